Background: an optimization exercise with open tools, aiming at small area, a short achievable clock period and few clock cycles. Do not read the settings as production practice.
RTL that was checked went through simulation tests only; none was proved equivalent to the original.
Runs are listed by start time; runs that overlapped did not see each other's results, and the first one shown may already differ from the original design.
Not every run is shown, and edits may drop behaviour that the tests do not exercise.
No functional check of the RTL was part of runs 2 to 4, 6 to 9 and 11.
Power and IR drop assume default switching activity.

## run.sh

```bash
#!/bin/bash
# synth_recipe.tcl (not shown) runs the flow's synth.tcl, then flattens the netlist and writes it again
# the make line also repeats each setting of config.mk as NAME=value (left out here)
make -C /OpenROAD-flow-scripts/flow DESIGN_CONFIG=/design/flow/config.mk WORK_HOME=/design/flow/orfs CLKGATE_MAP_FILE= SYNTH_SCRIPT=/design/flow/synth_recipe.tcl finish
```

## config.mk

```make
export PLATFORM = sky130hd
export DESIGN_NAME = cv_repack
export DESIGN_NICKNAME = cv_repack
export VERILOG_FILES = /design/flow/design.v
export SDC_FILE = /design/flow/constraint.sdc
export NUM_CORES = 4
export LEC_CHECK = 0
export ABC_AREA = 1
export CAP_MARGIN = 20
export CORE_MARGIN = 2
export CORE_UTILIZATION = 40
export PLACE_DENSITY = 0.6
export SLEW_MARGIN = 20
```

## constraint.sdc

```tcl
create_clock -name core_clock -period 8.0 [get_ports {clk}]
set_input_delay 1.6000 -clock core_clock [delete_from_list [all_inputs] [get_ports {clk}]]
set_output_delay 1.6000 -clock core_clock [all_outputs]
set_load 0.01 [all_outputs]
```

## design.v

```verilog
module cv_repack (
    input  wire        clk,
    input  wire        rst,
    input  wire        cmd_valid,
    output wire        cmd_ready,
    input  wire [5:0]  cmd_old_w,
    input  wire [5:0]  cmd_new_w,
    input  wire [8:0]  cmd_count,
    input  wire        in_valid,
    output wire        in_ready,
    input  wire [31:0] in_data,
    output wire        out_valid,
    input  wire        out_ready,
    output wire [31:0] out_data,
    output reg         done_valid,
    output reg  [5:0]  done_bits,
    output reg         done_err
);
    localparam S_IDLE = 2'd0;
    localparam S_RUN  = 2'd1;
    localparam S_DONE = 2'd2;
    reg  [1:0]  state;
    reg  [5:0]  old_w;
    reg  [5:0]  new_w;
    reg  [8:0]  elems_left;    
    reg  [8:0]  words_left;    
    reg  [63:0] rbuf;          
    reg  [6:0]  rcnt;
    reg  [63:0] wbuf;          
    reg  [6:0]  wcnt;
    reg  [31:0] val_or;        
    function [31:0] low_mask;
        input [5:0] w;
        begin
            if (w >= 6'd32)
                low_mask = 32'hffff_ffff;
            else
                low_mask = (32'd1 << w) - 32'd1;
        end
    endfunction
    function [5:0] bits_needed;
        input [31:0] v;
        integer k;
        begin
            bits_needed = 6'd0;
            for (k = 0; k < 32; k = k + 1)
                if (v[k])
                    bits_needed = k[5:0] + 6'd1;
        end
    endfunction
    wire running = (state == S_RUN);
    assign out_valid = running && ((wcnt >= 7'd32) || (elems_left == 9'd0 && wcnt != 7'd0));
    assign out_data  = wbuf[31:0];
    wire   pop       = out_valid && out_ready;
    wire [6:0]  wcnt_p = !pop ? wcnt : (wcnt >= 7'd32 ? wcnt - 7'd32 : 7'd0);
    wire [63:0] wbuf_p = pop ? {32'd0, wbuf[63:32]} : wbuf;
    wire        elem_avail = running && (elems_left != 9'd0) && (rcnt >= {1'b0, old_w});
    wire        do_elem    = elem_avail && (wcnt_p < 7'd32);
    wire [31:0] elem       = rbuf[31:0] & low_mask(old_w);
    wire [31:0] elem_out   = elem & low_mask(new_w);
    wire [63:0] rbuf_x = do_elem ? (rbuf >> old_w) : rbuf;
    wire [6:0]  rcnt_x = do_elem ? (rcnt - {1'b0, old_w}) : rcnt;
    assign in_ready = running && (words_left != 9'd0) && (rcnt_x <= 7'd32);
    wire   load     = in_valid && in_ready;
    wire [63:0] rbuf_n = load ? (rbuf_x | ({32'd0, in_data} << rcnt_x)) : rbuf_x;
    wire [6:0]  rcnt_n = load ? (rcnt_x + 7'd32) : rcnt_x;
    wire [63:0] wbuf_n = do_elem ? (wbuf_p | ({32'd0, elem_out} << wcnt_p)) : wbuf_p;
    wire [6:0]  wcnt_n = do_elem ? (wcnt_p + {1'b0, new_w}) : wcnt_p;
    wire        finished = (elems_left == 9'd0) && (wcnt == 7'd0) && (words_left == 9'd0);
    assign cmd_ready = (state == S_IDLE);
    wire [14:0] in_bits = cmd_count * cmd_old_w;
    wire [9:0]  in_words = in_bits[14:5] + {9'd0, (in_bits[4:0] != 5'd0)};
    always @(posedge clk) begin
        if (rst) begin
            state      <= S_IDLE;
            old_w      <= 6'd0;
            new_w      <= 6'd0;
            elems_left <= 9'd0;
            words_left <= 9'd0;
            rbuf       <= 64'd0;
            rcnt       <= 7'd0;
            wbuf       <= 64'd0;
            wcnt       <= 7'd0;
            val_or     <= 32'd0;
            done_valid <= 1'b0;
            done_bits  <= 6'd0;
            done_err   <= 1'b0;
        end else begin
            done_valid <= 1'b0;
            case (state)
                S_IDLE: begin
                    if (cmd_valid) begin
                        old_w      <= cmd_old_w;
                        new_w      <= cmd_new_w;
                        elems_left <= cmd_count;
                        words_left <= in_words[8:0];
                        rbuf       <= 64'd0;
                        rcnt       <= 7'd0;
                        wbuf       <= 64'd0;
                        wcnt       <= 7'd0;
                        val_or     <= 32'd0;
                        state      <= S_RUN;
                    end
                end
                S_RUN: begin
                    rbuf <= rbuf_n;
                    rcnt <= rcnt_n;
                    wbuf <= wbuf_n;
                    wcnt <= wcnt_n;
                    if (load)
                        words_left <= words_left - 9'd1;
                    if (do_elem) begin
                        elems_left <= elems_left - 9'd1;
                        val_or     <= val_or | elem;
                    end
                    if (finished)
                        state <= S_DONE;
                end
                default: begin
                    done_valid <= 1'b1;
                    done_bits  <= bits_needed(val_or);
                    done_err   <= (bits_needed(val_or) > new_w);
                    state      <= S_IDLE;
                end
            endcase
        end
    end
endmodule
```

==> results of run 1 <==
[kinds of logic after synthesis]
| family | Yosys count | synth area share (%) |
|---|---|---|
| mux | 76 | 3.44 |
| buf+inv | 565 | 10.5 |
| flops | 214 | 19.4 |
| compound gates | 667 | 17.0 |
| fa+ha+maj | 77 | 5.38 |
| xor+xnor | 27 | 1.07 |
| simple gates | 2261 | 43.2 |
[placed cells by master (no fill, tap or decap), types with 16 or more instances in the layout]
master           instances
dfxtp_1                210
clkbuf_16               29
nor2_1                 250
buf_4                   45
inv_1                  261
mux2i_1                 76
a21oi_1                139
o21ai_0                357
a31oi_1                 27
clkdlybuf4s50_1        100
nand4_1                 28
fa_1                    30
nand2_1               1278
ha_1                    47
nand3_1                609
nor4_1                  16
nor3_1                  32
o211ai_1                55
[flip-flops by register name (all words and copies together) (netlist names)]
signal and count:
rbuf 64, wbuf 64, val_or 32, elems_left 9
words_left 9, rcnt 7, wcnt 7, done_bits 6
new_w 6, old_w 6, state 2, done_err 1
done_valid 1
[synthesized netlist by cell type (6+ instances only)]
cell,instances
inv_2,14
ha_1,47
nor4_1,16
buf_2,32
a22oi_1,7
inv_1,264
xnor2_1,13
nand3_1,609
a31oi_1,27
buf_1,37
nor2_2,8
or2_2,11
a21oi_1,139
o211ai_1,55
o21ai_0,357
xor2_1,14
dfxtp_1,214
nor2_1,254
o221ai_1,8
nand4_1,28
o22ai_2,7
clkbuf_1,176
buf_4,37
o21a_1,6
o21ai_2,7
nand2_1,1279
a211oi_1,7
nor3_1,32
o21ai_1,17
fa_1,30
mux2i_1,76
[through the flow]
step	util (%)	instances	hold WS [ns]
2_1_floorplan	-	3887	0.416
3_3_place_gp	42.1	4452	0.428
3_5_place_dp	42.1	4452	0.427
4_1_cts	43.9	4506	0.436
5_1_grt	43.9	4506	0.472
6_report	43.9	4507	0.436
[per-layer routing]
metal  vias up  part of all wire, %  GRT usage [%]
met5         -                    0              0
met4         0                  3.5           9.94
met3       163                  9.5           6.45
met2      1002                   41           42.5
met1     11600                   46           41.6
li1      12700                    -              -
[worst min-delay path by stage]
stage	slack, ns	to
floorplan	0.42	wbuf[63]$_SDFFE_PP0P_
global placement	0.43	wbuf[63]$_SDFFE_PP0P_
detailed placement	0.43	wbuf[63]$_SDFFE_PP0P_
CTS	0.44	wbuf[63]$_SDFFE_PP0P_
global route	0.47	wbuf[56]$_SDFFE_PP0P_
finish	0.44	wbuf[63]$_SDFFE_PP0P_
[power by group through the flow]
stage / Clock (mW) / Sequential, mW / Combinational, mW
6_report: 1.39 / 1.23 / 2.55
5_1_grt: 1.44 / 1.23 / 2.84
4_1_cts: 1.41 / 1.22 / 2.50
3_5_place_dp: 0 / 1.24 / 2.48
3_3_place_gp: 0 / 1.24 / 2.48
2_1_floorplan: 0 / 1.21 / 1.83
[area by class of cell]
| type | instances | area share [%] |
|---|---|---|
| Tap cell | 704 | 3.65 |
| Clock buffer | 35 | 3.31 |
| Inverter | 281 | 4.39 |
| Multi-Input combinational cell | 3108 | 64.4 |
| Sequential cell | 214 | 17.8 |
| Clock inverter | 19 | 0.856 |
| Timing Repair Buffer | 145 | 5.55 |
| Antenna cell | 1 | 0.0104 |
[tightest hold or removal path: cells and delay by family, from the launching register on]
kind / cells / cell delay [ns]
buf+inv: 1 / 0.06
flops: 1 / 0.30
simple gates: 1 / 0.04
==> flow_metrics.env, run 1 <==
export IMPL_status="finished clean"
export IMPL_seq_power_share_pct=23.7
export IMPL_vias_per_cell=5.65
export IMPL_worstRegToRegCells=21
export IMPL_synth_ff_type="dfxtp_1"
export IMPL_cts_tree="built"
export IMPL_drtIter0Drc=2881
export IMPL_cap_violations=0
export IMPL_intPower_mw=2.72
export IMPL_die_h_um=239
export IMPL_critPathTopFamily="buffers and inverters"
export IMPL_start_util_pct=40.3
export IMPL_hold_buffers=0
export IMPL_cp_endpoint="in_ready"
export IMPL_route_vias_total=25500
export IMPL_nFillCells=6160
export IMPL_final_min_clock_period_ns=6.78
export IMPL_drive_above_1_share_pct=4.55
export IMPL_swShare_pct=47.3
export IMPL_cp_num_buf_inv=6
export IMPL_hold_path_depth=2
export IMPL_p_sw_mw=2.44
export IMPL_fin_tns_setup_ns=0
export IMPL_ys_ff_latch=214
export IMPL_grt_antenna_before_repair=1
export IMPL_wl_per_cell_um=18.8
export IMPL_synth_area_um2=22100
export IMPL_dp_hpwl_um=62800
export IMPL_ir_drop_v=0.000166
export IMPL_dp_slack_ns=1.43
export IMPL_setup_violations=0
export IMPL_crit_start="state[1]$_SDFFE_PP0P_"
export IMPL_rrSetupSlack_ns=2.53
export IMPL_crit_chain="inv_1 > nand2_1 > buf_4 > nor2_1 > and2_4 > nand2_2 > nand2_2 > nand2_2 > buf_4 > o21a_1 > buf_4 > nand2_1 > inv_1 > nand4_1 > a21boi_0 > clkdlybuf4s50_1"
export IMPL_cp_data_required_time_ns=6.40
export IMPL_crit_fanout=41
export IMPL_power_frac_clock_pct=26.9
export IMPL_slew_viol_final=0
export IMPL_fin_ws_ns=1.22
export IMPL_r2r_start="state[1]$_SDFFE_PP0P_"
export IMPL_grt_pass1_wl_um=132000
export IMPL_cts_buffers=29
export IMPL_die_x_um=239
export IMPL_portBuffers=100
export IMPL_cp_slowest_cell="clkdlybuf4s50_1"
export IMPL_tightest_slew_ns=1.01
export IMPL_yosysTopAreaCell="nand2_1"
export IMPL_ioPinCount=101
export IMPL_path_depth=16
export IMPL_pwr_share_comb_pct=49.4
export IMPL_regArea_um2=4290
export IMPL_critPathKind="reg2out"
export IMPL_syn_num_nets=4022
export IMPL_drc=0
export IMPL_finalCritPeriodShare_pct=84.8
export IMPL_relSlewSlack_pct=32.4
export IMPL_drtAntennaViolNets=0
export IMPL_ctsResizeCount=0
export IMPL_areaGrowthSynthToFinish_pct=9.07
export IMPL_hold_class="reg2reg"
export IMPL_async_flop_share_pct=0
export IMPL_rr_endpoint="rbuf[28]$_SDFFE_PP0P_"
export IMPL_placed_area_um2=23100
export IMPL_synth_edf_count=0
export IMPL_worstPathArrival_ns=5.18
export IMPL_multiInputGateArea_um2=15500
export IMPL_clk_pin_slew_ns=0.06
export IMPL_post_cts_setup_buffers=0
export IMPL_startpoint_type="flip-flop"
export IMPL_timing_fmax_mhz=147
export IMPL_end_kind="output pin"
export IMPL_clock_latency_ns=0.61
export IMPL_first_global_vias=23300
export IMPL_fin_area_um2=24100
export IMPL_yosys_warnings=1
export IMPL_synth_top_area_share_pct=21.7
export IMPL_syn_instance_count=3887
export IMPL_slowest_delay_ns=0.63
export IMPL_hold_start="wbuf[63]$_SDFFE_PP0P_"
export IMPL_overflow=0
export IMPL_ys_seq_area_share_pct=19.4
export IMPL_netlist_top_cells_area="nand2_1, dfxtp_1, nand3_1, o21ai_0, inv_1"
export IMPL_nNetsFinal=3914
export IMPL_wirelength_um=84800
export IMPL_die_area_um2=57200
export IMPL_synth_cell_types=58
export IMPL_track_usage_pct=29.0
export IMPL_p_total_mw=5.16
export IMPL_clockRootBuffer="clkbuf_16"
export IMPL_firstDrtPassIters=8
export IMPL_grt_max_degree=87
export IMPL_rsz0062_at_grt="no"
export IMPL_clock_sinks=214
export IMPL_clock_skew_final_ns=0.0224
export IMPL_cts_htree_levels=1
export IMPL_core_area_um2=54900
export IMPL_syn_avg_cell_area_um2=5.69
export IMPL_cts_buffer_depth=3
export IMPL_p_leak_nw=11.2
export IMPL_gp_congestion=0.975
export IMPL_power_density_nw_per_um2=214
export IMPL_hold_violations=0
export IMPL_rows=86
Testbench counts, summed over its fixed seeds: cycles 37,853.
==> inputs of run 2 (changes only) <==
==> design.v (replaced) <==
module cv_repack (
    input  wire        clk,
    input  wire        rst,
    input  wire        cmd_valid,
    output wire        cmd_ready,
    input  wire [5:0]  cmd_old_w,
    input  wire [5:0]  cmd_new_w,
    input  wire [8:0]  cmd_count,
    input  wire        in_valid,
    output wire        in_ready,
    input  wire [31:0] in_data,
    output wire        out_valid,
    input  wire        out_ready,
    output wire [31:0] out_data,
    output reg         done_valid,
    output reg  [5:0]  done_bits,
    output reg         done_err
);
    function [31:0] low_mask;
        input [5:0] w;
        begin
            if (w >= 6'd32)
                low_mask = 32'hffff_ffff;
            else
                low_mask = (32'd1 << w) - 32'd1;
        end
    endfunction
    function [5:0] bits_needed;
        input [31:0] v;
        integer k;
        begin
            bits_needed = 6'd0;
            for (k = 0; k < 32; k = k + 1)
                if (v[k])
                    bits_needed = k[5:0] + 6'd1;
        end
    endfunction
    reg  [5:0]  ow, nw;
    reg  [8:0]  ecnt;          
    reg         busy;          
    reg         finp;          
    reg         fz;            
    reg         dpend;         
    reg         lastq;         
    reg  [31:0] b0, b1, b2;
    reg  [1:0]  wr, rw, cnt;
    reg  [4:0]  rp;
    reg  [5:0]  sp;            
    reg  [8:0]  secnt;         
    reg  [8:0]  cr;            
    reg  [31:0] val_or;
    reg         ev;
    reg  [31:0] e;
    reg  [4:0]  e_wp;
    reg         e_cpl, e_last, e_fl;
    reg  [4:0]  wpr;           
    reg  [31:0] wacc;
    reg  [31:0] obuf;
    reg         ov;
    reg         fl;            
    assign cmd_ready = !busy && !(finp && dpend);
    wire   accept    = cmd_valid && cmd_ready;
    assign in_ready  = (cr != 9'd0) && (cnt != 2'd3);
    wire   load      = in_valid && in_ready;
    assign out_valid = ov;
    assign out_data  = obuf;
    wire   pop       = ov && out_ready;
    wire   ofree     = !ov || out_ready;
    wire [6:0]  s     = {2'b0, rp} + {1'b0, ow};        
    wire        avail = busy && ((ow == 6'd0) || cnt[1] || (cnt == 2'd1 && !(s[5] && s[4:0] != 5'd0)));
    wire [1:0]  rw1   = (rw == 2'd2) ? 2'd0 : rw + 2'd1;
    reg  [31:0] blo, bhi;
    always @(*) begin
        case (rw)
            2'd0:    blo = b0;
            2'd1:    blo = b1;
            default: blo = b2;
        endcase
        case (rw1)
            2'd0:    bhi = b0;
            2'd1:    bhi = b1;
            default: bhi = b2;
        endcase
    end
    wire [63:0] fun   = {bhi, blo} >> rp;
    wire [31:0] m_ow  = low_mask(ow);
    wire [31:0] m_nw  = low_mask(nw);
    wire [31:0] elem  = fun[31:0] & m_ow;
    wire        last  = (ecnt == 9'd1);
    wire        pop_w = s[5];
    wire [6:0]  t     = {2'b0, wpr} + {1'b0, nw};
    wire [63:0] rot2  = {e, e} << e_wp;
    wire [31:0] rot   = rot2[63:32];
    wire [31:0] lm    = low_mask({1'b0, e_wp});
    wire [31:0] hi    = rot & ~lm;
    wire [31:0] lo    = rot & lm;
    wire [31:0] wm    = wacc & lm;
    wire        wstall = fl || (e_cpl && !ofree) || (e_last && lastq);
    wire        wtake  = ev && !wstall;
    wire        take   = avail && (!ev || wtake);
    wire        flush  = fl && ofree;
    wire        fin_now  = finp && !dpend;
    wire        done_now = dpend && lastq && ofree;
    wire [6:0]  s2    = {1'b0, sp} + {1'b0, ow};
    wire        sinc  = (secnt != 9'd0) && (s2 > 7'd32);
    wire [6:0]  s2m   = s2 - 7'd32;
    always @(posedge clk) begin
        if (rst) begin
            busy       <= 1'b0;
            finp       <= 1'b0;
            fz         <= 1'b0;
            dpend      <= 1'b0;
            lastq      <= 1'b0;
            ecnt       <= 9'd0;
            wr         <= 2'd0;
            rw         <= 2'd0;
            cnt        <= 2'd0;
            rp         <= 5'd0;
            secnt      <= 9'd0;
            cr         <= 9'd0;
            ev         <= 1'b0;
            wpr        <= 5'd0;
            ov         <= 1'b0;
            fl         <= 1'b0;
            done_valid <= 1'b0;
        end else begin
            if (accept) begin
                ow     <= cmd_old_w;
                nw     <= cmd_new_w;
                ecnt   <= cmd_count;
                busy   <= (cmd_count != 9'd0);
                secnt  <= (cmd_count != 9'd0) ? cmd_count - 9'd1 : 9'd0;
                sp     <= (cmd_count != 9'd0) ? cmd_old_w : 6'd0;
                wpr    <= 5'd0;
                rp     <= 5'd0;
            end else begin
                if (secnt != 9'd0) begin
                    secnt <= secnt - 9'd1;
                    sp    <= sinc ? s2m[5:0] : s2[5:0];
                end
                if (take) begin
                    ecnt <= ecnt - 9'd1;
                    busy <= !last;
                    rp   <= last ? 5'd0 : s[4:0];
                    wpr  <= last ? 5'd0 : t[4:0];
                end
            end
            if (accept)
                cr <= {8'd0, (cmd_count != 9'd0) && (cmd_old_w != 6'd0)};
            else
                cr <= cr + {8'd0, sinc} - {8'd0, load};
            if (take && last) begin
                wr  <= 2'd0;
                rw  <= 2'd0;
                cnt <= 2'd0;
            end else begin
                if (load)
                    wr <= (wr == 2'd2) ? 2'd0 : wr + 2'd1;
                if (take && pop_w)
                    rw <= rw1;
                cnt <= cnt + {1'b0, load} - {1'b0, take && pop_w};
            end
            if (take)
                ev <= 1'b1;
            else if (wtake)
                ev <= 1'b0;
            if (accept)
                fz <= (cmd_count == 9'd0);
            finp  <= (finp && !fin_now) || (accept && cmd_count == 9'd0) || (take && last);
            dpend <= fin_now || (dpend && !done_now);
            lastq <= (lastq && !done_now) || (fin_now && fz) || flush || (wtake && e_last && !e_fl);
            done_valid <= done_now;
            if (flush)
                fl <= 1'b0;
            else if (wtake && e_last)
                fl <= e_fl;
            if (flush || (wtake && e_cpl))
                ov <= 1'b1;
            else if (pop)
                ov <= 1'b0;
        end
        if (in_ready) begin
            case (wr)
                2'd0:    b0 <= in_data;
                2'd1:    b1 <= in_data;
                default: b2 <= in_data;
            endcase
        end
        if (accept)
            val_or <= 32'd0;
        else if (avail)
            val_or <= val_or | elem;
        if (take) begin
            e      <= elem & m_nw;
            e_wp   <= wpr;
            e_cpl  <= t[5];
            e_last <= last;
            e_fl   <= (t[4:0] != 5'd0);
        end
        if (fin_now) begin
            done_bits <= bits_needed(val_or);
            done_err  <= (bits_needed(val_or) > nw);
        end
        if (flush) begin
            obuf <= wacc;
        end else if (wtake) begin
            if (e_cpl) begin
                obuf <= wm | hi;
                wacc <= lo;
            end else begin
                wacc <= wm | hi;
            end
        end
    end
endmodule
==> flow_metrics.env, run 2 <==
export IMPL_grt_antenna_before_repair=0
export IMPL_clockRootBuffer="clkbuf_16"
export IMPL_syn_num_nets=2853
export IMPL_core_area_um2=51500
export IMPL_synth_comb_area_leader="simple AND/OR/NAND/NOR gates"
export IMPL_timing_fmax_mhz=179
export IMPL_ioPinCount=101
export IMPL_cts_buffer_depth=3
export IMPL_final_min_clock_period_ns=5.59
export IMPL_async_flop_share_pct=0
export IMPL_ys_seq_area_share_pct=40.4
export IMPL_setup_violations=0
export IMPL_first_global_vias=17900
export IMPL_layout_commonest_cell="nand2_1"
export IMPL_fin_tns_setup_ns=0
export IMPL_nFillCells=5216
export IMPL_crit_fanout=64
export IMPL_grt_pass1_wl_um=98700
export IMPL_clock_skew_final_ns=0.0314
export IMPL_status="finished clean"
export IMPL_cts_buffers=37
export IMPL_synth_compound_area_share_pct=15.0
export IMPL_synth_cell_types=64
export IMPL_yosys_area_share_simple_pct=25.0
export IMPL_route_vias_total=18700
export IMPL_synth_most_common_cell="nand2_1"
export IMPL_nNetsFinal=2877
export IMPL_drtAntennaViolNets=0
export IMPL_syn_instance_count=2748
export IMPL_layout_common_cells="nand2_1, o21ai_0, inv_1, edfxtp_1, nor2_1"
export IMPL_cp_common_cell="buf_4"
export IMPL_diodes=0
export IMPL_clk_pin_slew_ns=0.06
export IMPL_crit_chain="buf_4 > inv_2 > buf_4 > fa_1 > o21ai_0 > xor2_1 > nor4_1 > a21oi_1 > o211ai_1 > nand2_2 > clkinv_1 > nand2_1 > clkinv_2 > o211a_1"
export IMPL_track_usage_pct=23.3
export IMPL_die_area_um2=54100
export IMPL_hold_violations=0
export IMPL_cp_slowest_cell="clkinv_2"
export IMPL_synthTopCellsByCount="nand2_1, o21ai_0, inv_1"
export IMPL_hold_buffers=0
export IMPL_drive_above_1_share_pct=6.07
export IMPL_cp_data_required_time_ns=8.44
export IMPL_synth_ff_type="edfxtp_1"
export IMPL_rsz0062_at_grt="no"
export IMPL_synthMuxAreaShare_pct=6.66
export IMPL_netlist_top_cells_area="edfxtp_1, nand2_1, dfxtp_1, o21ai_0, mux2i_1"
export IMPL_die_x_um=233
export IMPL_vias_per_cell=5.37
export IMPL_end_kind="flip-flop"
export IMPL_place_inst=3412
export IMPL_cap_violations=0
export IMPL_synth_top_area_share_pct=32.3
export IMPL_clock_sinks=309
export IMPL_layout_cells_non_filler=3479
export IMPL_die_h_um=233
export IMPL_overflow=0
export IMPL_ctsResizeCount=0
export IMPL_power_density_nw_per_um2=291
export IMPL_finalCritPeriodShare_pct=69.8
export IMPL_clock_latency_ns=0.56
export IMPL_slowest_delay_ns=0.93
export IMPL_grt_max_degree=67
export IMPL_portBuffers=100
export IMPL_rows=83
export IMPL_gp_congestion=0.937
export IMPL_yosysTopAreaCell="edfxtp_1"
export IMPL_synth_fa_ha_area_share_pct=2.96
export IMPL_cts_htree_levels=2
export IMPL_dp_hpwl_um=48200
export IMPL_start_util_pct=40.6
export IMPL_yosys_warnings=1
export IMPL_post_cts_setup_buffers=0
export IMPL_wl_per_cell_um=18.0
export IMPL_startpoint_type="flip-flop"
export IMPL_p_leak_nw=9.87
export IMPL_wirelength_um=62500
export IMPL_areaGrowthSynthToFinish_pct=13.3
export IMPL_cts_tree="built"
export IMPL_final_util_pct=46.0
export IMPL_relSlewSlack_pct=35.5
export IMPL_synth_area_um2=20900
export IMPL_firstDrtPassIters=5
export IMPL_hold_class="reg2reg"
export IMPL_critPathKind="reg2reg"
export IMPL_ys_ff_latch=309
export IMPL_synth_xor_area_share_pct=1.89
export IMPL_syn_avg_cell_area_um2=7.60
export IMPL_drc=0
export IMPL_drtIter0Drc=1448
export IMPL_synth_edf_count=225
export IMPL_ir_drop_v=0.000543
export IMPL_slew_viol_final=0
export IMPL_worstPathArrival_ns=6.03
export IMPL_tightest_slew_ns=0.955
[run 2: cell count changes after synthesis, sizes merged, moves of 46 or more]
cell    before  now
clkbuf     176   82
buf        108   59
mux2i       76  139
edfxtp       0  225
nand3      612  113
o21ai      381  330
nand2     1284  695
and3         2   48
dfxtp      214   84
[run 2: report_power, final]
group          internal [mW]  leakage [nW]  switching [mW]
Clock                   1.10         0.625           0.680
Combinational          0.916          6.48            1.88
Sequential              2.16          2.77           0.160
[run 2: layout make-up]
type	count	area, µm²	area share, %
clock buffer	43	980	4.14
clock inverter	23	299	1.26
inverter	289	1090	4.60
multi-input combinational	2009	10800	45.7
sequential	309	8440	35.6
tap	680	851	3.59
timing repair buffer	126	1200	5.08
[run 2: path summary, 6_finish.rpt]
| check | startpoint | to | slack, ns | cells after the start |
|---|---|---|---|---|
| min reg2reg | val_or[28]$_SDFFE_PP0P_ | val_or[28]$_SDFFE_PP0P_ | 0.48 | 2 |
| max | rp[1]$_SDFFE_PP0P_ | wpr[4]$_SDFFE_PP0P_ | 2.41 | 14 |
| max reg2reg | rp[1]$_SDFFE_PP0P_ | wpr[4]$_SDFFE_PP0P_ | 2.41 | 14 |
| min | val_or[28]$_SDFFE_PP0P_ | val_or[28]$_SDFFE_PP0P_ | 0.48 | 2 |
[run 2: per-stage QoR]
step | hold WS [ns] | power (mW) | area [µm²] | setup slack [ns]
2_1_floorplan | 0.435 | 4.18 | 20900 | 3.64
3_3_place_gp | 0.454 | 5.07 | 22400 | 2.98
3_5_place_dp | 0.459 | 5.11 | 22400 | 2.80
4_1_cts | 0.473 | 6.92 | 23700 | 2.76
5_1_grt | 0.495 | 7.38 | 23700 | 1.95
6_report | 0.476 | 6.90 | 23700 | 2.41
[run 2: cells by family (layout without fill, tap and decap cells)]
group | Yosys count | after routing
muxes | 139 | 139
and+or+nand+nor | 1215 | 1215
buffers and inverters | 430 | 481
xor gates and xnor gates | 45 | 45
adders and majority gates | 47 | 47
DFF | 309 | 309
AOI/OAI and AO/OA | 563 | 563
[run 2: worst max-delay path, delay by kind of cell (launching register included)]
family / cells / cell delay (ns)
AO/OA/AOI/OAI: 4 / 1.01
XOR/XNOR: 1 / 0.23
adder cells (fa/ha/maj): 1 / 0.50
buffers and inverters: 5 / 2.21
flip-flops: 1 / 0.31
AND/OR/NAND/NOR: 3 / 1.15
[run 2: per-layer routing]
layer	up-vias	share of wire (%)	track usage [%]
li1	9346	-	-
met1	8807	48	33.5
met2	463	45	36.8
met3	63	5.9	3.76
met4	0	1.7	4.76
met5	-	0	0
==> inputs of run 3 (changes only) <==
--- a/config.mk
+++ b/config.mk
@@ -10,4 +10,5 @@
 export CORE_MARGIN = 2
 export CORE_UTILIZATION = 40
 export PLACE_DENSITY = 0.6
+export SETUP_SLACK_MARGIN = 4.5
 export SLEW_MARGIN = 20
==> flow_metrics.env, run 3 <==
export IMPL_route_vias_total=19800
export IMPL_relSlewSlack_pct=39.0
export IMPL_hold_class="reg2reg"
export IMPL_fin_tns_setup_ns=0
export IMPL_cp_slowest_cell="fa_2"
export IMPL_wirelength_um=67600
export IMPL_netlist_top_cells_area="edfxtp_1, nand2_1, dfxtp_1, o21ai_0, mux2i_1"
export IMPL_crit_start="ow[0]$_DFFE_PP_"
export IMPL_final_min_clock_period_ns=3.79
export IMPL_yosys_area_share_simple_pct=25.0
export IMPL_cts_htree_levels=2
export IMPL_crit_fanout=2
export IMPL_ys_seq_area_share_pct=40.4
export IMPL_syn_num_nets=2853
export IMPL_multiInputGateArea_um2=11400
export IMPL_synthMuxAreaShare_pct=6.66
export IMPL_rrSetupSlack_ns=4.21
export IMPL_nFillCells=5012
export IMPL_worstPathArrival_ns=4.24
export IMPL_die_x_um=233
export IMPL_syn_avg_cell_area_um2=7.60
export IMPL_drtIter0Drc=1760
export IMPL_slowest_delay_ns=0.42
export IMPL_async_flop_share_pct=0
export IMPL_synth_most_common_cell="nand2_1"
export IMPL_synthTopCellsByCount="nand2_1, o21ai_0, inv_1"
export IMPL_hold_violations=0
export IMPL_syn_instance_count=2748
export IMPL_tightest_slew_ns=0.907
export IMPL_die_area_um2=54100
export IMPL_gp_congestion=0.950
export IMPL_synth_xor_area_share_pct=1.89
export IMPL_p_leak_nw=10.7
export IMPL_clk_pin_slew_ns=0.06
export IMPL_clock_latency_ns=0.57
export IMPL_grt_pass1_wl_um=100000
export IMPL_vias_per_cell=5.51
export IMPL_diodes=0
export IMPL_finalCritPeriodShare_pct=47.4
export IMPL_worstRegToRegCells=23
export IMPL_synth_area_um2=20900
export IMPL_grt_antenna_before_repair=0
export IMPL_layout_common_cells="nand2_1, o21ai_0, inv_1, edfxtp_1, nor2_1"
export IMPL_r2r_start="ow[0]$_DFFE_PP_"
export IMPL_hold_ws_ns=0.466
export IMPL_cp_common_cell="inv_2"
export IMPL_cp_data_required_time_ns=8.45
export IMPL_firstDrtPassIters=5
export IMPL_die_h_um=233
export IMPL_cts_buffers=37
export IMPL_cap_violations=0
export IMPL_core_area_um2=51500
export IMPL_rows=83
export IMPL_start_util_pct=40.6
export IMPL_rsz0062_at_grt="yes"
export IMPL_synth_top_area_share_pct=32.3
export IMPL_nNetsFinal=2989
export IMPL_track_usage_pct=23.7
export IMPL_regArea_um2=8440
export IMPL_wl_per_cell_um=18.8
export IMPL_status="finished clean"
export IMPL_dp_hpwl_um=47900
export IMPL_portBuffers=100
export IMPL_synth_comb_area_leader="simple AND/OR/NAND/NOR gates"
export IMPL_grt_max_degree=67
export IMPL_startpoint_type="flip-flop"
export IMPL_ys_ff_latch=309
export IMPL_ioPinCount=101
export IMPL_cp_endpoint="cr[8]$_SDFF_PP0_"
export IMPL_first_global_vias=18300
export IMPL_drive_above_1_share_pct=13.1
export IMPL_ir_drop_v=0.000386
export IMPL_overflow=0
export IMPL_path_depth=23
export IMPL_end_kind="flip-flop"
export IMPL_rr_endpoint="cr[8]$_SDFF_PP0_"
export IMPL_power_density_nw_per_um2=292
export IMPL_critPathTopFamily="adder cells"
export IMPL_areaGrowthSynthToFinish_pct=21.9
export IMPL_setup_violations=0
export IMPL_layout_commonest_cell="nand2_1"
export IMPL_clock_sinks=309
export IMPL_drtAntennaViolNets=0
export IMPL_synth_ff_type="edfxtp_1"
export IMPL_synth_edf_count=225
export IMPL_synth_compound_area_share_pct=15.0
export IMPL_cts_tree="built"
export IMPL_synth_cell_types=64
export IMPL_slew_viol_final=0
export IMPL_timing_fmax_mhz=264
export IMPL_critPathKind="reg2reg"
export IMPL_yosys_warnings=1
export IMPL_clockRootBuffer="clkbuf_16"
export IMPL_crit_chain="ha_2 > inv_2 > fa_2 > o21ai_4 > xor2_2 > o21ai_1 > a21oi_2 > inv_2 > ha_4 > inv_2 > ha_4 > inv_2 > fa_2 > o31ai_4 > inv_1 > nor2_2 > nor2_1 > o21bai_1 > nand2_1 > a21oi_2 > nor2_1 > o21ai_1 > a21oi_1"
export IMPL_drc=0
export IMPL_synth_fa_ha_area_share_pct=2.96
export IMPL_cp_num_buf_inv=5
export IMPL_clock_skew_final_ns=0.0253
export IMPL_cts_buffer_depth=3
export IMPL_yosysTopAreaCell="edfxtp_1"
## run 3: layout make-up
type / count / area share, %
Tap cell: 680 / 3.34
Clock inverter: 16 / 0.742
Timing Repair Buffer: 233 / 8.91
Multi-Input combinational cell: 2010 / 44.7
Inverter: 289 / 4.81
Timing Repair inverter: 4 / 0.147
Clock buffer: 51 / 4.24
Sequential cell: 309 / 33.1
## run 3: cells by family (layout without fill, tap and decap cells)
logic type                 Yosys count  in the layout
muxes                              139            139
and+or+nand+nor                   1215           1216
buffers and inverters              430            593
AOI/OAI and AO/OA                  563            563
adders and majority gates           47             47
DFF                                309            309
xor gates and xnor gates            45             45
## run 3: power by group
part	switching (mW)	total, mW	internal [mW]	leakage [nW]
logic	2.10	3.35	1.25	7.26
clock network	0.711	1.76	1.05	0.623
registers	0.160	2.31	2.16	2.77
total	2.97	7.43	4.46	10.7
## run 3: timing repair
item | 4_1_cts | 5_1_grt
setup endpoints to repair | 175 | 128
hold buffers | 0 | 0
pin swaps | 24 | 54
gates resized for setup | 67 | 145
setup buffers | 52 | 52
gates cloned | 1 | 10
## run 3: metrics by stage
stage	worst slack, ns	instances	utilization, %	power, mW	area, µm²
after CTS	4.21	3530	47.2	7.11	24300
after global routing	4.04	3592	49.5	7.89	25500
final	4.21	3592	49.5	7.43	25500
after detailed placement	3.25	3410	43.6	5.15	22400
after floorplan	4.42	2748	-	4.21	21000
after global placement	3.36	3410	43.6	5.10	22400
## run 3: how the worst min path moves through the flow
stage	depth (start not counted)	slack, ns	endpoint	startpoint
5_1_grt	1	0.48	val_or[5]$_SDFFE_PP0P_	val_or[5]$_SDFFE_PP0P_
4_1_cts	1	0.47	val_or[5]$_SDFFE_PP0P_	val_or[5]$_SDFFE_PP0P_
2_1_floorplan	0	0.43	e_wp[0]$_DFFE_PP_	wpr[0]$_SDFFE_PP0P_
3_5_place_dp	1	0.45	val_or[5]$_SDFFE_PP0P_	val_or[5]$_SDFFE_PP0P_
3_3_place_gp	1	0.45	val_or[6]$_SDFFE_PP0P_	val_or[6]$_SDFFE_PP0P_
6_report	1	0.47	val_or[5]$_SDFFE_PP0P_	val_or[5]$_SDFFE_PP0P_
## run 3: per-layer routing
layer	global-route usage (%)	part of all wire [%]	vias up
met5	0	0	-
met4	6.59	2.4	0
met3	4.30	6.5	97
met2	37.9	46	658
met1	32.8	45	9464
li1	-	-	9562
==> inputs of run 4 (changes only) <==
--- a/config.mk
+++ b/config.mk
@@ -5,7 +5,8 @@
 export SDC_FILE = /design/flow/constraint.sdc
 export NUM_CORES = 4
 export LEC_CHECK = 0
-export ABC_AREA = 1
+export ABC_AREA = 0
+export ABC_CLOCK_PERIOD_IN_PS = 3000
 export CAP_MARGIN = 20
 export CORE_MARGIN = 2
 export CORE_UTILIZATION = 40
==> flow_metrics.env, run 4 <==
export IMPL_synth_compound_area_share_pct=13.5
export IMPL_synth_top_area_share_pct=31.5
export IMPL_clock_latency_ns=0.58
export IMPL_ioPinCount=101
export IMPL_cts_tree="built"
export IMPL_fin_tns_setup_ns=0
export IMPL_synth_comb_area_leader="multiplexers"
export IMPL_worstPathArrival_ns=4.16
export IMPL_cp_slowest_cell="clkdlybuf4s50_1"
export IMPL_cp_common_cell="inv_2"
export IMPL_grt_max_degree=78
export IMPL_synthTopCellsByCount="edfxtp_1, nor2_1, nand2_1"
export IMPL_layout_commonest_cell="edfxtp_1"
export IMPL_finalCritPeriodShare_pct=46.9
export IMPL_wl_per_cell_um=23.2
export IMPL_gp_congestion=0.936
export IMPL_yosysTopAreaCell="edfxtp_1"
export IMPL_grt_pass1_wl_um=101000
export IMPL_hold_class="reg2reg"
export IMPL_firstDrtPassIters=6
export IMPL_netlist_top_cells_area="edfxtp_1, mux4_2, dfxtp_1, mux2i_1, mux2_2"
export IMPL_relSlewSlack_pct=31.3
export IMPL_track_usage_pct=23.2
export IMPL_power_density_nw_per_um2=286
export IMPL_cap_violations=0
export IMPL_layout_common_cells="edfxtp_1, nor2_1, nand2_1, mux2i_1, mux4_2"
export IMPL_synth_edf_count=225
export IMPL_nNetsFinal=2200
export IMPL_route_vias_total=17400
export IMPL_core_area_um2=52800
export IMPL_synthMuxAreaShare_pct=26.3
export IMPL_cts_buffer_depth=3
export IMPL_dp_slack_ns=3.30
export IMPL_timing_fmax_mhz=267
export IMPL_overflow=0
export IMPL_die_x_um=235
export IMPL_rrSetupSlack_ns=4.27
export IMPL_ir_drop_v=0.000194
export IMPL_final_min_clock_period_ns=3.75
export IMPL_wirelength_um=65300
export IMPL_syn_instance_count=2015
export IMPL_slowest_delay_ns=0.48
export IMPL_hold_ws_ns=0.447
export IMPL_clock_sinks=309
export IMPL_rows=84
export IMPL_first_global_vias=16900
export IMPL_syn_avg_cell_area_um2=10.6
export IMPL_rsz0062_at_grt="yes"
export IMPL_ys_seq_area_share_pct=39.4
export IMPL_portBuffers=100
export IMPL_clockRootBuffer="clkbuf_16"
export IMPL_fin_ws_ns=4.25
export IMPL_end_kind="flip-flop"
export IMPL_slew_viol_final=0
export IMPL_yosys_warnings=1
export IMPL_grt_antenna_before_repair=0
export IMPL_critPathKind="in2reg"
export IMPL_hold_violations=0
export IMPL_synth_xor_area_share_pct=1.47
export IMPL_clock_skew_final_ns=0.0325
export IMPL_drive_above_1_share_pct=20.4
export IMPL_synth_cell_types=79
export IMPL_synth_most_common_cell="edfxtp_1"
export IMPL_vias_per_cell=6.19
export IMPL_syn_num_nets=2120
export IMPL_crit_chain="clkdlybuf4s50_1 > nand2_1 > inv_1 > ha_1 > inv_2 > ha_4 > inv_2 > fa_2 > nand2b_4 > a21oi_4 > o21ai_2 > a21oi_2 > o211ai_1 > a21oi_1 > nor3b_1"
export IMPL_drtAntennaViolNets=0
export IMPL_status="finished clean"
export IMPL_startpoint_type="input pin"
export IMPL_hold_buffers=0
export IMPL_cts_buffers=37
export IMPL_synth_area_um2=21400
export IMPL_cp_data_required_time_ns=8.41
export IMPL_p_total_mw=7.15
export IMPL_tightest_slew_ns=1.03
export IMPL_clk_pin_slew_ns=0.06
export IMPL_cts_htree_levels=2
export IMPL_place_inst=2684
export IMPL_drtIter0Drc=1733
export IMPL_p_leak_nw=9.03
export IMPL_die_area_um2=55400
export IMPL_start_util_pct=40.6
export IMPL_synth_ff_type="edfxtp_1"
export IMPL_setup_violations=0
export IMPL_die_h_um=235
export IMPL_drc=0
export IMPL_yosys_area_share_simple_pct=12.2
export IMPL_synth_fa_ha_area_share_pct=2.89
export IMPL_layout_cells_non_filler=2813
export IMPL_dp_hpwl_um=46400
export IMPL_crit_fanout=6
export IMPL_async_flop_share_pct=0
export IMPL_areaGrowthSynthToFinish_pct=16.7
export IMPL_ys_ff_latch=309
-- run 4: cell types whose count changed after synthesis, moves of 32 or more --
cell / before / now
nand3_1: 109 / 40
nor2_1: 221 / 189
and3_1: 48 / 7
inv_1: 270 / 61
o21ai_0: 320 / 106
nand2_1: 689 / 163
mux2_1: 0 / 49
mux4_2: 0 / 128
mux2_2: 0 / 69
-- run 4: path summary, 6_finish.rpt --
path                            end                start  cells past startpoint
setup / recovery   cr[8]$_SDFF_PP0_             in_valid                     15
hold / removal    e_wp[0]$_DFFE_PP_  wpr[0]$_SDFFE_PP0P_                      0
setup reg to reg   cr[8]$_SDFF_PP0_      ow[1]$_DFFE_PP_                     21
hold reg to reg   e_wp[0]$_DFFE_PP_  wpr[0]$_SDFFE_PP0P_                      0
-- run 4: per-stage QoR --
stage / cell area, µm² / utilization [%]
3_3_place_gp: 22900 / 43.4
5_1_grt: 25000 / 47.3
4_1_cts: 24600 / 46.7
3_5_place_dp: 22900 / 43.4
2_1_floorplan: 21500 / -
6_report: 25000 / 47.3
-- run 4: repair_timing --
action / in CTS / in global routing
resized for setup: 51 / 46
gates cloned: 5 / 0
setup buffers: 35 / 20
setup endpoints to repair: 210 / 57
pin swaps: 20 / 26
-- run 4: layout make-up --
type | count | area [µm²]
Antenna cell | 1 | 2.50
Clock buffer | 47 | 1010
Clock inverter | 21 | 209
Fill cell | 4905 | 27800
Inverter | 70 | 285
Multi-Input combinational cell | 1492 | 12400
Sequential cell | 309 | 8450
Tap cell | 688 | 861
Timing Repair Buffer | 182 | 1700
Timing Repair inverter | 3 | 17.5
-- run 4: worst max-delay path, delay by kind of cell --
family	cells	cell delay, ns
AOI/OAI and AO/OA	5	0.72
adders and majority gates	3	0.76
buffers and inverters	4	0.67
and+or+nand+nor	3	0.43
-- run 4: cell families after synthesis --
| group | Yosys count |
|---|---|
| compound gates | 452 |
| xor+xnor | 36 |
| fa+ha+maj | 47 |
| buf+inv | 216 |
| flops | 309 |
| mux | 389 |
| simple gates | 566 |
-- run 4: metal layers --
layer | wire length [µm] | GRT usage [%]
met4 | 2090 | 6.83
met2 | 31800 | 39.6
met3 | 4220 | 3.58
met1 | 27200 | 30.3
met5 | 0 | 0
-- run 4: report_power, final --
group          switching [mW]  internal [mW]  leakage [nW]
Sequential              0.232           2.12          2.77
Combinational            1.74           1.35          5.67
Clock                   0.725          0.980         0.588
==> inputs of run 5 (changes only) <==
--- a/design.v
+++ b/design.v
@@ -46,8 +46,8 @@
     reg  [1:0]  wr, rw, cnt;
     reg  [4:0]  rp;
     reg  [5:0]  sp;            
-    reg  [8:0]  secnt;         
-    reg  [8:0]  cr;            
+    reg  [1:0]  lead;          
+    reg  [2:0]  cr;            
     reg  [31:0] val_or;
     reg         ev;
     reg  [31:0] e;
@@ -60,7 +60,7 @@
     reg         fl;            
     assign cmd_ready = !busy && !(finp && dpend);
     wire   accept    = cmd_valid && cmd_ready;
-    assign in_ready  = (cr != 9'd0) && (cnt != 2'd3);
+    assign in_ready  = (cr != 3'd0) && (cnt != 2'd3);
     wire   load      = in_valid && in_ready;
     assign out_valid = ov;
     assign out_data  = obuf;
@@ -82,15 +82,23 @@
             default: bhi = b2;
         endcase
     end
-    wire [63:0] fun   = {bhi, blo} >> rp;
+    wire [63:0] fx    = {bhi, blo};
+    wire [47:0] f4    = rp[4] ? fx[63:16] : fx[47:0];
+    wire [39:0] f3    = rp[3] ? f4[47:8]  : f4[39:0];
+    wire [35:0] f2    = rp[2] ? f3[39:4]  : f3[35:0];
+    wire [33:0] f1    = rp[1] ? f2[35:2]  : f2[33:0];
+    wire [31:0] fun   = rp[0] ? f1[32:1]  : f1[31:0];
     wire [31:0] m_ow  = low_mask(ow);
     wire [31:0] m_nw  = low_mask(nw);
-    wire [31:0] elem  = fun[31:0] & m_ow;
+    wire [31:0] elem  = fun & m_ow;
     wire        last  = (ecnt == 9'd1);
     wire        pop_w = s[5];
     wire [6:0]  t     = {2'b0, wpr} + {1'b0, nw};
-    wire [63:0] rot2  = {e, e} << e_wp;
-    wire [31:0] rot   = rot2[63:32];
+    wire [31:0] r0    = e_wp[0] ? {e[30:0],  e[31]}     : e;
+    wire [31:0] r1    = e_wp[1] ? {r0[29:0], r0[31:30]} : r0;
+    wire [31:0] r2    = e_wp[2] ? {r1[27:0], r1[31:28]} : r1;
+    wire [31:0] r3    = e_wp[3] ? {r2[23:0], r2[31:24]} : r2;
+    wire [31:0] rot   = e_wp[4] ? {r3[15:0], r3[31:16]} : r3;
     wire [31:0] lm    = low_mask({1'b0, e_wp});
     wire [31:0] hi    = rot & ~lm;
     wire [31:0] lo    = rot & lm;
@@ -102,7 +110,8 @@
     wire        fin_now  = finp && !dpend;
     wire        done_now = dpend && lastq && ofree;
     wire [6:0]  s2    = {1'b0, sp} + {1'b0, ow};
-    wire        sinc  = (secnt != 9'd0) && (s2 > 7'd32);
+    wire        step  = (lead != 2'd3) && ((ecnt[8:2] != 7'd0) || (ecnt[1:0] > lead));
+    wire        sinc  = step && (s2 > 7'd32);
     wire [6:0]  s2m   = s2 - 7'd32;
     always @(posedge clk) begin
         if (rst) begin
@@ -116,8 +125,8 @@
             rw         <= 2'd0;
             cnt        <= 2'd0;
             rp         <= 5'd0;
-            secnt      <= 9'd0;
-            cr         <= 9'd0;
+            lead       <= 2'd0;
+            cr         <= 3'd0;
             ev         <= 1'b0;
             wpr        <= 5'd0;
             ov         <= 1'b0;
@@ -129,15 +138,14 @@
                 nw     <= cmd_new_w;
                 ecnt   <= cmd_count;
                 busy   <= (cmd_count != 9'd0);
-                secnt  <= (cmd_count != 9'd0) ? cmd_count - 9'd1 : 9'd0;
+                lead   <= {1'b0, cmd_count != 9'd0};
                 sp     <= (cmd_count != 9'd0) ? cmd_old_w : 6'd0;
                 wpr    <= 5'd0;
                 rp     <= 5'd0;
             end else begin
-                if (secnt != 9'd0) begin
-                    secnt <= secnt - 9'd1;
+                if (step)
                     sp    <= sinc ? s2m[5:0] : s2[5:0];
-                end
+                lead <= lead + {1'b0, step} - {1'b0, take};
                 if (take) begin
                     ecnt <= ecnt - 9'd1;
                     busy <= !last;
@@ -146,9 +154,9 @@
                 end
             end
             if (accept)
-                cr <= {8'd0, (cmd_count != 9'd0) && (cmd_old_w != 6'd0)};
+                cr <= {2'd0, (cmd_count != 9'd0) && (cmd_old_w != 6'd0)};
             else
-                cr <= cr + {8'd0, sinc} - {8'd0, load};
+                cr <= cr + {2'd0, sinc} - {2'd0, load};
             if (take && last) begin
                 wr  <= 2'd0;
                 rw  <= 2'd0;
--- a/config.mk
+++ b/config.mk
@@ -11,5 +11,5 @@
 export CORE_MARGIN = 2
 export CORE_UTILIZATION = 40
 export PLACE_DENSITY = 0.6
-export SETUP_SLACK_MARGIN = 4.5
+export SETUP_SLACK_MARGIN = 5
 export SLEW_MARGIN = 20
==> flow_metrics.env, run 5 <==
export IMPL_layout_commonest_cell="edfxtp_1"
export IMPL_netlist_top_cells_area="edfxtp_1, mux4_2, dfxtp_1, mux2i_1, mux2_2"
export IMPL_synth_ff_type="edfxtp_1"
export IMPL_wl_per_cell_um=22.4
export IMPL_setup_violations=0
export IMPL_die_x_um=223
export IMPL_gp_congestion=0.887
export IMPL_regArea_um2=8200
export IMPL_hold_buffers=0
export IMPL_r2r_start="ow[0]$_DFFE_PP_"
export IMPL_first_global_vias=14600
export IMPL_final_min_clock_period_ns=3.28
export IMPL_syn_instance_count=1739
export IMPL_finalCritPeriodShare_pct=40.9
export IMPL_grtUsageMet3_pct=3.89
export IMPL_synth_top_area_share_pct=35.2
export IMPL_syn_num_nets=1836
export IMPL_critPathTopFamily="adder cells"
export IMPL_core_area_um2=47500
export IMPL_tightest_slew_ns=0.864
export IMPL_yosys_warnings=1
export IMPL_fin_tns_setup_ns=0
export IMPL_ir_drop_v=0.000169
export IMPL_drc=0
export IMPL_met2_usage_pct=36.5
export IMPL_startpoint_type="flip-flop"
export IMPL_hold_violations=0
export IMPL_relSlewSlack_pct=42.3
export IMPL_seq_power_share_pct=33.0
export IMPL_rr_endpoint="cr[2]$_SDFF_PP0_"
export IMPL_clock_latency_ns=0.57
export IMPL_synth_most_common_cell="edfxtp_1"
export IMPL_overflow=0
export IMPL_ys_seq_area_share_pct=42.6
export IMPL_fin_ws_ns=4.72
export IMPL_intPower_mw=4.25
export IMPL_rows=80
export IMPL_swShare_pct=34.7
export IMPL_clockRootBuffer="clkbuf_16"
export IMPL_hold_class="reg2reg"
export IMPL_drive_above_1_share_pct=29.3
export IMPL_diodes=0
export IMPL_wirelength_um=56300
export IMPL_p_sw_mw=2.25
export IMPL_track_usage_pct=21.9
export IMPL_cts_buffer_depth=3
export IMPL_crit_fanout=2
export IMPL_end_kind="flip-flop"
export IMPL_route_vias_total=15200
export IMPL_cp_data_required_time_ns=8.41
export IMPL_cp_num_buf_inv=4
export IMPL_slew_viol_final=0
export IMPL_worstPathArrival_ns=3.69
export IMPL_power_frac_clock_pct=25.6
export IMPL_grt_max_degree=65
export IMPL_cp_endpoint="cr[2]$_SDFF_PP0_"
export IMPL_cap_violations=0
export IMPL_syn_avg_cell_area_um2=11.0
export IMPL_rrSetupSlack_ns=4.72
export IMPL_vias_per_cell=6.03
export IMPL_portBuffers=100
export IMPL_drtAntennaViolNets=0
export IMPL_rsz0062_at_grt="yes"
export IMPL_pwr_share_comb_pct=41.5
export IMPL_drtIter0Drc=1317
export IMPL_async_flop_share_pct=0
export IMPL_hold_ws_ns=0.478
export IMPL_nNetsFinal=1968
export IMPL_dp_slack_ns=2.79
export IMPL_worstRegToRegCells=18
export IMPL_synthTopCellsByCount="edfxtp_1, nand2_1, nor2_1"
export IMPL_clock_sinks=296
export IMPL_multiInputGateArea_um2=11400
export IMPL_status="finished clean"
export IMPL_dp_hpwl_um=37200
export IMPL_path_depth=18
export IMPL_cts_buffers=37
export IMPL_placed_area_um2=20700
export IMPL_yosysTopAreaCell="edfxtp_1"
export IMPL_critPathKind="reg2reg"
export IMPL_synth_area_um2=19200
export IMPL_layout_cells_non_filler=2513
export IMPL_place_inst=2352
export IMPL_areaGrowthSynthToFinish_pct=24.3
export IMPL_die_area_um2=49700
export IMPL_timing_fmax_mhz=305
export IMPL_grt_pass1_wl_um=85100
export IMPL_layout_common_cells="edfxtp_1, nand2_1, nor2_1, o21ai_0, mux2i_1"
export IMPL_grt_antenna_before_repair=0
export IMPL_crit_chain="buf_6 > ha_4 > inv_2 > fa_2 > nor2b_1 > o21ai_1 > nor3b_1 > or2_4 > a31oi_1 > o21ai_1 > ha_1 > inv_1 > ha_2 > inv_2 > fa_2 > xor2_1 > xnor2_1 > nor2_1"
export IMPL_synth_edf_count=225
export IMPL_power_density_nw_per_um2=273
export IMPL_start_util_pct=40.3
export IMPL_clock_skew_final_ns=0.0382
export IMPL_crit_start="ow[0]$_DFFE_PP_"
export IMPL_die_h_um=223
export IMPL_synth_cell_types=69
export IMPL_cts_htree_levels=2
export IMPL_firstDrtPassIters=6
export IMPL_fin_area_um2=23800
export IMPL_clk_pin_slew_ns=0.06
export IMPL_gr_max_usage_layer="met2"
export IMPL_ys_ff_latch=296
export IMPL_nFillCells=4187
export IMPL_cts_tree="built"
export IMPL_grt_use_met1_pct=28.6
export IMPL_p_leak_nw=8.71
export IMPL_cp_slowest_cell="edfxtp_1"
export IMPL_ioPinCount=101
export IMPL_slowest_delay_ns=0.36
[run 5: per-stage QoR]
step	power, mW	util (%)
floorplan	3.65	-
global placement	4.28	43.5
detailed placement	4.33	43.5
CTS	6.27	48.3
global route	6.80	50.1
finish	6.50	50.1
[run 5: kinds of logic after synthesis]
family	share of synthesized area, %
xor gates and xnor gates	1.46
muxes	25.7
DFF	42.6
AOI/OAI and AO/OA	12.0
adders and majority gates	2.70
and+or+nand+nor	11.9
buffers and inverters	3.56
[run 5: what timing repair did]
action / CTS / global route
endpoints found under the setup margin: 258 / 148
pin swaps: 40 / 47
gates cloned: 12 / 3
endpoints found under the hold margin: 0 / 0
resized for setup: 188 / 131
setup buffers: 54 / 26
[run 5: power by group through the flow]
stage	registers [mW]	logic, mW	clock network [mW]
2_1_floorplan	2.11	1.55	0
3_3_place_gp	2.16	2.13	0
3_5_place_dp	2.17	2.16	0
4_1_cts	2.13	2.44	1.70
5_1_grt	2.17	2.88	1.74
6_report	2.14	2.70	1.66
[run 5: worst min-delay path by stage]
stage | from | end | slack (ns) | cells past startpoint
2_1_floorplan | val_or[31]$_SDFFE_PP0P_ | done_bits[5]$_DFFE_PP_ | 0.43 | 0
3_3_place_gp | val_or[0]$_SDFFE_PP0P_ | val_or[0]$_SDFFE_PP0P_ | 0.46 | 1
3_5_place_dp | val_or[0]$_SDFFE_PP0P_ | val_or[0]$_SDFFE_PP0P_ | 0.46 | 1
4_1_cts | val_or[0]$_SDFFE_PP0P_ | val_or[0]$_SDFFE_PP0P_ | 0.47 | 1
5_1_grt | val_or[0]$_SDFFE_PP0P_ | val_or[0]$_SDFFE_PP0P_ | 0.49 | 1
6_report | val_or[0]$_SDFFE_PP0P_ | val_or[0]$_SDFFE_PP0P_ | 0.48 | 1
[run 5: area by class of cell]
| type | count | share of cell area [%] |
|---|---|---|
| Timing Repair inverter | 4 | 0.131 |
| Timing Repair Buffer | 210 | 8.79 |
| Inverter | 43 | 0.777 |
| Tap cell | 615 | 3.23 |
| Clock buffer | 45 | 4.01 |
| Clock inverter | 21 | 0.919 |
| Sequential cell | 296 | 34.4 |
| Multi-Input combinational cell | 1279 | 47.7 |
[run 5: routing by layer]
layer / vias up / routed length, µm
met4: 0 / 2110
met1: 7524 / 23400
met3: 116 / 3680
li1: 6955 / -
met5: - / 0
met2: 566 / 27100
Testbench counts for the RTL of run 5, summed over its fixed seeds: cycles 37,273.
==> inputs of run 6 (changes only) <==
==> design.v (replaced) <==
module cv_repack (
    input  wire        clk,
    input  wire        rst,
    input  wire        cmd_valid,
    output wire        cmd_ready,
    input  wire [5:0]  cmd_old_w,
    input  wire [5:0]  cmd_new_w,
    input  wire [8:0]  cmd_count,
    input  wire        in_valid,
    output wire        in_ready,
    input  wire [31:0] in_data,
    output wire        out_valid,
    input  wire        out_ready,
    output wire [31:0] out_data,
    output reg         done_valid,
    output reg  [5:0]  done_bits,
    output reg         done_err
);
    function [31:0] low_mask;
        input [5:0] w;
        begin
            if (w >= 6'd32)
                low_mask = 32'hffff_ffff;
            else
                low_mask = (32'd1 << w) - 32'd1;
        end
    endfunction
    function [5:0] bits_needed;
        input [31:0] v;
        integer k;
        begin
            bits_needed = 6'd0;
            for (k = 0; k < 32; k = k + 1)
                if (v[k])
                    bits_needed = k[5:0] + 6'd1;
        end
    endfunction
    reg  [5:0]  ow, nw;
    reg  [8:0]  ecnt;          
    reg         busy;          
    reg  [31:0] r0, r1, r2;
    reg  [1:0]  cnt;           
    reg  [4:0]  rp;
    reg  [4:0]  wpr;           
    reg  [5:0]  sp;            
    reg  [1:0]  lead;          
    reg  [2:0]  cr;            
    reg         ev;
    reg  [31:0] e;             
    reg  [5:0]  e_nw;
    reg  [4:0]  e_wp;
    reg         e_cpl, e_last, e_fl;
    reg  [31:0] wacc;          
    reg  [31:0] obuf;
    reg         ov;
    reg         fl;            
    reg         dpend;         
    reg  [5:0]  maxb;          
    reg         errb;          
    assign cmd_ready = !busy;
    wire   accept    = cmd_valid && !busy;
    assign in_ready  = (cr != 3'd0) && (cnt != 2'd3);
    wire   load      = in_valid && in_ready;
    assign out_valid = ov;
    assign out_data  = obuf;
    wire   ofree     = !ov || out_ready;
    wire [6:0]  s     = {2'b0, rp} + {1'b0, ow};        
    wire        fits  = !(s[5] && s[4:0] != 5'd0);      
    wire        avail = busy && ((ow == 6'd0) || cnt[1] || (cnt[0] && fits));
    wire        last  = (ecnt == 9'd1);
    wire [6:0]  t     = {2'b0, wpr} + {1'b0, nw};
    wire [63:0] fx    = {r1, r0};
    wire [47:0] f4    = rp[4] ? fx[63:16] : fx[47:0];
    wire [39:0] f3    = rp[3] ? f4[47:8]  : f4[39:0];
    wire [35:0] f2    = rp[2] ? f3[39:4]  : f3[35:0];
    wire [33:0] f1    = rp[1] ? f2[35:2]  : f2[33:0];
    wire [31:0] fun   = rp[0] ? f1[32:1]  : f1[31:0];
    wire [31:0] elem  = fun & low_mask(ow);
    wire [31:0] m_e   = low_mask(e_nw);
    wire [31:0] en    = e & m_e;
    wire        e_err = ((e & ~m_e) != 32'd0);
    wire [5:0]  e_bn  = bits_needed(e);
    wire [31:0] q0    = e_wp[0] ? {en[30:0], en[31]}    : en;
    wire [31:0] q1    = e_wp[1] ? {q0[29:0], q0[31:30]} : q0;
    wire [31:0] q2    = e_wp[2] ? {q1[27:0], q1[31:28]} : q1;
    wire [31:0] q3    = e_wp[3] ? {q2[23:0], q2[31:24]} : q2;
    wire [31:0] rot   = e_wp[4] ? {q3[15:0], q3[31:16]} : q3;
    wire [31:0] lm    = low_mask({1'b0, e_wp});
    wire [31:0] merged = (wacc & lm) | (rot & ~lm);
    wire        wstall = fl || (e_cpl && !ofree) || (e_last && dpend);
    wire        wtake  = ev && !wstall;
    wire        take   = avail && (!ev || wtake);
    wire        pop_w  = take && s[5];
    wire        flush  = fl && ofree;
    wire        done_now = dpend && !fl && ofree;
    wire [6:0]  s2    = {1'b0, sp} + {1'b0, ow};
    wire [6:0]  s2m   = s2 - 7'd32;
    wire        step  = (lead != 2'd3) && ((ecnt[8:2] != 7'd0) || (ecnt[1:0] > lead));
    wire        sinc  = step && (s2 > 7'd32);
    wire        cmd_zero = (cmd_count == 9'd0);
    always @(posedge clk) begin
        if (rst) begin
            busy       <= 1'b0;
            ecnt       <= 9'd0;
            cnt        <= 2'd0;
            lead       <= 2'd0;
            cr         <= 3'd0;
            ev         <= 1'b0;
            ov         <= 1'b0;
            fl         <= 1'b0;
            dpend      <= 1'b0;
            maxb       <= 6'd0;
            errb       <= 1'b0;
            done_valid <= 1'b0;
        end else begin
            if (accept) begin
                ow   <= cmd_zero ? 6'd0 : cmd_old_w;
                nw   <= cmd_zero ? 6'd0 : cmd_new_w;
                ecnt <= cmd_zero ? 9'd1 : cmd_count;
                busy <= 1'b1;
                sp   <= cmd_zero ? 6'd0 : cmd_old_w;
                lead <= 2'd1;
                cr   <= {2'd0, !cmd_zero && (cmd_old_w != 6'd0)};
                rp   <= 5'd0;
                wpr  <= 5'd0;
            end else begin
                if (step)
                    sp <= sinc ? s2m[5:0] : s2[5:0];
                lead <= lead + {1'b0, step} - {1'b0, take};
                cr   <= cr + {2'd0, sinc} - {2'd0, load};
                if (take) begin
                    ecnt <= ecnt - 9'd1;
                    busy <= !last;
                    rp   <= last ? 5'd0 : s[4:0];
                    wpr  <= last ? 5'd0 : t[4:0];
                end
            end
            if (take && last)
                cnt <= 2'd0;
            else
                cnt <= cnt + {1'b0, load} - {1'b0, pop_w};
            if (take)
                ev <= 1'b1;
            else if (wtake)
                ev <= 1'b0;
            if (flush || (wtake && e_cpl))
                ov <= 1'b1;
            else if (out_ready)
                ov <= 1'b0;
            if (flush)
                fl <= 1'b0;
            else if (wtake && e_last)
                fl <= e_fl;
            if (wtake) begin
                maxb <= e_last ? 6'd0 : ((e_bn > maxb) ? e_bn : maxb);
                errb <= e_last ? 1'b0 : (errb || e_err);
            end
            dpend      <= (wtake && e_last) || (dpend && !done_now);
            done_valid <= done_now;
        end
        if (pop_w) begin
            r0 <= (cnt == 2'd1) ? in_data : r1;
            r1 <= (cnt == 2'd2) ? in_data : r2;
        end else begin
            if (cnt == 2'd0)
                r0 <= in_data;
            if (cnt == 2'd1)
                r1 <= in_data;
        end
        if (cnt == 2'd2 && !pop_w)
            r2 <= in_data;
        if (take) begin
            e      <= elem;
            e_nw   <= nw;
            e_wp   <= wpr;
            e_cpl  <= t[5];
            e_last <= last;
            e_fl   <= (t[4:0] != 5'd0);
        end
        if (wtake && e_last) begin
            done_bits <= (e_bn > maxb) ? e_bn : maxb;
            done_err  <= errb || e_err;
        end
        if (flush) begin
            obuf <= wacc;
        end else if (wtake) begin
            if (e_cpl) begin
                obuf <= merged;
                wacc <= rot & lm;
            end else begin
                wacc <= merged;
            end
        end
    end
endmodule
--- a/config.mk
+++ b/config.mk
@@ -6,10 +6,10 @@
 export NUM_CORES = 4
 export LEC_CHECK = 0
 export ABC_AREA = 0
-export ABC_CLOCK_PERIOD_IN_PS = 3000
+export ABC_CLOCK_PERIOD_IN_PS = 2500
 export CAP_MARGIN = 20
 export CORE_MARGIN = 2
 export CORE_UTILIZATION = 40
 export PLACE_DENSITY = 0.6
-export SETUP_SLACK_MARGIN = 5
+export SETUP_SLACK_MARGIN = 4.8
 export SLEW_MARGIN = 20
==> flow_metrics.env, run 6 <==
export IMPL_status="finished clean"
export IMPL_nNetsFinal=2377
export IMPL_cp_common_cell="mux2_4"
export IMPL_synth_area_um2=19400
export IMPL_portBuffers=100
export IMPL_grt_antenna_before_repair=1
export IMPL_p_total_mw=6.19
export IMPL_fin_ws_ns=4.15
export IMPL_drtIter0Drc=2155
export IMPL_cp_endpoint="obuf[29]$_DFFE_PP_"
export IMPL_rsz0062_at_grt="yes"
export IMPL_end_kind="flip-flop"
export IMPL_synth_ff_type="edfxtp_1"
export IMPL_drtAntennaViolNets=0
export IMPL_critPathTopFamily="multiplexers"
export IMPL_ys_seq_area_share_pct=38.6
export IMPL_grt_max_degree=61
export IMPL_die_x_um=224
export IMPL_synthTopCellsByCount="nand2_1, edfxtp_1, nor2_1"
export IMPL_netlist_top_cells_area="edfxtp_1, dfxtp_1, nand2_1, mux2i_1, mux2_2"
export IMPL_synth_cell_types=106
export IMPL_tightest_slew_ns=0.991
export IMPL_yosys_warnings=1
export IMPL_yosysTopAreaCell="edfxtp_1"
export IMPL_setup_violations=0
export IMPL_slew_viol_final=0
export IMPL_layout_common_cells="nand2_1, edfxtp_1, nor2_1, buf_4, a21oi_1"
export IMPL_crit_start="e_nw[4]$_DFFE_PP_"
export IMPL_syn_num_nets=2213
export IMPL_timing_fmax_mhz=260
export IMPL_power_density_nw_per_um2=242
export IMPL_crit_chain="buf_6 > nor4_4 > nand2_1 > ha_4 > buf_8 > a221o_2 > o2111ai_4 > a31oi_4 > mux4_2 > mux2_4 > mux2_4"
export IMPL_worstPathArrival_ns=4.20
export IMPL_rows=80
export IMPL_cts_buffer_depth=3
export IMPL_layout_cells_non_filler=2921
export IMPL_first_global_vias=18200
export IMPL_start_util_pct=40.6
export IMPL_finalCritPeriodShare_pct=48.2
export IMPL_ir_drop_v=0.000219
export IMPL_layout_commonest_cell="nand2_1"
export IMPL_clock_latency_ns=0.60
export IMPL_final_min_clock_period_ns=3.85
export IMPL_areaGrowthSynthToFinish_pct=31.7
export IMPL_clock_sinks=270
export IMPL_ys_ff_latch=270
export IMPL_startpoint_type="flip-flop"
export IMPL_hold_buffers=0
export IMPL_syn_avg_cell_area_um2=9.18
export IMPL_overflow=0
export IMPL_cp_data_required_time_ns=8.35
export IMPL_cts_tree="built"
export IMPL_critPathKind="reg2reg"
export IMPL_p_leak_nw=9.21
export IMPL_ioPinCount=101
export IMPL_dp_slack_ns=2.69
export IMPL_hold_ws_ns=0.474
export IMPL_multiInputGateArea_um2=13000
export IMPL_place_inst=2704
export IMPL_drive_above_1_share_pct=27.6
export IMPL_firstDrtPassIters=8
export IMPL_synth_top_area_share_pct=32.3
export IMPL_core_area_um2=47800
export IMPL_wl_per_cell_um=24.0
export IMPL_cts_buffers=31
export IMPL_cp_slowest_cell="mux4_2"
export IMPL_cts_htree_levels=1
export IMPL_vias_per_cell=6.36
export IMPL_synth_edf_count=209
export IMPL_final_util_pct=53.5
export IMPL_placed_area_um2=21200
export IMPL_regArea_um2=7500
export IMPL_fin_area_um2=25600
export IMPL_fin_tns_setup_ns=0
export IMPL_gp_congestion=0.957
export IMPL_synth_most_common_cell="nand2_1"
export IMPL_grt_pass1_wl_um=106000
export IMPL_crit_fanout=7
export IMPL_clk_pin_slew_ns=0.06
export IMPL_dp_hpwl_um=45700
export IMPL_rr_endpoint="obuf[29]$_DFFE_PP_"
export IMPL_hold_start="wpr[3]$_SDFFCE_PP0P_"
export IMPL_slowest_delay_ns=0.55
export IMPL_syn_instance_count=2116
export IMPL_die_area_um2=50300
export IMPL_async_flop_share_pct=0
export IMPL_cap_violations=0
export IMPL_path_depth=11
export IMPL_die_h_um=224
export IMPL_cp_num_buf_inv=2
export IMPL_nFillCells=4203
export IMPL_hold_violations=0
export IMPL_relSlewSlack_pct=33.7
export IMPL_clockRootBuffer="clkbuf_16"
export IMPL_clock_skew_final_ns=0.0178
export IMPL_r2r_start="e_nw[4]$_DFFE_PP_"
export IMPL_route_vias_total=18600
export IMPL_hold_class="reg2reg"
export IMPL_track_usage_pct=26.6
export IMPL_worstRegToRegCells=11
export IMPL_wirelength_um=70100
export IMPL_drc=0
export IMPL_rrSetupSlack_ns=4.15
-- run 6: cell count changes after synthesis, sizes merged, moves of 23 or more --
| cell | before | now |
|---|---|---|
| a21oi | 91 | 124 |
| a31oi | 15 | 42 |
| a32oi | 1 | 37 |
| and2 | 10 | 39 |
| inv | 40 | 73 |
| mux2 | 131 | 72 |
| mux2i | 127 | 91 |
| mux4 | 95 | 28 |
| nand2 | 143 | 267 |
| nand3 | 35 | 58 |
| nor2 | 136 | 183 |
| o22ai | 13 | 46 |
-- run 6: final cells by class --
type / instances / area share (%)
Antenna cell: 1 / 0.00978
Clock buffer: 38 / 3.29
Clock inverter: 20 / 1.12
Inverter: 77 / 1.24
Multi-Input combinational cell: 1612 / 50.9
Sequential cell: 270 / 29.3
Tap cell: 615 / 3.01
Timing Repair Buffer: 286 / 11.1
Timing Repair inverter: 2 / 0.0636
-- run 6: cell families (layout without fill, tap and decap cells) --
family,after synthesis,after routing,share of synthesized area [%]
mux,191,191,12.1
buf+inv,237,423,5.04
xor+xnor,33,33,1.49
flops,270,270,38.6
other cells,0,1,0
fa+ha+maj,39,39,2.67
simple gates,705,707,16.9
compound gates,641,642,23.2
-- run 6: timing repair --
item / CTS / global route
resized for setup: 237 / 147
cloned: 9 / 3
endpoints found under the hold margin: 0 / 0
endpoints found under the setup margin: 370 / 263
pin swaps: 101 / 101
setup buffers: 90 / 56
-- run 6: report_power, final --
part / internal [mW] / switching, mW
sequential: 1.84 / 0.242
combinational: 1.11 / 1.42
clock: 0.948 / 0.625
-- run 6: worst min path at each step --
stage / cells after the start / endpoint / slack (ns)
5_1_grt: 0 / e_wp[3]$_DFFE_PP_ / 0.49
6_report: 0 / e_wp[3]$_DFFE_PP_ / 0.47
3_5_place_dp: 0 / e_wp[4]$_DFFE_PP_ / 0.46
2_1_floorplan: 0 / e_wp[0]$_DFFE_PP_ / 0.43
3_3_place_gp: 0 / e_wp[3]$_DFFE_PP_ / 0.45
4_1_cts: 0 / e_wp[3]$_DFFE_PP_ / 0.48
-- run 6: routing by layer --
layer	GRT usage [%]	wire, µm	share of wire (%)
met1	34.6	28400	41
met2	44.6	33700	48
met3	3.79	5030	7.2
met4	10.9	2890	4.1
met5	0	0	0
==> inputs of run 7 (changes only) <==
--- a/config.mk
+++ b/config.mk
@@ -6,10 +6,10 @@
 export NUM_CORES = 4
 export LEC_CHECK = 0
 export ABC_AREA = 0
-export ABC_CLOCK_PERIOD_IN_PS = 2500
+export ABC_CLOCK_PERIOD_IN_PS = 3000
 export CAP_MARGIN = 20
 export CORE_MARGIN = 2
 export CORE_UTILIZATION = 40
 export PLACE_DENSITY = 0.6
-export SETUP_SLACK_MARGIN = 4.8
+export SETUP_SLACK_MARGIN = 4.5
 export SLEW_MARGIN = 20
==> flow_metrics.env, run 7 <==
export IMPL_clock_sinks=270
export IMPL_overflow=0
export IMPL_critPathKind="reg2reg"
export IMPL_ir_drop_v=0.000181
export IMPL_wl_per_cell_um=23.6
export IMPL_tightest_slew_ns=1.03
export IMPL_hold_buffers=0
export IMPL_areaGrowthSynthToFinish_pct=26.3
export IMPL_clock_latency_ns=0.59
export IMPL_r2r_start="e_nw[4]$_DFFE_PP_"
export IMPL_slew_viol_final=0
export IMPL_cts_buffers=30
export IMPL_drc=0
export IMPL_grt_antenna_before_repair=0
export IMPL_syn_instance_count=2116
export IMPL_die_area_um2=50300
export IMPL_cp_endpoint="obuf[2]$_DFFE_PP_"
export IMPL_cts_htree_levels=1
export IMPL_wirelength_um=67800
export IMPL_synth_comb_area_leader="compound AO/OA/AOI/OAI gates"
export IMPL_clk_pin_slew_ns=0.06
export IMPL_synthMuxAreaShare_pct=12.1
export IMPL_vias_per_cell=6.34
export IMPL_netlist_top_cells_area="edfxtp_1, dfxtp_1, nand2_1, mux2i_1, mux2_2"
export IMPL_crit_fanout=7
export IMPL_ioPinCount=101
export IMPL_layout_common_cells="nand2_1, edfxtp_1, nor2_1, a21oi_1, clkdlybuf4s50_1"
export IMPL_hold_violations=0
export IMPL_drive_above_1_share_pct=23.0
export IMPL_rows=80
export IMPL_cp_data_required_time_ns=8.33
export IMPL_synth_top_area_share_pct=32.3
export IMPL_synth_fa_ha_area_share_pct=2.67
export IMPL_synth_area_um2=19400
export IMPL_core_area_um2=47800
export IMPL_route_vias_total=18200
export IMPL_track_usage_pct=25.9
export IMPL_nNetsFinal=2329
export IMPL_synth_edf_count=209
export IMPL_yosysTopAreaCell="edfxtp_1"
export IMPL_crit_start="e_nw[4]$_DFFE_PP_"
export IMPL_gp_congestion=0.940
export IMPL_first_global_vias=17400
export IMPL_fin_tns_setup_ns=0
export IMPL_grt_max_degree=73
export IMPL_clockRootBuffer="clkbuf_16"
export IMPL_synthTopCellsByCount="nand2_1, edfxtp_1, nor2_1"
export IMPL_fin_area_um2=24500
export IMPL_start_util_pct=40.6
export IMPL_layout_commonest_cell="nand2_1"
export IMPL_dp_hpwl_um=45600
export IMPL_synth_most_common_cell="nand2_1"
export IMPL_cts_buffer_depth=3
export IMPL_synth_cell_types=106
export IMPL_relSlewSlack_pct=30.7
export IMPL_finalCritPeriodShare_pct=47.9
export IMPL_startpoint_type="flip-flop"
export IMPL_timing_fmax_mhz=261
export IMPL_drtAntennaViolNets=0
export IMPL_placed_area_um2=20900
export IMPL_diodes=0
export IMPL_rrSetupSlack_ns=4.17
export IMPL_p_leak_nw=8.84
export IMPL_worstRegToRegCells=14
export IMPL_ys_seq_area_share_pct=38.6
export IMPL_cap_violations=0
export IMPL_firstDrtPassIters=8
export IMPL_syn_avg_cell_area_um2=9.18
export IMPL_cts_tree="built"
export IMPL_synth_compound_area_share_pct=23.2
export IMPL_worstPathArrival_ns=4.16
export IMPL_final_min_clock_period_ns=3.83
export IMPL_portBuffers=100
export IMPL_end_kind="flip-flop"
export IMPL_synth_xor_area_share_pct=1.49
export IMPL_synth_ff_type="edfxtp_1"
export IMPL_rr_endpoint="obuf[2]$_DFFE_PP_"
export IMPL_async_flop_share_pct=0
export IMPL_status="finished clean"
export IMPL_hold_class="reg2reg"
export IMPL_rsz0062_at_grt="yes"
export IMPL_drtIter0Drc=2287
export IMPL_clock_skew_final_ns=0.0219
export IMPL_die_h_um=224
export IMPL_grt_pass1_wl_um=103000
export IMPL_yosys_warnings=1
export IMPL_setup_violations=0
export IMPL_die_x_um=224
export IMPL_yosys_area_share_simple_pct=16.9
export IMPL_syn_num_nets=2213
export IMPL_ys_ff_latch=270
export IMPL_power_density_nw_per_um2=240
## run 7: power breakdown
| group | internal, mW | switching [mW] | leakage [nW] |
|---|---|---|---|
| sequential | 1.84 | 0.228 | 2.45 |
| combinational | 1.02 | 1.35 | 5.89 |
| clock | 0.857 | 0.591 | 0.504 |
| total | 3.72 | 2.17 | 8.84 |
## run 7: how the worst min path moves through the flow
stage / start / slack (ns) / depth (start not counted) / endpoint
after floorplan: wpr[0]$_SDFFCE_PP0P_ / 0.43 / 0 / e_wp[0]$_DFFE_PP_
after global placement: wpr[2]$_SDFFCE_PP0P_ / 0.44 / 0 / e_wp[2]$_DFFE_PP_
after detailed placement: wpr[4]$_SDFFCE_PP0P_ / 0.44 / 0 / e_wp[4]$_DFFE_PP_
after CTS: wpr[4]$_SDFFCE_PP0P_ / 0.46 / 0 / e_wp[4]$_DFFE_PP_
after global routing: wpr[4]$_SDFFCE_PP0P_ / 0.48 / 0 / e_wp[4]$_DFFE_PP_
final: wpr[4]$_SDFFCE_PP0P_ / 0.46 / 0 / e_wp[4]$_DFFE_PP_
## run 7: kinds of logic after synthesis
group                    count (synthesis)
XOR/XNOR                                33
AO/OA/AOI/OAI                          641
adder cells (fa/ha/maj)                 39
AND/OR/NAND/NOR                        705
multiplexers                           191
buffers and inverters                  237
flip-flops                             270
## run 7: through the flow
step | setup WS, ns | utilization (%) | cells | total power [mW] | hold slack [ns]
6_report | 4.17 | 51.2 | 2871 | 5.88 | 0.463
5_1_grt | 4.08 | 51.2 | 2871 | 6.18 | 0.485
4_1_cts | 4.22 | 49.7 | 2841 | 5.75 | 0.456
3_5_place_dp | 3.10 | 43.6 | 2702 | 4.05 | 0.443
3_3_place_gp | 2.70 | 43.6 | 2702 | 4.01 | 0.440
2_1_floorplan | 4.05 | - | 2116 | 3.45 | 0.431
## run 7: cell type report
type | instances | area, µm²
multi-input combinational | 1612 | 12500
sequential | 270 | 7500
timing repair buffer | 240 | 2410
tap | 615 | 769
inverter | 77 | 298
fill | 4340 | 23300
timing repair inverter | 1 | 5.00
clock buffer | 40 | 828
clock inverter | 16 | 208
## run 7: layer usage
layer	vias up	track usage (%)	wire length [µm]	part of all wire, %
met3	185	3.06	4890	7.2
met2	884	42.4	31500	46
li1	8338	-	-	-
met4	0	9.23	2650	3.9
met5	-	0	0	0
met1	8789	35.5	28800	43
## run 7: what timing repair did
| item | in CTS | in global routing |
|---|---|---|
| setup endpoints to repair | 343 | 153 |
| endpoints found under the hold margin | 0 | 0 |
| gates resized for setup | 234 | 102 |
| setup buffers | 75 | 28 |
| cloned | 8 | 2 |
| pin swaps | 83 | 58 |
## run 7: worst max-delay path: stages (launching register included)
cell and delay, ns:
edfxtp_1 0.43, buf_12 0.17, or2_4 0.24, nor2_4 0.11, nand3_2 0.11, ha_4 0.24, buf_8 0.16, a221o_2 0.46
o2111a_2 0.32, o31ai_4 0.27, buf_6 0.18, mux2i_4 0.07, a221oi_2 0.34, o32ai_2 0.16, mux2_4 0.30
==> inputs of run 8 (changes only) <==
--- a/design.v
+++ b/design.v
@@ -57,17 +57,21 @@
     reg         dpend;         
     reg  [5:0]  maxb;          
     reg         errb;          
-    assign cmd_ready = !busy;
-    wire   accept    = cmd_valid && !busy;
-    assign in_ready  = (cr != 3'd0) && (cnt != 2'd3);
-    wire   load      = in_valid && in_ready;
+    reg         crdy;          
+    reg         irdy;          
+    assign cmd_ready = crdy;
+    wire   accept    = cmd_valid && crdy;
+    assign in_ready  = irdy;
+    wire   load      = in_valid && irdy;
     assign out_valid = ov;
     assign out_data  = obuf;
     wire   ofree     = !ov || out_ready;
     wire [6:0]  s     = {2'b0, rp} + {1'b0, ow};        
-    wire        fits  = !(s[5] && s[4:0] != 5'd0);      
-    wire        avail = busy && ((ow == 6'd0) || cnt[1] || (cnt[0] && fits));
-    wire        last  = (ecnt == 9'd1);
+    reg         owz;           
+    reg         fits;          
+    reg         last;          
+    wire        avail = busy && (owz || cnt[1] || (cnt[0] && fits));
+    wire [5:0]  lim   = 6'd32 - ow;
     wire [6:0]  t     = {2'b0, wpr} + {1'b0, nw};
     wire [63:0] fx    = {r1, r0};
     wire [47:0] f4    = rp[4] ? fx[63:16] : fx[47:0];
@@ -77,7 +81,9 @@
     wire [31:0] fun   = rp[0] ? f1[32:1]  : f1[31:0];
     wire [31:0] elem  = fun & low_mask(ow);
     wire [31:0] m_e   = low_mask(e_nw);
-    wire [31:0] en    = e & m_e;
+    wire [31:0] en    = e;
+    wire [6:0]  e_end = {2'b0, e_wp} + {1'b0, e_nw};
+    wire [31:0] fin_m = e_last ? low_mask({1'b0, e_end[4:0]}) : 32'hffff_ffff;
     wire        e_err = ((e & ~m_e) != 32'd0);
     wire [5:0]  e_bn  = bits_needed(e);
     wire [31:0] q0    = e_wp[0] ? {en[30:0], en[31]}    : en;
@@ -98,8 +104,14 @@
     wire        step  = (lead != 2'd3) && ((ecnt[8:2] != 7'd0) || (ecnt[1:0] > lead));
     wire        sinc  = step && (s2 > 7'd32);
     wire        cmd_zero = (cmd_count == 9'd0);
+    wire        busy_n = accept || (busy && !(take && last));
+    wire [2:0]  cr_n   = accept ? {2'd0, !cmd_zero && (cmd_old_w != 6'd0)}
+                                : cr + {2'd0, sinc} - {2'd0, load};
+    wire [1:0]  cnt_n  = (take && last) ? 2'd0 : cnt + {1'b0, load} - {1'b0, pop_w};
     always @(posedge clk) begin
         if (rst) begin
+            crdy       <= 1'b1;
+            irdy       <= 1'b0;
             busy       <= 1'b0;
             ecnt       <= 9'd0;
             cnt        <= 2'd0;
@@ -113,32 +125,34 @@
             errb       <= 1'b0;
             done_valid <= 1'b0;
         end else begin
+            crdy <= !busy_n;
+            irdy <= (cr_n != 3'd0) && (cnt_n != 2'd3);
+            busy <= busy_n;
+            cr   <= cr_n;
+            cnt  <= cnt_n;
             if (accept) begin
                 ow   <= cmd_zero ? 6'd0 : cmd_old_w;
                 nw   <= cmd_zero ? 6'd0 : cmd_new_w;
                 ecnt <= cmd_zero ? 9'd1 : cmd_count;
-                busy <= 1'b1;
+                owz  <= cmd_zero || (cmd_old_w == 6'd0);
+                fits <= 1'b1;
+                last <= cmd_zero || (cmd_count == 9'd1);
                 sp   <= cmd_zero ? 6'd0 : cmd_old_w;
                 lead <= 2'd1;
-                cr   <= {2'd0, !cmd_zero && (cmd_old_w != 6'd0)};
                 rp   <= 5'd0;
                 wpr  <= 5'd0;
             end else begin
                 if (step)
                     sp <= sinc ? s2m[5:0] : s2[5:0];
                 lead <= lead + {1'b0, step} - {1'b0, take};
-                cr   <= cr + {2'd0, sinc} - {2'd0, load};
                 if (take) begin
                     ecnt <= ecnt - 9'd1;
-                    busy <= !last;
+                    last <= (ecnt == 9'd2);
+                    fits <= last || ({1'b0, s[4:0]} <= lim);
                     rp   <= last ? 5'd0 : s[4:0];
                     wpr  <= last ? 5'd0 : t[4:0];
                 end
             end
-            if (take && last)
-                cnt <= 2'd0;
-            else
-                cnt <= cnt + {1'b0, load} - {1'b0, pop_w};
             if (take)
                 ev <= 1'b1;
             else if (wtake)
@@ -186,9 +200,9 @@
         end else if (wtake) begin
             if (e_cpl) begin
                 obuf <= merged;
-                wacc <= rot & lm;
+                wacc <= rot & lm & fin_m;
             end else begin
-                wacc <= merged;
+                wacc <= merged & fin_m;
             end
         end
     end
==> flow_metrics.env, run 8 <==
export IMPL_status="finished clean"
export IMPL_cts_buffers=34
export IMPL_drtAntennaViolNets=0
export IMPL_power_density_nw_per_um2=253
export IMPL_syn_num_nets=2189
export IMPL_synth_edf_count=212
export IMPL_slew_viol_final=0
export IMPL_placed_area_um2=22000
export IMPL_clockRootBuffer="clkbuf_16"
export IMPL_layout_commonest_cell="edfxtp_1"
export IMPL_timing_fmax_mhz=291
export IMPL_final_min_clock_period_ns=3.43
export IMPL_synth_ff_type="edfxtp_1"
export IMPL_rows=82
export IMPL_core_area_um2=50400
export IMPL_ys_seq_area_share_pct=37.2
export IMPL_finalCritPeriodShare_pct=42.9
export IMPL_hold_violations=0
export IMPL_p_total_mw=6.07
export IMPL_drc=0
export IMPL_grt_max_degree=73
export IMPL_start_util_pct=40.7
export IMPL_crit_fanout=20
export IMPL_yosys_warnings=1
export IMPL_layout_cells_non_filler=2832
export IMPL_wirelength_um=61400
export IMPL_hold_class="reg2reg"
export IMPL_clk_pin_slew_ns=0.06
export IMPL_cts_tree="built"
export IMPL_ys_ff_latch=275
export IMPL_place_inst=2711
export IMPL_nFillCells=4620
export IMPL_worstPathArrival_ns=3.86
export IMPL_synthTopCellsByCount="edfxtp_1, a21oi_1, nor2_1"
export IMPL_die_h_um=230
export IMPL_multiInputGateArea_um2=12300
export IMPL_diodes=0
export IMPL_nNetsFinal=2250
export IMPL_synth_most_common_cell="edfxtp_1"
export IMPL_clock_latency_ns=0.55
export IMPL_drtIter0Drc=1850
export IMPL_clock_sinks=275
export IMPL_critPathKind="in2reg"
export IMPL_synth_cell_types=92
export IMPL_tightest_slew_ns=0.957
export IMPL_vias_per_cell=6.22
export IMPL_p_leak_nw=8.45
export IMPL_layout_common_cells="edfxtp_1, a21oi_1, nor2_1, nand2_1, mux2_2"
export IMPL_overflow=0
export IMPL_yosysTopAreaCell="edfxtp_1"
export IMPL_async_flop_share_pct=0
export IMPL_grt_antenna_before_repair=0
export IMPL_regArea_um2=7630
export IMPL_setup_violations=0
export IMPL_end_kind="flip-flop"
export IMPL_route_vias_total=17600
export IMPL_synth_top_area_share_pct=31.0
export IMPL_wl_per_cell_um=21.7
export IMPL_portBuffers=100
export IMPL_die_x_um=230
export IMPL_grt_pass1_wl_um=96200
export IMPL_syn_instance_count=2075
export IMPL_first_global_vias=16600
export IMPL_track_usage_pct=22.7
export IMPL_startpoint_type="input pin"
export IMPL_cts_htree_levels=2
export IMPL_dp_hpwl_um=41900
export IMPL_netlist_top_cells_area="edfxtp_1, mux4_2, mux2_2, dfxtp_1, mux2i_1"
export IMPL_fin_tns_setup_ns=0
export IMPL_rsz0062_at_grt="no"
export IMPL_cap_violations=0
export IMPL_fin_area_um2=24000
export IMPL_relSlewSlack_pct=35.9
export IMPL_synth_area_um2=20500
export IMPL_cp_data_required_time_ns=8.42
export IMPL_cts_buffer_depth=3
export IMPL_areaGrowthSynthToFinish_pct=17.1
export IMPL_drive_above_1_share_pct=19.6
export IMPL_die_area_um2=53100
export IMPL_ioPinCount=101
export IMPL_firstDrtPassIters=5
export IMPL_clock_skew_final_ns=0.0212
export IMPL_syn_avg_cell_area_um2=9.89
export IMPL_ir_drop_v=0.000231
export IMPL_gp_congestion=0.924
export IMPL_hold_buffers=0
[run 8: critical path, cell delays in order]
cell and delay, ns:
dlygate4sd2_1 0.26, and3b_2 0.29, o21a_4 0.20, nor3_4 0.05, mux2i_4 0.21, buf_12 0.17, inv_16 0.06, ha_1 0.27
inv_1 0.04, ha_2 0.17, xnor2_2 0.13, xnor2_1 0.19, nand3_1 0.09, o31a_1 0.11
[run 8: power breakdown]
part / internal (mW) / switching (mW)
registers: 1.88 / 0.299
clock network: 0.925 / 0.622
logic: 1.08 / 1.27
[run 8: area by class of cell]
cell class                      count  share of cell area, %
Inverter                           51                  0.864
Clock inverter                     12                  0.635
Sequential cell                   275                   31.8
Multi-Input combinational cell   1575                   51.3
Tap cell                          672                   3.50
Clock buffer                       48                   3.93
Timing Repair inverter              1                 0.0365
Timing Repair Buffer              198                   8.00
[run 8: kinds of logic (layout without fill, tap and decap cells)]
kind of cell,count (synthesis),count (layout),synth area share [%]
AND/OR/NAND/NOR,635,635,15.8
AO/OA/AOI/OAI,548,548,17.4
multiplexers,285,285,19.0
flip-flops,275,275,37.2
buffers and inverters,225,310,4.78
adder cells (fa/ha/maj),56,56,3.60
XOR/XNOR,51,51,2.29
[run 8: per-stage QoR]
| stage | worst slack, ns | hold slack, ns | util, % |
|---|---|---|---|
| 5_1_grt | 4.47 | 0.489 | 47.7 |
| 2_1_floorplan | 4.11 | 0.431 | - |
| 4_1_cts | 4.46 | 0.468 | 46.7 |
| 3_3_place_gp | 2.82 | 0.458 | 43.6 |
| 3_5_place_dp | 3.02 | 0.455 | 43.6 |
| 6_report | 4.57 | 0.469 | 47.7 |
[run 8: path summary, 6_finish.rpt]
path / startpoint / endpoint / slack (ns) / cells past startpoint
setup / recovery: out_ready / irdy$_SDFF_PP0_ / 4.57 / 14
hold / removal: wpr[4]$_SDFFCE_PP0P_ / e_wp[4]$_DFFE_PP_ / 0.47 / 0
hold reg to reg: wpr[4]$_SDFFCE_PP0P_ / e_wp[4]$_DFFE_PP_ / 0.47 / 0
setup reg to reg: ow[0]$_DFFE_PP_ / irdy$_SDFF_PP0_ / 4.65 / 16
[run 8: metal layers]
layer / GRT usage (%) / part of all wire [%] / vias to the layer above
met5: 0 / 0 / -
met1: 30.8 / 43 / 8534
met4: 8.02 / 3.2 / 0
li1: - / - / 8189
met2: 36.5 / 47 / 776
met3: 4.14 / 7.6 / 113
[run 8: what timing repair did]
item                       4_1_cts  5_1_grt
setup buffers                   24       32
gates cloned                     4        1
resized for setup               49       48
pin swaps                        8       25
setup endpoints to repair      146       76
==> inputs of run 9 (changes only) <==
--- a/config.mk
+++ b/config.mk
@@ -5,8 +5,7 @@
 export SDC_FILE = /design/flow/constraint.sdc
 export NUM_CORES = 4
 export LEC_CHECK = 0
-export ABC_AREA = 0
-export ABC_CLOCK_PERIOD_IN_PS = 3000
+export ABC_AREA = 1
 export CAP_MARGIN = 20
 export CORE_MARGIN = 2
 export CORE_UTILIZATION = 40
==> flow_metrics.env, run 9 <==
export IMPL_clock_skew_final_ns=0.0215
export IMPL_critPathTopFamily="simple AND/OR/NAND/NOR gates"
export IMPL_ir_drop_v=0.000187
export IMPL_final_util_pct=50.0
export IMPL_timing_fmax_mhz=248
export IMPL_cts_buffers=31
export IMPL_p_leak_nw=10.4
export IMPL_swShare_pct=38.6
export IMPL_crit_fanout=5
export IMPL_synthMuxAreaShare_pct=6.49
export IMPL_areaGrowthSynthToFinish_pct=24.3
export IMPL_synth_edf_count=212
export IMPL_track_usage_pct=24.7
export IMPL_syn_instance_count=2728
export IMPL_status="finished clean"
export IMPL_synth_fa_ha_area_share_pct=3.68
export IMPL_intPower_mw=3.56
export IMPL_rsz0062_at_grt="yes"
export IMPL_synth_area_um2=20100
export IMPL_layout_commonest_cell="nand2_1"
export IMPL_wl_met1_um=29500
export IMPL_power_density_nw_per_um2=232
export IMPL_die_x_um=228
export IMPL_cts_tree="built"
export IMPL_yosysTopAreaCell="edfxtp_1"
export IMPL_route_vias_total=19700
export IMPL_clock_sinks=275
export IMPL_cp_data_required_time_ns=8.35
export IMPL_nFillCells=4857
export IMPL_clk_pin_slew_ns=0.07
export IMPL_layout_cells_non_filler=3579
export IMPL_hold_ws_ns=0.461
export IMPL_vias_per_cell=5.50
export IMPL_dp_hpwl_um=47200
export IMPL_highest_layer="met4"
export IMPL_tightest_slew_ns=1.01
export IMPL_clockRootBuffer="clkbuf_16"
export IMPL_portBuffers=100
export IMPL_drtIter0Drc=2120
export IMPL_cts_htree_levels=1
export IMPL_async_flop_share_pct=0
export IMPL_synth_most_common_cell="nand2_1"
export IMPL_core_area_um2=49900
export IMPL_startpoint_type="flip-flop"
export IMPL_synth_comb_area_leader="simple AND/OR/NAND/NOR gates"
export IMPL_cap_violations=0
export IMPL_end_kind="flip-flop"
export IMPL_setup_violations=0
export IMPL_finalCritPeriodShare_pct=50.4
export IMPL_die_h_um=228
export IMPL_syn_num_nets=2842
export IMPL_ys_ff_latch=275
export IMPL_netlist_top_cells_area="edfxtp_1, nand2_1, o21ai_0, mux2i_1, nor2_1"
export IMPL_place_inst=3382
export IMPL_pwr_share_comb_pct=39.6
export IMPL_slew_viol_final=0
export IMPL_grt_antenna_before_repair=1
export IMPL_hold_class="reg2reg"
export IMPL_fin_area_um2=25000
export IMPL_yosys_area_share_simple_pct=25.2
export IMPL_synth_xor_area_share_pct=2.01
export IMPL_gp_congestion=0.939
export IMPL_grt_max_degree=66
export IMPL_hold_violations=0
export IMPL_p_sw_mw=2.23
export IMPL_power_frac_clock_pct=24.3
export IMPL_relSlewSlack_pct=32.4
export IMPL_wl_per_cell_um=18.8
export IMPL_die_area_um2=52000
export IMPL_cp_slowest_cell="edfxtp_1"
export IMPL_clock_latency_ns=0.60
export IMPL_wirelength_um=67200
export IMPL_overflow=0
export IMPL_dp_slack_ns=3.08
export IMPL_synth_cell_types=69
export IMPL_layout_common_cells="nand2_1, nor2_1, o21ai_0, inv_1, edfxtp_1"
export IMPL_grt_pass1_wl_um=102000
export IMPL_placed_area_um2=21600
export IMPL_drtAntennaViolNets=0
export IMPL_final_min_clock_period_ns=4.03
export IMPL_cp_common_cell="nor2_4"
export IMPL_drive_above_1_share_pct=15.9
export IMPL_start_util_pct=40.2
export IMPL_syn_avg_cell_area_um2=7.36
export IMPL_cp_num_buf_inv=10
export IMPL_synthTopCellsByCount="nand2_1, nor2_1, o21ai_0"
export IMPL_drc=0
export IMPL_critPathKind="reg2reg"
export IMPL_first_global_vias=18200
export IMPL_firstDrtPassIters=6
export IMPL_met2WireLength_um=30700
export IMPL_slowest_delay_ns=0.43
export IMPL_worstPathArrival_ns=4.39
export IMPL_nNetsFinal=2995
export IMPL_p_total_mw=5.79
export IMPL_ys_seq_area_share_pct=38.0
export IMPL_fin_tns_setup_ns=0
export IMPL_seq_power_share_pct=36.1
export IMPL_rows=82
export IMPL_synth_compound_area_share_pct=15.9
export IMPL_synth_ff_type="edfxtp_1"
export IMPL_ioPinCount=101
export IMPL_synth_top_area_share_pct=31.7
export IMPL_cts_buffer_depth=3
export IMPL_wl_met3_um=4650
export IMPL_yosys_warnings=1
export IMPL_fin_ws_ns=3.97
[run 9: cell types whose count changed in the layout (fill, tap and decap cells not counted), sizes merged, moves of 68 or more]
cell   delta
mux2    -121
nand2   +488
nand3    +75
mux4     -68
inv     +252
o21ai   +208
nor2    +219
[run 9: path summary, 6_finish.rpt]
kind | startpoint | end | slack [ns] | cells after the start
setup / recovery | e_wp[0]$_DFFE_PP_ | wacc[30]$_DFFE_PP_ | 3.97 | 33
hold / removal | wpr[4]$_SDFFCE_PP0P_ | e_wp[4]$_DFFE_PP_ | 0.46 | 0
setup reg to reg | e_wp[0]$_DFFE_PP_ | wacc[30]$_DFFE_PP_ | 3.97 | 33
hold reg to reg | wpr[4]$_SDFFCE_PP0P_ | e_wp[4]$_DFFE_PP_ | 0.46 | 0
[run 9: what timing repair did]
action	in CTS	in global routing
setup buffers	80	48
resized for setup	108	183
pin swaps	37	80
hold buffers	0	0
gates cloned	8	1
setup endpoints to repair	221	122
endpoints found under the hold margin	0	0
[run 9: cells by family (layout without fill, tap and decap cells)]
logic type                 Yosys count  count (layout)
and+or+nand+nor                   1214            1214
AOI/OAI and AO/OA                  558             558
buffers and inverters              451             629
adders and majority gates           56              56
xor gates and xnor gates            44              44
other                                0               1
muxes                              130             130
DFF                                275             275
[run 9: worst register-to-register path, delay by kind of cell, from the launching register on]
kind / cells / cell delay, ns
adders and majority gates: 3 / 0.63
AOI/OAI and AO/OA: 4 / 0.40
and+or+nand+nor: 15 / 1.34
xor gates and xnor gates: 1 / 0.26
DFF: 1 / 0.43
buffers and inverters: 10 / 0.72
[run 9: layout make-up]
cell class | instances | area [µm²] | area share, %
Tap cell | 672 | 841 | 3.37
Inverter | 318 | 1270 | 5.09
Timing Repair inverter | 3 | 17.5 | 0.0702
Antenna cell | 1 | 2.50 | 0.0100
Sequential cell | 275 | 7630 | 30.6
Multi-Input combinational cell | 2002 | 11700 | 47.0
Clock inverter | 17 | 151 | 0.607
Timing Repair Buffer | 250 | 2480 | 9.93
Clock buffer | 41 | 843 | 3.38
[run 9: power by group through the flow]
stage                     Clock, mW  Combinational [mW]  Sequential, mW
final                          1.41                2.29            2.09
after detailed placement          0                1.89            2.13
after floorplan                   0                1.40            2.01
after CTS                      1.44                2.09            2.09
after global placement            0                1.86            2.12
after global routing           1.50                2.54            2.11
[run 9: per-layer routing]
| layer | vias up | track usage (%) |
|---|---|---|
| met1 | 9269 | 33.8 |
| met4 | 0 | 8.44 |
| met3 | 130 | 3.44 |
| li1 | 9543 | - |
| met5 | - | 0 |
| met2 | 739 | 40.3 |
==> inputs of run 10 (changes only) <==
==> design.v: back to that of run 5 <==
--- a/config.mk
+++ b/config.mk
@@ -5,7 +5,8 @@
 export SDC_FILE = /design/flow/constraint.sdc
 export NUM_CORES = 4
 export LEC_CHECK = 0
-export ABC_AREA = 1
+export ABC_AREA = 0
+export ABC_CLOCK_PERIOD_IN_PS = 3000
 export CAP_MARGIN = 20
 export CORE_MARGIN = 2
 export CORE_UTILIZATION = 40
==> flow_metrics.env, run 10 <==
export IMPL_crit_fanout=63
export IMPL_pwr_share_comb_pct=37.6
export IMPL_layout_common_cells="edfxtp_1, nand2_1, nor2_1, mux2i_1, o21ai_0"
export IMPL_wirelength_um=52600
export IMPL_hold_violations=0
export IMPL_slew_viol_final=0
export IMPL_areaGrowthSynthToFinish_pct=16.1
export IMPL_slowest_delay_ns=0.56
export IMPL_ys_ff_latch=296
export IMPL_core_area_um2=47500
export IMPL_cts_tree="built"
export IMPL_multiInputGateArea_um2=10500
export IMPL_hold_ws_ns=0.482
export IMPL_seq_power_share_pct=35.7
export IMPL_setup_violations=0
export IMPL_timing_fmax_mhz=289
export IMPL_swShare_pct=34.2
export IMPL_gp_congestion=0.878
export IMPL_r2r_start="rw[0]$_SDFFE_PP0P_"
export IMPL_power_frac_clock_pct=26.8
export IMPL_yosys_area_share_simple_pct=11.9
export IMPL_syn_instance_count=1739
export IMPL_path_depth=7
export IMPL_synth_fa_ha_area_share_pct=2.70
export IMPL_finalCritPeriodShare_pct=43.2
export IMPL_rr_endpoint="e[26]$_DFFE_PP_"
export IMPL_synth_xor_area_share_pct=1.46
export IMPL_cp_num_buf_inv=1
export IMPL_synth_cell_types=69
export IMPL_hold_class="reg2reg"
export IMPL_syn_num_nets=1836
export IMPL_synth_compound_area_share_pct=12.0
export IMPL_firstDrtPassIters=6
export IMPL_power_density_nw_per_um2=269
export IMPL_layout_commonest_cell="edfxtp_1"
export IMPL_drtAntennaViolNets=0
export IMPL_track_usage_pct=20.8
export IMPL_yosysTopAreaCell="edfxtp_1"
export IMPL_hold_path_depth=1
export IMPL_diodes=0
export IMPL_p_leak_nw=8.12
export IMPL_vias_per_cell=5.99
export IMPL_ioPinCount=101
export IMPL_fin_ws_ns=4.54
export IMPL_startpoint_type="flip-flop"
export IMPL_fin_tns_setup_ns=0
export IMPL_portBuffers=100
export IMPL_synth_edf_count=225
export IMPL_die_h_um=223
export IMPL_ys_seq_area_share_pct=42.6
export IMPL_cp_endpoint="e[26]$_DFFE_PP_"
export IMPL_synth_comb_area_leader="multiplexers"
export IMPL_synthTopCellsByCount="edfxtp_1, nand2_1, nor2_1"
export IMPL_overflow=0
export IMPL_netlist_top_cells_area="edfxtp_1, mux4_2, dfxtp_1, mux2i_1, mux2_2"
export IMPL_syn_avg_cell_area_um2=11.0
export IMPL_critPathTopFamily="multiplexers"
export IMPL_drtIter0Drc=1461
export IMPL_yosys_warnings=1
export IMPL_intPower_mw=3.94
export IMPL_rows=80
export IMPL_worstPathArrival_ns=3.72
export IMPL_hold_buffers=0
export IMPL_clock_latency_ns=0.55
export IMPL_crit_start="rw[0]$_SDFFE_PP0P_"
export IMPL_drc=0
export IMPL_place_inst=2350
export IMPL_critPathKind="reg2reg"
export IMPL_ir_drop_v=0.000237
export IMPL_dp_slack_ns=2.84
export IMPL_nFillCells=4350
export IMPL_cap_violations=0
export IMPL_rrSetupSlack_ns=4.54
export IMPL_nNetsFinal=1909
export IMPL_clk_pin_slew_ns=0.06
export IMPL_synthMuxAreaShare_pct=25.7
export IMPL_status="finished clean"
export IMPL_synth_most_common_cell="edfxtp_1"
export IMPL_grt_max_degree=64
export IMPL_rsz0062_at_grt="yes"
export IMPL_start_util_pct=40.3
export IMPL_cts_htree_levels=2
export IMPL_p_total_mw=5.98
export IMPL_tightest_slew_ns=0.940
export IMPL_cp_slowest_cell="mux4_2"
export IMPL_end_kind="flip-flop"
export IMPL_final_util_pct=46.8
export IMPL_final_min_clock_period_ns=3.46
export IMPL_grt_antenna_before_repair=0
export IMPL_synth_ff_type="edfxtp_1"
export IMPL_p_sw_mw=2.04
export IMPL_crit_chain="buf_12 > mux2_2 > mux4_2 > mux2_2 > mux4_2 > a21oi_1 > nor3_1"
export IMPL_regArea_um2=8180
export IMPL_relSlewSlack_pct=37.2
export IMPL_layout_cells_non_filler=2453
export IMPL_grt_pass1_wl_um=81200
export IMPL_worstRegToRegCells=7
export IMPL_clock_skew_final_ns=0.0205
export IMPL_die_x_um=223
export IMPL_first_global_vias=14200
export IMPL_cts_buffers=35
export IMPL_placed_area_um2=20600
export IMPL_cts_buffer_depth=3
export IMPL_synth_area_um2=19200
export IMPL_dp_hpwl_um=37100
export IMPL_clock_sinks=296
export IMPL_async_flop_share_pct=0
export IMPL_wl_per_cell_um=21.4
export IMPL_fin_area_um2=22300
export IMPL_clockRootBuffer="clkbuf_16"
export IMPL_die_area_um2=49700
export IMPL_route_vias_total=14700
export IMPL_synth_top_area_share_pct=35.2
export IMPL_drive_above_1_share_pct=20.6
export IMPL_cp_data_required_time_ns=8.26
[run 10: how the worst min path moves through the flow]
stage	startpoint	endpoint
2_1_floorplan	val_or[31]$_SDFFE_PP0P_	done_bits[5]$_DFFE_PP_
3_3_place_gp	val_or[0]$_SDFFE_PP0P_	val_or[0]$_SDFFE_PP0P_
3_5_place_dp	val_or[0]$_SDFFE_PP0P_	val_or[0]$_SDFFE_PP0P_
4_1_cts	val_or[0]$_SDFFE_PP0P_	val_or[0]$_SDFFE_PP0P_
5_1_grt	val_or[0]$_SDFFE_PP0P_	val_or[0]$_SDFFE_PP0P_
6_report	val_or[0]$_SDFFE_PP0P_	val_or[0]$_SDFFE_PP0P_
[run 10: power by group through the flow]
stage	clock network, mW	registers, mW	logic [mW]
2_1_floorplan	0	2.11	1.54
3_3_place_gp	0	2.16	2.12
3_5_place_dp	0	2.17	2.15
4_1_cts	1.63	2.13	2.21
5_1_grt	1.69	2.16	2.44
6_report	1.60	2.13	2.25
[run 10: layout make-up]
| cell class | count | share of cell area (%) |
|---|---|---|
| Clock buffer | 43 | 4.30 |
| Clock inverter | 20 | 0.843 |
| Inverter | 43 | 0.809 |
| Multi-Input combinational cell | 1279 | 47.3 |
| Sequential cell | 296 | 36.8 |
| Tap cell | 615 | 3.46 |
| Timing Repair Buffer | 155 | 6.44 |
| Timing Repair inverter | 2 | 0.0562 |
[run 10: repair_timing]
| item | 4_1_cts | 5_1_grt |
|---|---|---|
| setup buffers | 19 | 17 |
| pin swaps | 4 | 11 |
| gates cloned | 3 | 1 |
| resized for setup | 24 | 24 |
| setup endpoints to repair | 167 | 70 |
[run 10: cell families (layout without fill, tap and decap cells)]
kind of cell	count (synthesis)	in the layout
DFF	296	296
AOI/OAI and AO/OA	371	371
xor gates and xnor gates	32	32
buffers and inverters	166	263
adders and majority gates	39	39
and+or+nand+nor	482	484
muxes	353	353
[run 10: per-layer routing]
| layer | wire (µm) | up-vias | global-route usage, % |
|---|---|---|---|
| met5 | 0 | - | 0 |
| met4 | 2150 | 0 | 8.42 |
| met3 | 3250 | 121 | 3.50 |
| met2 | 25100 | 529 | 34.3 |
| met1 | 22100 | 7222 | 27.4 |
| li1 | - | 6821 | - |
Testbench counts for the RTL of run 10, summed over its fixed seeds: cycles 37,273.
==> inputs of run 11 (changes only) <==
==> design.v (replaced) <==
module cv_repack (
    input  wire        clk,
    input  wire        rst,
    input  wire        cmd_valid,
    output wire        cmd_ready,
    input  wire [5:0]  cmd_old_w,
    input  wire [5:0]  cmd_new_w,
    input  wire [8:0]  cmd_count,
    input  wire        in_valid,
    output wire        in_ready,
    input  wire [31:0] in_data,
    output wire        out_valid,
    input  wire        out_ready,
    output wire [31:0] out_data,
    output reg         done_valid,
    output reg  [5:0]  done_bits,
    output reg         done_err
);
    function [31:0] low_mask;
        input [5:0] w;
        begin
            if (w >= 6'd32)
                low_mask = 32'hffff_ffff;
            else
                low_mask = (32'd1 << w) - 32'd1;
        end
    endfunction
    function [5:0] bits_needed;
        input [31:0] v;
        integer k;
        begin
            bits_needed = 6'd0;
            for (k = 0; k < 32; k = k + 1)
                if (v[k])
                    bits_needed = k[5:0] + 6'd1;
        end
    endfunction
    reg  [5:0]  ow, nw;
    reg  [8:0]  ecnt;          
    reg         busy;          
    reg  [31:0] r0, r1, r2;    
    reg  [1:0]  wr, rw;
    reg  [1:0]  cnt;           
    reg  [4:0]  rp;
    reg  [4:0]  wpr;           
    reg  [5:0]  sp;            
    reg  [1:0]  lead;          
    reg  [2:0]  cr;            
    reg         ev;
    reg  [31:0] e;             
    reg  [5:0]  e_nw;
    reg  [4:0]  e_wp;
    reg         e_cpl, e_last, e_fl;
    reg  [31:0] wacc;          
    reg  [31:0] obuf;
    reg         ov;
    reg         fl;            
    reg         dpend;         
    reg  [5:0]  maxb;          
    reg         errb;          
    reg         crdy;          
    reg         irdy;          
    assign cmd_ready = crdy;
    wire   accept    = cmd_valid && crdy;
    assign in_ready  = irdy;
    wire   load      = in_valid && irdy;
    assign out_valid = ov;
    assign out_data  = obuf;
    wire   ofree     = !ov || out_ready;
    wire [6:0]  s     = {2'b0, rp} + {1'b0, ow};        
    reg         owz;           
    reg         fits;          
    reg         last;          
    wire        avail = busy && (owz || cnt[1] || (cnt[0] && fits));
    wire [5:0]  lim   = 6'd32 - ow;
    wire [6:0]  t     = {2'b0, wpr} + {1'b0, nw};
    wire [1:0]  rw1   = (rw == 2'd2) ? 2'd0 : rw + 2'd1;
    reg  [31:0] blo, bhi;
    always @(*) begin
        case (rw)
            2'd0:    blo = r0;
            2'd1:    blo = r1;
            default: blo = r2;
        endcase
        case (rw1)
            2'd0:    bhi = r0;
            2'd1:    bhi = r1;
            default: bhi = r2;
        endcase
    end
    wire [63:0] fx    = {bhi, blo};
    wire [47:0] f4    = rp[4] ? fx[63:16] : fx[47:0];
    wire [39:0] f3    = rp[3] ? f4[47:8]  : f4[39:0];
    wire [35:0] f2    = rp[2] ? f3[39:4]  : f3[35:0];
    wire [33:0] f1    = rp[1] ? f2[35:2]  : f2[33:0];
    wire [31:0] fun   = rp[0] ? f1[32:1]  : f1[31:0];
    wire [31:0] elem  = fun & low_mask(ow);
    wire [31:0] m_e   = low_mask(e_nw);
    wire [31:0] en    = e;
    wire [6:0]  e_end = {2'b0, e_wp} + {1'b0, e_nw};
    wire [31:0] fin_m = e_last ? low_mask({1'b0, e_end[4:0]}) : 32'hffff_ffff;
    wire        e_err = ((e & ~m_e) != 32'd0);
    wire [5:0]  e_bn  = bits_needed(e);
    wire [31:0] q0    = e_wp[0] ? {en[30:0], en[31]}    : en;
    wire [31:0] q1    = e_wp[1] ? {q0[29:0], q0[31:30]} : q0;
    wire [31:0] q2    = e_wp[2] ? {q1[27:0], q1[31:28]} : q1;
    wire [31:0] q3    = e_wp[3] ? {q2[23:0], q2[31:24]} : q2;
    wire [31:0] rot   = e_wp[4] ? {q3[15:0], q3[31:16]} : q3;
    wire [31:0] lm    = low_mask({1'b0, e_wp});
    wire [31:0] merged = (wacc & lm) | (rot & ~lm);
    wire        wstall = fl || (e_cpl && !ofree) || (e_last && dpend);
    wire        wtake  = ev && !wstall;
    wire        take   = avail && (!ev || wtake);
    wire        pop_w  = take && s[5];
    wire        flush  = fl && ofree;
    wire        done_now = dpend && !fl && ofree;
    wire [6:0]  s2    = {1'b0, sp} + {1'b0, ow};
    wire [6:0]  s2m   = s2 - 7'd32;
    wire        step  = (lead != 2'd3) && ((ecnt[8:2] != 7'd0) || (ecnt[1:0] > lead));
    wire        sinc  = step && (s2 > 7'd32);
    wire        cmd_zero = (cmd_count == 9'd0);
    wire        busy_n = accept || (busy && !(take && last));
    wire [2:0]  cr_n   = accept ? {2'd0, !cmd_zero && (cmd_old_w != 6'd0)}
                                : cr + {2'd0, sinc} - {2'd0, load};
    wire [1:0]  cnt_n  = (take && last) ? 2'd0 : cnt + {1'b0, load} - {1'b0, pop_w};
    always @(posedge clk) begin
        if (rst) begin
            crdy       <= 1'b1;
            irdy       <= 1'b0;
            busy       <= 1'b0;
            ecnt       <= 9'd0;
            cnt        <= 2'd0;
            wr         <= 2'd0;
            rw         <= 2'd0;
            lead       <= 2'd0;
            cr         <= 3'd0;
            ev         <= 1'b0;
            ov         <= 1'b0;
            fl         <= 1'b0;
            dpend      <= 1'b0;
            maxb       <= 6'd0;
            errb       <= 1'b0;
            done_valid <= 1'b0;
        end else begin
            crdy <= !busy_n;
            irdy <= (cr_n != 3'd0) && (cnt_n != 2'd3);
            busy <= busy_n;
            cr   <= cr_n;
            cnt  <= cnt_n;
            if (take && last) begin
                wr <= 2'd0;
                rw <= 2'd0;
            end else begin
                if (load)
                    wr <= (wr == 2'd2) ? 2'd0 : wr + 2'd1;
                if (pop_w)
                    rw <= rw1;
            end
            if (accept) begin
                ow   <= cmd_zero ? 6'd0 : cmd_old_w;
                nw   <= cmd_zero ? 6'd0 : cmd_new_w;
                ecnt <= cmd_zero ? 9'd1 : cmd_count;
                owz  <= cmd_zero || (cmd_old_w == 6'd0);
                fits <= 1'b1;
                last <= cmd_zero || (cmd_count == 9'd1);
                sp   <= cmd_zero ? 6'd0 : cmd_old_w;
                lead <= 2'd1;
                rp   <= 5'd0;
                wpr  <= 5'd0;
            end else begin
                if (step)
                    sp <= sinc ? s2m[5:0] : s2[5:0];
                lead <= lead + {1'b0, step} - {1'b0, take};
                if (take) begin
                    ecnt <= ecnt - 9'd1;
                    last <= (ecnt == 9'd2);
                    fits <= last || ({1'b0, s[4:0]} <= lim);
                    rp   <= last ? 5'd0 : s[4:0];
                    wpr  <= last ? 5'd0 : t[4:0];
                end
            end
            if (take)
                ev <= 1'b1;
            else if (wtake)
                ev <= 1'b0;
            if (flush || (wtake && e_cpl))
                ov <= 1'b1;
            else if (out_ready)
                ov <= 1'b0;
            if (flush)
                fl <= 1'b0;
            else if (wtake && e_last)
                fl <= e_fl;
            if (wtake) begin
                maxb <= e_last ? 6'd0 : ((e_bn > maxb) ? e_bn : maxb);
                errb <= e_last ? 1'b0 : (errb || e_err);
            end
            dpend      <= (wtake && e_last) || (dpend && !done_now);
            done_valid <= done_now;
        end
        if (irdy) begin
            case (wr)
                2'd0:    r0 <= in_data;
                2'd1:    r1 <= in_data;
                default: r2 <= in_data;
            endcase
        end
        if (take) begin
            e      <= elem;
            e_nw   <= nw;
            e_wp   <= wpr;
            e_cpl  <= t[5];
            e_last <= last;
            e_fl   <= (t[4:0] != 5'd0);
        end
        if (wtake && e_last) begin
            done_bits <= (e_bn > maxb) ? e_bn : maxb;
            done_err  <= errb || e_err;
        end
        if (flush) begin
            obuf <= wacc;
        end else if (wtake) begin
            if (e_cpl) begin
                obuf <= merged;
                wacc <= rot & lm & fin_m;
            end else begin
                wacc <= merged & fin_m;
            end
        end
    end
endmodule
==> flow_metrics.env, run 11 <==
export IMPL_status="finished clean"
export IMPL_cts_tree="built"
export IMPL_first_global_vias=16800
export IMPL_crit_start="e_wp[0]$_DFFE_PP_"
export IMPL_critPathTopFamily="adder cells"
export IMPL_ioPinCount=101
export IMPL_ys_seq_area_share_pct=38.3
export IMPL_grt_pass1_wl_um=97800
export IMPL_dp_slack_ns=3.19
export IMPL_synth_top_area_share_pct=34.9
export IMPL_nNetsFinal=2245
export IMPL_crit_chain="buf_12 > ha_1 > fa_2 > inv_1 > nand2_2 > nor2_1 > nand2_1 > ha_4 > buf_12 > nand2_1 > o22ai_1 > a221oi_1 > a21oi_1"
export IMPL_grt_antenna_before_repair=0
export IMPL_syn_avg_cell_area_um2=10.4
export IMPL_async_flop_share_pct=0
export IMPL_netlist_top_cells_area="edfxtp_1, mux4_2, mux2i_1, mux2_2, dfxtp_1"
export IMPL_drive_above_1_share_pct=22.4
export IMPL_timing_fmax_mhz=288
export IMPL_slowest_delay_ns=0.54
export IMPL_rsz0062_at_grt="yes"
export IMPL_portBuffers=100
export IMPL_drc=0
export IMPL_synth_area_um2=21000
export IMPL_tightest_slew_ns=0.985
export IMPL_power_frac_clock_pct=26.9
export IMPL_fin_ws_ns=4.53
export IMPL_vias_per_cell=6.09
export IMPL_swShare_pct=35.2
export IMPL_pwr_share_comb_pct=39.4
export IMPL_relSlewSlack_pct=34.2
export IMPL_firstDrtPassIters=6
export IMPL_drtIter0Drc=1537
export IMPL_ir_drop_v=0.000117
export IMPL_cp_num_buf_inv=3
export IMPL_clock_sinks=279
export IMPL_cts_buffer_depth=3
export IMPL_hold_violations=0
export IMPL_cts_buffers=35
export IMPL_die_area_um2=54300
export IMPL_clock_skew_final_ns=0.0192
export IMPL_finalCritPeriodShare_pct=43.4
export IMPL_areaGrowthSynthToFinish_pct=18.6
export IMPL_ys_ff_latch=279
export IMPL_core_area_um2=51600
export IMPL_layout_common_cells="edfxtp_1, nor2_1, nand2_1, mux2i_1, a21oi_1"
export IMPL_grt_max_degree=68
export IMPL_fin_tns_setup_ns=0
export IMPL_seq_power_share_pct=33.6
export IMPL_final_min_clock_period_ns=3.47
export IMPL_track_usage_pct=23.1
export IMPL_synth_most_common_cell="edfxtp_1"
export IMPL_dp_hpwl_um=43400
export IMPL_slew_viol_final=0
export IMPL_yosys_warnings=1
export IMPL_hold_class="reg2reg"
export IMPL_cap_violations=0
export IMPL_synth_edf_count=244
export IMPL_final_util_pct=48.2
export IMPL_intPower_mw=3.85
export IMPL_r2r_start="e_wp[0]$_DFFE_PP_"
export IMPL_synth_cell_types=87
export IMPL_worstRegToRegCells=13
export IMPL_cts_htree_levels=2
export IMPL_synthTopCellsByCount="edfxtp_1, nor2_1, nand2_1"
export IMPL_syn_num_nets=2139
export IMPL_drtAntennaViolNets=0
export IMPL_diodes=0
export IMPL_nFillCells=4706
export IMPL_regArea_um2=8030
export IMPL_overflow=0
export IMPL_p_leak_nw=9.11
export IMPL_route_vias_total=17300
export IMPL_power_density_nw_per_um2=239
export IMPL_syn_instance_count=2025
export IMPL_setup_violations=0
export IMPL_cp_slowest_cell="fa_2"
export IMPL_die_x_um=233
export IMPL_cp_endpoint="wacc[12]$_DFFE_PP_"
export IMPL_rows=83
export IMPL_wl_per_cell_um=22.5
export IMPL_p_sw_mw=2.09
export IMPL_wirelength_um=63700
export IMPL_yosysTopAreaCell="edfxtp_1"
export IMPL_rr_endpoint="wacc[12]$_DFFE_PP_"
export IMPL_cp_data_required_time_ns=8.29
export IMPL_start_util_pct=40.6
export IMPL_crit_fanout=11
export IMPL_synth_ff_type="edfxtp_1"
export IMPL_startpoint_type="flip-flop"
export IMPL_end_kind="flip-flop"
export IMPL_clock_latency_ns=0.56
export IMPL_rrSetupSlack_ns=4.53
export IMPL_path_depth=13
export IMPL_die_h_um=233
export IMPL_clockRootBuffer="clkbuf_16"
export IMPL_gp_congestion=0.955
export IMPL_clk_pin_slew_ns=0.07
export IMPL_layout_commonest_cell="edfxtp_1"
export IMPL_multiInputGateArea_um2=12500
export IMPL_worstPathArrival_ns=3.76
export IMPL_critPathKind="reg2reg"
-- run 11: cell types whose count changed in the layout (fill, tap and decap cells not counted), moves of 13 or more --
cell	previous run	this run
a21oi_1	87	129
a22oi_1	3	20
a31oi_1	15	29
a32o_1	21	1
and2_1	6	30
and3_1	24	8
buf_4	46	102
dfxtp_1	67	33
edfxtp_1	225	244
ha_1	29	44
inv_1	34	57
nor2_1	132	158
o21ai_0	118	105
xnor2_1	16	30
-- run 11: repair_timing --
| item | in CTS | in global routing |
|---|---|---|
| cloned | 3 | 2 |
| setup buffers | 48 | 33 |
| hold buffers | 0 | 0 |
| gates resized for setup | 55 | 63 |
| hold endpoints to repair | 0 | 0 |
| pin swaps | 14 | 22 |
| setup endpoints to repair | 79 | 58 |
-- run 11: cells by family (layout without fill, tap and decap cells) --
family                   Yosys count  in the layout  synth area share (%)
adder cells (fa/ha/maj)           56             56                  3.52
multiplexers                     359            359                  23.6
AND/OR/NAND/NOR                  570            570                  13.1
flip-flops                       279            279                  38.3
buffers and inverters            213            343                  4.31
AO/OA/AOI/OAI                    493            493                  14.9
XOR/XNOR                          55             55                  2.30
-- run 11: stage by stage --
stage / std cells / area, µm² / hold WS, ns / total power, mW
after floorplan: 2025 / 21000 / 0.431 / 3.49
after global placement: 2687 / 22400 / 0.450 / 4.08
after detailed placement: 2687 / 22400 / 0.455 / 4.11
after CTS: 2799 / 24300 / 0.468 / 5.85
after global routing: 2835 / 24900 / 0.485 / 6.24
final: 2835 / 24900 / 0.464 / 5.94
-- run 11: how the worst min path moves through the flow --
stage / from / end / slack [ns] / cells past startpoint
2_1_floorplan: wpr[0]$_SDFFCE_PP0P_ / e_wp[0]$_DFFE_PP_ / 0.43 / 0
3_3_place_gp: wpr[4]$_SDFFCE_PP0P_ / e_wp[4]$_DFFE_PP_ / 0.45 / 0
3_5_place_dp: nw[3]$_SDFFCE_PP0P_ / e_nw[3]$_DFFE_PP_ / 0.46 / 0
4_1_cts: nw[3]$_SDFFCE_PP0P_ / e_nw[3]$_DFFE_PP_ / 0.47 / 0
5_1_grt: nw[0]$_SDFFCE_PP0P_ / e_nw[0]$_DFFE_PP_ / 0.49 / 0
6_report: nw[0]$_SDFFCE_PP0P_ / e_nw[0]$_DFFE_PP_ / 0.46 / 0
-- run 11: layout make-up --
cell class / count / area share [%]
multi-input combinational: 1533 / 50.2
sequential: 279 / 32.3
timing repair buffer: 219 / 8.46
clock buffer: 44 / 3.99
tap: 680 / 3.42
inverter: 63 / 0.981
clock inverter: 17 / 0.649
-- run 11: power groups by stage --
stage	clock network (mW)	registers [mW]	logic [mW]
after CTS	1.64	2.00	2.21
final	1.60	2.00	2.34
after detailed placement	0	2.05	2.06
after global routing	1.70	2.02	2.53
after global placement	0	2.04	2.03
after floorplan	0	1.97	1.53
-- run 11: layer usage --
| metal | share of wire, % | vias to the layer above | GRT usage, % |
|---|---|---|---|
| met3 | 6.0 | 144 | 3.62 |
| li1 | - | 7997 | - |
| met1 | 43 | 8487 | 30.8 |
| met4 | 3.6 | 0 | 8.52 |
| met5 | 0 | - | 0 |
| met2 | 48 | 638 | 37.9 |
==> inputs of run 12 (changes only) <==
==> design.v: back to that of run 5 <==
--- a/config.mk
+++ b/config.mk
@@ -11,5 +11,6 @@
 export CORE_MARGIN = 2
 export CORE_UTILIZATION = 40
 export PLACE_DENSITY = 0.6
-export SETUP_SLACK_MARGIN = 4.5
+export SETUP_SLACK_MARGIN = 5
 export SLEW_MARGIN = 20
+export TNS_END_PERCENT = 0
==> flow_metrics.env, run 12 <==
export IMPL_status="finished clean"
export IMPL_overflow=0
export IMPL_drtIter0Drc=1422
export IMPL_hold_violations=0
export IMPL_drive_above_1_share_pct=21.6
export IMPL_syn_avg_cell_area_um2=11.0
export IMPL_portBuffers=100
export IMPL_crit_fanout=17
export IMPL_synth_top_area_share_pct=35.2
export IMPL_tightest_slew_ns=0.924
export IMPL_swShare_pct=33.7
export IMPL_seq_power_share_pct=35.1
export IMPL_fin_tns_setup_ns=0
export IMPL_hold_path_depth=1
export IMPL_ir_drop_v=0.000199
export IMPL_timing_fmax_mhz=302
export IMPL_synth_most_common_cell="edfxtp_1"
export IMPL_clock_skew_final_ns=0.0301
export IMPL_startpoint_type="flip-flop"
export IMPL_synth_ff_type="edfxtp_1"
export IMPL_end_kind="flip-flop"
export IMPL_netlist_top_cells_area="edfxtp_1, mux4_2, dfxtp_1, mux2i_1, mux2_2"
export IMPL_synth_edf_count=225
export IMPL_gp_congestion=0.884
export IMPL_layout_commonest_cell="edfxtp_1"
export IMPL_synth_cell_types=69
export IMPL_clock_sinks=296
export IMPL_layout_common_cells="edfxtp_1, nand2_1, nor2_1, mux2i_1, o21ai_0"
export IMPL_ys_seq_area_share_pct=42.6
export IMPL_clockRootBuffer="clkbuf_16"
export IMPL_diodes=0
export IMPL_hold_class="reg2reg"
export IMPL_power_density_nw_per_um2=270
export IMPL_async_flop_share_pct=0
export IMPL_track_usage_pct=21.4
export IMPL_die_x_um=223
export IMPL_fin_ws_ns=4.69
export IMPL_cts_buffers=35
export IMPL_grt_max_degree=64
export IMPL_r2r_start="nw[3]$_DFFE_PP_"
export IMPL_ys_ff_latch=296
export IMPL_yosysTopAreaCell="edfxtp_1"
export IMPL_route_vias_total=14700
export IMPL_rrSetupSlack_ns=4.69
export IMPL_cts_buffer_depth=3
export IMPL_nNetsFinal=1915
export IMPL_drtAntennaViolNets=0
export IMPL_min_to="val_or[0]$_SDFFE_PP0P_"
export IMPL_clk_pin_slew_ns=0.06
export IMPL_synthTopCellsByCount="edfxtp_1, nand2_1, nor2_1"
export IMPL_final_min_clock_period_ns=3.31
export IMPL_cts_htree_levels=2
export IMPL_critPathKind="reg2reg"
export IMPL_yosys_warnings=1
export IMPL_vias_per_cell=6.00
export IMPL_syn_instance_count=1739
export IMPL_rsz0062_at_grt="yes"
export IMPL_cts_tree="built"
export IMPL_intPower_mw=4.03
export IMPL_wl_per_cell_um=21.7
export IMPL_grt_antenna_before_repair=0
export IMPL_start_util_pct=40.3
export IMPL_ioPinCount=101
export IMPL_firstDrtPassIters=5
export IMPL_die_h_um=223
export IMPL_syn_num_nets=1836
export IMPL_cap_violations=0
export IMPL_worstRegToRegCells=10
export IMPL_p_sw_mw=2.05
export IMPL_hold_buffers=0
export IMPL_cp_data_required_time_ns=8.37
export IMPL_grt_pass1_wl_um=83000
export IMPL_power_frac_clock_pct=27.5
export IMPL_areaGrowthSynthToFinish_pct=17.6
export IMPL_dp_slack_ns=2.73
export IMPL_hold_start="val_or[0]$_SDFFE_PP0P_"
export IMPL_p_leak_nw=8.19
export IMPL_relSlewSlack_pct=37.6
export IMPL_finalCritPeriodShare_pct=41.4
export IMPL_rows=80
export IMPL_first_global_vias=14500
export IMPL_drc=0
export IMPL_dp_hpwl_um=37000
export IMPL_worstPathArrival_ns=3.68
export IMPL_setup_violations=0
export IMPL_synth_area_um2=19200
export IMPL_die_area_um2=49700
export IMPL_pwr_share_comb_pct=37.4
export IMPL_core_area_um2=47500
export IMPL_clock_latency_ns=0.56
export IMPL_rr_endpoint="e[28]$_DFFE_PP_"
export IMPL_wirelength_um=53300
export IMPL_slew_viol_final=0
==> run 12: cell count changes after synthesis, sizes merged, moves of 17 or more <==
cell / change
inv: -22
edfxtp: -19
a32o: +20
a21oi: -45
a22oi: -17
xnor2: -18
nor2: -34
dfxtp: +36
and2: -20
==> run 12: kinds of logic after synthesis <==
| family | Yosys count | share of synthesized area (%) |
|---|---|---|
| simple gates | 482 | 11.9 |
| xor+xnor | 32 | 1.46 |
| flops | 296 | 42.6 |
| buf+inv | 166 | 3.56 |
| compound gates | 371 | 12.0 |
| fa+ha+maj | 39 | 2.70 |
| mux | 353 | 25.7 |
==> run 12: through the flow <==
step / power [mW] / instances / hold WS (ns) / utilization (%) / instance area, µm²
finish: 6.08 / 2459 / 0.472 / 47.4 / 22500
global route: 6.38 / 2459 / 0.509 / 47.4 / 22500
CTS: 6.09 / 2456 / 0.472 / 47.3 / 22500
detailed placement: 4.30 / 2352 / 0.449 / 43.4 / 20600
global placement: 4.26 / 2352 / 0.449 / 43.4 / 20600
floorplan: 3.64 / 1739 / 0.432 / - / 19300
==> run 12: repair_timing <==
action,in CTS,in global routing
cloned,6,0
endpoints found under the hold margin,0,0
endpoints found under the setup margin,272,240
setup buffers,35,3
gates resized for setup,76,7
pin swaps,21,4
==> run 12: worst max path at each step <==
stage                  startpoint                  to  slack (ns)  cells after the start
2_1_floorplan           out_ready   obuf[0]$_DFFE_PP_        3.84                      5
3_3_place_gp   rp[1]$_SDFFE_PP0P_  lead[1]$_SDFF_PP0_        2.92                     14
3_5_place_dp   rp[1]$_SDFFE_PP0P_  lead[1]$_SDFF_PP0_        2.73                     14
4_1_cts           ow[1]$_DFFE_PP_    cr[2]$_SDFF_PP0_        4.79                     17
5_1_grt           ow[0]$_DFFE_PP_    cr[2]$_SDFF_PP0_        4.59                     18
6_report          nw[3]$_DFFE_PP_     e[28]$_DFFE_PP_        4.69                     10
==> run 12: final cells by class <==
type                            count  area (µm²)
Clock buffer                       49        1020
Clock inverter                     14         190
Fill cell                        4268       25000
Inverter                           43         183
Multi-Input combinational cell   1278       10600
Sequential cell                   296        8190
Tap cell                          615         769
Timing Repair Buffer              161        1560
Timing Repair inverter              3        21.3
==> run 12: power groups by stage <==
stage          Combinational (mW)  Sequential [mW]  Clock, mW
6_report                     2.27             2.13       1.67
5_1_grt                      2.46             2.16       1.77
4_1_cts                      2.25             2.13       1.71
3_5_place_dp                 2.14             2.17          0
3_3_place_gp                 2.11             2.15          0
2_1_floorplan                1.53             2.11          0
==> run 12: critical path: stages (launching register included) <==
cell and delay (ns):
edfxtp_1 0.58, nor3_1 0.10, buf_4 0.19, nand2_1 0.12, ha_2 0.39, o41ai_1 0.25
a21oi_2 0.42, nor2b_1 0.24, a31oi_1 0.06, o21ai_0 0.45, and3_1 0.34
==> run 12: layer usage <==
layer / up-vias / wire length, µm / GRT usage (%)
li1: 6830 / - / -
met1: 7263 / 22300 / 28.1
met2: 547 / 25600 / 35.1
met3: 106 / 3170 / 3.49
met4: 0 / 2230 / 8.98
met5: - / 0 / 0
Testbench counts for the RTL of run 12, summed over its fixed seeds: cycles 37,273.
==> inputs of run 13 (changes only) <==
--- a/config.mk
+++ b/config.mk
@@ -6,11 +6,11 @@
 export NUM_CORES = 4
 export LEC_CHECK = 0
 export ABC_AREA = 0
-export ABC_CLOCK_PERIOD_IN_PS = 3000
 export CAP_MARGIN = 20
 export CORE_MARGIN = 2
 export CORE_UTILIZATION = 40
+export CTS_CLUSTER_DIAMETER = 80
+export CTS_CLUSTER_SIZE = 24
 export PLACE_DENSITY = 0.6
-export SETUP_SLACK_MARGIN = 5
+export SETUP_SLACK_MARGIN = 4.5
 export SLEW_MARGIN = 20
-export TNS_END_PERCENT = 0
==> flow_metrics.env, run 13 <==
export IMPL_placed_area_um2=20600
export IMPL_diodes=0
export IMPL_syn_avg_cell_area_um2=11.0
export IMPL_cts_buffer_depth=3
export IMPL_clk_pin_slew_ns=0.10
export IMPL_gp_congestion=0.878
export IMPL_end_kind="flip-flop"
export IMPL_cp_num_buf_inv=2
export IMPL_track_usage_pct=20.5
export IMPL_overflow=0
export IMPL_worstPathArrival_ns=3.86
export IMPL_vias_per_cell=6.03
export IMPL_die_area_um2=49700
export IMPL_fin_tns_setup_ns=0
export IMPL_first_global_vias=14000
export IMPL_cp_common_cell="ha_1"
export IMPL_yosys_area_share_simple_pct=11.9
export IMPL_synth_fa_ha_area_share_pct=2.70
export IMPL_synthTopCellsByCount="edfxtp_1, nand2_1, nor2_1"
export IMPL_rsz0062_at_grt="yes"
export IMPL_drtIter0Drc=1289
export IMPL_portBuffers=100
export IMPL_synth_comb_area_leader="multiplexers"
export IMPL_synth_compound_area_share_pct=12.0
export IMPL_synth_ff_type="edfxtp_1"
export IMPL_cap_violations=0
export IMPL_nFillCells=4392
export IMPL_synth_most_common_cell="edfxtp_1"
export IMPL_startpoint_type="flip-flop"
export IMPL_cp_slowest_cell="edfxtp_1"
export IMPL_synth_edf_count=225
export IMPL_areaGrowthSynthToFinish_pct=13.0
export IMPL_dp_hpwl_um=37100
export IMPL_critPathTopFamily="adder cells"
export IMPL_yosysTopAreaCell="edfxtp_1"
export IMPL_layout_common_cells="edfxtp_1, nand2_1, nor2_1, mux2i_1, o21ai_0"
export IMPL_drtAntennaViolNets=0
export IMPL_netlist_top_cells_area="edfxtp_1, mux4_2, dfxtp_1, mux2i_1, mux2_2"
export IMPL_relSlewSlack_pct=37.8
export IMPL_async_flop_share_pct=0
export IMPL_wl_per_cell_um=21.4
export IMPL_ioPinCount=101
export IMPL_cts_htree_levels=1
export IMPL_layout_commonest_cell="edfxtp_1"
export IMPL_cts_buffers=19
export IMPL_status="finished clean"
export IMPL_hold_class="reg2reg"
export IMPL_syn_instance_count=1739
export IMPL_ys_seq_area_share_pct=42.6
export IMPL_start_util_pct=40.3
export IMPL_drive_above_1_share_pct=19.3
export IMPL_clockRootBuffer="clkbuf_16"
export IMPL_p_total_mw=5.39
export IMPL_nNetsFinal=1890
export IMPL_cts_tree="built"
export IMPL_fin_area_um2=21700
export IMPL_worstRegToRegCells=16
export IMPL_timing_fmax_mhz=289
export IMPL_die_x_um=223
export IMPL_hold_path_depth=1
export IMPL_wirelength_um=51800
export IMPL_slew_viol_final=0
export IMPL_finalCritPeriodShare_pct=43.2
export IMPL_p_leak_nw=7.83
export IMPL_route_vias_total=14600
export IMPL_hold_buffers=0
export IMPL_ir_drop_v=0.000243
export IMPL_syn_num_nets=1836
export IMPL_rows=80
export IMPL_tightest_slew_ns=0.932
export IMPL_core_area_um2=47500
export IMPL_grt_pass1_wl_um=80600
export IMPL_cp_data_required_time_ns=8.41
export IMPL_synth_area_um2=19200
export IMPL_grt_antenna_before_repair=0
export IMPL_critPathKind="reg2reg"
export IMPL_synth_xor_area_share_pct=1.46
export IMPL_crit_fanout=4
export IMPL_power_density_nw_per_um2=249
export IMPL_synth_top_area_share_pct=35.2
export IMPL_path_depth=16
export IMPL_die_h_um=223
export IMPL_yosys_warnings=1
export IMPL_synthMuxAreaShare_pct=25.7
export IMPL_firstDrtPassIters=8
export IMPL_slowest_delay_ns=0.48
export IMPL_hold_violations=0
export IMPL_clock_latency_ns=0.55
export IMPL_grt_max_degree=64
export IMPL_final_min_clock_period_ns=3.46
export IMPL_clock_sinks=296
export IMPL_clock_skew_final_ns=0.0244
export IMPL_drc=0
export IMPL_synth_cell_types=69
export IMPL_ys_ff_latch=296
export IMPL_crit_chain="ha_1 > a21o_1 > a21oi_1 > o21ai_0 > a21oi_1 > xor2_1 > a31oi_1 > o21ai_1 > ha_1 > inv_1 > ha_1 > inv_1 > fa_1 > xor2_1 > xnor2_1 > nor2_1"
export IMPL_setup_violations=0
[run 13: cell counts after synthesis]
Identical to the previous run, type by type.
[run 13: worst paths after layout]
check                                       startpoint                     end  slack, ns
worst max-delay path                   ow[1]$_DFFE_PP_        cr[2]$_SDFF_PP0_       4.54
worst min register to register  val_or[0]$_SDFFE_PP0P_  val_or[0]$_SDFFE_PP0P_       0.50
worst max register to register         ow[1]$_DFFE_PP_        cr[2]$_SDFF_PP0_       4.54
worst min-delay path            val_or[0]$_SDFFE_PP0P_  val_or[0]$_SDFFE_PP0P_       0.50
[run 13: per-stage QoR]
step / utilization, % / hold WS, ns / instances / worst slack, ns
final: 45.6 / 0.496 / 2419 / 4.54
after global routing: 45.6 / 0.503 / 2419 / 4.26
after CTS: 45.2 / 0.488 / 2407 / 4.49
after detailed placement: 43.4 / 0.469 / 2350 / 2.84
after global placement: 43.4 / 0.453 / 2350 / 2.95
after floorplan: - / 0.432 / 1739 / 3.84
[run 13: metal layers]
| layer | vias up | part of all wire (%) | global-route usage, % |
|---|---|---|---|
| met3 | 97 | 5.5 | 2.38 |
| met2 | 511 | 47 | 33.9 |
| met4 | 0 | 4.1 | 7.82 |
| met5 | - | 0 | 0 |
| li1 | 6771 | - | - |
| met1 | 7205 | 43 | 27.8 |
[run 13: power breakdown]
part | leakage [nW] | total, mW | internal [mW] | switching (mW)
clock network | 0.291 | 1.03 | 0.460 | 0.568
logic | 4.89 | 2.23 | 0.998 | 1.24
registers | 2.64 | 2.13 | 1.98 | 0.150
[run 13: area by class of cell]
class	count	area [µm²]	area share (%)
clock buffer	21	483	2.23
timing repair inverter	2	12.5	0.0577
multi-input combinational	1278	10500	48.5
timing repair buffer	153	1420	6.56
inverter	43	180	0.831
sequential	296	8180	37.8
clock inverter	11	111	0.514
tap	615	769	3.55
[run 13: logic make-up (layout without fill, tap and decap cells)]
logic type | Yosys count | count (layout)
xor+xnor | 32 | 32
fa+ha+maj | 39 | 39
compound gates | 371 | 371
buf+inv | 166 | 230
mux | 353 | 353
simple gates | 482 | 483
flops | 296 | 296
[run 13: what timing repair did]
item / CTS / global route
pin swaps: 4 / 4
gates resized for setup: 24 / 20
setup endpoints to repair: 165 / 68
gates cloned: 3 / 0
setup buffers: 22 / 12
==> inputs of run 14 (changes only) <==
--- a/design.v
+++ b/design.v
@@ -43,7 +43,8 @@
     reg         dpend;         
     reg         lastq;         
     reg  [31:0] b0, b1, b2;
-    reg  [1:0]  wr, rw, cnt;
+    reg  [2:0]  wr, rw;        
+    reg  [1:0]  cnt;
     reg  [4:0]  rp;
     reg  [5:0]  sp;            
     reg  [1:0]  lead;          
@@ -58,8 +59,9 @@
     reg  [31:0] obuf;
     reg         ov;
     reg         fl;            
-    assign cmd_ready = !busy && !(finp && dpend);
-    wire   accept    = cmd_valid && cmd_ready;
+    reg         crdy;          
+    assign cmd_ready = crdy;
+    wire   accept    = cmd_valid && crdy;
     assign in_ready  = (cr != 3'd0) && (cnt != 2'd3);
     wire   load      = in_valid && in_ready;
     assign out_valid = ov;
@@ -67,21 +69,12 @@
     wire   pop       = ov && out_ready;
     wire   ofree     = !ov || out_ready;
     wire [6:0]  s     = {2'b0, rp} + {1'b0, ow};        
-    wire        avail = busy && ((ow == 6'd0) || cnt[1] || (cnt == 2'd1 && !(s[5] && s[4:0] != 5'd0)));
-    wire [1:0]  rw1   = (rw == 2'd2) ? 2'd0 : rw + 2'd1;
-    reg  [31:0] blo, bhi;
-    always @(*) begin
-        case (rw)
-            2'd0:    blo = b0;
-            2'd1:    blo = b1;
-            default: blo = b2;
-        endcase
-        case (rw1)
-            2'd0:    bhi = b0;
-            2'd1:    bhi = b1;
-            default: bhi = b2;
-        endcase
-    end
+    reg  [5:0]  lim;           
+    reg         last;          
+    wire        avail = busy && (lim[5] || cnt[1] || (cnt[0] && ({1'b0, rp} <= lim)));
+    wire [2:0]  rw1   = {rw[1:0], rw[2]};
+    wire [31:0] blo   = ({32{rw[0]}} & b0) | ({32{rw[1]}} & b1) | ({32{rw[2]}} & b2);
+    wire [31:0] bhi   = ({32{rw[2]}} & b0) | ({32{rw[0]}} & b1) | ({32{rw[1]}} & b2);
     wire [63:0] fx    = {bhi, blo};
     wire [47:0] f4    = rp[4] ? fx[63:16] : fx[47:0];
     wire [39:0] f3    = rp[3] ? f4[47:8]  : f4[39:0];
@@ -91,7 +84,6 @@
     wire [31:0] m_ow  = low_mask(ow);
     wire [31:0] m_nw  = low_mask(nw);
     wire [31:0] elem  = fun & m_ow;
-    wire        last  = (ecnt == 9'd1);
     wire        pop_w = s[5];
     wire [6:0]  t     = {2'b0, wpr} + {1'b0, nw};
     wire [31:0] r0    = e_wp[0] ? {e[30:0],  e[31]}     : e;
@@ -109,20 +101,24 @@
     wire        flush  = fl && ofree;
     wire        fin_now  = finp && !dpend;
     wire        done_now = dpend && lastq && ofree;
+    wire        busy_n  = accept ? (cmd_count != 9'd0) : (busy && !(take && last));
+    wire        finp_n  = (finp && !fin_now) || (accept && cmd_count == 9'd0) || (take && last);
+    wire        dpend_n = fin_now || (dpend && !done_now);
     wire [6:0]  s2    = {1'b0, sp} + {1'b0, ow};
     wire        step  = (lead != 2'd3) && ((ecnt[8:2] != 7'd0) || (ecnt[1:0] > lead));
-    wire        sinc  = step && (s2 > 7'd32);
-    wire [6:0]  s2m   = s2 - 7'd32;
+    wire        sinc  = step && (sp > lim);
+    wire [5:0]  s2m   = sp - lim;
     always @(posedge clk) begin
         if (rst) begin
             busy       <= 1'b0;
+            crdy       <= 1'b1;
             finp       <= 1'b0;
             fz         <= 1'b0;
             dpend      <= 1'b0;
             lastq      <= 1'b0;
             ecnt       <= 9'd0;
-            wr         <= 2'd0;
-            rw         <= 2'd0;
+            wr         <= 3'b001;
+            rw         <= 3'b001;
             cnt        <= 2'd0;
             rp         <= 5'd0;
             lead       <= 2'd0;
@@ -137,18 +133,19 @@
                 ow     <= cmd_old_w;
                 nw     <= cmd_new_w;
                 ecnt   <= cmd_count;
-                busy   <= (cmd_count != 9'd0);
+                lim    <= 6'd32 - cmd_old_w;
+                last   <= (cmd_count == 9'd1);
                 lead   <= {1'b0, cmd_count != 9'd0};
                 sp     <= (cmd_count != 9'd0) ? cmd_old_w : 6'd0;
                 wpr    <= 5'd0;
                 rp     <= 5'd0;
             end else begin
                 if (step)
-                    sp    <= sinc ? s2m[5:0] : s2[5:0];
+                    sp    <= sinc ? s2m : s2[5:0];
                 lead <= lead + {1'b0, step} - {1'b0, take};
                 if (take) begin
                     ecnt <= ecnt - 9'd1;
-                    busy <= !last;
+                    last <= (ecnt == 9'd2);
                     rp   <= last ? 5'd0 : s[4:0];
                     wpr  <= last ? 5'd0 : t[4:0];
                 end
@@ -158,12 +155,12 @@
             else
                 cr <= cr + {2'd0, sinc} - {2'd0, load};
             if (take && last) begin
-                wr  <= 2'd0;
-                rw  <= 2'd0;
+                wr  <= 3'b001;
+                rw  <= 3'b001;
                 cnt <= 2'd0;
             end else begin
                 if (load)
-                    wr <= (wr == 2'd2) ? 2'd0 : wr + 2'd1;
+                    wr <= {wr[1:0], wr[2]};
                 if (take && pop_w)
                     rw <= rw1;
                 cnt <= cnt + {1'b0, load} - {1'b0, take && pop_w};
@@ -174,8 +171,10 @@
                 ev <= 1'b0;
             if (accept)
                 fz <= (cmd_count == 9'd0);
-            finp  <= (finp && !fin_now) || (accept && cmd_count == 9'd0) || (take && last);
-            dpend <= fin_now || (dpend && !done_now);
+            busy  <= busy_n;
+            finp  <= finp_n;
+            dpend <= dpend_n;
+            crdy  <= !busy_n && !(finp_n && dpend_n);
             lastq <= (lastq && !done_now) || (fin_now && fz) || flush || (wtake && e_last && !e_fl);
             done_valid <= done_now;
             if (flush)
@@ -188,11 +187,9 @@
                 ov <= 1'b0;
         end
         if (in_ready) begin
-            case (wr)
-                2'd0:    b0 <= in_data;
-                2'd1:    b1 <= in_data;
-                default: b2 <= in_data;
-            endcase
+            if (wr[0]) b0 <= in_data;
+            if (wr[1]) b1 <= in_data;
+            if (wr[2]) b2 <= in_data;
         end
         if (accept)
             val_or <= 32'd0;
--- a/config.mk
+++ b/config.mk
@@ -12,5 +12,5 @@
 export CTS_CLUSTER_DIAMETER = 80
 export CTS_CLUSTER_SIZE = 24
 export PLACE_DENSITY = 0.6
-export SETUP_SLACK_MARGIN = 4.5
+export SETUP_SLACK_MARGIN = 4.8
 export SLEW_MARGIN = 20
==> flow_metrics.env, run 14 <==
export IMPL_status="finished clean"
export IMPL_rsz0062_at_grt="yes"
export IMPL_startpoint_type="flip-flop"
export IMPL_syn_avg_cell_area_um2=10.3
export IMPL_ioPinCount=101
export IMPL_ys_seq_area_share_pct=43.5
export IMPL_cp_data_required_time_ns=8.29
export IMPL_nNetsFinal=2061
export IMPL_cts_buffers=23
export IMPL_synth_ff_type="edfxtp_1"
export IMPL_clock_skew_final_ns=0.0338
export IMPL_cts_tree="built"
export IMPL_final_min_clock_period_ns=3.16
export IMPL_synthTopCellsByCount="edfxtp_1, nor2_1, nand2_1"
export IMPL_finalCritPeriodShare_pct=39.5
export IMPL_worstPathArrival_ns=3.46
export IMPL_clock_latency_ns=0.57
export IMPL_syn_instance_count=1875
export IMPL_netlist_top_cells_area="edfxtp_1, dfxtp_1, mux4_2, mux2i_1, nor2_1"
export IMPL_grt_max_degree=67
export IMPL_yosys_warnings=1
export IMPL_fin_tns_setup_ns=0
export IMPL_dp_hpwl_um=39200
export IMPL_drive_above_1_share_pct=16.4
export IMPL_timing_fmax_mhz=316
export IMPL_tightest_slew_ns=0.842
export IMPL_syn_num_nets=1984
export IMPL_cap_violations=0
export IMPL_power_density_nw_per_um2=266
export IMPL_first_global_vias=14900
export IMPL_clock_sinks=305
export IMPL_clk_pin_slew_ns=0.10
export IMPL_p_leak_nw=8.36
export IMPL_drtIter0Drc=1683
export IMPL_setup_violations=0
export IMPL_synth_top_area_share_pct=35.9
export IMPL_overflow=0
export IMPL_drc=0
export IMPL_critPathKind="reg2reg"
export IMPL_route_vias_total=16000
export IMPL_synth_most_common_cell="edfxtp_1"
export IMPL_start_util_pct=40.5
export IMPL_synth_edf_count=231
export IMPL_drtAntennaViolNets=0
export IMPL_nFillCells=4402
export IMPL_synth_area_um2=19300
export IMPL_hold_violations=0
export IMPL_ir_drop_v=0.000157
export IMPL_core_area_um2=47700
export IMPL_vias_per_cell=6.19
export IMPL_grt_pass1_wl_um=86600
export IMPL_relSlewSlack_pct=43.9
export IMPL_p_total_mw=5.95
export IMPL_rows=80
export IMPL_layout_common_cells="edfxtp_1, nor2_1, nand2_1, a21oi_1, o21ai_0"
export IMPL_crit_fanout=66
export IMPL_wirelength_um=56700
export IMPL_areaGrowthSynthToFinish_pct=15.7
export IMPL_yosysTopAreaCell="edfxtp_1"
export IMPL_diodes=0
export IMPL_synth_cell_types=78
export IMPL_slew_viol_final=0
export IMPL_track_usage_pct=21.8
export IMPL_grt_antenna_before_repair=0
export IMPL_cts_htree_levels=1
export IMPL_portBuffers=100
export IMPL_async_flop_share_pct=0
export IMPL_ys_ff_latch=305
export IMPL_firstDrtPassIters=9
export IMPL_clockRootBuffer="clkbuf_16"
export IMPL_gp_congestion=0.952
export IMPL_layout_commonest_cell="edfxtp_1"
export IMPL_wl_per_cell_um=21.9
export IMPL_hold_ws_ns=0.470
export IMPL_die_area_um2=50100
export IMPL_cts_buffer_depth=3
export IMPL_end_kind="flip-flop"
export IMPL_die_h_um=224
export IMPL_hold_class="reg2reg"
export IMPL_die_x_um=224
## run 14: cell types whose count changed after synthesis, moves of 12 or more
cell / previous run / this run
mux2_2: 106 / 41
a222oi_1: 0 / 60
a22oi_1: 3 / 45
nor2_1: 136 / 178
mux4_2: 95 / 63
nand2_1: 143 / 174
a21oi_1: 91 / 116
mux2i_1: 127 / 102
a32o_1: 21 / 3
a31oi_1: 15 / 29
xnor2_1: 16 / 30
mux2_1: 13 / 0
mux2_4: 12 / 0
## run 14: kinds of logic after synthesis
kind of cell	count (synthesis)	synth area share, %
xor gates and xnor gates	42	1.90
and+or+nand+nor	554	13.1
buffers and inverters	188	4.21
adders and majority gates	51	3.49
AOI/OAI and AO/OA	528	18.7
muxes	207	15.1
DFF	305	43.5
## run 14: path summary, 6_finish.rpt
| path | startpoint | to | slack (ns) | depth (start not counted) |
|---|---|---|---|---|
| setup / recovery | rw[0]$_SDFFE_PP1P_ | e[14]$_DFFE_PP_ | 4.84 | 7 |
| hold / removal | fz$_SDFFE_PP0P_ | fz$_SDFFE_PP0P_ | 0.47 | 2 |
| setup reg to reg | rw[0]$_SDFFE_PP1P_ | e[14]$_DFFE_PP_ | 4.84 | 7 |
| hold reg to reg | fz$_SDFFE_PP0P_ | fz$_SDFFE_PP0P_ | 0.47 | 2 |
## run 14: per-layer routing
metal	vias to the layer above	GRT usage, %	routed length (µm)
met5	-	0	0
met4	0	6.58	1950
met3	96	2.31	3380
met2	665	36.9	27400
met1	7827	29.4	24000
li1	7400	-	-
## run 14: timing repair
| action | in CTS | in global routing |
|---|---|---|
| endpoints found under the hold margin | 0 | 0 |
| setup endpoints to repair | 179 | 98 |
| hold buffers | 0 | 0 |
| cloned | 3 | 2 |
| gates resized for setup | 50 | 40 |
| pin swaps | 16 | 18 |
| setup buffers | 28 | 24 |
## run 14: layout make-up
| cell class | instances | area (µm²) | share of cell area [%] |
|---|---|---|---|
| flip-flops and latches | 305 | 8430 | 37.6 |
| inverters | 51 | 206 | 0.922 |
| clock inverters | 17 | 236 | 1.06 |
| repair inverters | 1 | 7.51 | 0.0335 |
| well taps | 615 | 769 | 3.44 |
| multi-input cells | 1383 | 10400 | 46.2 |
| clock buffers | 25 | 593 | 2.65 |
| repair buffers | 187 | 1790 | 8.01 |
## run 14: where the power goes
| group | internal, mW | switching [mW] |
|---|---|---|
| combinational | 1.02 | 1.41 |
| clock | 0.632 | 0.669 |
| sequential | 2.05 | 0.173 |
## run 14: worst max-delay path: stages (launching register included)
cell	delay, ns
dfxtp_2	0.34
buf_12	0.18
a222oi_1	0.74
mux2i_1	0.32
mux4_2	0.58
a22o_1	0.25
nor2_1	0.28
nor3b_1	0.14
## run 14: through the flow
stage | instances | utilization, % | setup slack (ns) | cell area, µm²
after floorplan | 1875 | - | 4.28 | 19400
after global placement | 2485 | 43.5 | 3.29 | 20800
after detailed placement | 2485 | 43.5 | 3.25 | 20800
after CTS | 2558 | 46.1 | 4.75 | 22000
after global routing | 2584 | 46.9 | 4.77 | 22400
final | 2584 | 46.9 | 4.84 | 22400
Testbench counts for the RTL of run 14, summed over its fixed seeds: cycles 37,273.
==> inputs of run 15 (changes only) <==
--- a/config.mk
+++ b/config.mk
@@ -12,5 +12,5 @@
 export CTS_CLUSTER_DIAMETER = 80
 export CTS_CLUSTER_SIZE = 24
 export PLACE_DENSITY = 0.6
-export SETUP_SLACK_MARGIN = 4.8
+export SETUP_SLACK_MARGIN = 4.5
 export SLEW_MARGIN = 20
==> flow_metrics.env, run 15 <==
export IMPL_layout_commonest_cell="edfxtp_1"
export IMPL_synth_area_um2=19300
export IMPL_p_total_mw=5.82
export IMPL_cts_tree="built"
export IMPL_die_area_um2=50100
export IMPL_timing_fmax_mhz=293
export IMPL_vias_per_cell=6.14
export IMPL_finalCritPeriodShare_pct=42.7
export IMPL_async_flop_share_pct=0
export IMPL_ys_ff_latch=305
export IMPL_clk_pin_slew_ns=0.08
export IMPL_power_density_nw_per_um2=265
export IMPL_wirelength_um=54800
export IMPL_dp_hpwl_um=39000
export IMPL_wl_met1_um=23500
export IMPL_core_area_um2=47700
export IMPL_rsz0062_at_grt="yes"
export IMPL_overflow=0
export IMPL_critPathKind="reg2reg"
export IMPL_drtIter0Drc=1662
export IMPL_cp_data_required_time_ns=8.30
export IMPL_synth_ff_type="edfxtp_1"
export IMPL_cts_buffer_depth=3
export IMPL_final_util_pct=46.0
export IMPL_hold_class="reg2reg"
export IMPL_relSlewSlack_pct=32.0
export IMPL_clockRootBuffer="clkbuf_16"
export IMPL_drtAntennaViolNets=0
export IMPL_end_kind="flip-flop"
export IMPL_nNetsFinal=2032
export IMPL_synthTopCellsByCount="edfxtp_1, nor2_1, nand2_1"
export IMPL_firstDrtPassIters=8
export IMPL_track_usage_pct=21.6
export IMPL_grt_max_degree=65
export IMPL_setup_violations=0
export IMPL_route_vias_total=15700
export IMPL_drive_above_1_share_pct=13.1
export IMPL_worstPathArrival_ns=3.72
export IMPL_synth_top_area_share_pct=35.9
export IMPL_netlist_top_cells_area="edfxtp_1, dfxtp_1, mux4_2, mux2i_1, nor2_1"
export IMPL_clock_latency_ns=0.58
export IMPL_cap_violations=0
export IMPL_portBuffers=100
export IMPL_final_min_clock_period_ns=3.42
export IMPL_synth_edf_count=231
export IMPL_start_util_pct=40.5
export IMPL_cts_htree_levels=1
export IMPL_grt_pass1_wl_um=85700
export IMPL_die_x_um=224
export IMPL_drc=0
export IMPL_hold_violations=0
export IMPL_yosys_warnings=1
export IMPL_syn_instance_count=1875
export IMPL_ys_seq_area_share_pct=43.5
export IMPL_clock_skew_final_ns=0.0231
export IMPL_cts_buffers=23
export IMPL_wl_met3_um=3080
export IMPL_first_global_vias=15000
export IMPL_startpoint_type="flip-flop"
export IMPL_slew_viol_final=0
export IMPL_syn_avg_cell_area_um2=10.3
export IMPL_yosysTopAreaCell="edfxtp_1"
export IMPL_tightest_slew_ns=1.02
export IMPL_rows=80
export IMPL_synth_cell_types=78
export IMPL_status="finished clean"
export IMPL_clock_sinks=305
export IMPL_areaGrowthSynthToFinish_pct=13.5
export IMPL_ir_drop_v=0.000170
export IMPL_highest_layer="met4"
export IMPL_p_leak_nw=8.15
export IMPL_synth_most_common_cell="edfxtp_1"
export IMPL_grt_antenna_before_repair=0
export IMPL_wl_per_cell_um=21.5
export IMPL_crit_fanout=64
export IMPL_die_h_um=224
export IMPL_fin_tns_setup_ns=0
export IMPL_gp_congestion=0.961
export IMPL_hold_buffers=0
export IMPL_layout_common_cells="edfxtp_1, nor2_1, nand2_1, a21oi_1, o21ai_0"
export IMPL_diodes=0
export IMPL_ioPinCount=101
export IMPL_syn_num_nets=1984
export IMPL_met2WireLength_um=26100
run 15: path summary, 6_finish.rpt:
path | startpoint | end | slack, ns | cells after the start
worst max-delay path | rw[0]$_SDFFE_PP1P_ | e[14]$_DFFE_PP_ | 4.58 | 7
worst min-delay path | fz$_SDFFE_PP0P_ | fz$_SDFFE_PP0P_ | 0.47 | 2
worst max register to register | rw[0]$_SDFFE_PP1P_ | e[14]$_DFFE_PP_ | 4.58 | 7
worst min register to register | fz$_SDFFE_PP0P_ | fz$_SDFFE_PP0P_ | 0.47 | 2
run 15: what timing repair did:
item | in CTS | in global routing
resized for setup | 17 | 17
setup endpoints to repair | 86 | 35
setup buffers | 9 | 15
cloned | 3 | 0
pin swaps | 4 | 6
run 15: layer usage:
layer  GRT usage (%)  vias to the layer above
met2            36.0                      567
met4            7.55                        0
met3            2.35                      100
li1                -                     7360
met1            29.2                     7660
met5               0                        -
run 15: cell type report:
cell class | instances | area, µm²
Fill cell | 4484 | 25800
Clock inverter | 16 | 214
Inverter | 51 | 200
Sequential cell | 305 | 8420
Multi-Input combinational cell | 1383 | 10200
Tap cell | 615 | 769
Timing Repair Buffer | 159 | 1520
Clock buffer | 26 | 587
run 15: kinds of logic after synthesis:
kind of cell	Yosys count	share of synthesized area [%]
AOI/OAI and AO/OA	528	18.7
xor gates and xnor gates	42	1.90
adders and majority gates	51	3.49
buffers and inverters	188	4.21
DFF	305	43.5
muxes	207	15.1
and+or+nand+nor	554	13.1
run 15: power by group:
group	internal [mW]	switching [mW]	leakage (nW)
Combinational	0.977	1.37	5.04
Sequential	2.05	0.164	2.73
Clock	0.604	0.655	0.383
run 15: stage by stage:
| step | area, µm² | cells | setup WS (ns) | hold slack, ns |
|---|---|---|---|---|
| 2_1_floorplan | 19400 | 1875 | 4.28 | 0.424 |
| 4_1_cts | 21800 | 2540 | 4.41 | 0.466 |
| 3_3_place_gp | 20800 | 2486 | 3.01 | 0.448 |
| 3_5_place_dp | 20800 | 2486 | 2.98 | 0.451 |
| 6_report | 22000 | 2555 | 4.58 | 0.466 |
| 5_1_grt | 22000 | 2555 | 4.49 | 0.479 |
run 15: critical path: stages, from the launching register on:
cell and delay (ns):
dfxtp_2 0.33, buf_4 0.31, a222oi_1 0.97, mux2i_1 0.27
mux4_2 0.59, a22o_1 0.25, nor2_1 0.24, nor3b_1 0.14
==> inputs of run 16 (changes only) <==
--- a/config.mk
+++ b/config.mk
@@ -8,9 +8,9 @@
 export ABC_AREA = 0
 export CAP_MARGIN = 20
 export CORE_MARGIN = 2
-export CORE_UTILIZATION = 40
+export CORE_UTILIZATION = 55
 export CTS_CLUSTER_DIAMETER = 80
 export CTS_CLUSTER_SIZE = 24
-export PLACE_DENSITY = 0.6
-export SETUP_SLACK_MARGIN = 4.5
+export PLACE_DENSITY = 0.7
+export SETUP_SLACK_MARGIN = 4.8
 export SLEW_MARGIN = 20
==> flow_metrics.env, run 16 <==
export IMPL_cp_num_buf_inv=2
export IMPL_end_kind="flip-flop"
export IMPL_status="finished clean"
export IMPL_synthTopCellsByCount="edfxtp_1, nor2_1, nand2_1"
export IMPL_regArea_um2=8430
export IMPL_core_area_um2=34600
export IMPL_final_min_clock_period_ns=3.23
export IMPL_synth_edf_count=231
export IMPL_critPathKind="reg2reg"
export IMPL_startpoint_type="flip-flop"
export IMPL_finalCritPeriodShare_pct=40.3
export IMPL_synth_area_um2=19300
export IMPL_async_flop_share_pct=0
export IMPL_hold_class="reg2reg"
export IMPL_gp_congestion=0.930
export IMPL_ys_ff_latch=305
export IMPL_cap_violations=0
export IMPL_crit_chain="ha_2 > fa_2 > nand2b_4 > a21boi_2 > o21ai_1 > a21oi_1 > nand3b_1 > ha_1 > inv_1 > ha_1 > inv_1 > fa_2 > xor2_2 > xnor2_1 > nor2_1"
export IMPL_setup_violations=0
export IMPL_ioPinCount=101
export IMPL_layout_commonest_cell="edfxtp_1"
export IMPL_portBuffers=100
export IMPL_cts_htree_levels=1
export IMPL_cts_buffer_depth=3
export IMPL_overflow=0
export IMPL_critPathTopFamily="adder cells"
export IMPL_firstDrtPassIters=8
export IMPL_wl_per_cell_um=22.9
export IMPL_syn_instance_count=1875
export IMPL_hold_buffers=0
export IMPL_ir_drop_v=0.000255
export IMPL_synth_most_common_cell="edfxtp_1"
export IMPL_ys_seq_area_share_pct=43.5
export IMPL_drtAntennaViolNets=0
export IMPL_synth_cell_types=78
export IMPL_syn_avg_cell_area_um2=10.3
export IMPL_clock_latency_ns=0.54
export IMPL_crit_fanout=5
export IMPL_clock_sinks=305
export IMPL_grt_antenna_before_repair=0
export IMPL_die_h_um=192
export IMPL_die_area_um2=36700
export IMPL_grt_pass1_wl_um=85300
export IMPL_relSlewSlack_pct=40.5
export IMPL_fin_tns_setup_ns=0
export IMPL_netlist_top_cells_area="edfxtp_1, dfxtp_1, mux4_2, mux2i_1, nor2_1"
export IMPL_slew_viol_final=0
export IMPL_syn_num_nets=1984
export IMPL_hold_ws_ns=0.474
export IMPL_worstPathArrival_ns=3.61
export IMPL_p_total_mw=5.72
export IMPL_timing_fmax_mhz=310
export IMPL_diodes=0
export IMPL_power_density_nw_per_um2=260
export IMPL_track_usage_pct=29.8
export IMPL_p_leak_nw=8.19
export IMPL_yosys_warnings=1
export IMPL_synth_ff_type="edfxtp_1"
export IMPL_vias_per_cell=6.64
export IMPL_first_global_vias=15200
export IMPL_layout_common_cells="edfxtp_1, nor2_1, nand2_1, a21oi_1, o21ai_0"
export IMPL_multiInputGateArea_um2=10400
export IMPL_synth_top_area_share_pct=35.9
export IMPL_grt_max_degree=67
export IMPL_clock_skew_final_ns=0.0209
export IMPL_areaGrowthSynthToFinish_pct=13.4
export IMPL_nNetsFinal=2042
export IMPL_wirelength_um=54900
export IMPL_cts_tree="built"
export IMPL_clk_pin_slew_ns=0.09
export IMPL_slowest_delay_ns=0.47
export IMPL_cp_data_required_time_ns=8.38
export IMPL_rows=68
export IMPL_dp_hpwl_um=37600
export IMPL_tightest_slew_ns=0.893
export IMPL_start_util_pct=55.9
export IMPL_clockRootBuffer="clkbuf_16"
export IMPL_cp_slowest_cell="edfxtp_1"
export IMPL_route_vias_total=15900
export IMPL_drc=0
export IMPL_drive_above_1_share_pct=15.6
export IMPL_rsz0062_at_grt="yes"
export IMPL_drtIter0Drc=2066
export IMPL_yosysTopAreaCell="edfxtp_1"
export IMPL_die_x_um=192
export IMPL_hold_violations=0
export IMPL_nFillCells=2807
export IMPL_cts_buffers=19
[run 16: report_power, final]
group	total [mW]	internal (mW)	switching (mW)
clock network	1.08	0.501	0.575
registers	2.22	2.05	0.173
logic	2.42	1.01	1.40
[run 16: path summary, 6_finish.rpt]
path,slack [ns],to,cells after the start,from
setup / recovery,4.77,cr[2]$_SDFF_PP0_,15,ow[0]$_DFFE_PP_
hold / removal,0.47,fz$_SDFFE_PP0P_,2,fz$_SDFFE_PP0P_
setup reg to reg,4.77,cr[2]$_SDFF_PP0_,15,ow[0]$_DFFE_PP_
hold reg to reg,0.47,fz$_SDFFE_PP0P_,2,fz$_SDFFE_PP0P_
[run 16: metal layers]
metal | share of wire (%) | GRT usage, % | vias up
li1 | - | - | 7351
met1 | 40 | 38.8 | 7756
met2 | 49 | 50.8 | 708
met3 | 6.9 | 4.13 | 124
met4 | 4.0 | 10.9 | 0
met5 | 0 | 0 | -
[run 16: cells by family (layout without fill, tap and decap cells)]
kind of cell | Yosys count | in the layout | share of synthesized area (%)
simple gates | 554 | 554 | 13.1
compound gates | 528 | 529 | 18.7
flops | 305 | 305 | 43.5
mux | 207 | 207 | 15.1
buf+inv | 188 | 257 | 4.21
fa+ha+maj | 51 | 51 | 3.49
xor+xnor | 42 | 42 | 1.90
[run 16: what timing repair did]
| item | CTS | global route |
|---|---|---|
| endpoints found under the setup margin | 158 | 66 |
| pin swaps | 17 | 12 |
| gates resized for setup | 68 | 30 |
| setup buffers | 26 | 9 |
| cloned | 6 | 0 |
[run 16: area by class of cell]
| type | instances | area share (%) |
|---|---|---|
| Clock buffer | 22 | 2.26 |
| Clock inverter | 11 | 0.570 |
| Inverter | 51 | 1.05 |
| Multi-Input combinational cell | 1383 | 47.5 |
| Sequential cell | 305 | 38.4 |
| Tap cell | 455 | 2.59 |
| Timing Repair Buffer | 170 | 7.52 |
| Timing Repair inverter | 3 | 0.114 |
[run 16: worst register-to-register path: stages (launching register included)]
cell	delay [ns]
edfxtp_1	0.47
ha_2	0.25
fa_2	0.38
nand2b_4	0.15
a21boi_2	0.15
o21ai_1	0.07
a21oi_1	0.13
nand3b_1	0.17
ha_1	0.34
inv_1	0.06
ha_1	0.14
inv_1	0.05
fa_2	0.35
xor2_2	0.16
xnor2_1	0.14
nor2_1	0.06
[run 16: stage by stage]
step / utilization [%] / cells / setup slack (ns) / instance area [µm²]
2_1_floorplan: - / 1875 / 4.28 / 19400
3_3_place_gp: 59.4 / 2325 / 2.79 / 20600
3_5_place_dp: 59.4 / 2326 / 2.70 / 20600
4_1_cts: 62.8 / 2391 / 4.75 / 21700
5_1_grt: 63.4 / 2400 / 4.57 / 21900
6_report: 63.4 / 2400 / 4.77 / 21900
==> inputs of run 17 (changes only) <==
--- a/config.mk
+++ b/config.mk
@@ -8,9 +8,9 @@
 export ABC_AREA = 0
 export CAP_MARGIN = 20
 export CORE_MARGIN = 2
-export CORE_UTILIZATION = 55
+export CORE_UTILIZATION = 40
 export CTS_CLUSTER_DIAMETER = 80
 export CTS_CLUSTER_SIZE = 24
-export PLACE_DENSITY = 0.7
-export SETUP_SLACK_MARGIN = 4.8
+export PLACE_DENSITY = 0.6
+export SETUP_SLACK_MARGIN = 5
 export SLEW_MARGIN = 20
==> flow_metrics.env, run 17 <==
export IMPL_ys_seq_area_share_pct=43.5
export IMPL_power_density_nw_per_um2=264
export IMPL_synth_ff_type="edfxtp_1"
export IMPL_synth_most_common_cell="edfxtp_1"
export IMPL_synth_area_um2=19300
export IMPL_critPathKind="in2reg"
export IMPL_cp_slowest_cell="and3b_2"
export IMPL_rrSetupSlack_ns=5.06
export IMPL_regArea_um2=8440
export IMPL_cts_tree="built"
export IMPL_p_sw_mw=2.31
export IMPL_seq_power_share_pct=36.7
export IMPL_syn_instance_count=1875
export IMPL_intPower_mw=3.75
export IMPL_diodes=0
export IMPL_clock_latency_ns=0.59
export IMPL_ir_drop_v=0.000171
export IMPL_min_to="fz$_SDFFE_PP0P_"
export IMPL_cp_data_required_time_ns=8.48
export IMPL_nNetsFinal=2092
export IMPL_fin_area_um2=22900
export IMPL_end_kind="flip-flop"
export IMPL_cts_htree_levels=1
export IMPL_cap_violations=0
export IMPL_syn_avg_cell_area_um2=10.3
export IMPL_synth_cell_types=78
export IMPL_drtIter0Drc=1756
export IMPL_fin_tns_setup_ns=0
export IMPL_clk_pin_slew_ns=0.09
export IMPL_hold_violations=0
export IMPL_worstPathArrival_ns=3.48
export IMPL_core_area_um2=47700
export IMPL_crit_chain="buf_6 > and3b_2 > o21ai_4 > and3_4 > a21oi_4 > inv_4 > buf_12 > and2_4 > ha_4 > inv_4 > ha_4 > xor2_2 > xnor2_1 > nor2_1"
export IMPL_power_frac_clock_pct=20.8
export IMPL_slowest_delay_ns=0.26
export IMPL_synth_top_area_share_pct=35.9
export IMPL_yosysTopAreaCell="edfxtp_1"
export IMPL_r2r_start="ow[0]$_DFFE_PP_"
export IMPL_overflow=0
export IMPL_clock_sinks=305
export IMPL_vias_per_cell=6.22
export IMPL_yosys_warnings=1
export IMPL_firstDrtPassIters=9
export IMPL_synthTopCellsByCount="edfxtp_1, nor2_1, nand2_1"
export IMPL_portBuffers=100
export IMPL_hold_start="fz$_SDFFE_PP0P_"
export IMPL_track_usage_pct=21.9
export IMPL_gp_congestion=0.951
export IMPL_drtAntennaViolNets=0
export IMPL_dp_hpwl_um=38800
export IMPL_p_leak_nw=8.65
export IMPL_multiInputGateArea_um2=10500
export IMPL_areaGrowthSynthToFinish_pct=18.6
export IMPL_layout_commonest_cell="edfxtp_1"
export IMPL_clockRootBuffer="clkbuf_16"
export IMPL_grt_max_degree=65
export IMPL_wl_per_cell_um=22.4
export IMPL_final_min_clock_period_ns=3.00
export IMPL_timing_fmax_mhz=334
export IMPL_layout_common_cells="edfxtp_1, nand2_1, nor2_1, a21oi_1, o21ai_0"
export IMPL_wirelength_um=58600
export IMPL_nFillCells=4368
export IMPL_ys_ff_latch=305
export IMPL_swShare_pct=38.2
export IMPL_die_area_um2=50100
export IMPL_relSlewSlack_pct=47.0
export IMPL_hold_class="reg2reg"
export IMPL_route_vias_total=16300
export IMPL_rr_endpoint="cr[2]$_SDFF_PP0_"
export IMPL_drive_above_1_share_pct=19.0
export IMPL_hold_path_depth=2
export IMPL_die_h_um=224
export IMPL_slew_viol_final=0
export IMPL_finalCritPeriodShare_pct=37.5
export IMPL_setup_violations=0
export IMPL_ioPinCount=101
export IMPL_placed_area_um2=20800
export IMPL_grt_pass1_wl_um=87000
export IMPL_grt_antenna_before_repair=1
export IMPL_start_util_pct=40.5
export IMPL_clock_skew_final_ns=0.0319
export IMPL_netlist_top_cells_area="edfxtp_1, dfxtp_1, mux4_2, mux2i_1, nor2_1"
export IMPL_cts_buffers=23
export IMPL_tightest_slew_ns=0.796
export IMPL_synth_edf_count=231
export IMPL_fin_ws_ns=5.00
export IMPL_startpoint_type="input pin"
export IMPL_pwr_share_comb_pct=42.5
export IMPL_worstRegToRegCells=15
export IMPL_drc=0
export IMPL_die_x_um=224
export IMPL_crit_fanout=3
export IMPL_p_total_mw=6.06
export IMPL_first_global_vias=15300
export IMPL_status="finished clean"
export IMPL_async_flop_share_pct=0
export IMPL_hold_buffers=0
export IMPL_dp_slack_ns=2.94
export IMPL_cts_buffer_depth=3
export IMPL_syn_num_nets=1984
export IMPL_rows=80
export IMPL_rsz0062_at_grt="yes"
run 17: changes by cell type in the layout (fill, tap and decap cells not counted), moves of 4 or more:
cell,before,now
clkdlybuf4s50_1,98,56
buf_12,3,7
dlygate4sd2_1,1,42
nor2_1,172,167
nor2_4,1,5
clkinv_8,1,7
dfxtp_4,0,5
dfxtp_2,10,4
clkbuf_16,19,30
buf_4,56,97
run 17: metrics by stage:
stage | cells | hold WS, ns | util [%]
5_1_grt | 2615 | 0.484 | 48.1
3_5_place_dp | 2485 | 0.456 | 43.5
2_1_floorplan | 1875 | 0.424 | -
6_report | 2615 | 0.464 | 48.1
4_1_cts | 2577 | 0.467 | 46.7
3_3_place_gp | 2485 | 0.448 | 43.5
run 17: repair_timing:
item,CTS,global route
endpoints found under the setup margin,244,121
resized for setup,123,57
pin swaps,28,31
cloned,5,8
setup buffers,45,30
run 17: critical path, delay by kind of cell:
| family | cells | cell delay (ns) |
|---|---|---|
| and+or+nand+nor | 4 | 0.62 |
| adders and majority gates | 2 | 0.40 |
| AOI/OAI and AO/OA | 2 | 0.27 |
| buffers and inverters | 4 | 0.32 |
| xor gates and xnor gates | 2 | 0.27 |
run 17: power groups by stage:
stage               logic, mW  clock network [mW]  registers [mW]
finish                   2.57                1.26            2.22
global route             2.79                1.34            2.25
CTS                      2.42                1.29            2.21
detailed placement       2.24                   0            2.25
global placement         2.21                   0            2.24
floorplan                1.61                   0            2.20
run 17: metal layers:
layer	routed length, µm	track usage, %	vias to the layer above	part of all wire (%)
met2	28100	36.6	699	48
li1	-	-	7466	-
met4	2490	8.75	2	4.2
met5	10	0	-	0.017
met3	3600	2.47	128	6.1
met1	24500	29.1	7963	42
run 17: worst max-delay path by stage:
stage / from / end / depth (start not counted)
floorplan: out_ready / obuf[0]$_DFFE_PP_ / 4
detailed placement: out_ready / cnt[1]$_SDFF_PP0_ / 14
global placement: out_ready / cnt[1]$_SDFF_PP0_ / 14
CTS: out_ready / cnt[1]$_SDFF_PP0_ / 14
global route: ecnt[2]$_SDFFE_PP0N_ / cr[2]$_SDFF_PP0_ / 13
finish: out_ready / cnt[1]$_SDFF_PP0_ / 14
run 17: cells by family after synthesis:
| group | Yosys count | share of synthesized area (%) |
|---|---|---|
| mux | 207 | 15.1 |
| flops | 305 | 43.5 |
| simple gates | 554 | 13.1 |
| compound gates | 528 | 18.7 |
| xor+xnor | 42 | 1.90 |
| buf+inv | 188 | 4.21 |
| fa+ha+maj | 51 | 3.49 |
run 17: layout make-up:
class / count / area share [%]
timing repair inverter: 1 / 0.0327
sequential: 305 / 36.8
tap: 615 / 3.35
inverter: 51 / 0.938
clock buffer: 26 / 2.60
clock inverter: 16 / 0.965
multi-input combinational: 1383 / 45.9
timing repair buffer: 218 / 9.37
==> inputs of run 18 (changes only) <==
==> flow/run.sh (new file) <==
#!/bin/bash
set -o pipefail
export BUFFER_PORTS_ARGS="-buffer_cell sky130_fd_sc_hd__buf_1"
bash standard.sh > standard.log 2>&1
==> standard.sh (new file) <==
#!/bin/bash
# synth_recipe.tcl (not shown) runs the flow's synth.tcl, then flattens the netlist and writes it again
# the make line also repeats each setting of config.mk as NAME=value (left out here)
make -C /OpenROAD-flow-scripts/flow DESIGN_CONFIG=/design/flow/config.mk WORK_HOME=/design/flow/orfs CLKGATE_MAP_FILE= SYNTH_SCRIPT=/design/flow/synth_recipe.tcl "${@:-finish}"
removed: run.sh
==> flow_metrics.env, run 18 <==
export IMPL_final_min_clock_period_ns=3.14
export IMPL_start_util_pct=40.5
export IMPL_grt_antenna_before_repair=0
export IMPL_slew_viol_final=0
export IMPL_rsz0062_at_grt="yes"
export IMPL_end_kind="flip-flop"
export IMPL_cts_htree_levels=1
export IMPL_p_leak_nw=8.20
export IMPL_clockRootBuffer="clkbuf_16"
export IMPL_grt_pass1_wl_um=86700
export IMPL_gr_max_usage_layer="met2"
export IMPL_hold_path_depth=2
export IMPL_hold_start="fz$_SDFFE_PP0P_"
export IMPL_fin_ws_ns=4.86
export IMPL_netlist_top_cells_area="edfxtp_1, dfxtp_1, mux4_2, mux2i_1, nor2_1"
export IMPL_die_x_um=224
export IMPL_cap_violations=0
export IMPL_dp_slack_ns=3.30
export IMPL_hold_class="reg2reg"
export IMPL_layout_commonest_cell="edfxtp_1"
export IMPL_layout_common_cells="edfxtp_1, nand2_1, nor2_1, a21oi_1, o21ai_0"
export IMPL_crit_chain="buf_6 > and3b_2 > o21ai_4 > and3_4 > a21oi_4 > inv_4 > buf_12 > and2_4 > ha_4 > inv_2 > ha_4 > xor2_2 > xnor2_1 > nor2_1"
export IMPL_rows=80
export IMPL_cts_buffers=23
export IMPL_placed_area_um2=20200
export IMPL_nNetsFinal=2077
export IMPL_clk_pin_slew_ns=0.09
export IMPL_worstPathArrival_ns=3.61
export IMPL_track_usage_pct=21.9
export IMPL_final_util_pct=46.3
export IMPL_ys_seq_area_share_pct=43.5
export IMPL_relSlewSlack_pct=49.1
export IMPL_crit_fanout=5
export IMPL_dp_hpwl_um=38900
export IMPL_syn_instance_count=1875
export IMPL_synth_cell_types=78
export IMPL_worstRegToRegCells=16
export IMPL_clock_latency_ns=0.57
export IMPL_core_area_um2=47700
export IMPL_syn_num_nets=1984
export IMPL_clock_skew_final_ns=0.0371
export IMPL_critPathKind="in2reg"
export IMPL_synth_top_area_share_pct=35.9
export IMPL_cp_slowest_cell="and3b_2"
export IMPL_wl_per_cell_um=21.8
export IMPL_firstDrtPassIters=10
export IMPL_overflow=0
export IMPL_wirelength_um=56600
export IMPL_tightest_slew_ns=0.763
export IMPL_vias_per_cell=6.20
export IMPL_status="finished clean"
export IMPL_drtAntennaViolNets=0
export IMPL_fin_tns_setup_ns=0
export IMPL_die_area_um2=50100
export IMPL_cts_tree="built"
export IMPL_r2r_start="ow[0]$_DFFE_PP_"
export IMPL_hold_buffers=0
export IMPL_fin_area_um2=22100
export IMPL_grtUsageMet3_pct=3.07
export IMPL_synth_most_common_cell="edfxtp_1"
export IMPL_finalCritPeriodShare_pct=39.3
export IMPL_route_vias_total=16100
export IMPL_drive_above_1_share_pct=18.0
export IMPL_gp_congestion=0.953
export IMPL_synth_edf_count=231
export IMPL_timing_fmax_mhz=318
export IMPL_ioPinCount=101
export IMPL_synth_ff_type="edfxtp_1"
export IMPL_min_to="fz$_SDFFE_PP0P_"
export IMPL_drc=0
export IMPL_slowest_delay_ns=0.28
export IMPL_first_global_vias=15100
export IMPL_cp_data_required_time_ns=8.47
export IMPL_startpoint_type="input pin"
export IMPL_die_h_um=224
export IMPL_met2_usage_pct=37.2
export IMPL_nFillCells=4350
export IMPL_portBuffers=100
export IMPL_syn_avg_cell_area_um2=10.3
export IMPL_async_flop_share_pct=0
export IMPL_ir_drop_v=0.000186
export IMPL_grt_max_degree=65
export IMPL_cts_buffer_depth=3
export IMPL_yosysTopAreaCell="edfxtp_1"
export IMPL_power_density_nw_per_um2=271
export IMPL_areaGrowthSynthToFinish_pct=14.3
export IMPL_setup_violations=0
export IMPL_drtIter0Drc=1849
export IMPL_yosys_warnings=1
export IMPL_grt_use_met1_pct=28.6
export IMPL_rrSetupSlack_ns=4.91
export IMPL_p_total_mw=5.98
export IMPL_synthTopCellsByCount="edfxtp_1, nor2_1, nand2_1"
export IMPL_cp_common_cell="ha_4"
export IMPL_clock_sinks=305
export IMPL_hold_violations=0
export IMPL_synth_area_um2=19300
export IMPL_ys_ff_latch=305
export IMPL_rr_endpoint="cnt[1]$_SDFF_PP0_"
## run 18: what timing repair did
action / CTS / global route
gates cloned: 6 / 1
gates resized for setup: 64 / 58
hold endpoints to repair: 0 / 0
setup buffers: 32 / 33
setup endpoints to repair: 183 / 109
pin swaps: 21 / 34
## run 18: worst max path at each step
stage / from / to / slack, ns / depth (start not counted)
6_report: out_ready / cnt[1]$_SDFF_PP0_ / 4.86 / 14
5_1_grt: out_ready / cnt[1]$_SDFF_PP0_ / 4.83 / 14
4_1_cts: rp[2]$_SDFFE_PP0P_ / cnt[1]$_SDFF_PP0_ / 4.78 / 14
3_5_place_dp: out_ready / cnt[1]$_SDFF_PP0_ / 3.30 / 14
3_3_place_gp: out_ready / cnt[1]$_SDFF_PP0_ / 3.30 / 14
2_1_floorplan: out_ready / obuf[0]$_DFFE_PP_ / 4.29 / 4
## run 18: worst max-delay path, delay by kind of cell
kind,cells,cell delay [ns]
AO/OA/AOI/OAI,2,0.25
adder cells (fa/ha/maj),2,0.41
buffers and inverters,4,0.31
AND/OR/NAND/NOR,4,0.67
XOR/XNOR,2,0.34
## run 18: through the flow
stage                     cells  hold WS (ns)
after global placement     2486         0.451
after CTS                  2565         0.468
final                      2600         0.467
after detailed placement   2486         0.455
after floorplan            1875         0.424
after global routing       2599         0.486
## run 18: routing by layer
layer	share of wire [%]	wire, µm	vias to the layer above
met5	0	0	-
met1	41	23300	7844
met3	6.9	3920	123
met2	48	27300	739
met4	3.8	2130	0
li1	-	-	7425
## run 18: final cells by class
cell class	count	area [µm²]	share of cell area [%]
multi-input cells	1383	10500	47.5
flip-flops and latches	305	8430	38.1
repair buffers	203	1380	6.23
well taps	615	769	3.48
clock buffers	24	579	2.62
clock inverters	17	225	1.02
inverters	51	218	0.985
repair inverters	1	7.51	0.0340
diodes	1	2.50	0.0113
## run 18: cells by family (layout without fill, tap and decap cells)
family | count (synthesis) | count (layout) | synth area share, %
flip-flops | 305 | 305 | 43.5
AND/OR/NAND/NOR | 554 | 554 | 13.1
buffers and inverters | 188 | 296 | 4.21
XOR/XNOR | 42 | 42 | 1.90
adder cells (fa/ha/maj) | 51 | 51 | 3.49
multiplexers | 207 | 207 | 15.1
AO/OA/AOI/OAI | 528 | 529 | 18.7
other | 0 | 1 | 0
## run 18: report_power, final
part | leakage (nW) | internal (mW) | switching (mW)
clock | 0.386 | 0.628 | 0.652
sequential | 2.74 | 2.05 | 0.170
combinational | 5.07 | 1.04 | 1.44
==> inputs of run 19 (changes only) <==
==> flow/run.sh (replaced) <==
#!/bin/bash
set -o pipefail
export BUFFER_PORTS_ARGS="-buffer_cell sky130_fd_sc_hd__buf_1"
export SETUP_SLACK_MARGIN=5.4
bash standard.sh > standard.log 2>&1
--- a/config.mk
+++ b/config.mk
@@ -12,5 +12,4 @@
 export CTS_CLUSTER_DIAMETER = 80
 export CTS_CLUSTER_SIZE = 24
 export PLACE_DENSITY = 0.6
-export SETUP_SLACK_MARGIN = 5
 export SLEW_MARGIN = 20
==> flow_metrics.env, run 19 <==
export IMPL_clock_sinks=305
export IMPL_swShare_pct=38.4
export IMPL_synthTopCellsByCount="edfxtp_1, nor2_1, nand2_1"
export IMPL_yosysTopAreaCell="edfxtp_1"
export IMPL_async_flop_share_pct=0
export IMPL_clock_latency_ns=0.59
export IMPL_wl_per_cell_um=23.6
export IMPL_layout_commonest_cell="edfxtp_1"
export IMPL_timing_fmax_mhz=328
export IMPL_ys_seq_area_share_pct=43.5
export IMPL_setup_violations=0
export IMPL_final_min_clock_period_ns=3.05
export IMPL_crit_start="out_ready"
export IMPL_portBuffers=100
export IMPL_drtIter0Drc=2047
export IMPL_die_h_um=224
export IMPL_die_area_um2=50100
export IMPL_die_x_um=224
export IMPL_synth_fa_ha_area_share_pct=3.49
export IMPL_layout_common_cells="edfxtp_1, buf_4, nor2_1, nand2_1, a21oi_1"
export IMPL_synth_ff_type="edfxtp_1"
export IMPL_grt_antenna_before_repair=0
export IMPL_cap_violations=0
export IMPL_firstDrtPassIters=7
export IMPL_ioPinCount=101
export IMPL_start_util_pct=40.5
export IMPL_diodes=0
export IMPL_hold_path_depth=1
export IMPL_clockRootBuffer="clkbuf_16"
export IMPL_wirelength_um=65100
export IMPL_synth_cell_types=78
export IMPL_layout_cells_non_filler=2754
export IMPL_core_area_um2=47700
export IMPL_netlist_top_cells_area="edfxtp_1, dfxtp_1, mux4_2, mux2i_1, nor2_1"
export IMPL_nNetsFinal=2229
export IMPL_drtAntennaViolNets=0
export IMPL_rr_endpoint="cr[2]$_SDFF_PP0_"
export IMPL_crit_chain="buf_6 > and3b_2 > o21ai_4 > and3_4 > a21oi_4 > bufinv_16 > and2_4 > ha_4 > inv_2 > ha_4 > xor2_2 > xnor2_1 > nor2_1"
export IMPL_pwr_share_comb_pct=47.8
export IMPL_clk_pin_slew_ns=0.09
export IMPL_status="finished clean"
export IMPL_hold_buffers=0
export IMPL_power_density_nw_per_um2=267
export IMPL_synth_area_um2=19300
export IMPL_cts_buffer_depth=3
export IMPL_cp_data_required_time_ns=8.49
export IMPL_p_leak_nw=9.58
export IMPL_rows=80
export IMPL_cp_common_cell="ha_4"
export IMPL_rsz0062_at_grt="yes"
export IMPL_clock_skew_final_ns=0.0306
export IMPL_syn_avg_cell_area_um2=10.3
export IMPL_tightest_slew_ns=0.679
export IMPL_synth_top_area_share_pct=35.9
export IMPL_cp_slowest_cell="and3b_2"
export IMPL_worstRegToRegCells=15
export IMPL_yosys_warnings=1
export IMPL_route_vias_total=17400
export IMPL_slowest_delay_ns=0.27
export IMPL_track_usage_pct=23.2
export IMPL_p_sw_mw=2.64
export IMPL_intPower_mw=4.24
export IMPL_relSlewSlack_pct=54.7
export IMPL_ys_ff_latch=305
export IMPL_synth_edf_count=231
export IMPL_finalCritPeriodShare_pct=38.1
export IMPL_hold_violations=0
export IMPL_vias_per_cell=6.30
export IMPL_drive_above_1_share_pct=37.0
export IMPL_cts_tree="built"
export IMPL_hold_ws_ns=0.460
export IMPL_slew_viol_final=0
export IMPL_areaGrowthSynthToFinish_pct=33.0
export IMPL_seq_power_share_pct=32.7
export IMPL_place_inst=2482
export IMPL_synthMuxAreaShare_pct=15.1
export IMPL_drc=0
export IMPL_hold_class="reg2reg"
export IMPL_worstPathArrival_ns=3.54
export IMPL_min_to="val_or[0]$_SDFFE_PP0P_"
export IMPL_synth_xor_area_share_pct=1.90
export IMPL_ir_drop_v=0.000263
export IMPL_synth_most_common_cell="edfxtp_1"
export IMPL_grt_pass1_wl_um=91800
export IMPL_end_kind="flip-flop"
export IMPL_r2r_start="ow[0]$_DFFE_PP_"
export IMPL_startpoint_type="input pin"
export IMPL_gp_congestion=0.936
export IMPL_first_global_vias=15700
export IMPL_overflow=0
export IMPL_grt_max_degree=63
export IMPL_synth_comb_area_leader="compound AO/OA/AOI/OAI gates"
export IMPL_dp_hpwl_um=39300
export IMPL_fin_tns_setup_ns=0
export IMPL_cts_buffers=25
export IMPL_hold_start="val_or[0]$_SDFFE_PP0P_"
export IMPL_synth_compound_area_share_pct=18.7
export IMPL_syn_num_nets=1984
export IMPL_yosys_area_share_simple_pct=13.1
export IMPL_crit_fanout=4
export IMPL_cts_htree_levels=1
export IMPL_power_frac_clock_pct=19.5
export IMPL_p_total_mw=6.88
export IMPL_critPathKind="in2reg"
export IMPL_syn_instance_count=1875
export IMPL_rrSetupSlack_ns=4.98
run 19: per-layer routing:
layer | wire length, µm | global-route usage [%] | vias to the layer above
met5 | 0 | 0 | -
met4 | 2400 | 8.41 | 0
met3 | 4490 | 2.60 | 136
met2 | 32200 | 39.3 | 808
met1 | 26000 | 30.7 | 8634
li1 | - | - | 7775
run 19: cell families after synthesis:
kind of cell / Yosys count
AND/OR/NAND/NOR: 554
AO/OA/AOI/OAI: 528
flip-flops: 305
adder cells (fa/ha/maj): 51
buffers and inverters: 188
XOR/XNOR: 42
multiplexers: 207
run 19: through the flow:
stage | util (%) | cell area (µm²) | worst slack, ns
2_1_floorplan | - | 19800 | 4.29
3_3_place_gp | 42.8 | 20400 | 2.93
3_5_place_dp | 42.8 | 20400 | 2.90
4_1_cts | 48.8 | 23300 | 4.95
5_1_grt | 53.9 | 25700 | 4.79
6_report | 53.9 | 25700 | 4.95
run 19: how the worst max path moves through the flow:
stage | slack, ns | end
detailed placement | 2.90 | cnt[1]$_SDFF_PP0_
global placement | 2.93 | cnt[1]$_SDFF_PP0_
global route | 4.79 | cr[2]$_SDFF_PP0_
floorplan | 4.29 | obuf[0]$_DFFE_PP_
finish | 4.95 | cnt[1]$_SDFF_PP0_
CTS | 4.95 | cnt[1]$_SDFF_PP0_
run 19: what timing repair did:
action,CTS,global route
setup buffers,106,85
pin swaps,76,161
resized for setup,236,332
gates cloned,13,22
setup endpoints to repair,299,265
run 19: critical path: cells and delay by family:
kind,cells,cell delay (ns)
compound gates,2,0.26
buf+inv,3,0.33
simple gates,4,0.68
fa+ha+maj,2,0.40
xor+xnor,2,0.26
run 19: power by group through the flow:
stage | Sequential [mW] | Combinational, mW | Clock [mW]
global placement | 2.24 | 2.21 | 0
detailed placement | 2.25 | 2.25 | 0
global route | 2.27 | 3.49 | 1.41
floorplan | 2.20 | 1.65 | 0
finish | 2.25 | 3.29 | 1.34
CTS | 2.23 | 2.69 | 1.36
run 19: final cells by class:
cell class                 instances  area (µm²)
clock buffer                      31         689
clock inverter                    15         193
fill                            3977       22000
inverter                          51         258
multi-input combinational       1385       12100
sequential                       305        8460
tap                              615         769
timing repair buffer             345        3110
timing repair inverter             7         119
==> inputs of run 20 (changes only) <==
--- a/design.v
+++ b/design.v
@@ -104,6 +104,12 @@
     wire        busy_n  = accept ? (cmd_count != 9'd0) : (busy && !(take && last));
     wire        finp_n  = (finp && !fin_now) || (accept && cmd_count == 9'd0) || (take && last);
     wire        dpend_n = fin_now || (dpend && !done_now);
+    wire [1:0]  lead_p1 = lead + 2'd1;
+    wire [1:0]  lead_m1 = lead - 2'd1;
+    wire [2:0]  cr_p1   = cr + 3'd1;
+    wire [2:0]  cr_m1   = cr - 3'd1;
+    wire [1:0]  cnt_p1  = cnt + 2'd1;
+    wire [1:0]  cnt_m1  = cnt - 2'd1;
     wire [6:0]  s2    = {1'b0, sp} + {1'b0, ow};
     wire        step  = (lead != 2'd3) && ((ecnt[8:2] != 7'd0) || (ecnt[1:0] > lead));
     wire        sinc  = step && (sp > lim);
@@ -142,7 +148,7 @@
             end else begin
                 if (step)
                     sp    <= sinc ? s2m : s2[5:0];
-                lead <= lead + {1'b0, step} - {1'b0, take};
+                lead <= take ? (step ? lead : lead_m1) : (step ? lead_p1 : lead);
                 if (take) begin
                     ecnt <= ecnt - 9'd1;
                     last <= (ecnt == 9'd2);
@@ -153,7 +159,7 @@
             if (accept)
                 cr <= {2'd0, (cmd_count != 9'd0) && (cmd_old_w != 6'd0)};
             else
-                cr <= cr + {2'd0, sinc} - {2'd0, load};
+                cr <= load ? (sinc ? cr : cr_m1) : (sinc ? cr_p1 : cr);
             if (take && last) begin
                 wr  <= 3'b001;
                 rw  <= 3'b001;
@@ -163,7 +169,7 @@
                     wr <= {wr[1:0], wr[2]};
                 if (take && pop_w)
                     rw <= rw1;
-                cnt <= cnt + {1'b0, load} - {1'b0, take && pop_w};
+                cnt <= (take && pop_w) ? (load ? cnt : cnt_m1) : (load ? cnt_p1 : cnt);
             end
             if (take)
                 ev <= 1'b1;
==> flow/run.sh (replaced) <==
#!/bin/bash
set -o pipefail
export BUFFER_PORTS_ARGS="-buffer_cell sky130_fd_sc_hd__buf_1"
export SETUP_SLACK_MARGIN=5.3
bash standard.sh > standard.log 2>&1
==> flow_metrics.env, run 20 <==
export IMPL_ys_ff_latch=305
export IMPL_die_area_um2=50000
export IMPL_drive_above_1_share_pct=28.4
export IMPL_cp_data_required_time_ns=6.40
export IMPL_power_density_nw_per_um2=268
export IMPL_dp_hpwl_um=41600
export IMPL_rrSetupSlack_ns=5.18
export IMPL_diodes=0
export IMPL_relSlewSlack_pct=22.6
export IMPL_worstPathArrival_ns=1.32
export IMPL_pwr_share_comb_pct=44.3
export IMPL_p_total_mw=6.53
export IMPL_status="finished clean"
export IMPL_wirelength_um=65200
export IMPL_ir_drop_v=0.000160
export IMPL_synth_ff_type="edfxtp_1"
export IMPL_slew_viol_final=0
export IMPL_hold_class="reg2reg"
export IMPL_syn_avg_cell_area_um2=10.1
export IMPL_p_leak_nw=8.82
export IMPL_layout_commonest_cell="edfxtp_1"
export IMPL_gp_congestion=0.946
export IMPL_wl_per_cell_um=23.9
export IMPL_clockRootBuffer="clkbuf_16"
export IMPL_drtAntennaViolNets=0
export IMPL_syn_instance_count=1918
export IMPL_seq_power_share_pct=34.0
export IMPL_overflow=0
export IMPL_drtIter0Drc=2336
export IMPL_critPathKind="reg2out"
export IMPL_route_vias_total=17300
export IMPL_first_global_vias=16300
export IMPL_ioPinCount=101
export IMPL_core_area_um2=47600
export IMPL_startpoint_type="flip-flop"
export IMPL_drc=0
export IMPL_ys_seq_area_share_pct=43.6
export IMPL_power_frac_clock_pct=21.7
export IMPL_cts_htree_levels=1
export IMPL_timing_fmax_mhz=342
export IMPL_portBuffers=100
export IMPL_met2WireLength_um=30800
export IMPL_cap_violations=0
export IMPL_synth_top_area_share_pct=36.0
export IMPL_fin_tns_setup_ns=0
export IMPL_layout_common_cells="edfxtp_1, nand2_1, buf_4, nor2_1, a21oi_1"
export IMPL_crit_chain="nor3_4 > a21oi_4 > buf_2"
export IMPL_cp_slowest_cell="dfxtp_2"
export IMPL_setup_violations=0
export IMPL_swShare_pct=38.3
export IMPL_synth_cell_types=78
export IMPL_nNetsFinal=2200
export IMPL_cts_buffers=25
export IMPL_synthTopCellsByCount="edfxtp_1, nand2_1, nor2_1"
export IMPL_firstDrtPassIters=9
export IMPL_grt_max_degree=57
export IMPL_finalCritPeriodShare_pct=36.5
export IMPL_intPower_mw=4.03
export IMPL_end_kind="output pin"
export IMPL_final_min_clock_period_ns=2.92
export IMPL_crit_fanout=2
export IMPL_clock_sinks=305
export IMPL_clock_skew_final_ns=0.0252
export IMPL_synth_most_common_cell="edfxtp_1"
export IMPL_grt_antenna_before_repair=0
export IMPL_synth_edf_count=231
export IMPL_rows=80
export IMPL_start_util_pct=40.5
export IMPL_rsz0062_at_grt="yes"
export IMPL_yosysTopAreaCell="edfxtp_1"
export IMPL_syn_num_nets=2021
export IMPL_clk_pin_slew_ns=0.09
export IMPL_vias_per_cell=6.34
export IMPL_cts_buffer_depth=3
export IMPL_grt_pass1_wl_um=98000
export IMPL_clock_latency_ns=0.58
export IMPL_highest_layer="met4"
export IMPL_die_h_um=224
export IMPL_areaGrowthSynthToFinish_pct=26.3
export IMPL_tightest_slew_ns=1.16
export IMPL_p_sw_mw=2.50
export IMPL_wl_met3_um=4940
export IMPL_slowest_delay_ns=0.34
export IMPL_cts_tree="built"
export IMPL_yosys_warnings=1
export IMPL_wl_met1_um=27100
export IMPL_track_usage_pct=25.0
export IMPL_hold_violations=0
export IMPL_die_x_um=224
export IMPL_async_flop_share_pct=0
export IMPL_synth_area_um2=19300
export IMPL_netlist_top_cells_area="edfxtp_1, dfxtp_1, mux4_2, mux2i_1, nand2_1"
## run 20: layer usage
layer  vias to the layer above  track usage, %
met5                         -               0
met3                       137            3.29
met4                         0            8.54
met2                       831            40.9
met1                      8497            34.3
li1                       7835               -
## run 20: logic make-up (layout without fill, tap and decap cells)
kind of cell | Yosys count | count (layout) | synth area share, %
adders and majority gates | 45 | 45 | 3.11
DFF | 305 | 305 | 43.6
AOI/OAI and AO/OA | 591 | 591 | 20.8
buffers and inverters | 195 | 392 | 4.26
muxes | 188 | 188 | 13.2
xor gates and xnor gates | 44 | 44 | 2.04
and+or+nand+nor | 550 | 550 | 13.0
## run 20: critical path, delay by kind of cell, from the launching register on
family / cells / cell delay, ns
compound gates: 1 / 0.05
buf+inv: 1 / 0.15
simple gates: 1 / 0.21
flops: 1 / 0.34
## run 20: power by group through the flow
stage               combinational (mW)  sequential [mW]  clock, mW
finish                            2.90             2.22       1.42
global route                      3.10             2.24       1.50
CTS                               2.54             2.20       1.44
detailed placement                2.13             2.24          0
global placement                  2.10             2.23          0
floorplan                         1.57             2.18          0
## run 20: timing repair
item                                    in CTS  in global routing
pin swaps                                   68                 98
gates resized for setup                    184                204
cloned                                      14                  5
endpoints found under the setup margin     248                214
setup buffers                              104                 48
hold buffers                                 0                  0
## run 20: stage by stage
step	util (%)	cells	setup WS [ns]	instance area [µm²]	hold slack, ns
6_report	51.1	2730	5.08	24400	0.470
5_1_grt	51.1	2730	5.03	24400	0.499
4_1_cts	48.6	2677	5.07	23200	0.472
3_5_place_dp	42.5	2514	3.63	20300	0.454
3_3_place_gp	42.5	2514	3.70	20300	0.442
2_1_floorplan	-	1918	4.29	19700	0.426
## run 20: path summary, 6_finish.rpt
check / from / end / cells past startpoint
max: cr[2]$_SDFFE_PP0P_ / in_ready / 3
min: val_or[0]$_SDFFE_PP0P_ / val_or[0]$_SDFFE_PP0P_ / 2
max reg2reg: val_or[7]$_SDFFE_PP0P_ / done_err$_DFFE_PP_ / 12
min reg2reg: val_or[0]$_SDFFE_PP0P_ / val_or[0]$_SDFFE_PP0P_ / 2
## run 20: area by class of cell
cell class | count | area (µm²)
flip-flops and latches | 305 | 8450
inverters | 49 | 248
well taps | 615 | 769
clock buffers | 25 | 626
multi-input cells | 1418 | 11400
clock inverters | 20 | 312
fillers | 4164 | 23300
repair inverters | 2 | 16.3
repair buffers | 296 | 2570
Testbench counts for the RTL of run 20, summed over its fixed seeds: cycles 37,273.
==> inputs of run 21 (changes only) <==
==> flow/run.sh (replaced) <==
#!/bin/bash
set -o pipefail
export BUFFER_PORTS_ARGS="-buffer_cell sky130_fd_sc_hd__buf_1"
export SETUP_SLACK_MARGIN=5.2
bash standard.sh > standard.log 2>&1
==> flow_metrics.env, run 21 <==
export IMPL_startpoint_type="flip-flop"
export IMPL_cp_data_required_time_ns=6.40
export IMPL_ys_ff_latch=305
export IMPL_layout_commonest_cell="edfxtp_1"
export IMPL_grt_antenna_before_repair=0
export IMPL_syn_num_nets=2021
export IMPL_cp_slowest_cell="dfxtp_2"
export IMPL_clockRootBuffer="clkbuf_16"
export IMPL_drtAntennaViolNets=0
export IMPL_clock_sinks=305
export IMPL_relSlewSlack_pct=26.7
export IMPL_die_x_um=224
export IMPL_diodes=0
export IMPL_power_density_nw_per_um2=265
export IMPL_areaGrowthSynthToFinish_pct=18.2
export IMPL_synth_cell_types=78
export IMPL_worstPathArrival_ns=1.32
export IMPL_tightest_slew_ns=1.10
export IMPL_layout_cells_non_filler=2654
export IMPL_drive_above_1_share_pct=20.1
export IMPL_final_min_clock_period_ns=2.92
export IMPL_cts_htree_levels=1
export IMPL_slowest_delay_ns=0.34
export IMPL_cts_buffer_depth=3
export IMPL_vias_per_cell=6.32
export IMPL_netlist_top_cells_area="edfxtp_1, dfxtp_1, mux4_2, mux2i_1, nand2_1"
export IMPL_synth_most_common_cell="edfxtp_1"
export IMPL_crit_fanout=2
export IMPL_drtIter0Drc=2150
export IMPL_wirelength_um=60400
export IMPL_die_h_um=224
export IMPL_ioPinCount=101
export IMPL_synth_top_area_share_pct=36.0
export IMPL_dp_hpwl_um=40500
export IMPL_clk_pin_slew_ns=0.09
export IMPL_crit_chain="nor3_4 > a21oi_4 > buf_2"
export IMPL_status="finished clean"
export IMPL_async_flop_share_pct=0
export IMPL_p_leak_nw=8.17
export IMPL_multiInputGateArea_um2=10700
export IMPL_core_area_um2=47600
export IMPL_nNetsFinal=2124
export IMPL_cts_tree="built"
export IMPL_gp_congestion=0.941
export IMPL_synth_area_um2=19300
export IMPL_grt_max_degree=72
export IMPL_cap_violations=0
export IMPL_grt_pass1_wl_um=92300
export IMPL_synth_edf_count=231
export IMPL_yosys_warnings=1
export IMPL_regArea_um2=8450
export IMPL_track_usage_pct=23.4
export IMPL_synth_ff_type="edfxtp_1"
export IMPL_overflow=0
export IMPL_dp_slack_ns=3.47
export IMPL_rsz0062_at_grt="yes"
export IMPL_portBuffers=100
export IMPL_start_util_pct=40.5
export IMPL_slew_viol_final=0
export IMPL_ys_seq_area_share_pct=43.6
export IMPL_drc=0
export IMPL_ir_drop_v=0.000148
export IMPL_end_kind="output pin"
export IMPL_first_global_vias=15700
export IMPL_yosysTopAreaCell="edfxtp_1"
export IMPL_firstDrtPassIters=8
export IMPL_clock_latency_ns=0.58
export IMPL_nFillCells=4377
export IMPL_route_vias_total=16800
export IMPL_syn_instance_count=1918
export IMPL_setup_violations=0
export IMPL_layout_common_cells="edfxtp_1, nand2_1, nor2_1, o21ai_0, a21oi_1"
export IMPL_wl_per_cell_um=22.8
export IMPL_die_area_um2=50000
export IMPL_fin_tns_setup_ns=0
export IMPL_hold_violations=0
export IMPL_synthTopCellsByCount="edfxtp_1, nand2_1, nor2_1"
export IMPL_rows=80
export IMPL_finalCritPeriodShare_pct=36.5
export IMPL_clock_skew_final_ns=0.0308
export IMPL_hold_class="reg2reg"
export IMPL_critPathKind="reg2out"
export IMPL_cts_buffers=24
export IMPL_fin_ws_ns=5.08
export IMPL_place_inst=2517
export IMPL_syn_avg_cell_area_um2=10.1
export IMPL_timing_fmax_mhz=342
==> run 21: cell counts after synthesis <==
Identical to the previous run, type by type.
==> run 21: cells by family (layout without fill, tap and decap cells) <==
group	Yosys count	after routing	synth area share (%)
buffers and inverters	195	316	4.26
DFF	305	305	43.6
xor gates and xnor gates	44	44	2.04
muxes	188	188	13.2
and+or+nand+nor	550	550	13.0
AOI/OAI and AO/OA	591	591	20.8
adders and majority gates	45	45	3.11
==> run 21: through the flow <==
step / util [%] / power (mW) / area, µm² / hold WS (ns)
after floorplan: - / 3.74 / 19600 / 0.426
after global placement: 42.4 / 4.32 / 20200 / 0.441
after detailed placement: 42.5 / 4.35 / 20200 / 0.455
after CTS: 46.7 / 5.92 / 22200 / 0.473
after global routing: 47.9 / 6.36 / 22800 / 0.492
final: 47.9 / 6.04 / 22800 / 0.471
==> run 21: routing by layer <==
metal / global-route usage [%] / share of wire [%] / vias to the layer above
li1: - / - / 7660
met1: 34.5 / 44 / 8212
met2: 36.4 / 45 / 800
met3: 3.04 / 8.6 / 95
met4: 5.55 / 2.3 / 0
met5: 0 / 0 / -
==> run 21: final timing paths <==
path,startpoint,endpoint,slack [ns],depth (start not counted)
max,cr[0]$_SDFFE_PP0P_,in_ready,5.08,3
min,wr[0]$_SDFFE_PP1P_,wr[1]$_SDFFE_PP0P_,0.47,2
max reg2reg,val_or[7]$_SDFFE_PP0P_,done_err$_DFFE_PP_,5.11,12
min reg2reg,wr[0]$_SDFFE_PP1P_,wr[1]$_SDFFE_PP0P_,0.47,2
==> run 21: where the power goes <==
group	total [mW]	switching (mW)	internal, mW
Clock	1.34	0.691	0.646
Sequential	2.21	0.175	2.04
Combinational	2.49	1.44	1.06
Total	6.04	2.30	3.74
==> run 21: critical path: cells and delay by family, from the launching register on <==
family	cells	cell delay, ns
AO/OA/AOI/OAI	1	0.05
buffers and inverters	1	0.14
flip-flops	1	0.34
AND/OR/NAND/NOR	1	0.21
==> run 21: cell type report <==
type,count,share of cell area [%]
well taps,615,3.38
clock buffers,27,2.87
multi-input cells,1418,47.1
repair inverters,2,0.0713
clock inverters,17,1.04
repair buffers,221,7.49
flip-flops and latches,305,37.1
inverters,49,1.02
==> run 21: what timing repair did <==
action | 4_1_cts | 5_1_grt
setup endpoints to repair | 217 | 116
cloned | 8 | 5
setup buffers | 59 | 21
resized for setup | 122 | 70
hold buffers | 0 | 0
pin swaps | 40 | 24
==> inputs of run 22 (changes only) <==
==> flow/run.sh (replaced) <==
#!/bin/bash
set -o pipefail
export BUFFER_PORTS_ARGS="-buffer_cell sky130_fd_sc_hd__buf_1"
export SETUP_SLACK_MARGIN=5.0
bash standard.sh > standard.log 2>&1
==> flow_metrics.env, run 22 <==
export IMPL_timing_fmax_mhz=334
export IMPL_tightest_slew_ns=1.06
export IMPL_p_leak_nw=7.76
export IMPL_relSlewSlack_pct=28.8
export IMPL_ys_ff_latch=305
export IMPL_nNetsFinal=2086
export IMPL_cp_endpoint="done_err$_DFFE_PP_"
export IMPL_crit_fanout=4
export IMPL_async_flop_share_pct=0
export IMPL_synth_top_area_share_pct=36.0
export IMPL_grt_antenna_before_repair=1
export IMPL_firstDrtPassIters=9
export IMPL_hold_start="val_or[0]$_SDFFE_PP0P_"
export IMPL_drtIter0Drc=2042
export IMPL_setup_violations=0
export IMPL_swShare_pct=37.9
export IMPL_synth_most_common_cell="edfxtp_1"
export IMPL_layout_commonest_cell="edfxtp_1"
export IMPL_place_inst=2517
export IMPL_power_density_nw_per_um2=265
export IMPL_rsz0062_at_grt="yes"
export IMPL_vias_per_cell=6.27
export IMPL_layout_common_cells="edfxtp_1, nand2_1, nor2_1, o21ai_0, a21oi_1"
export IMPL_clk_pin_slew_ns=0.08
export IMPL_drc=0
export IMPL_fin_tns_setup_ns=0
export IMPL_end_kind="flip-flop"
export IMPL_intPower_mw=3.59
export IMPL_final_util_pct=45.7
export IMPL_power_frac_clock_pct=21.4
export IMPL_start_util_pct=40.5
export IMPL_first_global_vias=15000
export IMPL_worstPathArrival_ns=3.30
export IMPL_finalCritPeriodShare_pct=37.5
export IMPL_die_x_um=224
export IMPL_die_h_um=224
export IMPL_cts_htree_levels=1
export IMPL_final_min_clock_period_ns=3.00
export IMPL_wirelength_um=58000
export IMPL_diodes=0
export IMPL_gp_congestion=0.924
export IMPL_cts_buffer_depth=3
export IMPL_rrSetupSlack_ns=5.00
export IMPL_ioPinCount=101
export IMPL_pwr_share_comb_pct=40.6
export IMPL_synth_edf_count=231
export IMPL_synthTopCellsByCount="edfxtp_1, nand2_1, nor2_1"
export IMPL_track_usage_pct=22.4
export IMPL_clock_skew_final_ns=0.0303
export IMPL_netlist_top_cells_area="edfxtp_1, dfxtp_1, mux4_2, mux2i_1, nand2_1"
export IMPL_synth_cell_types=78
export IMPL_route_vias_total=16400
export IMPL_cp_data_required_time_ns=8.30
export IMPL_clock_latency_ns=0.57
export IMPL_critPathKind="reg2reg"
export IMPL_yosysTopAreaCell="edfxtp_1"
export IMPL_worstRegToRegCells=12
export IMPL_rows=80
export IMPL_syn_instance_count=1918
export IMPL_r2r_start="val_or[7]$_SDFFE_PP0P_"
export IMPL_placed_area_um2=20100
export IMPL_die_area_um2=50000
export IMPL_hold_buffers=0
export IMPL_p_sw_mw=2.19
export IMPL_drive_above_1_share_pct=15.3
export IMPL_clock_sinks=305
export IMPL_wl_per_cell_um=22.2
export IMPL_cap_violations=0
export IMPL_hold_class="reg2reg"
export IMPL_grt_max_degree=72
export IMPL_layout_cells_non_filler=2614
export IMPL_ir_drop_v=0.000220
export IMPL_nFillCells=4544
export IMPL_synth_area_um2=19300
export IMPL_fin_area_um2=21800
export IMPL_ys_seq_area_share_pct=43.6
export IMPL_status="finished clean"
export IMPL_hold_ws_ns=0.465
export IMPL_syn_num_nets=2021
export IMPL_dp_hpwl_um=40100
export IMPL_crit_start="val_or[7]$_SDFFE_PP0P_"
export IMPL_yosys_warnings=1
export IMPL_areaGrowthSynthToFinish_pct=12.9
export IMPL_cts_tree="built"
export IMPL_slew_viol_final=0
export IMPL_drtAntennaViolNets=0
export IMPL_cts_buffers=23
export IMPL_portBuffers=100
export IMPL_startpoint_type="flip-flop"
export IMPL_rr_endpoint="done_err$_DFFE_PP_"
export IMPL_overflow=0
export IMPL_syn_avg_cell_area_um2=10.1
export IMPL_seq_power_share_pct=38.0
export IMPL_synth_ff_type="edfxtp_1"
export IMPL_clockRootBuffer="clkbuf_16"
export IMPL_hold_violations=0
export IMPL_core_area_um2=47600
export IMPL_grt_pass1_wl_um=88300
## run 22: cell counts after synthesis
No cell type changed its count.
## run 22: power by group through the flow
stage                     combinational (mW)  sequential, mW  clock [mW]
after global routing                    2.55            2.23        1.31
final                                   2.35            2.20        1.23
after floorplan                         1.53            2.18           0
after global placement                  2.08            2.22           0
after detailed placement                2.12            2.23           0
after CTS                               2.25            2.19        1.26
## run 22: worst min-delay path by stage
stage | endpoint | slack [ns] | cells past startpoint
after global placement | val_or[0]$_SDFFE_PP0P_ | 0.44 | 2
final | val_or[0]$_SDFFE_PP0P_ | 0.47 | 2
after detailed placement | e_wp[0]$_DFFE_PP_ | 0.45 | 0
after floorplan | val_or[0]$_SDFFE_PP0P_ | 0.43 | 2
after global routing | wr[1]$_SDFFE_PP0P_ | 0.50 | 2
after CTS | val_or[0]$_SDFFE_PP0P_ | 0.47 | 2
## run 22: cell type report
class	count	area (µm²)	area share [%]
multi-input cells	1418	10400	47.7
flip-flops and latches	305	8430	38.7
repair buffers	185	1180	5.40
well taps	615	769	3.53
clock buffers	32	651	2.99
inverters	49	219	1.01
clock inverters	9	126	0.580
repair inverters	1	7.51	0.0345
## run 22: repair_timing
action | 4_1_cts | 5_1_grt
cloned | 1 | 3
endpoints found under the setup margin | 191 | 77
setup buffers | 32 | 20
gates resized for setup | 71 | 51
pin swaps | 23 | 24
## run 22: per-layer routing
metal,up-vias,GRT usage (%),share of wire [%]
met5,-,0,0.022
met4,2,5.94,2.5
met3,93,3.95,8.1
met2,724,34.0,44
met1,8002,33.0,45
li1,7562,-,-
## run 22: worst max-delay path, cell delays in order, from the launching register on
cell      delay (ns)
dfxtp_1         0.35
or4_1           0.63
a21oi_1         0.28
o21ba_2         0.17
o21ai_0         0.08
a31oi_2         0.26
ha_1            0.29
o21a_1          0.12
o21a_1          0.17
o21ai_1         0.13
nand2b_1        0.07
a21oi_1         0.13
a31oi_1         0.06
## run 22: logic make-up after synthesis
family / share of synthesized area [%]
buf+inv: 4.26
simple gates: 13.0
compound gates: 20.8
xor+xnor: 2.04
fa+ha+maj: 3.11
flops: 43.6
mux: 13.2
## run 22: stage by stage
stage | total power, mW | worst slack, ns
6_report | 5.78 | 5.00
5_1_grt | 6.09 | 4.87
4_1_cts | 5.70 | 4.93
3_5_place_dp | 4.34 | 3.58
3_3_place_gp | 4.30 | 3.74
2_1_floorplan | 3.71 | 4.29
==> inputs of run 23 (changes only) <==
--- a/design.v
+++ b/design.v
@@ -62,7 +62,8 @@
     reg         crdy;          
     assign cmd_ready = crdy;
     wire   accept    = cmd_valid && crdy;
-    assign in_ready  = (cr != 3'd0) && (cnt != 2'd3);
+    reg         irdy;          
+    assign in_ready  = irdy;
     wire   load      = in_valid && in_ready;
     assign out_valid = ov;
     assign out_data  = obuf;
@@ -117,6 +118,7 @@
     always @(posedge clk) begin
         if (rst) begin
             busy       <= 1'b0;
+            irdy       <= 1'b0;
             crdy       <= 1'b1;
             finp       <= 1'b0;
             fz         <= 1'b0;
@@ -181,6 +183,11 @@
             finp  <= finp_n;
             dpend <= dpend_n;
             crdy  <= !busy_n && !(finp_n && dpend_n);
+            irdy  <= (accept ? ((cmd_count != 9'd0) && (cmd_old_w != 6'd0))
+                             : (load ? (sinc ? (cr != 3'd0) : (cr != 3'd1))
+                                     : (sinc || (cr != 3'd0))))
+                  && ((take && last) || ((take && pop_w) ? (!load || cnt != 2'd3)
+                                                         : (load ? (cnt != 2'd2) : (cnt != 2'd3))));
             lastq <= (lastq && !done_now) || (fin_now && fz) || flush || (wtake && e_last && !e_fl);
             done_valid <= done_now;
             if (flush)
==> flow_metrics.env, run 23 <==
export IMPL_ys_seq_area_share_pct=43.7
export IMPL_synth_area_um2=19300
export IMPL_synthTopCellsByCount="edfxtp_1, nand2_1, nor2_1"
export IMPL_overflow=0
export IMPL_hold_path_depth=2
export IMPL_ys_ff_latch=306
export IMPL_async_flop_share_pct=0
export IMPL_synth_compound_area_share_pct=19.0
export IMPL_syn_avg_cell_area_um2=10.3
export IMPL_portBuffers=100
export IMPL_status="finished clean"
export IMPL_fin_tns_setup_ns=0
export IMPL_critPathKind="reg2reg"
export IMPL_syn_instance_count=1878
export IMPL_clk_pin_slew_ns=0.09
export IMPL_worstRegToRegCells=8
export IMPL_slowest_delay_ns=0.63
export IMPL_gp_congestion=0.928
export IMPL_drc=0
export IMPL_layout_commonest_cell="edfxtp_1"
export IMPL_p_total_mw=5.15
export IMPL_grt_max_degree=66
export IMPL_placed_area_um2=20300
export IMPL_setup_violations=0
export IMPL_nNetsFinal=2066
export IMPL_drtAntennaViolNets=0
export IMPL_crit_fanout=16
export IMPL_crit_chain="buf_4 > clkbuf_16 > a222oi_1 > mux2i_1 > mux4_2 > a22oi_1 > nand2_2 > o211a_1"
export IMPL_cp_num_buf_inv=2
export IMPL_firstDrtPassIters=7
export IMPL_route_vias_total=16200
export IMPL_hold_buffers=0
export IMPL_hold_class="reg2reg"
export IMPL_synth_comb_area_leader="compound AO/OA/AOI/OAI gates"
export IMPL_end_kind="flip-flop"
export IMPL_netlist_top_cells_area="edfxtp_1, dfxtp_1, mux4_2, mux2i_1, nand2_1"
export IMPL_yosysTopAreaCell="edfxtp_1"
export IMPL_p_leak_nw=8.04
export IMPL_synth_fa_ha_area_share_pct=3.26
export IMPL_track_usage_pct=22.5
export IMPL_synthMuxAreaShare_pct=15.8
export IMPL_drive_above_1_share_pct=18.6
export IMPL_final_util_pct=46.9
export IMPL_clock_latency_ns=0.59
export IMPL_fin_area_um2=22400
export IMPL_cp_data_required_time_ns=8.33
export IMPL_diodes=0
export IMPL_finalCritPeriodShare_pct=37.7
export IMPL_first_global_vias=15100
export IMPL_cts_buffer_depth=3
export IMPL_final_min_clock_period_ns=3.01
export IMPL_synth_ff_type="edfxtp_1"
export IMPL_clock_sinks=306
export IMPL_worstPathArrival_ns=3.34
export IMPL_ioPinCount=101
export IMPL_cp_slowest_cell="a222oi_1"
export IMPL_cts_htree_levels=1
export IMPL_clockRootBuffer="clkbuf_16"
export IMPL_synth_most_common_cell="edfxtp_1"
export IMPL_hold_violations=0
export IMPL_clock_skew_final_ns=0.0430
export IMPL_yosys_warnings=1
export IMPL_hold_ws_ns=0.470
export IMPL_dp_slack_ns=3.11
export IMPL_syn_num_nets=1984
export IMPL_core_area_um2=47700
export IMPL_die_area_um2=50100
export IMPL_highest_layer="met4"
export IMPL_dp_hpwl_um=40800
export IMPL_die_h_um=224
export IMPL_start_util_pct=40.5
export IMPL_synth_edf_count=231
export IMPL_cts_buffers=23
export IMPL_ir_drop_v=0.000189
export IMPL_rows=80
export IMPL_die_x_um=224
export IMPL_fin_ws_ns=4.99
export IMPL_cts_tree="built"
export IMPL_wl_per_cell_um=23.0
export IMPL_drtIter0Drc=1751
export IMPL_relSlewSlack_pct=43.0
export IMPL_layout_cells_non_filler=2591
export IMPL_areaGrowthSynthToFinish_pct=15.9
export IMPL_synth_top_area_share_pct=35.9
export IMPL_wirelength_um=59700
export IMPL_synth_xor_area_share_pct=1.86
export IMPL_wl_met3_um=3460
export IMPL_vias_per_cell=6.25
export IMPL_timing_fmax_mhz=332
export IMPL_tightest_slew_ns=0.855
export IMPL_rsz0062_at_grt="yes"
export IMPL_startpoint_type="flip-flop"
export IMPL_synth_cell_types=73
export IMPL_wl_met1_um=25000
export IMPL_grt_antenna_before_repair=0
export IMPL_nFillCells=4356
export IMPL_power_density_nw_per_um2=230
export IMPL_cap_violations=0
export IMPL_place_inst=2492
export IMPL_grt_pass1_wl_um=88500
export IMPL_met2WireLength_um=29200
export IMPL_path_depth=8
export IMPL_layout_common_cells="edfxtp_1, nand2_1, nor2_1, a21oi_1, o21ai_0"
export IMPL_critPathTopFamily="compound AO/OA/AOI/OAI gates"
export IMPL_yosys_area_share_simple_pct=12.4
export IMPL_slew_viol_final=0
## run 23: changes by cell type in the layout (fill, tap and decap cells not counted), moves of 10 or more
cell,previous run,this run
a221o_1,12,2
a22oi_1,42,29
inv_1,38,51
mux4_2,47,63
nand2_1,184,173
o21ai_0,113,101
o22ai_1,40,18
## run 23: cells by family (layout without fill, tap and decap cells)
group | Yosys count | count (layout)
simple gates | 537 | 537
buf+inv | 194 | 292
flops | 306 | 306
mux | 217 | 217
xor+xnor | 41 | 41
compound gates | 535 | 535
fa+ha+maj | 48 | 48
## run 23: layout make-up
| type | count | area, µm² | share of cell area (%) |
|---|---|---|---|
| multi-input cells | 1378 | 10600 | 47.3 |
| flip-flops and latches | 306 | 8460 | 37.8 |
| repair buffers | 192 | 1390 | 6.21 |
| well taps | 615 | 769 | 3.43 |
| clock buffers | 27 | 643 | 2.87 |
| inverters | 58 | 293 | 1.31 |
| clock inverters | 14 | 244 | 1.09 |
| repair inverters | 1 | 7.51 | 0.0335 |
## run 23: power breakdown
part | switching, mW | total [mW] | internal, mW
clock network | 0.673 | 1.33 | 0.661
registers | 0.123 | 2.04 | 1.91
logic | 1.04 | 1.78 | 0.741
## run 23: final timing paths
| check | from | endpoint | slack (ns) |
|---|---|---|---|
| max | rw[2]$_SDFFE_PP0P_ | e[22]$_DFFE_PP_ | 4.99 |
| min | val_or[0]$_SDFFE_PP0P_ | val_or[0]$_SDFFE_PP0P_ | 0.47 |
| max reg2reg | rw[2]$_SDFFE_PP0P_ | e[22]$_DFFE_PP_ | 4.99 |
| min reg2reg | val_or[0]$_SDFFE_PP0P_ | val_or[0]$_SDFFE_PP0P_ | 0.47 |
## run 23: what timing repair did
action	in CTS	in global routing
cloned	3	9
pin swaps	14	36
gates resized for setup	71	89
setup buffers	18	28
endpoints found under the setup margin	192	86
## run 23: metal layers
layer	track usage [%]	vias to the layer above
met2	38.0	646
met3	2.26	109
met1	30.2	7965
met5	0	-
li1	-	7465
met4	8.06	0
## run 23: worst reg2reg max path, cell delays in order (launching register included)
cell and delay, ns:
dfxtp_4 0.41, buf_4 0.16, clkbuf_16 0.18, a222oi_1 0.64, mux2i_1 0.23, mux4_2 0.58
a22oi_1 0.24, nand2_2 0.13, o211a_1 0.18
Testbench counts for the RTL of run 23, summed over its fixed seeds: cycles 37,273.

separate check: timing with driven ports:
The results above use ideal ports. As a check the final layouts listed here were re-extracted and re-timed, cells and wires unchanged.
Step 1: set_driving_cell puts a clkbuf_16 on clk and a buf_2 on each other input, an assumption about the parent block.
Step 2 moves the port delays by t, midway between the first and last clock arrival at a register: inputs arrive t later, outputs are due t later. That takes back most of the time a late clock gives input paths.
Three values: ideal ports, drivers, drivers and shift; two values: the first two.
run | t (ns) | setup slack, ns | worst slew at a driven data input, ns
run 1 | 0.656 | 1.217 / 1.156 / 1.268 | 0.05
run 2 | 0.605 | 2.412 / 2.412 / 2.412 | 0.07
run 3 | 0.619 | 4.208 / 4.208 / 3.701 | 0.06
run 4 | 0.624 | 4.248 / 4.275 / 3.657 | 0.05
run 5 | 0.609 | 4.725 / 4.725 / 4.311 | 0.04
run 6 | 0.653 | 4.148 / 4.148 / 4.148 | 0.06
run 7 | 0.634 | 4.169 / 4.169 / 3.759 | 0.07
run 8 | 0.596 | 4.565 / 4.594 / 3.998 | 0.05
run 9 | 0.647 | 3.967 / 3.967 / 3.967 | 0.05
run 10 | 0.603 | 4.543 / 4.543 / 4.092 | 0.04
run 11 | 0.603 | 4.530 / 4.530 / 4.113 | 0.04
run 12 | 0.595 | 4.687 / 4.687 / 4.271 | 0.04
run 13 | 0.593 | 4.545 / 4.545 / 4.107 | 0.04
run 14 | 0.617 | 4.837 / 4.837 / 4.347 | 0.04
run 15 | 0.625 | 4.583 / 4.544 / 4.243 | 0.04
run 16 | 0.589 | 4.773 / 4.773 / 4.252 | 0.05
run 17 | 0.631 | 5.003 / 4.981 / 4.388 | 0.05
run 18 | 0.614 | 4.856 / 4.880 / 4.266 | 0.07
run 19 | 0.631 | 4.953 / 4.976 / 4.345 | 0.05
run 20 | 0.623 | 5.080 / 5.023 / 4.640 | 0.05
run 21 | 0.621 | 5.078 / 5.023 / 4.596 | 0.06
run 22 | 0.610 | 5.002 / 5.002 / 4.495 | 0.06
run 23 | 0.628 | 4.986 / 4.986 / 4.507 | 0.05
After both steps setup and hold are still met in every run listed. The setup slack of run 17, which loses most, moves by -0.022 ns with the drivers and by -0.615 ns with both steps.
